Context: an optimization exercise on an open-source flow, tuned for small area, a short achievable clock period and few clock cycles. The choices shown serve that exercise and are no tape-out recipe. At most, simulation tests tie the RTL to the original design; equivalence was not proved. The runs stand in the order in which they began. Some may have run side by side, so a run need not build on the results above it, and the first need not be the original design. Some runs may be left out. An edit can pass the tests and still lose a function that they never use. For runs 9, 10, 12, 18 and 31, only the layout was checked, not whether the RTL still works.

==> flow/design.v <==
module pae_a_encoder (
    input  wire       clk,
    input  wire       rst,
    input  wire       start,
    input  wire [3:0] cfg_width,
    input  wire       cfg_swap,
    input  wire [1:0] cfg_mode,
    output wire       busy,
    output wire       done,
    input  wire       in_valid,
    input  wire [7:0] in_data,
    output wire       in_ready,
    output wire       out_valid,
    output wire [7:0] out_data,
    input  wire       out_ready
);
    localparam [3:0] S_IDLE   = 4'd0,
                     S_HDR    = 4'd1,    
                     S_PSTART = 4'd2,    
                     S_SCAN   = 4'd3,    
                     S_RUN1   = 4'd4,    
                     S_RUN0   = 4'd5,    
                     S_ROFF   = 4'd6,    
                     S_DHI    = 4'd7,    
                     S_DLO    = 4'd8,    
                     S_MODE0  = 4'd9,
                     S_MODE1  = 4'd10,
                     S_FLUSH  = 4'd11,   
                     S_DRAIN  = 4'd12,   
                     S_DONE   = 4'd13;
    reg [3:0]  state;
    reg [3:0]  w;
    reg        swp;
    reg [1:0]  md;
    reg [12:0] npairs;
    reg [7:0]  ibyte;
    reg [2:0]  ipairs;          
    wire       have_pair = (ipairs != 3'd0);
    wire [1:0] pair      = ibyte[7:6];
    reg        plane;
    reg [12:0] pcnt;            
    reg        rle;
    reg [12:0] count;           
    reg        run_last;        
    reg [1:0]  pend;            
    reg        term;            
    reg [8:0]  hsr;
    reg [3:0]  hcnt;
    reg [3:0]  cls;             
    reg [3:0]  ccnt;
    reg [11:0] roff;            
    reg [3:0]  rcnt;
    reg [6:0]  osr;
    reg [2:0]  ocnt;
    reg [7:0]  obuf;
    reg        ofull;
    wire can_emit = !ofull || out_ready;
    assign busy      = (state != S_IDLE) && (state != S_DONE);
    assign done      = (state == S_DONE);
    assign out_valid = ofull;
    assign out_data  = obuf;
    assign in_ready  = !have_pair && ((state == S_PSTART) ||
                                      ((state == S_SCAN) && (pcnt != npairs)));
    wire [7:0] wsq = cfg_width * cfg_width;
    wire [13:0] cnt1 = {1'b0, count} + 14'd1;
    reg  [3:0]  run_cls;
    integer i;
    always @(*) begin
        run_cls = 4'd0;
        for (i = 2; i < 14; i = i + 1)
            if (cnt1[i]) run_cls = i - 1;
    end
    wire [13:0] run_base = (14'd2 << run_cls) - 14'd1;
    wire [13:0] run_off  = {1'b0, count} - run_base;
    reg        emit;
    reg        ebit;
    always @(*) begin
        emit = 1'b0;
        ebit = 1'b0;
        case (state)
        S_HDR:    begin emit = 1'b1; ebit = hsr[8]; end
        S_PSTART: begin emit = have_pair; ebit = (pair != 2'd0); end
        S_RUN1:   begin emit = (ccnt != 4'd0); ebit = 1'b1; end
        S_RUN0:   begin emit = 1'b1; ebit = 1'b0; end
        S_ROFF:   begin emit = 1'b1; ebit = roff[11]; end
        S_DHI:    begin emit = 1'b1; ebit = pend[1]; end
        S_DLO:    begin emit = 1'b1; ebit = pend[0]; end
        S_MODE0:  begin emit = 1'b1; ebit = (md != 2'd0); end
        S_MODE1:  begin emit = 1'b1; ebit = md[1]; end
        default:  ;
        endcase
    end
    wire step = can_emit;       
    always @(posedge clk) begin
        if (rst) begin
            state  <= S_IDLE;
            ofull  <= 1'b0;
            ipairs <= 3'd0;
        end else begin
            if (ofull && out_ready)
                ofull <= 1'b0;
            if (in_ready && in_valid) begin
                ibyte  <= in_data;
                ipairs <= 3'd4;
            end
            if (emit && step) begin
                if (ocnt == 3'd7) begin
                    obuf  <= {osr, ebit};
                    ofull <= 1'b1;
                    ocnt  <= 3'd0;
                end else begin
                    osr  <= {osr[5:0], ebit};
                    ocnt <= ocnt + 3'd1;
                end
            end
            case (state)
            S_IDLE, S_DONE: begin
                if (start) begin
                    w      <= cfg_width;
                    swp    <= cfg_swap;
                    md     <= cfg_mode;
                    npairs <= {wsq, 5'd0};
                    hsr    <= {cfg_width, cfg_width, cfg_swap};
                    hcnt   <= 4'd0;
                    ocnt   <= 3'd0;
                    ipairs <= 3'd0;
                    plane  <= 1'b0;
                    pcnt   <= 13'd0;
                    state  <= S_HDR;
                end else begin
                    state <= S_IDLE;
                end
            end
            S_HDR: if (step) begin
                hsr  <= {hsr[7:0], 1'b0};
                hcnt <= hcnt + 4'd1;
                if (hcnt == 4'd8)
                    state <= S_PSTART;
            end
            S_PSTART: if (have_pair && step) begin
                rle   <= (pair == 2'd0);
                count <= 13'd0;
                pcnt  <= 13'd0;
                state <= S_SCAN;
            end
            S_SCAN: begin
                if (pcnt == npairs) begin
                    if (rle) begin
                        run_last <= 1'b1;
                        state    <= S_RUN1;
                        ccnt     <= run_cls;
                        cls      <= run_cls;
                    end else begin
                        state <= plane ? S_FLUSH : S_MODE0;
                    end
                end else if (have_pair) begin
                    ibyte  <= {ibyte[5:0], 2'b00};
                    ipairs <= ipairs - 3'd1;
                    pcnt   <= pcnt + 13'd1;
                    if (rle) begin
                        if (pair == 2'd0) begin
                            count <= count + 13'd1;
                        end else begin
                            pend     <= pair;
                            term     <= 1'b0;
                            run_last <= 1'b0;
                            ccnt     <= run_cls;
                            cls      <= run_cls;
                            state    <= S_RUN1;
                        end
                    end else begin
                        pend  <= pair;
                        term  <= (pair == 2'd0);
                        state <= S_DHI;
                    end
                end
            end
            S_RUN1: begin
                if (ccnt == 4'd0) begin
                    state <= S_RUN0;
                end else if (step) begin
                    ccnt <= ccnt - 4'd1;
                end
            end
            S_RUN0: if (step) begin
                roff  <= run_off[11:0] << (4'd11 - cls);
                rcnt  <= cls;
                state <= S_ROFF;
            end
            S_ROFF: if (step) begin
                roff <= {roff[10:0], 1'b0};
                rcnt <= rcnt - 4'd1;
                if (rcnt == 4'd0) begin
                    if (run_last) begin
                        state <= plane ? S_FLUSH : S_MODE0;
                    end else begin
                        rle   <= 1'b0;
                        state <= S_DHI;
                    end
                end
            end
            S_DHI: if (step) state <= S_DLO;
            S_DLO: if (step) begin
                if (term) begin
                    rle   <= 1'b1;
                    count <= 13'd1;
                end
                state <= S_SCAN;
            end
            S_MODE0: if (step) begin
                if (md != 2'd0) begin
                    state <= S_MODE1;
                end else begin
                    plane <= 1'b1;
                    state <= S_PSTART;
                end
            end
            S_MODE1: if (step) begin
                plane <= 1'b1;
                state <= S_PSTART;
            end
            S_FLUSH: begin
                if (ocnt == 3'd0) begin
                    state <= S_DRAIN;
                end else if (step) begin
                    obuf  <= {osr, 1'b0} << (3'd7 - ocnt);
                    ofull <= 1'b1;
                    ocnt  <= 3'd0;
                    state <= S_DRAIN;
                end
            end
            S_DRAIN: if (!ofull || out_ready) state <= S_DONE;
            default: state <= S_IDLE;
            endcase
        end
    end
endmodule
==> flow/run.sh <==
#!/bin/bash
# synth_recipe.tcl (not shown) runs the flow's synth.tcl, then flattens the netlist and writes it again
# the make line also repeats each setting of config.mk as NAME=value (left out here)
make -C /OpenROAD-flow-scripts/flow DESIGN_CONFIG=/design/flow/config.mk WORK_HOME=/design/flow/orfs CLKGATE_MAP_FILE= SYNTH_SCRIPT=/design/flow/synth_recipe.tcl finish
==> flow/config.mk <==
export PLATFORM = sky130hd
export DESIGN_NAME = pae_a_encoder
export DESIGN_NICKNAME = pae_a_encoder
export VERILOG_FILES = /design/flow/design.v
export SDC_FILE = /design/flow/constraint.sdc
export NUM_CORES = 4
export LEC_CHECK = 0
export CAP_MARGIN = 20
export CORE_MARGIN = 2
export CORE_UTILIZATION = 40
export PLACE_DENSITY = 0.6
export SLEW_MARGIN = 20
==> flow/constraint.sdc <==
create_clock -name core_clock -period 7.0 [get_ports {clk}]
set_input_delay 1.4000 -clock core_clock [delete_from_list [all_inputs] [get_ports {clk}]]
set_output_delay 1.4000 -clock core_clock [all_outputs]
set_load 0.01 [all_outputs]
==> impl_metrics.ini, run 1 <==
[clock_tree]
clkLatencyLatePin_ns = 0.36
post_cts_resized = 0
clock_sinks = 112
root_buffer = clkbuf_16
post_cts_buffers = 0
numCtsBuffers = 9
path_clk_slew_ns = 0.08
hold_buffers = 0
cts_tree = built
htree_levels = 3
cts_buffer_depth = 2

[synth]
synth_flop_cell = edfxtp_1
syn_avg_cell_area_um2 = 9.32
yosysWarningCount = 1
ys_seq_area_frac = 0.421
synthCells = 837
synth_fp_nets = 893
ys_ff_latch = 112
netlist_area_mm2 = 0.00780
async_flop_share = 0
synth_cell_types = 81
synth_edf_count = 104

[outcome]
status = finished clean

[critical_path]
reg2reg_to = roff[9]
worstSetupPathType = flop to flop
rr_worst_depth = 17
arrival_ns = 5.36
worst-r2r-setup-slack_ns = 1.76
start_kind = flop
endpoint_kind = flop
crit_required_ns = 7.12
worstSetupStartpoint = count[0]
r2r-start = count[0]
critPathMaxFanout = 12

[route]
wl_per_cell_um = 15.8
top_layer = met4
drt_wl_total_mm = 17.5
wl_met3_um = 872
first_pass_iters = 5
viasPerCell = 5.54
antenna_left = 0
drt_iter0_markers = 636
num_vias = 6147
wl_met2_mm = 7.67
wl_met1_mm = 8.61
drc = 0

[sta]
finalSetupTns_ns = 0
relSlewSlack = 0.332
post-route-period-util = 0.749
layout_setup_ws_ns = 1.76
slew_violations = 0
tightest_slew_ns = 0.998
finalClockSkew_ns = 0.0123
grt_setup_unrepaired = no
finalHoldViolCount = 0
min_period_ns = 5.24
clock.fmax_mhz = 191
setup-violations-final = 0

[finish]
diodes = 0
syn_to_final_growth_pct = 10.5
drive_above_1_share = 0.0663
num-nets-final = 896

[global_routing]
grt_pass1_wl_mm = 28.9
grt_usage = 0.175
grt_pass1_vias = 5688
grt_max_degree = 30
grt_overflow = 0
antenna_found_initial = 0

[place]
dp_hpwl_mm = 12.9
io_buffer_count = 31
dp_slack_ns = 1.80
place.gp.congestion = 0.865

[floorplan]
die_w_um = 144
fp.coreArea_mm2 = 0.0193
rows = 51
die_h_um = 144
design.portCount = 32
initial_utilization = 0.405
die_area_mm2 = 0.0206

[hold_path]
hp-class = flop to flop
worstHoldStart = ipairs[1]
holdPathStages = 2
whs_endpoint = ipairs[1]

[flow_run]
cap_violations = 0
==> worst max-delay path: stages (launching register included) <==
cell and delay [ns]:
edfxtp_1 0.61, ha_1 0.40, and4_1 0.49, nand4_4 0.16, mux2i_1 0.17, o211ai_1 0.10, o211ai_2 0.16, a21oi_2 0.37
nand3_1 0.13, ha_1 0.34, ha_1 0.33, a21oi_1 0.25, nor2_1 0.13, o41ai_2 0.42, nor3_1 0.09, nor4_1 0.29
o221ai_1 0.18, a221o_1 0.38
==> stage by stage <==
step,hold slack (ns),cell area (um^2),instances,utilization
floorplan,0.454,7800,837,-
global placement,0.469,8310,1093,0.431
detailed placement,0.477,8310,1094,0.431
CTS,0.495,8610,1110,0.447
global route,0.531,8620,1110,0.447
finish,0.494,8620,1110,0.447
==> cells in the mapped netlist (4+ instances only) <==
| master | instances | share of area |
|---|---|---|
| a31oi_1 | 7 | 0.0056 |
| nor3b_1 | 4 | 0.0038 |
| buf_2 | 15 | 0.0096 |
| a21o_1 | 9 | 0.0087 |
| nor3_1 | 21 | 0.013 |
| and3_1 | 10 | 0.0080 |
| inv_1 | 30 | 0.014 |
| xnor2_1 | 29 | 0.033 |
| nor4_1 | 8 | 0.0064 |
| o31ai_1 | 4 | 0.0038 |
| buf_1 | 6 | 0.0029 |
| o21ai_1 | 11 | 0.0071 |
| mux2_2 | 5 | 0.0072 |
| o22ai_1 | 5 | 0.0040 |
| or3b_1 | 4 | 0.0045 |
| buf_4 | 9 | 0.0087 |
| nand3_1 | 35 | 0.022 |
| dfxtp_1 | 8 | 0.021 |
| nand2_1 | 92 | 0.044 |
| o211ai_1 | 6 | 0.0058 |
| a21oi_1 | 41 | 0.026 |
| a22oi_1 | 4 | 0.0038 |
| a211oi_1 | 9 | 0.0087 |
| nand2b_1 | 22 | 0.018 |
| or3_1 | 6 | 0.0048 |
| mux2i_1 | 28 | 0.036 |
| and2_1 | 11 | 0.0088 |
| o21ai_0 | 38 | 0.024 |
| nor2b_1 | 13 | 0.010 |
| ha_1 | 35 | 0.056 |
| xor2_1 | 19 | 0.021 |
| nand4_1 | 11 | 0.0088 |
| nor2_1 | 85 | 0.041 |
| clkbuf_1 | 22 | 0.011 |
| edfxtp_1 | 104 | 0.40 |
==> worst max path at each step <==
stage                         end  slack [ns]  cells after the start
after floorplan           roff[9]        2.60                     19
after CTS                 roff[9]        1.79                     17
after detailed placement  roff[9]        1.80                     17
after global placement    roff[9]        1.95                     18
after global routing      roff[9]        1.20                     17
final                     roff[9]        1.76                     17
==> cell type report <==
cell class                 instances  area [um^2]
clock buffer                       9          225
clock inverter                     7         71.3
fill                            1938        10700
inverter                          30          113
multi-input combinational        643         4190
sequential                       112         3280
tap                              265          332
timing repair buffer              44          408
==> kinds of logic (layout without fill, tap and decap cells) <==
logic type,count (synthesis),after routing,share of synthesized area
xor gates and xnor gates,48,48,0.0539
and+or+nand+nor,345,345,0.224
adders and majority gates,36,36,0.0587
muxes,33,33,0.0431
buffers and inverters,82,90,0.0462
AOI/OAI and AO/OA,181,181,0.153
DFF,112,112,0.421
==> sequential cells by signal, indices dropped and copies added (netlist names), 2 cells and up <==
register / count
hsr: 9
ibyte: 8
pend: 2
npairs: 7
roff: 12
cls: 4
osr: 7
count: 13
pcnt: 13
ccnt: 4
state: 4
md: 2
hcnt: 4
ipairs: 3
rcnt: 4
obuf: 8
ocnt: 3
==> per-layer routing <==
layer	GRT usage	vias to the layer above
li1	-	3077
met1	0.255	2900
met2	0.262	144
met3	0.0317	26
met4	0.0614	0
met5	0	-
==> cells in the final DEF (no fill, tap or decap), types with 3 or more instances in the layout <==
| cell | instances |
|---|---|
| nand2b_1 | 22 |
| o211ai_1 | 6 |
| a311oi_1 | 3 |
| clkbuf_16 | 9 |
| nor2_1 | 84 |
| nor4b_1 | 3 |
| and3_1 | 10 |
| o31ai_1 | 4 |
| and4_1 | 3 |
| or3_1 | 6 |
| edfxtp_1 | 104 |
| dfxtp_1 | 8 |
| a221oi_1 | 3 |
| and2_1 | 11 |
| o311ai_0 | 3 |
| mux2i_1 | 28 |
| mux2_2 | 5 |
| inv_1 | 30 |
| a21o_1 | 9 |
| xnor2_1 | 29 |
| o21ai_0 | 38 |
| nand4_1 | 11 |
| nand2_1 | 92 |
| o21ai_1 | 11 |
| or3b_1 | 4 |
| nor3_1 | 20 |
| nand3_1 | 35 |
| o22ai_1 | 5 |
| ha_1 | 35 |
| buf_4 | 13 |
| clkdlybuf4s50_1 | 31 |
| a211oi_1 | 9 |
| xor2_1 | 19 |
| a22oi_1 | 4 |
| nor3_2 | 3 |
| a21oi_1 | 41 |
| nor3b_1 | 4 |
| nor2b_1 | 13 |
| nor4_1 | 6 |
| a31oi_1 | 7 |
Testbench counts, summed over its fixed seeds: cycles 338,093.
Power of run 1 is not shown: the default activity estimate is doubtful for this run.
==> inputs of run 2 (changes only) <==
==> flow/design.v (replaced) <==
module pae_a_encoder (
    input  wire       clk,
    input  wire       rst,
    input  wire       start,
    input  wire [3:0] cfg_width,
    input  wire       cfg_swap,
    input  wire [1:0] cfg_mode,
    output wire       busy,
    output wire       done,
    input  wire       in_valid,
    input  wire [7:0] in_data,
    output wire       in_ready,
    output wire       out_valid,
    output wire [7:0] out_data,
    input  wire       out_ready
);
    reg        act;             
    reg        dn;              
    reg [3:0]  w;
    reg [1:0]  md;
    reg        plane;
    reg        first;           
    reg        fin;             
    reg [10:0] bcnt;            
    reg [7:0]  ib;
    reg        ibv;
    reg        rle;             
    reg [12:0] m;               
    reg [1:0]  ph;              
    reg [14:0] acc;
    reg [3:0]  lvl;
    reg [7:0]  obuf;
    reg        ofull;
    assign busy      = act;
    assign done      = dn;
    assign out_valid = ofull;
    assign out_data  = obuf;
    wire [1:0] p0 = ib[7:6], p1 = ib[5:4], p2 = ib[3:2], p3 = ib[1:0];
    wire z0 = (p0 == 2'd0), z1 = (p1 == 2'd0), z2 = (p2 == 2'd0), z3 = (p3 == 2'd0);
    wire allz = z0 & z1 & z2 & z3;
    wire last = (bcnt == 11'd1);
    wire [2:0] lz = !z0 ? 3'd0 : !z1 ? 3'd1 : !z2 ? 3'd2 : !z3 ? 3'd3 : 3'd4;
    wire [12:0] mp = m + {10'd0, lz};
    function [3:0] blen;        
        input [12:0] x;
        integer k;
        begin
            blen = 4'd0;
            for (k = 0; k < 13; k = k + 1)
                if (x[k]) blen = k + 1;
        end
    endfunction
    wire [3:0] bl_m  = blen(m);
    wire [3:0] bl_mp = blen(mp);
    wire       xo = (bl_mp != bl_m) && (bl_mp >= 4'd3);    
    wire [3:0] kk    = bl_mp - 4'd1;                          
    wire       big   = (kk > 4'd6);                           
    wire [6:0] qv = big ? mp[12:6] : mp[6:0];
    wire [2:0] qk = big ? kk[2:0] - 3'd6 : kk[2:0];            
    wire [6:0] qa = qv << (3'd7 - qk);                          
    wire [7:0] rc0 = {1'b0, qa};
    wire [7:0] rc  = xo ? {1'b1, rc0[7:1]} : rc0;
    wire [3:0] rcl = {1'b0, qk} + 4'd1 + {3'd0, xo};
    reg [7:0] h0; reg [3:0] l0;
    reg [7:0] h1; reg [3:0] l1;
    reg [7:0] t1; reg [3:0] tl;
    always @(*) begin
        h0 = 8'd0; l0 = 4'd0;
        if (z0) begin
            if (!rle) begin h0 = 8'b00_000000; l0 = 4'd2; end
        end else begin
            h0 = {p0, 6'd0}; l0 = 4'd2;
        end
        if (z1) begin
            if (!z0) begin h0 = h0; l0 = l0 + 4'd2; end
        end else if (z0 && !rle) begin
            h0 = h0 | ({2'b00, p1, 4'b0000} >> l0); l0 = l0 + 4'd4;
        end else begin
            h0 = h0 | ({p1, 6'd0} >> l0); l0 = l0 + 4'd2;
        end
    end
    always @(*) begin
        h1 = 8'd0; l1 = 4'd0;
        if (z2) begin
            if (!z1) l1 = 4'd2;
        end else if (z1 && !(rle && z0)) begin
            h1 = {1'b0, z0, p2, 4'd0}; l1 = 4'd4;             
        end else begin
            h1 = {p2, 6'd0}; l1 = 4'd2;
        end
        if (z3) begin
            if (!z2) l1 = l1 + 4'd2;
        end else if (z2 && !(rle && z0 && z1)) begin
            if (z1 && z0) begin                                
                h1 = {4'b1000, p3, 2'b00}; l1 = 4'd6;          
            end else begin
                h1 = h1 | ({1'b0, z1, p3, 4'd0} >> l1); l1 = l1 + 4'd4;
            end
        end else begin
            h1 = h1 | ({p3, 6'd0} >> l1); l1 = l1 + 4'd2;
        end
        t1 = 8'd0; tl = 4'd0;
        if (z3 && !(rle && allz)) begin
            if (!z2) begin                                     
                if (last) begin t1 = 8'b00_000000; tl = 4'd2; end
            end else if (!z1) begin                            
                if (last) begin t1 = 8'b01_000000; tl = 4'd2; end
            end else if (!z0) begin                            
                if (last) begin t1 = 8'b1000_0000; tl = 4'd4; end
                else      begin t1 = 8'b1_0000000; tl = 4'd1; end
            end else begin                                     
                if (last) begin t1 = 8'b1001_0000; tl = 4'd4; end
                else      begin t1 = 8'b1_0000000; tl = 4'd1; end
            end
        end
        h1 = h1 | (t1 >> l1);
        l1 = l1 + tl;
    end
    wire [7:0] hb  = h0 | (h1 >> l0);
    wire [3:0] lb  = l0 + l1;
    wire       one = (lb <= 4'd8);
    wire [7:0] csq = cfg_width * cfg_width;
    wire [7:0] wsq = w * w;
    wire go = act && !fin && ibv && !lvl[3];
    reg  [7:0] ch;              
    reg  [3:0] cl;              
    reg        consume;         
    always @(*) begin
        ch = 8'd0; cl = 4'd0; consume = 1'b0;
        if (first) begin
            if (!plane)         begin ch = {!z0, 7'd0};            cl = 4'd1; end
            else if (md == 2'd0) begin ch = {1'b0, !z0, 6'd0};     cl = 4'd2; end
            else                begin ch = {1'b1, md[1], !z0, 5'd0}; cl = 4'd3; end
        end else if (ph == 2'd1) begin
            ch = {m[5:0], 2'b00}; cl = 4'd6;
            consume = allz;     
        end else if (ph == 2'd0 && rle && (!allz || last)) begin
            ch = rc; cl = rcl;
            consume = allz && !big;
        end else if (ph != 2'd0 || !rle) begin
            if (ph == 2'd3) begin
                ch = h1; cl = l1; consume = 1'b1;
            end else if (one) begin
                ch = hb; cl = lb; consume = 1'b1;
            end else begin
                ch = h0; cl = l0;
            end
        end else begin
            ch = {xo, 7'd0}; cl = {3'd0, xo};
            consume = 1'b1;
        end
    end
    wire take   = go && consume;
    wire lastb  = take && last && plane;
    wire fin_n  = fin || lastb;
    wire [14:0] acc_i = go ? (acc | ({ch, 7'd0} >> lvl)) : acc;
    wire [4:0]  lvl_i = go ? ({1'b0, lvl} + {1'b0, cl}) : {1'b0, lvl};
    wire        oroom = !ofull || out_ready;
    wire        push  = oroom && ((lvl_i >= 5'd8) || (fin_n && lvl_i != 5'd0));
    assign in_ready = act && !fin && (!ibv || take);
    always @(posedge clk) begin
        if (rst) begin
            act   <= 1'b0;
            dn    <= 1'b0;
            ofull <= 1'b0;
            ibv   <= 1'b0;
        end else begin
            dn <= 1'b0;
            if (ofull && out_ready)
                ofull <= 1'b0;
            if (start && !act) begin
                act   <= 1'b1;
                w     <= cfg_width;
                md    <= cfg_mode;
                plane <= 1'b0;
                first <= 1'b1;
                fin   <= 1'b0;
                ph    <= 2'd0;
                ibv   <= 1'b0;
                bcnt  <= {csq, 3'b000};
                acc   <= {cfg_width, cfg_width, cfg_swap, 6'd0};
                lvl   <= 4'd9;
            end else if (act) begin
                if (in_valid && in_ready) begin
                    ib  <= in_data;
                    ibv <= 1'b1;
                end else if (take) begin
                    ibv <= 1'b0;
                end
                if (push) begin
                    obuf  <= acc_i[14:7];
                    ofull <= 1'b1;
                    acc   <= {acc_i[6:0], 8'd0};
                    lvl   <= (lvl_i >= 5'd8) ? lvl_i[3:0] - 4'd8 : 4'd0;
                end else begin
                    acc <= acc_i;
                    lvl <= lvl_i[3:0];
                end
                if (go) begin
                    if (first) begin
                        first <= 1'b0;
                        rle   <= z0;
                        m     <= 13'd1;
                        ph    <= 2'd0;
                    end else if (take) begin
                        ph <= 2'd0;
                        if (rle && allz) begin
                            m <= mp;
                        end else begin
                            rle <= z3;
                            m   <= (!z3) ? 13'd1 : (!z2) ? 13'd2 : (!z1) ? 13'd3 :
                                   (!z0) ? 13'd4 : 13'd5;
                        end
                        bcnt <= bcnt - 11'd1;
                        if (last) begin
                            if (!plane) begin
                                plane <= 1'b1;
                                first <= 1'b1;
                                bcnt  <= {wsq, 3'b000};
                            end else begin
                                fin <= 1'b1;
                            end
                        end
                    end else if (ph == 2'd0 && rle) begin
                        m  <= mp;
                        ph <= big ? 2'd1 : 2'd2;
                    end else if (ph == 2'd1) begin
                        ph <= 2'd2;
                    end else begin
                        ph <= 2'd3;
                    end
                end
                if (fin_n && !push && lvl_i == 5'd0 && oroom) begin
                    act <= 1'b0;
                    dn  <= 1'b1;
                end
            end
        end
    end
endmodule
==> run 2 against run 1 <==
  * Still clean on timing, DRC and antenna
  * Critical path depth up 2
  * Clock skew down 0.0047 ns
  * Global-route usage up 5.5 points
  * First-iteration DRC count down 23%
  * Worst setup slack worse by 1.4 ns
  * Maximum frequency down 21%
  * Cell count unchanged
  * Clock-buffer cell count up 1
  * Synthesized area down 12%
  * Non-clock buffer count up 54
  * Critical path type is now flop to output pin
==> impl_metrics.ini, run 2 <==
[outcome]
status = finished clean

[sta]
finalHoldViolCount = 0
post-route-period-util = 0.953
finalClockSkew_ns = 0.00761
finalSetupTns_ns = 0
setup-violations-final = 0
tightest_slew_ns = 0.952
slew_violations = 0
clock.fmax_mhz = 150
min_period_ns = 6.67
relSlewSlack = 0.365

[synth]
synth_flop_cell = edfxtp_1
ys_seq_area_frac = 0.321
netlist_area_mm2 = 0.00690
synthTopCellsByArea = edfxtp_1 (31%), nor2_1 (4.3%), a21oi_1 (4.1%)
synth_fp_nets = 860
synth_edf_count = 71
synthCells = 814
synthTopCellsByCount = nor2_1 (79), nand2_1 (75), edfxtp_1 (71)
synth_cell_types = 91
yosysWarningCount = 1
synth_top_cell_by_area = edfxtp_1
async_flop_share = 0
synth.most_common_cell = nor2_1
synth_top_area_frac = 0.309
syn_avg_cell_area_um2 = 8.47
ys_ff_latch = 75

[finish]
reg_top3 = acc x15, m x13, bcnt x11
final_core_util = 0.488
num-nets-final = 926
syn_to_final_growth_pct = 20.7
layout_commonest_cell = nand2_1
diodes = 0
final_cell_mix = nand2_1 (75), nor2_1 (74), edfxtp_1 (71), buf_4 (65), a21oi_1 (56)
drive_above_1_share = 0.166
largest_register_ffs = 15
top_register = acc

[critical_path]
start_kind = flop
crit_required_ns = 5.60
critPathMaxFanout = 6
endpoint_kind = output pin
rr_worst_depth = 32
r2r-start = ib[3]
reg2reg_to = obuf[2]
worst-r2r-setup-slack_ns = 0.37
arrival_ns = 5.27
worstSetupPathType = flop to output pin

[clock_tree]
cts_buffer_depth = 2
numCtsBuffers = 9
path_clk_slew_ns = 0.06
htree_levels = 3
root_buffer = clkbuf_16
cts_tree = built
clkLatencyLatePin_ns = 0.35
clock_sinks = 75

[hold_path]
worstHoldStart = acc[11]
whs_endpoint = obuf[4]
hp-class = flop to flop
holdPathStages = 2

[global_routing]
grt_overflow = 0
grt_usage = 0.230
antenna_found_initial = 0
grt_pass1_vias = 6331
grt_pass1_wl_mm = 33.3
grt_max_degree = 29

[place]
io_buffer_count = 31
place.gp.congestion = 0.967
dp_hpwl_mm = 15.5

[floorplan]
design.portCount = 32
rows = 48
die_area_mm2 = 0.0183
die_w_um = 135
die_h_um = 135
fp.coreArea_mm2 = 0.0171
initial_utilization = 0.404

[route]
viasPerCell = 6.02
antenna_left = 0
drc = 0
drt_iter0_markers = 490
drt_wl_total_mm = 20.5
first_pass_iters = 5
wl_per_cell_um = 18.4
num_vias = 6684

[flow_run]
cap_violations = 0
run 2: logic make-up after synthesis:
logic type | count (synthesis) | synth area share
XOR/XNOR | 33 | 0.0419
adder cells (fa/ha/maj) | 26 | 0.0526
flip-flops | 75 | 0.321
AO/OA/AOI/OAI | 272 | 0.281
AND/OR/NAND/NOR | 313 | 0.231
multiplexers | 15 | 0.0241
buffers and inverters | 80 | 0.0481
run 2: layout make-up:
type	count	area (um^2)
Fill cell	1690	8730
Multi-Input combinational cell	659	4570
Inverter	37	141
Tap cell	225	282
Clock inverter	6	65.1
Clock buffer	10	229
Sequential cell	75	2210
Timing Repair Buffer	98	830
run 2: worst max path at each step:
stage	start	to	slack (ns)	depth (start not counted)
detailed placement	ib[0]	acc[11]	0.05	30
global route	ib[3]	obuf[6]	-0.02	32
floorplan	ib[7]	acc[14]	0.001	33
finish	bcnt[1]	in_ready	0.33	19
CTS	ib[0]	in_ready	0.03	21
global placement	ib[0]	acc[11]	0.08	30
run 2: what timing repair did:
action | in CTS | in global routing
hold buffers | 0 | 0
pin swaps | 1 | 8
setup buffers | 0 | 9
setup endpoints to repair | 2 | 27
gates resized for setup | 2 | 25
cloned | 0 | 0
run 2: metal layers:
metal	track usage	vias to the layer above	part of all wire
li1	-	3240	-
met1	0.309	3155	0.45
met2	0.371	239	0.47
met3	0.0370	50	0.058
met4	0.0926	0	0.031
met5	0	-	0
run 2: worst max-delay path, stage by stage, from the launching register on:
cell and delay [ns]:
edfxtp_1 0.41, inv_1 0.10, ha_1 0.14, or4b_2 0.58
nor4_1 0.29, inv_1 0.23, nor2_1 0.16, ha_1 0.17
fa_1 0.40, inv_1 0.11, fa_1 0.45, o311ai_0 0.23
nand2_1 0.28, nand2_1 0.15, nand2_1 0.08, a31oi_2 0.24
nor3_2 0.07, inv_1 0.23, a21oi_2 0.10, clkdlybuf4s50_1 0.49
run 2: through the flow:
| step | cell area (um^2) | instances | worst slack [ns] | hold WS, ns |
|---|---|---|---|---|
| after detailed placement | 7820 | 1085 | 0.0461 | 0.512 |
| after global placement | 7820 | 1085 | 0.0806 | 0.504 |
| after floorplan | 6980 | 814 | 0.00121 | 0.484 |
| after global routing | 8330 | 1110 | -0.0203 | 0.565 |
| final | 8330 | 1110 | 0.331 | 0.544 |
| after CTS | 8130 | 1101 | 0.0286 | 0.526 |
Testbench counts for the RTL of run 2, summed over its fixed seeds: cycles 57,307.
Power of run 2 is not shown: the default activity estimate is doubtful for this run.
==> inputs of run 3 (changes only) <==
--- a/flow/design.v
+++ b/flow/design.v
@@ -16,14 +16,18 @@
 );
     reg        act;             
     reg        dn;              
-    reg [3:0]  w;
+    reg [3:0]  wm1;             
     reg [1:0]  md;
     reg        plane;
     reg        first;           
     reg        fin;             
-    reg [10:0] bcnt;            
-    reg [7:0]  ib;
-    reg        ibv;
+    reg [2:0]  ca;              
+    reg [3:0]  cb, cc;
+    reg [7:0]  ib, ib2;
+    reg        ibv, ib2v;
+    reg [7:0]  chk;
+    reg [3:0]  cln;
+    reg        cv;
     reg        rle;             
     reg [12:0] m;               
     reg [1:0]  ph;              
@@ -38,7 +42,7 @@
     wire [1:0] p0 = ib[7:6], p1 = ib[5:4], p2 = ib[3:2], p3 = ib[1:0];
     wire z0 = (p0 == 2'd0), z1 = (p1 == 2'd0), z2 = (p2 == 2'd0), z3 = (p3 == 2'd0);
     wire allz = z0 & z1 & z2 & z3;
-    wire last = (bcnt == 11'd1);
+    wire last = (ca == 3'd0) && (cb == 4'd0) && (cc == 4'd0);
     wire [2:0] lz = !z0 ? 3'd0 : !z1 ? 3'd1 : !z2 ? 3'd2 : !z3 ? 3'd3 : 3'd4;
     wire [12:0] mp = m + {10'd0, lz};
     function [3:0] blen;        
@@ -119,9 +123,7 @@
     wire [7:0] hb  = h0 | (h1 >> l0);
     wire [3:0] lb  = l0 + l1;
     wire       one = (lb <= 4'd8);
-    wire [7:0] csq = cfg_width * cfg_width;
-    wire [7:0] wsq = w * w;
-    wire go = act && !fin && ibv && !lvl[3];
+    wire go = act && !fin && ibv && (!cv || !lvl[3]);
     reg  [7:0] ch;              
     reg  [3:0] cl;              
     reg        consume;         
@@ -151,41 +153,66 @@
         end
     end
     wire take   = go && consume;
-    wire lastb  = take && last && plane;
-    wire fin_n  = fin || lastb;
-    wire [14:0] acc_i = go ? (acc | ({ch, 7'd0} >> lvl)) : acc;
-    wire [4:0]  lvl_i = go ? ({1'b0, lvl} + {1'b0, cl}) : {1'b0, lvl};
+    wire        ins   = cv && !lvl[3];
+    wire [14:0] acc_i = ins ? (acc | ({chk, 7'd0} >> lvl)) : acc;
+    wire [4:0]  lvl_i = ins ? ({1'b0, lvl} + {1'b0, cln}) : {1'b0, lvl};
     wire        oroom = !ofull || out_ready;
-    wire        push  = oroom && ((lvl_i >= 5'd8) || (fin_n && lvl_i != 5'd0));
-    assign in_ready = act && !fin && (!ibv || take);
+    wire        fl    = fin && (!cv || ins);            
+    wire        push  = oroom && ((lvl_i >= 5'd8) || (fl && lvl_i != 5'd0));
+    assign in_ready = act && !ib2v;
     always @(posedge clk) begin
         if (rst) begin
             act   <= 1'b0;
             dn    <= 1'b0;
             ofull <= 1'b0;
             ibv   <= 1'b0;
+            ib2v  <= 1'b0;
+            cv    <= 1'b0;
         end else begin
             dn <= 1'b0;
             if (ofull && out_ready)
                 ofull <= 1'b0;
             if (start && !act) begin
                 act   <= 1'b1;
-                w     <= cfg_width;
+                wm1   <= cfg_width - 4'd1;
+                ca    <= 3'd7;
+                cb    <= cfg_width - 4'd1;
+                cc    <= cfg_width - 4'd1;
+                cv    <= 1'b0;
+                ib2v  <= 1'b0;
                 md    <= cfg_mode;
                 plane <= 1'b0;
                 first <= 1'b1;
                 fin   <= 1'b0;
                 ph    <= 2'd0;
                 ibv   <= 1'b0;
-                bcnt  <= {csq, 3'b000};
                 acc   <= {cfg_width, cfg_width, cfg_swap, 6'd0};
                 lvl   <= 4'd9;
             end else if (act) begin
-                if (in_valid && in_ready) begin
-                    ib  <= in_data;
-                    ibv <= 1'b1;
-                end else if (take) begin
-                    ibv <= 1'b0;
+                if (take) begin
+                    if (ib2v) begin
+                        ib   <= ib2;
+                        ib2v <= 1'b0;
+                    end else if (in_valid && in_ready) begin
+                        ib   <= in_data;
+                    end else begin
+                        ibv  <= 1'b0;
+                    end
+                end else if (in_valid && in_ready) begin
+                    if (ibv) begin
+                        ib2  <= in_data;
+                        ib2v <= 1'b1;
+                    end else begin
+                        ib   <= in_data;
+                        ibv  <= 1'b1;
+                    end
+                end
+                if (go) begin
+                    chk <= ch;
+                    cln <= cl;
+                    cv  <= 1'b1;
+                end else if (ins) begin
+                    cv  <= 1'b0;
                 end
                 if (push) begin
                     obuf  <= acc_i[14:7];
@@ -211,12 +238,19 @@
                             m   <= (!z3) ? 13'd1 : (!z2) ? 13'd2 : (!z1) ? 13'd3 :
                                    (!z0) ? 13'd4 : 13'd5;
                         end
-                        bcnt <= bcnt - 11'd1;
+                        ca <= ca - 3'd1;
+                        if (ca == 3'd0) begin
+                            cb <= cb - 4'd1;
+                            if (cb == 4'd0) begin
+                                cb <= wm1;
+                                cc <= cc - 4'd1;
+                                if (cc == 4'd0) cc <= wm1;
+                            end
+                        end
                         if (last) begin
                             if (!plane) begin
                                 plane <= 1'b1;
                                 first <= 1'b1;
-                                bcnt  <= {wsq, 3'b000};
                             end else begin
                                 fin <= 1'b1;
                             end
@@ -230,7 +264,7 @@
                         ph <= 2'd3;
                     end
                 end
-                if (fin_n && !push && lvl_i == 5'd0 && oroom) begin
+                if (fl && !push && lvl_i == 5'd0 && oroom) begin
                     act <= 1'b0;
                     dn  <= 1'b1;
                 end
==> run 3 against run 2 <==
  * Hold slack got worse by 0.014 ns
  * Still clean on timing, DRC and antenna
  * Highest routed layer unchanged
  * Register-to-register slack improved by 0.20 ns
  * Core utilization decreased by 3.1 points
  * Synthesized cell count decreased by 4.3%
  * First-iteration DRC count increased by 0.82%
  * Worst setup slack improved by 0.24 ns
  * Via count decreased by 9.7%
  * Cell count decreased by 7.6%
==> impl_metrics.ini, run 3 <==
[global_routing]
grt_use_met2 = 0.323
top_usage_layer = met2
grt_overflow = 0
grt_pass1_vias = 5869
grt_use_met1 = 0.277
grt_usage = 0.205
grt_max_degree = 32
grt_pass1_wl_mm = 30.0
grt_util_met3 = 0.0267
antenna_found_initial = 0

[synth]
synth_top_area_frac = 0.388
synth_top_cell_by_area = edfxtp_1
synthTopCellsByCount = edfxtp_1 (91), nor2_1 (86), nand2_1 (76)
synthCells = 779
synth_flop_cell = edfxtp_1
synth.most_common_cell = edfxtp_1
netlist_area_mm2 = 0.00704
synth_fp_nets = 822
ys_seq_area_frac = 0.405
syn_avg_cell_area_um2 = 9.04
synth_cell_types = 74
synthTopCellsByArea = edfxtp_1 (39%), nor2_1 (4.6%), nand2_1 (4.1%)
ys_ff_latch = 97
async_flop_share = 0
yosysWarningCount = 1
synth_edf_count = 91

[floorplan]
rows = 48
initial_utilization = 0.408
die_area_mm2 = 0.0187
die_h_um = 137
fp.coreArea_mm2 = 0.0172
die_w_um = 137
design.portCount = 32

[finish]
diodes = 0
multi_input_area_mm2 = 0.00392
drive_above_1_share = 0.0787
largest_register_ffs = 15
final_cell_mix = edfxtp_1 (91), nor2_1 (84), nand2_1 (76), a21oi_1 (56), o21ai_0 (52)
layout_commonest_cell = edfxtp_1
fill_cells = 1600
seq_area_mm2 = 0.00285
syn_to_final_growth_pct = 12.0
num-nets-final = 839
reg_top3 = acc x15, m x13
top_register = acc

[sta]
slew_violations = 0
min_period_ns = 6.43
post-route-period-util = 0.919
relSlewSlack = 0.320
finalClockSkew_ns = 0.0101
clock.fmax_mhz = 155
setup-violations-final = 0
finalHoldViolCount = 0
finalSetupTns_ns = 0
grt_setup_unrepaired = no
tightest_slew_ns = 1.02

[route]
wl_per_cell_um = 17.8
drc = 0
drt_iter0_markers = 494
num_vias = 6038
first_pass_iters = 5
viasPerCell = 5.88
drt_wl_total_mm = 18.2
antenna_left = 0

[flow_run]
cap_violations = 0

[critical_path]
crit_chain = nor2_2 > nand2_1 > a21oi_1 > ha_1 > inv_1 > fa_1 > nor2b_4 > o211ai_1 > xor2_2 > nand2_1 > o21ai_0 > nor2_4 > ha_1 > nor2_1 > nand2_1 > mux2i_1 > a311oi_2 > o22ai_1 > a2111oi_4 > buf_4 > nand2_2 > or3_1 > a21oi_1
cp_common_cell = nand2_1
worstSetupPathType = flop to flop
path_buf_inv = 2
slowest_stage = a2111oi_4
endpoint_kind = flop
worst-r2r-setup-slack_ns = 0.57
start_kind = flop
crit_required_ns = 7.06
critPathMaxFanout = 14
max_stage_delay_ns = 0.57
path_delay_family = compound AO/OA/AOI/OAI gates
arrival_ns = 6.49

[place]
place.gp.congestion = 0.906
io_buffer_count = 31
dp_hpwl_mm = 13.5

[clock_tree]
root_buffer = clkbuf_16
hold_buffers = 0
post_cts_buffers = 0
htree_levels = 3
clock_sinks = 97
clkLatencyLatePin_ns = 0.36
path_clk_slew_ns = 0.08
cts_buffer_depth = 2
numCtsBuffers = 9
cts_tree = built

[outcome]
status = finished clean

[hold_path]
hp-class = flop to flop
-- run 3: path summary, 6_finish.rpt --
path,start,to,cells after the start
worst max-delay path,ib[2],fin,23
worst min-delay path,acc[11],obuf[4],1
worst max register to register,ib[2],fin,23
worst min register to register,acc[11],obuf[4],1
-- run 3: cells by family (layout without fill, tap and decap cells) --
kind of cell / after synthesis / in the layout / synth area share
DFF: 97 / 97 / 0.405
adders and majority gates: 23 / 23 / 0.0451
and+or+nand+nor: 299 / 299 / 0.211
xor gates and xnor gates: 26 / 26 / 0.0324
AOI/OAI and AO/OA: 227 / 227 / 0.216
muxes: 32 / 32 / 0.0478
buffers and inverters: 75 / 97 / 0.0428
-- run 3: repair_timing --
| action | in CTS | in global routing |
|---|---|---|
| gates resized for setup | 0 | 5 |
| endpoints found under the hold margin | 0 | 0 |
| setup endpoints to repair | 0 | 71 |
-- run 3: layer usage --
layer,wire (um),share of wire
met4,538,0.030
met1,8470,0.47
met3,761,0.042
met2,8440,0.46
met5,0,0
-- run 3: final cells by class --
type	instances	area share
multi-input combinational	607	0.497
sequential	97	0.362
timing repair buffer	42	0.0498
tap	225	0.0357
clock buffer	9	0.0286
inverter	39	0.0186
clock inverter	7	0.00810
-- run 3: worst register-to-register path, stage by stage, from the launching register on --
cell	delay (ns)
edfxtp_1	0.46
nor2_2	0.32
nand2_1	0.13
a21oi_1	0.19
ha_1	0.28
inv_1	0.08
fa_1	0.43
nor2b_4	0.32
o211ai_1	0.18
xor2_2	0.37
nand2_1	0.13
o21ai_0	0.32
nor2_4	0.11
ha_1	0.40
nor2_1	0.07
nand2_1	0.07
mux2i_1	0.16
a311oi_2	0.45
o22ai_1	0.21
a2111oi_4	0.57
buf_4	0.30
nand2_2	0.08
or3_1	0.32
a21oi_1	0.16
-- run 3: stage by stage --
stage                util  hold slack, ns  worst slack, ns  instances  area [um^2]
CTS                 0.456           0.531            0.307       1026         7860
detailed placement  0.439           0.512            0.331       1010         7570
global route        0.457           0.556           0.0851       1026         7880
floorplan               -           0.489            0.736        779         7040
global placement    0.439           0.505            0.495       1010         7570
finish              0.457           0.530            0.569       1026         7880
Testbench counts for the RTL of run 3, summed over its fixed seeds: cycles 57,435.
Power of run 3 is not shown: the default activity estimate is doubtful for this run.
==> inputs of run 4 (changes only) <==
==> flow/design.v (replaced) <==
module pae_a_encoder (
    input  wire       clk,
    input  wire       rst,
    input  wire       start,
    input  wire [3:0] cfg_width,
    input  wire       cfg_swap,
    input  wire [1:0] cfg_mode,
    output wire       busy,
    output wire       done,
    input  wire       in_valid,
    input  wire [7:0] in_data,
    output wire       in_ready,
    output wire       out_valid,
    output wire [7:0] out_data,
    input  wire       out_ready
);
    reg        act;             
    reg        dn;              
    reg [3:0]  wm1;             
    reg [1:0]  md;
    reg        plane;
    reg        first;           
    reg        fin;             
    reg [2:0]  ca;              
    reg [3:0]  cb, cc;
    reg [7:0]  ib, ib2;
    reg        ibv, ib2v;
    reg        rle;             
    reg [12:0] m;               
    reg [1:0]  ph;              
    reg [7:0]  chk;
    reg [3:0]  cln;
    reg        cv;
    reg [14:0] acc;
    reg [3:0]  lvl;
    assign busy      = act;
    assign done      = dn;
    assign out_valid = lvl[3];
    assign out_data  = acc[14:7];
    assign in_ready  = act && !ib2v;
    wire [1:0] p0 = ib[7:6], p1 = ib[5:4], p2 = ib[3:2], p3 = ib[1:0];
    wire z0 = (p0 == 2'd0), z1 = (p1 == 2'd0), z2 = (p2 == 2'd0), z3 = (p3 == 2'd0);
    wire allz = z0 & z1 & z2 & z3;
    wire last = (ca == 3'd0) && (cb == 4'd0) && (cc == 4'd0);
    wire [2:0] lz = !z0 ? 3'd0 : !z1 ? 3'd1 : !z2 ? 3'd2 : !z3 ? 3'd3 : 3'd4;
    wire [10:0] mh = m[12:2];
    reg  [10:0] mhi;
    reg         all1;
    integer j;
    always @(*) begin
        all1 = 1'b1;
        for (j = 0; j < 11; j = j + 1) begin
            mhi[j] = mh[j] ^ all1;
            all1   = all1 & mh[j];
        end
    end
    wire        c  = lz[2] || (lz[1:0] == 2'd3 && m[1:0] != 2'd0) ||
                     (lz[1:0] == 2'd2 && m[1]) || (lz[1:0] == 2'd1 && m[1:0] == 2'd3);
    wire [1:0]  lo = m[1:0] + lz[1:0];
    wire [12:0] mp = {c ? mhi : mh, lo};
    wire        xo = c && ((mh[10:1] & ~mh[9:0]) == 10'd0);
    reg  [12:0] mt;             
    reg         above;
    always @(*) begin
        above = 1'b0;
        mt = 13'd0;
        for (j = 12; j >= 2; j = j - 1) begin
            mt[j] = m[j] && !above;
            above = above || m[j];
        end
        mt[1] = !above;
    end
    wire [12:0] kt  = xo ? {mt[11:0], 1'b0} : mt;
    wire        big = |kt[12:7];                              
    reg  [6:0]  qa;
    reg  [3:0]  ql;
    always @(*) begin
        qa = 7'd0; ql = 4'd0;
        for (j = 1; j <= 6; j = j + 1)
            if (kt[j]) begin
                qa = qa | (mp[6:0] << (7 - j));
                ql = ql | (j + 1);
            end
        for (j = 7; j <= 12; j = j + 1)
            if (kt[j]) begin
                qa = qa | (mp[12:6] << (13 - j));
                ql = ql | (j - 5);
            end
    end
    wire [7:0] rc  = xo ? {2'b10, qa[6:1]} : {1'b0, qa};
    wire [3:0] rcl = xo ? ql + 4'd1 : ql;
    reg [7:0] h0; reg [3:0] l0;
    reg [7:0] h1; reg [3:0] l1;
    reg [7:0] t1; reg [3:0] tl;
    always @(*) begin
        h0 = 8'd0; l0 = 4'd0;
        if (z0) begin
            if (!rle) l0 = 4'd2;
        end else begin
            h0 = {p0, 6'd0}; l0 = 4'd2;
        end
        if (z1) begin
            if (!z0) l0 = l0 + 4'd2;
        end else if (z0 && !rle) begin
            h0 = {4'b0000, p1, 2'b00}; l0 = 4'd6;              
        end else begin
            h0 = h0 | ({p1, 6'd0} >> l0); l0 = l0 + 4'd2;
        end
    end
    always @(*) begin
        h1 = 8'd0; l1 = 4'd0;
        if (z2) begin
            if (!z1) l1 = 4'd2;
        end else if (z1 && !(rle && z0)) begin
            h1 = {1'b0, z0, p2, 4'd0}; l1 = 4'd4;             
        end else begin
            h1 = {p2, 6'd0}; l1 = 4'd2;
        end
        if (z3) begin
            if (!z2) l1 = l1 + 4'd2;
        end else if (z2 && !(rle && z0 && z1)) begin
            if (z1 && z0) begin                                
                h1 = {4'b1000, p3, 2'b00}; l1 = 4'd6;          
            end else begin
                h1 = h1 | ({1'b0, z1, p3, 4'd0} >> l1); l1 = l1 + 4'd4;
            end
        end else begin
            h1 = h1 | ({p3, 6'd0} >> l1); l1 = l1 + 4'd2;
        end
        t1 = 8'd0; tl = 4'd0;
        if (z3 && !(rle && allz)) begin
            if (!z2) begin                                     
                if (last) tl = 4'd2;
            end else if (!z1) begin                            
                if (last) begin t1 = 8'b01_000000; tl = 4'd2; end
            end else if (!z0) begin                            
                if (last) begin t1 = 8'b1000_0000; tl = 4'd4; end
                else      begin t1 = 8'b1_0000000; tl = 4'd1; end
            end else begin                                     
                if (last) begin t1 = 8'b1001_0000; tl = 4'd4; end
                else      begin t1 = 8'b1_0000000; tl = 4'd1; end
            end
        end
        h1 = h1 | (t1 >> l1);
        l1 = l1 + tl;
    end
    wire [7:0] hb = h0 | (h1 >> l0);
    wire [3:0] lb = l0 + l1;
    reg lng;
    always @(*) begin
        case ({rle, last, z0, z1, z2, z3})
        6'b00_0010, 6'b00_0100, 6'b00_0101, 6'b00_1000, 6'b00_1001, 6'b00_1010,
        6'b01_0001, 6'b01_0010, 6'b01_0100, 6'b01_0101, 6'b01_1000, 6'b01_1001,
        6'b01_1010, 6'b01_1011, 6'b01_1101,
        6'b10_0010, 6'b10_0100, 6'b10_0101,
        6'b11_0001, 6'b11_0010, 6'b11_0100, 6'b11_0101:
            lng = 1'b1;
        default:
            lng = 1'b0;
        endcase
    end
    wire tail_st  = !first && ph == 2'd0 && rle && (!allz || last);
    wire zero_st  = !first && ph == 2'd0 && rle && allz && !last;
    wire short_st = !first && (ph[1] || (ph == 2'd0 && !rle));
    wire consume  = zero_st || (short_st && (ph == 2'd3 || !lng));
    reg  [7:0] ch;
    reg  [3:0] cl;
    always @(*) begin
        ch = 8'd0; cl = 4'd0;
        if (first) begin
            if (!plane)          begin ch = {!z0, 7'd0};              cl = 4'd1; end
            else if (md == 2'd0) begin ch = {1'b0, !z0, 6'd0};        cl = 4'd2; end
            else                 begin ch = {1'b1, md[1], !z0, 5'd0}; cl = 4'd3; end
        end else if (ph == 2'd1) begin
            ch = {m[5:0], 2'b00}; cl = 4'd6;
        end else if (tail_st) begin
            ch = rc; cl = rcl;
        end else if (zero_st) begin
            ch = {xo, 7'd0}; cl = {3'd0, xo};
        end else if (ph == 2'd3) begin
            ch = h1; cl = l1;
        end else if (lng) begin
            ch = h0; cl = l0;
        end else begin
            ch = hb; cl = lb;
        end
    end
    wire        pop   = lvl[3] && out_ready;
    wire        ins   = cv && (!lvl[3] || out_ready);
    wire [14:0] acc_s = pop ? {acc[6:0], 8'd0} : acc;
    wire [3:0]  lvl_s = pop ? {1'b0, lvl[2:0]} : lvl;
    wire [14:0] acc_n = ins ? (acc_s | ({chk, 7'd0} >> lvl[2:0])) : acc_s;
    wire [3:0]  lvl_a = ins ? (lvl_s + cln) : lvl_s;
    wire        fl    = fin && (!cv || ins);                  
    wire [3:0]  lvl_n = (fl && lvl_a != 4'd0 && !lvl_a[3]) ? 4'd8 : lvl_a;
    wire go   = act && !fin && ibv && (!cv || ins);
    wire take = go && consume;
    always @(posedge clk) begin
        if (rst) begin
            act  <= 1'b0;
            dn   <= 1'b0;
            lvl  <= 4'd0;
            ibv  <= 1'b0;
            ib2v <= 1'b0;
            cv   <= 1'b0;
        end else if (start && !act) begin
            act   <= 1'b1;
            dn    <= 1'b0;
            wm1   <= cfg_width - 4'd1;
            md    <= cfg_mode;
            ca    <= 3'd7;
            cb    <= cfg_width - 4'd1;
            cc    <= cfg_width - 4'd1;
            plane <= 1'b0;
            first <= 1'b1;
            fin   <= 1'b0;
            ph    <= 2'd0;
            ibv   <= 1'b0;
            ib2v  <= 1'b0;
            cv    <= 1'b0;
            acc   <= {cfg_width, cfg_width, cfg_swap, 6'd0};
            lvl   <= 4'd9;
        end else begin
            dn <= 1'b0;
            if (act) begin
                if (take) begin
                    if (ib2v) begin
                        ib   <= ib2;
                        ib2v <= 1'b0;
                    end else if (in_valid && in_ready) begin
                        ib   <= in_data;
                    end else begin
                        ibv  <= 1'b0;
                    end
                end else if (in_valid && in_ready) begin
                    if (ibv) begin
                        ib2  <= in_data;
                        ib2v <= 1'b1;
                    end else begin
                        ib   <= in_data;
                        ibv  <= 1'b1;
                    end
                end
                acc <= acc_n;
                lvl <= lvl_n;
                if (go) begin
                    chk <= ch;
                    cln <= cl;
                    cv  <= 1'b1;
                end else if (ins) begin
                    cv  <= 1'b0;
                end
                if (go) begin
                    if (first) begin
                        first <= 1'b0;
                        rle   <= z0;
                        m     <= 13'd1;
                    end else if (take) begin
                        ph <= 2'd0;
                        if (zero_st) begin
                            m <= mp;
                        end else begin
                            rle <= z3;
                            m   <= (!z3) ? 13'd1 : (!z2) ? 13'd2 : (!z1) ? 13'd3 :
                                   (!z0) ? 13'd4 : 13'd5;
                        end
                        ca <= ca - 3'd1;
                        if (ca == 3'd0) begin
                            cb <= cb - 4'd1;
                            if (cb == 4'd0) begin
                                cb <= wm1;
                                cc <= cc - 4'd1;
                                if (cc == 4'd0) cc <= wm1;
                            end
                        end
                        if (last) begin
                            if (!plane) begin
                                plane <= 1'b1;
                                first <= 1'b1;
                            end else begin
                                fin <= 1'b1;
                            end
                        end
                    end else if (tail_st) begin
                        m  <= mp;
                        ph <= big ? 2'd1 : 2'd2;
                    end else if (ph == 2'd1) begin
                        ph <= 2'd2;
                    end else begin
                        ph <= 2'd3;
                    end
                end
                if (fl && lvl_n == 4'd0) begin
                    act <= 1'b0;
                    dn  <= 1'b1;
                end
            end
        end
    end
endmodule
==> run 4 against run 3 <==
  * Via count grew 3.1%
  * Final area down 3.2%
  * Register-to-register slack better by 2.3 ns
  * Critical path type unchanged
  * Largest cell class unchanged
  * Highest routed layer unchanged
==> impl_metrics.ini, run 4 <==
[outcome]
status = finished clean

[finish]
fill_cells = 1736
top_register = acc
reg_top3 = acc x15, m x13
final_cell_mix = nand2_1 (97), nor2_1 (85), edfxtp_1 (79), a21oi_1 (65), o21ai_0 (46)
syn_to_final_growth_pct = 9.55
final_cell_count_no_fill = 1034
layout_commonest_cell = nand2_1
seq_area_mm2 = 0.00255
num-nets-final = 852
largest_register_ffs = 15
diodes = 0
final_core_util = 0.444
drive_above_1_share = 0.0630
multi_input_area_mm2 = 0.00402

[sta]
finalClockSkew_ns = 0.0109
whs_ns = 0.518
finalSetupTns_ns = 0
setup-violations-final = 0
finalHoldViolCount = 0
relSlewSlack = 0.339
grt_setup_unrepaired = no
min_period_ns = 4.14
slew_violations = 0
clock.fmax_mhz = 242
tightest_slew_ns = 0.989
post-route-period-util = 0.591

[global_routing]
grt_overflow = 0
grt_pass1_vias = 5949
grt_usage = 0.213
grt_max_degree = 32
grt_pass1_wl_mm = 31.2
antenna_found_initial = 0

[synth]
synthTopCellsByCount = nand2_1 (97), nor2_1 (85), edfxtp_1 (79)
synth_cell_types = 80
async_flop_share = 0
synth.most_common_cell = nand2_1
netlist_area_mm2 = 0.00697
synth_top_area_frac = 0.341
syn_avg_cell_area_um2 = 8.52
synthTopCellsByArea = edfxtp_1 (34%), nand2_1 (5.2%), a21oi_1 (4.7%)
synthCells = 818
synth_top_cell_by_area = edfxtp_1
yosysWarningCount = 1
synth_flop_cell = edfxtp_1
ys_seq_area_frac = 0.366
synth_fp_nets = 866
synth_edf_count = 79
ys_ff_latch = 88

[floorplan]
rows = 48
design.portCount = 32
fp.coreArea_mm2 = 0.0172
die_w_um = 136
initial_utilization = 0.406
die_h_um = 136
die_area_mm2 = 0.0185

[clock_tree]
cts_tree = built
numCtsBuffers = 9
cts_buffer_depth = 2
clock_sinks = 88
post_cts_buffers = 0
root_buffer = clkbuf_16
post_cts_resized = 0
htree_levels = 3
hold_buffers = 0
path_clk_slew_ns = 0.07
clkLatencyLatePin_ns = 0.36

[place]
dp_hpwl_mm = 13.9
io_buffer_count = 31
place.gp.congestion = 0.929
post-place-cells = 1018

[critical_path]
crit_required_ns = 7.10
critPathMaxFanout = 25
r2r-start = ib[0]
rr_worst_depth = 10
arrival_ns = 4.24
worstSetupPathType = flop to flop
endpoint_kind = flop
start_kind = flop
worstSetupStartpoint = ib[0]

[flow_run]
cap_violations = 0

[hold_path]
hp-class = flop to flop
holdPathStages = 2
worstHoldStart = ibv

[route]
antenna_left = 0
viasPerCell = 6.02
first_pass_iters = 6
drt_iter0_markers = 723
wl_per_cell_um = 18.4
drc = 0
num_vias = 6227
drt_wl_total_mm = 19.0
run 4: changes by cell type in the layout (fill, tap and decap cells not counted), moves of 7 or more:
cell | before | now
nand2_1 | 76 | 97
a221oi_1 | 1 | 13
edfxtp_1 | 91 | 79
or2_2 | 14 | 2
a21oi_1 | 56 | 65
mux2_1 | 8 | 0
nand3_1 | 14 | 22
a22oi_1 | 4 | 11
mux2i_1 | 19 | 26
nor2b_1 | 20 | 13
run 4: cells by family after synthesis:
logic type | synth area share
adders and majority gates | 0.0535
AOI/OAI and AO/OA | 0.223
xor gates and xnor gates | 0.0151
buffers and inverters | 0.0584
muxes | 0.0535
and+or+nand+nor | 0.230
DFF | 0.366
run 4: worst paths after layout:
check                           slack (ns)      to
worst max register to register        2.86  chk[2]
worst max-delay path                  2.86  chk[2]
worst min register to register        0.52     ibv
worst min-delay path                  0.52     ibv
run 4: area by class of cell:
| cell class | count | share of cell area |
|---|---|---|
| clock inverter | 6 | 0.00639 |
| sequential | 88 | 0.334 |
| timing repair buffer | 38 | 0.0475 |
| tap | 225 | 0.0369 |
| clock buffer | 10 | 0.0328 |
| inverter | 31 | 0.0152 |
| multi-input combinational | 636 | 0.527 |
run 4: metal layers:
| layer | global-route usage | vias up | wire [um] |
|---|---|---|---|
| met4 | 0.0527 | 0 | 327 |
| met1 | 0.290 | 2947 | 8700 |
| met3 | 0.0433 | 29 | 1270 |
| met2 | 0.346 | 249 | 8750 |
| li1 | - | 3002 | - |
| met5 | 0 | - | 0 |
run 4: critical path, stage by stage (launching register included):
cell      delay, ns
edfxtp_1       0.48
or2_2          0.43
ha_1           0.24
or3_1          0.38
a311o_1        0.41
a21oi_4        0.54
nor2_2         0.26
a311oi_1       0.42
o221ai_1       0.15
a21o_1         0.20
a221o_1        0.36
run 4: stage by stage:
step           setup WS, ns  area [um^2]
2_1_floorplan          3.34         6970
3_3_place_gp           2.64         7330
3_5_place_dp           2.54         7330
4_1_cts                2.88         7630
5_1_grt                2.62         7630
6_report               2.86         7630
Testbench counts for the RTL of run 4, summed over its fixed seeds: cycles 57,578.
Power of run 4 is not shown: the default activity estimate is doubtful for this run.
==> inputs of run 5 (changes only) <==
--- a/flow/config.mk
+++ b/flow/config.mk
@@ -9,4 +9,5 @@
 export CORE_MARGIN = 2
 export CORE_UTILIZATION = 40
 export PLACE_DENSITY = 0.6
+export SETUP_SLACK_MARGIN = 3.0
 export SLEW_MARGIN = 20
==> run 5 against run 4 <==
  * Sequential share of layout area down 1.0 points
  * Critical path depth up 7
  * Global-route usage up 0.25 points
  * Clock-buffer cell count unchanged
  * Maximum frequency up 8.1%
  * First-iteration DRC count up 9.7%
  * Core utilization up 1.4 points
  * Synthesized area unchanged
  * Still clean on timing, DRC and antenna
==> impl_metrics.ini, run 5 <==
[outcome]
status = finished clean

[clock_tree]
numCtsBuffers = 9
clock_sinks = 88
cts_buffer_depth = 2
path_clk_slew_ns = 0.07
root_buffer = clkbuf_16
cts_tree = built
htree_levels = 3
clkLatencyLatePin_ns = 0.36

[finish]
layout_commonest_cell = nand2_1
fill_cells = 1714
drive_above_1_share = 0.101
final_cell_mix = nand2_1 (97), nor2_1 (83), edfxtp_1 (79), a21oi_1 (63), o21ai_0 (46)
num-nets-final = 872
reg_top3 = acc x15, m x13
top_register = acc
largest_register_ffs = 15
diodes = 0
syn_to_final_growth_pct = 13.0

[route]
drc = 0
first_pass_iters = 6
num_vias = 6364
drt_wl_total_mm = 19.6
antenna_left = 0
drt_iter0_markers = 793
viasPerCell = 6.04
wl_per_cell_um = 18.6

[place]
dp_hpwl_mm = 13.9
place.gp.congestion = 0.929
io_buffer_count = 31

[synth]
synth.most_common_cell = nand2_1
synthTopCellsByArea = edfxtp_1 (34%), nand2_1 (5.2%), a21oi_1 (4.7%)
synth_edf_count = 79
ys_ff_latch = 88
synthCells = 818
netlist_area_mm2 = 0.00697
synth_cell_types = 80
synth_top_area_frac = 0.341
async_flop_share = 0
synth_top_cell_by_area = edfxtp_1
synthTopCellsByCount = nand2_1 (97), nor2_1 (85), edfxtp_1 (79)
yosysWarningCount = 1
ys_seq_area_frac = 0.366
synth_flop_cell = edfxtp_1
synth_fp_nets = 866
syn_avg_cell_area_um2 = 8.52

[floorplan]
die_area_mm2 = 0.0185
rows = 48
fp.coreArea_mm2 = 0.0172
die_h_um = 136
design.portCount = 32
initial_utilization = 0.406
die_w_um = 136

[critical_path]
arrival_ns = 3.92
start_kind = flop
worstSetupPathType = flop to flop
r2r-start = m[3]
worst-r2r-setup-slack_ns = 3.17
crit_required_ns = 7.09
reg2reg_to = chk[5]
worstSetupStartpoint = m[3]
rr_worst_depth = 17
endpoint_kind = flop
critPathMaxFanout = 13

[global_routing]
antenna_found_initial = 0
grt_overflow = 0
grt_max_degree = 32
grt_usage = 0.215
grt_pass1_wl_mm = 31.4
grt_pass1_vias = 6002

[sta]
min_period_ns = 3.83
grt_setup_unrepaired = yes
tightest_slew_ns = 0.771
clock.fmax_mhz = 261
finalSetupTns_ns = 0
finalClockSkew_ns = 0.0100
setup-violations-final = 0
post-route-period-util = 0.547
slew_violations = 0
relSlewSlack = 0.481
finalHoldViolCount = 0

[hold_path]
worstHoldStart = ibv
whs_endpoint = ibv
hp-class = flop to flop
holdPathStages = 2

[flow_run]
cap_violations = 0
==> run 5: cell count changes in the layout (fill, tap and decap cells not counted), moves of 2 or more <==
cell / delta
a21oi_1: -2
a21oi_2: +3
buf_4: +18
inv_1: -2
nor2_1: -2
nor2_4: +2
==> run 5: area by class of cell <==
type	count	area [um^2]	share of cell area
Clock buffer	10	250	0.0318
Clock inverter	6	48.8	0.00620
Inverter	31	120	0.0153
Multi-Input combinational cell	637	4110	0.522
Sequential cell	88	2550	0.324
Tap cell	225	282	0.0358
Timing Repair Buffer	57	509	0.0647
==> run 5: kinds of logic (layout without fill, tap and decap cells) <==
group / Yosys count / count (layout) / share of synthesized area
simple gates: 325 / 325 / 0.230
mux: 36 / 36 / 0.0535
xor+xnor: 12 / 12 / 0.0151
fa+ha+maj: 28 / 28 / 0.0535
flops: 88 / 88 / 0.366
compound gates: 235 / 236 / 0.223
buf+inv: 94 / 104 / 0.0584
==> run 5: critical path, stage by stage, from the launching register on <==
cell and delay [ns]:
edfxtp_1 0.36, buf_4 0.20, ha_1 0.21, ha_1 0.19
ha_1 0.19, ha_1 0.18, ha_1 0.19, ha_1 0.18
ha_1 0.21, ha_4 0.24, nand2_1 0.07, a31oi_1 0.05
a311oi_1 0.22, o2111ai_1 0.18, a222oi_1 0.39, o2111ai_1 0.22
o21ai_1 0.18, o211ai_1 0.11
==> run 5: worst max-delay path by stage <==
stage	depth (start not counted)	end
2_1_floorplan	12	ib[0]
3_3_place_gp	8	m[11]
3_5_place_dp	8	m[11]
4_1_cts	16	chk[5]
5_1_grt	17	chk[5]
6_report	17	chk[5]
==> run 5: timing repair <==
item                                    4_1_cts  5_1_grt
hold buffers                                  0        0
setup buffers                                 3       16
cloned                                        1        0
pin swaps                                     1        6
resized for setup                             4       16
endpoints found under the setup margin       27       37
==> run 5: metal layers <==
metal,routed length (um),vias to the layer above,part of all wire,GRT usage
met4,257,0,0.013,0.0527
met1,8970,3038,0.46,0.290
li1,-,3045,-,-
met5,0,-,0,0
met3,1240,26,0.063,0.0455
met2,9120,255,0.47,0.353
==> run 5: metrics by stage <==
stage                util  instance area, um^2  hold WS (ns)  setup slack [ns]  cells
finish              0.458                 7870         0.517              3.17   1054
global route        0.458                 7870         0.554              2.95   1054
CTS                 0.447                 7680         0.515              3.01   1038
detailed placement  0.427                 7330         0.504              2.54   1018
global placement    0.427                 7330         0.510              2.64   1018
floorplan               -                 6970         0.471              3.34    818
Power of run 5 is not shown: the default activity estimate is doubtful for this run.
==> inputs of run 6 (changes only) <==
--- a/flow/config.mk
+++ b/flow/config.mk
@@ -5,6 +5,7 @@
 export SDC_FILE = /design/flow/constraint.sdc
 export NUM_CORES = 4
 export LEC_CHECK = 0
+export ABC_CLOCK_PERIOD_IN_PS = 3000
 export CAP_MARGIN = 20
 export CORE_MARGIN = 2
 export CORE_UTILIZATION = 40
==> run 6 against run 5 <==
  * Still clean
  * First-iteration DRC count is the same
  * Non-clock buffer count did not move
  * Synthesized cell count did not move
  * Sequential cell count stayed put
  * Register-to-register slack about the same
  * Final area unchanged
  * Cell count unchanged
  * Clock-buffer cell count did not move
  * Global-route usage unchanged
  * Sequential share of layout area is the same
  * Largest cell class unchanged
==> impl_metrics.ini, run 6 <==
[outcome]
status = finished clean

[route]
first_pass_iters = 6
antenna_left = 0
num_vias = 6364
drt_iter0_markers = 793
viasPerCell = 6.04
drc = 0
wl_per_cell_um = 18.6
drt_wl_total_mm = 19.6

[finish]
largest_register_ffs = 15
final_cell_mix = nand2_1 (97), nor2_1 (83), edfxtp_1 (79), a21oi_1 (63), o21ai_0 (46)
reg_top3 = acc x15, m x13
top_register = acc
diodes = 0
syn_to_final_growth_pct = 13.0
drive_above_1_share = 0.101
layout_commonest_cell = nand2_1
num-nets-final = 872

[clock_tree]
clock_sinks = 88
numCtsBuffers = 9
path_clk_slew_ns = 0.07
cts_buffer_depth = 2
clkLatencyLatePin_ns = 0.36
root_buffer = clkbuf_16
htree_levels = 3
cts_tree = built

[critical_path]
worstSetupPathType = flop to flop
r2r-start = m[3]
endpoint_kind = flop
crit_required_ns = 7.09
slowest_stage = a222oi_1
critPathMaxFanout = 13
worst-r2r-setup-slack_ns = 3.17
max_stage_delay_ns = 0.39
worstSetupStartpoint = m[3]
arrival_ns = 3.92
start_kind = flop
crit_chain = buf_4 > ha_1 > ha_1 > ha_1 > ha_1 > ha_1 > ha_1 > ha_1 > ha_4 > nand2_1 > a31oi_1 > a311oi_1 > o2111ai_1 > a222oi_1 > o2111ai_1 > o21ai_1 > o211ai_1
cp_common_cell = ha_1

[sta]
finalHoldViolCount = 0
setup-violations-final = 0
finalSetupTns_ns = 0
slew_violations = 0
whs_ns = 0.517
layout_setup_ws_ns = 3.17
finalClockSkew_ns = 0.0100
relSlewSlack = 0.481
min_period_ns = 3.83
clock.fmax_mhz = 261
grt_setup_unrepaired = yes
post-route-period-util = 0.547
tightest_slew_ns = 0.771

[synth]
muxShareOfSynthArea = 0.0535
ys_seq_area_frac = 0.366
synth_comb_area_leader = simple AND/OR/NAND/NOR gates
synth_top_area_frac = 0.341
synth_fp_nets = 866
synth-xor-area-share = 0.0151
synth_cell_types = 80
synth.most_common_cell = nand2_1
synth_top_cell_by_area = edfxtp_1
synthTopCellsByArea = edfxtp_1 (34%), nand2_1 (5.2%), a21oi_1 (4.7%)
netlist_area_mm2 = 0.00697
synth_simple_gate_area_frac = 0.230
synthTopCellsByCount = nand2_1 (97), nor2_1 (85), edfxtp_1 (79)
async_flop_share = 0
yosysWarningCount = 1
synth_fa_ha_area_frac = 0.0535
synth_edf_count = 79
ys_ff_latch = 88
synth_flop_cell = edfxtp_1
synthCells = 818
synth-compound-area-share = 0.223
syn_avg_cell_area_um2 = 8.52

[floorplan]
fp.coreArea_mm2 = 0.0172
initial_utilization = 0.406
die_area_mm2 = 0.0185
die_w_um = 136
rows = 48
die_h_um = 136
design.portCount = 32

[place]
io_buffer_count = 31
dp_slack_ns = 2.54
place.gp.congestion = 0.929
dp_hpwl_mm = 13.9

[hold_path]
hp-class = flop to flop
worstHoldStart = ibv

[global_routing]
grt_max_degree = 32
grt_pass1_vias = 6002
grt_usage = 0.215
antenna_found_initial = 0
grt_overflow = 0
grt_pass1_wl_mm = 31.4

[flow_run]
cap_violations = 0
==> run 6: stage by stage <==
step,instances,area (um^2),utilization
5_1_grt,1054,7870,0.458
3_5_place_dp,1018,7330,0.427
6_report,1054,7870,0.458
2_1_floorplan,818,6970,-
3_3_place_gp,1018,7330,0.427
4_1_cts,1038,7680,0.447
==> run 6: critical path, delay by kind of cell, from the launching register on <==
kind / cells / cell delay (ns)
AND/OR/NAND/NOR: 1 / 0.07
adder cells (fa/ha/maj): 8 / 1.59
buffers and inverters: 1 / 0.20
flip-flops: 1 / 0.36
AO/OA/AOI/OAI: 7 / 1.35
==> run 6: layout make-up <==
type,count,area (um^2)
inverters,31,120
flip-flops and latches,88,2550
repair buffers,57,509
fillers,1714,9310
multi-input cells,637,4110
clock inverters,6,48.8
well taps,225,282
clock buffers,10,250
==> run 6: timing repair <==
item / CTS / global route
hold buffers: 0 / 0
cloned: 1 / 0
endpoints found under the setup margin: 27 / 37
gates resized for setup: 4 / 16
pin swaps: 1 / 6
setup buffers: 3 / 16
==> run 6: cell families after synthesis <==
group | Yosys count
AO/OA/AOI/OAI | 235
XOR/XNOR | 12
adder cells (fa/ha/maj) | 28
buffers and inverters | 94
flip-flops | 88
multiplexers | 36
AND/OR/NAND/NOR | 325
==> run 6: routing by layer <==
layer  part of all wire  vias to the layer above  wire length [um]  track usage
li1                   -                     3045                 -            -
met1               0.46                     3038              8970        0.290
met2               0.47                      255              9120        0.353
met3              0.063                       26              1240       0.0455
met4              0.013                        0               257       0.0527
met5                  0                        -                 0            0
==> run 6: final timing paths <==
check	end	depth (start not counted)
max reg2reg	chk[5]	17
max	chk[5]	17
min reg2reg	ibv	2
min	ibv	2
Power of run 6 is not shown: the default activity estimate is doubtful for this run.
==> inputs of run 7 (changes only) <==
--- a/flow/config.mk
+++ b/flow/config.mk
@@ -5,10 +5,9 @@
 export SDC_FILE = /design/flow/constraint.sdc
 export NUM_CORES = 4
 export LEC_CHECK = 0
-export ABC_CLOCK_PERIOD_IN_PS = 3000
 export CAP_MARGIN = 20
 export CORE_MARGIN = 2
 export CORE_UTILIZATION = 40
 export PLACE_DENSITY = 0.6
-export SETUP_SLACK_MARGIN = 3.0
+export SETUP_SLACK_MARGIN = 4.4
 export SLEW_MARGIN = 20
==> run 7 against run 6 <==
  * Still clean on timing, DRC and antenna
  * Synthesized area stayed put
  * Cell count is 10% higher
  * Non-clock buffer count is 103 higher
  * Core utilization is 9.8 points higher
  * Sequential cell count stayed put
  * Critical path depth is 1 lower
  * Largest cell class unchanged
==> impl_metrics.ini, run 7 <==
[finish]
layout_commonest_cell = buf_4
largest_register_ffs = 15
final_area_mm2 = 0.00956
drive_above_1_share = 0.329
top_register = acc
syn_to_final_growth_pct = 37.2
num-nets-final = 980
reg_top3 = acc x15, m x13
diodes = 0
final_cell_count_no_fill = 1162
final_cell_mix = buf_4 (108), nand2_1 (87), edfxtp_1 (79), nor2_1 (69), a21oi_1 (54)

[global_routing]
grt_pass1_vias = 6687
grt_pass1_wl_mm = 36.8
grt_usage = 0.258
grt_overflow = 0
grt_max_degree = 24
antenna_found_initial = 0

[synth]
synth-compound-area-share = 0.223
synth_fa_ha_area_frac = 0.0535
syn_avg_cell_area_um2 = 8.52
synth_fp_nets = 866
synth.most_common_cell = nand2_1
synthTopCellsByCount = nand2_1 (97), nor2_1 (85), edfxtp_1 (79)
synth_simple_gate_area_frac = 0.230
synth-xor-area-share = 0.0151
synth_top_cell_by_area = edfxtp_1
ys_ff_latch = 88
ys_seq_area_frac = 0.366
yosysWarningCount = 1
synth_cell_types = 80
synthCells = 818
synth_comb_area_leader = simple AND/OR/NAND/NOR gates
synth_top_area_frac = 0.341
async_flop_share = 0
netlist_area_mm2 = 0.00697
synth_flop_cell = edfxtp_1
synthTopCellsByArea = edfxtp_1 (34%), nand2_1 (5.2%), a21oi_1 (4.7%)
synth_edf_count = 79
muxShareOfSynthArea = 0.0535

[route]
wl_met2_mm = 11.7
first_pass_iters = 5
drt_wl_total_mm = 24.1
top_layer = met4
wl_met3_mm = 1.49
wl_met1_mm = 10.2
antenna_left = 0
wl_per_cell_um = 20.7
viasPerCell = 6.18
drc = 0
drt_iter0_markers = 742
num_vias = 7186

[hold_path]
worstHoldStart = ibv
holdPathStages = 2
whs_endpoint = ibv
hp-class = flop to flop

[clock_tree]
numCtsBuffers = 9
htree_levels = 3
cts_buffer_depth = 2
clock_sinks = 88
path_clk_slew_ns = 0.07
clkLatencyLatePin_ns = 0.36
cts_tree = built
root_buffer = clkbuf_16

[floorplan]
initial_utilization = 0.406
die_w_um = 136
fp.coreArea_mm2 = 0.0172
die_area_mm2 = 0.0185
rows = 48
design.portCount = 32
die_h_um = 136

[critical_path]
critPathMaxFanout = 2
start_kind = flop
worstSetupPathType = flop to flop
crit_required_ns = 7.07
endpoint_kind = flop
rr_worst_depth = 16
arrival_ns = 3.73
r2r-start = m[2]
reg2reg_to = chk[5]
worst-r2r-setup-slack_ns = 3.34

[sta]
min_period_ns = 3.66
finalHoldViolCount = 0
relSlewSlack = 0.482
setup-violations-final = 0
post-route-period-util = 0.522
grt_setup_unrepaired = yes
slew_violations = 0
finalSetupTns_ns = 0
clock.fmax_mhz = 273
finalClockSkew_ns = 0.0130
tightest_slew_ns = 0.771

[flow_run]
cap_violations = 0

[place]
post-place-cells = 1014
io_buffer_count = 31
place.gp.congestion = 0.930
placed_cell_area_mm2 = 0.00754
dp_hpwl_mm = 15.1

[outcome]
status = finished clean
-- run 7: cell types whose count changed in the layout (fill, tap and decap cells not counted), sizes merged --
cell           before  now
buf                26  129
clkdlybuf4s50      31   14
dlygate4sd2         0   12
clkbuf             10   13
a21o                6    8
bufinv              0    1
clkdlybuf4s15       0    1
dlymetal6s2s        0    1
o21a                6    7
o31a                1    2
-- run 7: metrics by stage --
| step | hold WS [ns] | util | setup slack, ns |
|---|---|---|---|
| global route | 0.561 | 0.556 | 3.26 |
| floorplan | 0.476 | - | 3.72 |
| detailed placement | 0.512 | 0.439 | 2.51 |
| finish | 0.531 | 0.556 | 3.34 |
| CTS | 0.529 | 0.520 | 3.36 |
| global placement | 0.497 | 0.439 | 2.65 |
-- run 7: repair_timing --
item / CTS / global route
setup buffers: 85 / 39
endpoints found under the setup margin: 156 / 123
gates resized for setup: 116 / 75
pin swaps: 55 / 48
gates cloned: 6 / 2
hold buffers: 0 / 0
-- run 7: worst max path at each step --
stage,startpoint,to,cells after the start
6_report,m[2],chk[5],16
3_5_place_dp,ib[6],cln[1],10
2_1_floorplan,ib[1],chk[2],13
5_1_grt,m[2],chk[5],16
3_3_place_gp,ib[6],cln[1],10
4_1_cts,m[2],chk[5],16
-- run 7: cell type report --
| cell class | count | area [um^2] |
|---|---|---|
| Inverter | 31 | 133 |
| Fill cell | 1546 | 7620 |
| Multi-Input combinational cell | 641 | 4890 |
| Clock inverter | 6 | 73.8 |
| Clock buffer | 10 | 239 |
| Timing Repair Buffer | 160 | 1370 |
| Sequential cell | 88 | 2570 |
| Tap cell | 225 | 282 |
| Timing Repair inverter | 1 | 8.76 |
-- run 7: cell families after synthesis --
kind of cell	Yosys count
flip-flops	88
adder cells (fa/ha/maj)	28
AO/OA/AOI/OAI	235
buffers and inverters	94
XOR/XNOR	12
multiplexers	36
AND/OR/NAND/NOR	325
-- run 7: layer usage --
metal | track usage | vias up
met3 | 0.0485 | 67
met1 | 0.333 | 3529
met5 | 0 | -
met4 | 0.0984 | 0
met2 | 0.430 | 308
li1 | - | 3282
-- run 7: worst max-delay path, stage by stage (launching register included) --
cell and delay [ns]:
edfxtp_1 0.47, ha_4 0.21, ha_4 0.16, ha_4 0.17, ha_4 0.16, ha_4 0.15, ha_4 0.15, ha_4 0.15
ha_4 0.22, nand2_2 0.07, a31oi_2 0.04, a311oi_1 0.24, o2111ai_1 0.21, a222oi_1 0.46, o2111ai_2 0.23, o21ai_1 0.17
o211ai_1 0.13
Power of run 7 is not shown: the default activity estimate is doubtful for this run.
==> inputs of run 8 (changes only) <==
--- a/flow/config.mk
+++ b/flow/config.mk
@@ -9,5 +9,5 @@
 export CORE_MARGIN = 2
 export CORE_UTILIZATION = 40
 export PLACE_DENSITY = 0.6
-export SETUP_SLACK_MARGIN = 4.4
+export SETUP_SLACK_MARGIN = 3.6
 export SLEW_MARGIN = 20
==> run 8 against run 7 <==
  * Still clean on timing, DRC and antenna
  * Global-route usage shrank 2.9 points
  * Cell count shrank 4.6%
  * First-iteration DRC count grew 5.0%
  * Via count shrank 5.9%
  * Critical path depth is the same
  * Hold slack lost 0.012 ns
  * Worst setup slack gained 0.017 ns
  * Final area shrank 7.9%
  * Synthesized area is the same
  * Sequential cell count is the same
  * Register-to-register slack gained 0.02 ns
  * Critical endpoint unchanged
  * Highest routed layer unchanged
==> impl_metrics.ini, run 8 <==
[sta]
finalHoldViolCount = 0
finalClockSkew_ns = 0.00979
setup-violations-final = 0
clock.fmax_mhz = 275
grt_setup_unrepaired = yes
relSlewSlack = 0.523
tightest_slew_ns = 0.714
slew_violations = 0
finalSetupTns_ns = 0
post-route-period-util = 0.520
min_period_ns = 3.64

[finish]
drive_above_1_share = 0.232
diodes = 0
top_register = acc
reg_top3 = acc x15, m x13
num-nets-final = 927
largest_register_ffs = 15
final_cell_mix = nand2_1 (91), nor2_1 (79), edfxtp_1 (79), buf_4 (68), a21oi_1 (60)
layout_commonest_cell = nand2_1
final_area_mm2 = 0.00881
syn_to_final_growth_pct = 26.4

[route]
drc = 0
wl_per_cell_um = 19.1
drt_wl_total_mm = 21.2
drt_iter0_markers = 779
antenna_left = 0
num_vias = 6760
first_pass_iters = 6
viasPerCell = 6.10

[global_routing]
grt_overflow = 0
grt_max_degree = 25
grt_pass1_wl_mm = 33.3
grt_pass1_vias = 6259
grt_usage = 0.229
antenna_found_initial = 0

[synth]
netlist_area_mm2 = 0.00697
syn_avg_cell_area_um2 = 8.52
synth_flop_cell = edfxtp_1
synth_cell_types = 80
synth_edf_count = 79
synth.most_common_cell = nand2_1
synth_top_area_frac = 0.341
ys_ff_latch = 88
synthTopCellsByCount = nand2_1 (97), nor2_1 (85), edfxtp_1 (79)
async_flop_share = 0
synth_top_cell_by_area = edfxtp_1
synthCells = 818
yosysWarningCount = 1
synth_fp_nets = 866
synthTopCellsByArea = edfxtp_1 (34%), nand2_1 (5.2%), a21oi_1 (4.7%)
ys_seq_area_frac = 0.366

[place]
dp_hpwl_mm = 13.9
place.gp.congestion = 0.938
io_buffer_count = 31
placed_cell_area_mm2 = 0.00733

[critical_path]
max_stage_delay_ns = 0.47
worstSetupPathType = flop to flop
critPathMaxFanout = 2
arrival_ns = 3.72
endpoint_kind = flop
crit_required_ns = 7.08
start_kind = flop
slowest_stage = a222oi_1
cp_common_cell = ha_4
crit_chain = ha_2 > ha_4 > ha_4 > ha_4 > ha_4 > ha_4 > ha_4 > ha_4 > nand2_2 > a31oi_1 > a311oi_1 > o2111ai_1 > a222oi_1 > o2111ai_2 > o21ai_2 > o211ai_1

[flow_run]
cap_violations = 0

[clock_tree]
hold_buffers = 0
numCtsBuffers = 9
cts_buffer_depth = 2
clock_sinks = 88
path_clk_slew_ns = 0.07
htree_levels = 3
cts_tree = built
root_buffer = clkbuf_16
clkLatencyLatePin_ns = 0.36

[floorplan]
design.portCount = 32
die_area_mm2 = 0.0185
die_h_um = 136
fp.coreArea_mm2 = 0.0172
rows = 48
die_w_um = 136
initial_utilization = 0.406

[hold_path]
hp-class = flop to flop

[outcome]
status = finished clean
-- run 8: cells by family (layout without fill, tap and decap cells) --
kind of cell               Yosys count  in the layout  share of synthesized area
and+or+nand+nor                    325            325                      0.230
AOI/OAI and AO/OA                  235            237                      0.223
buffers and inverters               94            158                     0.0584
DFF                                 88             88                      0.366
muxes                               36             36                     0.0535
adders and majority gates           28             28                     0.0535
xor gates and xnor gates            12             12                     0.0151
-- run 8: final timing paths --
| check | end | cells past startpoint | slack (ns) | startpoint |
|---|---|---|---|---|
| setup / recovery | chk[5] | 16 | 3.36 | m[2] |
| hold / removal | ibv | 2 | 0.52 | ibv |
| setup reg to reg | chk[5] | 16 | 3.36 | m[2] |
| hold reg to reg | ibv | 2 | 0.52 | ibv |
-- run 8: cell type report --
cell class                 count  area [um^2]
tap                          225          282
fill                        1626         8370
clock inverter                 7         55.1
sequential                    88         2550
clock buffer                   9          225
multi-input combinational    638         4590
timing repair buffer         111          973
inverter                      31          123
-- run 8: layer usage --
layer  vias to the layer above  track usage  share of wire
met5                         -            0              0
met4                         0       0.0961          0.039
met3                        67       0.0447          0.065
met1                      3202        0.298           0.43
li1                       3164            -              -
met2                       327        0.373           0.47
-- run 8: repair_timing --
| action | 4_1_cts | 5_1_grt |
|---|---|---|
| setup endpoints to repair | 94 | 74 |
| cloned | 2 | 0 |
| pin swaps | 39 | 31 |
| setup buffers | 55 | 22 |
| resized for setup | 79 | 45 |
-- run 8: per-stage QoR --
stage	utilization	setup slack [ns]	hold WS, ns	cells
floorplan	-	3.60	0.471	818
global placement	0.426	2.23	0.503	1014
detailed placement	0.427	2.13	0.509	1014
CTS	0.492	3.49	0.519	1087
global route	0.513	3.31	0.551	1109
finish	0.513	3.36	0.520	1109
-- run 8: worst max-delay path, delay by kind of cell (launching register included) --
kind | cells | cell delay, ns
compound gates | 7 | 1.52
fa+ha+maj | 8 | 1.39
flops | 1 | 0.42
simple gates | 1 | 0.06
Power of run 8 is not shown: the default activity estimate is doubtful for this run.
==> inputs of run 9 (changes only) <==
--- a/flow/design.v
+++ b/flow/design.v
@@ -23,6 +23,7 @@
     reg        fin;             
     reg [2:0]  ca;              
     reg [3:0]  cb, cc;
+    reg        last;            
     reg [7:0]  ib, ib2;
     reg        ibv, ib2v;
     reg        rle;             
@@ -41,7 +42,6 @@
     wire [1:0] p0 = ib[7:6], p1 = ib[5:4], p2 = ib[3:2], p3 = ib[1:0];
     wire z0 = (p0 == 2'd0), z1 = (p1 == 2'd0), z2 = (p2 == 2'd0), z3 = (p3 == 2'd0);
     wire allz = z0 & z1 & z2 & z3;
-    wire last = (ca == 3'd0) && (cb == 4'd0) && (cc == 4'd0);
     wire [2:0] lz = !z0 ? 3'd0 : !z1 ? 3'd1 : !z2 ? 3'd2 : !z3 ? 3'd3 : 3'd4;
     wire [10:0] mh = m[12:2];
     reg  [10:0] mhi;
@@ -203,23 +203,6 @@
             ibv  <= 1'b0;
             ib2v <= 1'b0;
             cv   <= 1'b0;
-        end else if (start && !act) begin
-            act   <= 1'b1;
-            dn    <= 1'b0;
-            wm1   <= cfg_width - 4'd1;
-            md    <= cfg_mode;
-            ca    <= 3'd7;
-            cb    <= cfg_width - 4'd1;
-            cc    <= cfg_width - 4'd1;
-            plane <= 1'b0;
-            first <= 1'b1;
-            fin   <= 1'b0;
-            ph    <= 2'd0;
-            ibv   <= 1'b0;
-            ib2v  <= 1'b0;
-            cv    <= 1'b0;
-            acc   <= {cfg_width, cfg_width, cfg_swap, 6'd0};
-            lvl   <= 4'd9;
         end else begin
             dn <= 1'b0;
             if (act) begin
@@ -265,6 +248,7 @@
                                    (!z0) ? 13'd4 : 13'd5;
                         end
                         ca <= ca - 3'd1;
+                        last <= (ca == 3'd1) && (cb == 4'd0) && (cc == 4'd0);
                         if (ca == 3'd0) begin
                             cb <= cb - 4'd1;
                             if (cb == 4'd0) begin
@@ -295,6 +279,21 @@
                     dn  <= 1'b1;
                 end
             end
+            if (start && !act) begin
+                act   <= 1'b1;
+                wm1   <= cfg_width - 4'd1;
+                md    <= cfg_mode;
+                ca    <= 3'd7;
+                cb    <= cfg_width - 4'd1;
+                cc    <= cfg_width - 4'd1;
+                last  <= 1'b0;
+                plane <= 1'b0;
+                first <= 1'b1;
+                fin   <= 1'b0;
+                ph    <= 2'd0;
+                acc   <= {cfg_width, cfg_width, cfg_swap, 6'd0};
+                lvl   <= 4'd9;
+            end
         end
     end
 endmodule
--- a/flow/config.mk
+++ b/flow/config.mk
@@ -9,5 +9,5 @@
 export CORE_MARGIN = 2
 export CORE_UTILIZATION = 40
 export PLACE_DENSITY = 0.6
-export SETUP_SLACK_MARGIN = 3.6
+export SETUP_SLACK_MARGIN = 3.0
 export SLEW_MARGIN = 20
==> run 9 against run 8 <==
  * Synthesized cell count is 2.1% higher
  * Critical endpoint is now cln[1]
  * Final area is 7.7% lower
  * Cell count decreased by 3.1%
  * Critical path depth fell by 7
  * Largest cell class unchanged
  * Hold slack improved by 0.032 ns
  * Sequential cell count is 1 higher
==> impl_metrics.ini, run 9 <==
[global_routing]
grt_pass1_wl_mm = 32.7
grt_max_degree = 29
grt_usage = 0.211
grt_overflow = 0
antenna_found_initial = 0
grt_pass1_vias = 6079

[clock_tree]
hold_buffers = 0
cts_buffer_depth = 2
clock_sinks = 89
numCtsBuffers = 9
root_buffer = clkbuf_16
cts_tree = built
htree_levels = 3
clkLatencyLatePin_ns = 0.35
path_clk_slew_ns = 0.07

[finish]
top_register = acc
multi_input_area_mm2 = 0.00430
num-nets-final = 890
layout_commonest_cell = nand2_1
largest_register_ffs = 15
seq_area_mm2 = 0.00258
final_cell_mix = nand2_1 (87), edfxtp_1 (80), nor2_1 (74), a21oi_1 (62), o21ai_0 (49)
reg_top3 = acc x15, m x13
syn_to_final_growth_pct = 12.6
final_core_util = 0.456
fill_cells = 1734
drive_above_1_share = 0.108
diodes = 0

[sta]
post-route-period-util = 0.561
finalSetupTns_ns = 0
finalHoldViolCount = 0
setup-violations-final = 0
finalClockSkew_ns = 0.0107
grt_setup_unrepaired = no
slew_violations = 0
clock.fmax_mhz = 255
tightest_slew_ns = 0.843
min_period_ns = 3.93
relSlewSlack = 0.434

[critical_path]
path_delay_family = simple AND/OR/NAND/NOR gates
slowest_stage = edfxtp_1
max_stage_delay_ns = 0.62
crit_required_ns = 7.05
start_kind = flop
path_depth = 9
rr_worst_depth = 9
critPathMaxFanout = 14
worstSetupPathType = flop to flop
path_buf_inv = 0
arrival_ns = 3.98
crit_chain = or2_4 > a221oi_2 > nand3_2 > or4_1 > a211oi_1 > nand4_1 > ha_1 > a221oi_1 > a22oi_1
endpoint_kind = flop

[place]
place.gp.congestion = 0.971
dp_hpwl_mm = 14.9
io_buffer_count = 31

[route]
antenna_left = 0
wl_per_cell_um = 19.3
drt_wl_total_mm = 20.8
drt_iter0_markers = 749
viasPerCell = 6.22
num_vias = 6688
first_pass_iters = 6
drc = 0

[hold_path]
holdPathStages = 2
hp-class = flop to flop

[synth]
ys_ff_latch = 89
synth_top_area_frac = 0.333
syn_avg_cell_area_um2 = 8.65
synthCells = 835
synth.most_common_cell = nand2_1
ys_seq_area_frac = 0.358
synthTopCellsByArea = edfxtp_1 (33%), nand2_1 (4.5%), ha_1 (4.5%)
synth_flop_cell = edfxtp_1
synth_edf_count = 80
synth_fp_nets = 884
synthTopCellsByCount = nand2_1 (87), edfxtp_1 (80), nor2_1 (75)
synth_top_cell_by_area = edfxtp_1
netlist_area_mm2 = 0.00722
async_flop_share = 0
synth_cell_types = 81
yosysWarningCount = 1

[floorplan]
die_area_mm2 = 0.0191
design.portCount = 32
die_h_um = 138
die_w_um = 138
fp.coreArea_mm2 = 0.0178
initial_utilization = 0.405
rows = 49

[outcome]
status = finished clean

[flow_run]
cap_violations = 0
## run 9: cell types whose count changed in the layout (fill, tap and decap cells not counted), sizes merged, moves of 6 or more
cell	previous run	this run
buf	80	28
nand2b	19	6
nor2	87	75
nor3	20	32
nand2	98	88
o31ai	3	11
o211ai	2	9
a31oi	16	22
## run 9: layout make-up
class	instances	area share
timing repair buffer	59	0.0680
clock inverter	7	0.00892
sequential	89	0.318
multi-input combinational	651	0.528
tap	229	0.0352
inverter	31	0.0143
clock buffer	9	0.0277
## run 9: worst min-delay path, stage by stage, from the launching register on
cell	delay, ns
dfxtp_1	0.35
o21ai_0	0.09
a21oi_1	0.06
## run 9: cell families after synthesis
kind of cell	after synthesis	share of synthesized area
simple gates	309	0.210
compound gates	256	0.242
buf+inv	96	0.0586
flops	89	0.358
mux	44	0.0641
fa+ha+maj	29	0.0534
xor+xnor	12	0.0146
## run 9: per-layer routing
layer / track usage / vias to the layer above / share of wire
met4: 0.0795 / 0 / 0.031
met5: 0 / - / 0
met3: 0.0333 / 57 / 0.070
met2: 0.329 / 325 / 0.45
li1: - / 3179 / -
met1: 0.296 / 3127 / 0.45
## run 9: path summary, 6_finish.rpt
| path | from | endpoint | slack (ns) |
|---|---|---|---|
| max | m[7] | cln[1] | 3.07 |
| min | cv | cv | 0.55 |
| max reg2reg | m[7] | cln[1] | 3.07 |
| min reg2reg | cv | cv | 0.55 |
## run 9: repair_timing
item	CTS	global route
pin swaps	1	4
gates resized for setup	4	11
cloned	0	1
setup buffers	6	13
setup endpoints to repair	7	57
## run 9: through the flow
stage	hold WS (ns)	std cells	setup WS, ns	cell area (um^2)
after floorplan	0.497	835	3.10	7220
after global placement	0.530	1039	2.73	7580
after detailed placement	0.537	1039	2.68	7580
after CTS	0.545	1061	2.99	7970
after global routing	0.567	1075	2.97	8130
final	0.551	1075	3.07	8130
Power of run 9 is not shown: the default activity estimate is doubtful for this run.
==> inputs of run 10 (changes only) <==
--- a/flow/design.v
+++ b/flow/design.v
@@ -28,6 +28,7 @@
     reg        ibv, ib2v;
     reg        rle;             
     reg [12:0] m;               
+    reg [3:0]  kt;              
     reg [1:0]  ph;              
     reg [7:0]  chk;
     reg [3:0]  cln;
@@ -59,36 +60,41 @@
     wire [1:0]  lo = m[1:0] + lz[1:0];
     wire [12:0] mp = {c ? mhi : mh, lo};
     wire        xo = c && ((mh[10:1] & ~mh[9:0]) == 10'd0);
-    reg  [12:0] mt;             
-    reg         above;
-    always @(*) begin
-        above = 1'b0;
-        mt = 13'd0;
-        for (j = 12; j >= 2; j = j - 1) begin
-            mt[j] = m[j] && !above;
-            above = above || m[j];
-        end
-        mt[1] = !above;
-    end
-    wire [12:0] kt  = xo ? {mt[11:0], 1'b0} : mt;
-    wire        big = |kt[12:7];                              
-    reg  [6:0]  qa;
-    reg  [3:0]  ql;
-    always @(*) begin
-        qa = 7'd0; ql = 4'd0;
-        for (j = 1; j <= 6; j = j + 1)
-            if (kt[j]) begin
-                qa = qa | (mp[6:0] << (7 - j));
-                ql = ql | (j + 1);
-            end
-        for (j = 7; j <= 12; j = j + 1)
-            if (kt[j]) begin
-                qa = qa | (mp[12:6] << (13 - j));
-                ql = ql | (j - 5);
-            end
+    reg  [3:0] kk;
+    reg        big;
+    reg  [2:0] qs;
+    reg  [3:0] ql;
+    always @(*) begin
+        case ({kt, xo})
+        5'b0001_0: begin kk = 4'd1;  big = 1'b0; qs = 3'd6; ql = 4'd2; end
+        5'b0001_1: begin kk = 4'd2;  big = 1'b0; qs = 3'd5; ql = 4'd4; end
+        5'b0010_0: begin kk = 4'd2;  big = 1'b0; qs = 3'd5; ql = 4'd3; end
+        5'b0010_1: begin kk = 4'd3;  big = 1'b0; qs = 3'd4; ql = 4'd5; end
+        5'b0011_0: begin kk = 4'd3;  big = 1'b0; qs = 3'd4; ql = 4'd4; end
+        5'b0011_1: begin kk = 4'd4;  big = 1'b0; qs = 3'd3; ql = 4'd6; end
+        5'b0100_0: begin kk = 4'd4;  big = 1'b0; qs = 3'd3; ql = 4'd5; end
+        5'b0100_1: begin kk = 4'd5;  big = 1'b0; qs = 3'd2; ql = 4'd7; end
+        5'b0101_0: begin kk = 4'd5;  big = 1'b0; qs = 3'd2; ql = 4'd6; end
+        5'b0101_1: begin kk = 4'd6;  big = 1'b0; qs = 3'd1; ql = 4'd8; end
+        5'b0110_0: begin kk = 4'd6;  big = 1'b0; qs = 3'd1; ql = 4'd7; end
+        5'b0110_1: begin kk = 4'd7;  big = 1'b1; qs = 3'd6; ql = 4'd3; end
+        5'b0111_0: begin kk = 4'd7;  big = 1'b1; qs = 3'd6; ql = 4'd2; end
+        5'b0111_1: begin kk = 4'd8;  big = 1'b1; qs = 3'd5; ql = 4'd4; end
+        5'b1000_0: begin kk = 4'd8;  big = 1'b1; qs = 3'd5; ql = 4'd3; end
+        5'b1000_1: begin kk = 4'd9;  big = 1'b1; qs = 3'd4; ql = 4'd5; end
+        5'b1001_0: begin kk = 4'd9;  big = 1'b1; qs = 3'd4; ql = 4'd4; end
+        5'b1001_1: begin kk = 4'd10; big = 1'b1; qs = 3'd3; ql = 4'd6; end
+        5'b1010_0: begin kk = 4'd10; big = 1'b1; qs = 3'd3; ql = 4'd5; end
+        5'b1010_1: begin kk = 4'd11; big = 1'b1; qs = 3'd2; ql = 4'd7; end
+        5'b1011_0: begin kk = 4'd11; big = 1'b1; qs = 3'd2; ql = 4'd6; end
+        5'b1011_1: begin kk = 4'd12; big = 1'b1; qs = 3'd1; ql = 4'd8; end
+        default:   begin kk = 4'd12; big = 1'b1; qs = 3'd1; ql = 4'd7; end
+        endcase
     end
+    wire [6:0] qv  = big ? mp[12:6] : mp[6:0];
+    wire [6:0] qa  = qv << qs;                                 
     wire [7:0] rc  = xo ? {2'b10, qa[6:1]} : {1'b0, qa};
-    wire [3:0] rcl = xo ? ql + 4'd1 : ql;
+    wire [3:0] rcl = ql;
     reg [7:0] h0; reg [3:0] l0;
     reg [7:0] h1; reg [3:0] l1;
     reg [7:0] t1; reg [3:0] tl;
@@ -238,11 +244,14 @@
                         first <= 1'b0;
                         rle   <= z0;
                         m     <= 13'd1;
+                        kt    <= 4'd1;
                     end else if (take) begin
                         ph <= 2'd0;
                         if (zero_st) begin
-                            m <= mp;
+                            m  <= mp;
+                            kt <= kk;
                         end else begin
+                            kt  <= (z3 && z2 && z1) ? 4'd2 : 4'd1;
                             rle <= z3;
                             m   <= (!z3) ? 13'd1 : (!z2) ? 13'd2 : (!z1) ? 13'd3 :
                                    (!z0) ? 13'd4 : 13'd5;
@@ -267,6 +276,7 @@
                         end
                     end else if (tail_st) begin
                         m  <= mp;
+                        kt <= kk;
                         ph <= big ? 2'd1 : 2'd2;
                     end else if (ph == 2'd1) begin
                         ph <= 2'd2;
==> run 10 against run 9 <==
  * Register-to-register slack about the same
  * Non-clock buffer count is 3 higher
  * Cell count shrank 4.2%
  * Clock skew fell by 0.0023 ns
  * Maximum frequency up 0.14%
  * Synthesized area fell by 1.4%
  * Critical path type unchanged
  * Highest routed layer unchanged
  * Hold slack got worse by 0.012 ns
==> impl_metrics.ini, run 10 <==
[outcome]
status = finished clean

[clock_tree]
clock_sinks = 93
cts_tree = built
path_clk_slew_ns = 0.07
clkLatencyLatePin_ns = 0.36
root_buffer = clkbuf_16
htree_levels = 3
cts_buffer_depth = 2
numCtsBuffers = 9
hold_buffers = 0

[critical_path]
crit_required_ns = 7.11
worstSetupStartpoint = ib[3]
worst-r2r-setup-slack_ns = 3.08
crit_chain = or2_4 > inv_4 > ha_2 > and2_4 > o2111ai_4 > nand2_4 > nand2b_4 > ha_1 > and3b_2 > nor3_1 > buf_4 > buf_4 > buf_4 > mux2i_1 > a221oi_1 > a211o_1 > o211ai_1 > a221o_1
path_depth = 18
start_kind = flop
rr_worst_depth = 18
arrival_ns = 4.03
path_buf_inv = 4
slowest_stage = edfxtp_1
r2r-start = ib[3]
reg2reg_to = chk[5]
crit_path_end = chk[5]
critPathMaxFanout = 9
worstSetupPathType = flop to flop
endpoint_kind = flop
cp_common_cell = buf_4
path_delay_family = simple AND/OR/NAND/NOR gates
max_stage_delay_ns = 0.40

[sta]
min_period_ns = 3.92
slew_violations = 0
post-route-period-util = 0.560
finalClockSkew_ns = 0.00838
finalSetupTns_ns = 0
clock.fmax_mhz = 255
grt_setup_unrepaired = yes
finalHoldViolCount = 0
tightest_slew_ns = 0.977
setup-violations-final = 0
relSlewSlack = 0.343

[place]
io_buffer_count = 31
placed_cell_area_mm2 = 0.00750
dp_hpwl_mm = 13.6
place.gp.congestion = 0.966

[route]
wl_per_cell_um = 18.4
drt_iter0_markers = 416
drt_wl_total_mm = 18.9
first_pass_iters = 5
num_vias = 6152
drc = 0
antenna_left = 0
viasPerCell = 5.97

[synth]
async_flop_share = 0
synth_cell_types = 89
synth_edf_count = 84
synthTopCellsByArea = edfxtp_1 (35%), ha_1 (5.1%), mux2i_1 (4.6%)
syn_avg_cell_area_um2 = 9.03
yosysWarningCount = 1
ys_ff_latch = 93
synth_top_area_frac = 0.354
synth.most_common_cell = edfxtp_1
netlist_area_mm2 = 0.00712
synthCells = 788
synth_fp_nets = 840
synth_flop_cell = edfxtp_1
ys_seq_area_frac = 0.380
synthTopCellsByCount = edfxtp_1 (84), nand2_1 (81), nor2_1 (69)
synth_top_cell_by_area = edfxtp_1

[hold_path]
hp-class = flop to flop

[global_routing]
grt_use_met2 = 0.324
antenna_found_initial = 0
grt_use_met1 = 0.280
grt_util_met3 = 0.0386
grt_pass1_vias = 5848
top_usage_layer = met2
grt_overflow = 0
grt_pass1_wl_mm = 30.5
grt_usage = 0.204
grt_max_degree = 27

[finish]
reg_top3 = acc x15, m x13
diodes = 0
drive_above_1_share = 0.119
fill_cells = 1638
layout_commonest_cell = edfxtp_1
top_register = acc
seq_area_mm2 = 0.00270
num-nets-final = 852
final_area_mm2 = 0.00807
syn_to_final_growth_pct = 13.4
final_cell_mix = edfxtp_1 (84), nand2_1 (81), nor2_1 (69), a21oi_1 (62), o21ai_0 (35)
largest_register_ffs = 15
multi_input_area_mm2 = 0.00410

[floorplan]
fp.coreArea_mm2 = 0.0174
rows = 48
die_h_um = 137
design.portCount = 32
initial_utilization = 0.410
die_w_um = 137
die_area_mm2 = 0.0189

[flow_run]
cap_violations = 0
[run 10: changes by cell type after synthesis, sizes merged, moves of 5 or more]
cell / change
clkbuf: -12
o21ai: -12
nor3: -11
a211oi: +10
buf: +8
a31oi: -7
nand2b: +7
nand2: -6
mux2: -5
[run 10: cell families after synthesis]
group	after synthesis	synth area share
buffers and inverters	93	0.0598
AND/OR/NAND/NOR	285	0.198
XOR/XNOR	8	0.00985
adder cells (fa/ha/maj)	32	0.0594
AO/OA/AOI/OAI	234	0.231
flip-flops	93	0.380
multiplexers	43	0.0622
[run 10: worst min path at each step]
stage                start  endpoint  slack (ns)  depth (start not counted)
floorplan           ib2[0]     ib[0]        0.51                          1
global placement    ib2[1]     ib[1]        0.52                          1
detailed placement  ib2[7]     ib[7]        0.52                          1
CTS                 ib2[7]     ib[7]        0.54                          1
global route        ib2[7]     ib[7]        0.54                          1
finish              ib2[7]     ib[7]        0.54                          1
[run 10: what timing repair did]
item / CTS / global route
setup buffers: 12 / 8
pin swaps: 3 / 3
gates resized for setup: 11 / 14
endpoints found under the setup margin: 25 / 23
[run 10: area by class of cell]
class,count,share of cell area
Multi-Input combinational cell,602,0.508
Sequential cell,93,0.335
Timing Repair Buffer,62,0.0704
Tap cell,225,0.0349
Clock buffer,9,0.0279
Inverter,32,0.0157
Clock inverter,7,0.00806
[run 10: metal layers]
layer	routed length [um]	vias up
met5	0	-
met4	472	0
met3	1110	39
met2	8710	233
met1	8620	2920
li1	-	2960
[run 10: per-stage QoR]
step	setup WS, ns	utilization	cells	hold slack (ns)
floorplan	3.01	-	788	0.508
global placement	2.23	0.432	994	0.523
detailed placement	2.07	0.432	994	0.520
CTS	3.04	0.458	1022	0.539
global route	2.87	0.465	1030	0.545
finish	3.08	0.465	1030	0.540
Power of run 10 is not shown: the default activity estimate is doubtful for this run.
==> inputs of run 11 (changes only) <==
==> flow/design.v: back to that of run 4 <==
--- a/flow/config.mk
+++ b/flow/config.mk
@@ -7,7 +7,7 @@
 export LEC_CHECK = 0
 export CAP_MARGIN = 20
 export CORE_MARGIN = 2
-export CORE_UTILIZATION = 40
-export PLACE_DENSITY = 0.6
+export CORE_UTILIZATION = 60
+export PLACE_DENSITY = 0.75
 export SETUP_SLACK_MARGIN = 3.0
 export SLEW_MARGIN = 20
==> run 11 against run 10 <==
  * Still clean on timing, DRC and antenna
  * Maximum frequency decreased by 1.2%
  * Die area shrank 34%
  * Final area down 3.2%
  * Cell count is 5.2% lower
  * Register-to-register slack lost 0.05 ns
  * Highest routed layer unchanged
==> impl_metrics.ini, run 11 <==
[sta]
tightest_slew_ns = 1.05
min_period_ns = 3.97
finalSetupTns_ns = 0
relSlewSlack = 0.301
grt_setup_unrepaired = yes
whs_ns = 0.521
finalClockSkew_ns = 0.00880
finalHoldViolCount = 0
layout_setup_ws_ns = 3.03
setup-violations-final = 0
clock.fmax_mhz = 252
post-route-period-util = 0.567
slew_violations = 0

[floorplan]
die_w_um = 112
rows = 39
die_area_mm2 = 0.0125
initial_utilization = 0.613
die_h_um = 112
fp.coreArea_mm2 = 0.0114
design.portCount = 32

[critical_path]
path_delay_family = simple AND/OR/NAND/NOR gates
worstSetupPathType = flop to flop
start_kind = flop
arrival_ns = 4.06
slowest_stage = edfxtp_1
crit_required_ns = 7.09
path_buf_inv = 1
crit_chain = nand2b_1 > and4_1 > nand3_1 > or4_1 > a21oi_2 > inv_1 > nand3_1 > ha_1 > nand2_1 > xnor2_1 > a21oi_1 > nor2_1
endpoint_kind = flop
cp_common_cell = nand3_1
critPathMaxFanout = 18
max_stage_delay_ns = 0.80

[clock_tree]
clkLatencyLatePin_ns = 0.36
clock_sinks = 88
root_buffer = clkbuf_16
numCtsBuffers = 9
htree_levels = 3
cts_buffer_depth = 2
hold_buffers = 0
cts_tree = built
path_clk_slew_ns = 0.07

[place]
dp_hpwl_mm = 14.4
post-place-cells = 934
place.gp.congestion = 1.02
dp_slack_ns = 2.65
io_buffer_count = 31

[synth]
synth_top_cell_by_area = edfxtp_1
synthTopCellsByCount = nand2_1 (97), nor2_1 (85), edfxtp_1 (79)
syn_avg_cell_area_um2 = 8.52
synth_top_area_frac = 0.341
synthTopCellsByArea = edfxtp_1 (34%), nand2_1 (5.2%), a21oi_1 (4.7%)
synth_flop_cell = edfxtp_1
ys_ff_latch = 88
synth_cell_types = 80
yosysWarningCount = 1
ys_seq_area_frac = 0.366
netlist_area_mm2 = 0.00697
synth_edf_count = 79
synthCells = 818
synth_fp_nets = 866
synth.most_common_cell = nand2_1
async_flop_share = 0

[global_routing]
grt_use_met2 = 0.537
grt_util_met3 = 0.0626
grt_use_met1 = 0.440
grt_pass1_wl_mm = 33.1
grt_usage = 0.332
antenna_found_initial = 0
grt_overflow = 0
grt_max_degree = 32
grt_pass1_vias = 6292
top_usage_layer = met2

[finish]
num-nets-final = 876
diodes = 0
syn_to_final_growth_pct = 12.1
seq_area_mm2 = 0.00255
final_cell_mix = nand2_1 (97), nor2_1 (83), edfxtp_1 (79), a21oi_1 (64), o21ai_0 (45)
fill_cells = 956
final_cell_count_no_fill = 976
multi_input_area_mm2 = 0.00411
layout_commonest_cell = nand2_1
reg_top3 = acc x15, m x13
largest_register_ffs = 15
top_register = acc
drive_above_1_share = 0.0960

[flow_run]
cap_violations = 0

[route]
drt_iter0_markers = 1068
wl_per_cell_um = 21.4
drc = 0
num_vias = 6753
viasPerCell = 6.92
drt_wl_total_mm = 20.9
first_pass_iters = 8
antenna_left = 0

[outcome]
status = finished clean

[hold_path]
hp-class = flop to flop
==> run 11: cell count changes after synthesis, sizes merged, moves of 5 or more <==
cell    change
edfxtp      -5
a221oi      +6
buf         -7
nor2       +14
mux2i       -7
clkbuf      +9
o211ai      -6
nand3       -6
o21ai       +8
nand2      +16
a211oi      -6
nand2b      +6
==> run 11: path summary, 6_finish.rpt <==
path | start | end | slack [ns] | cells past startpoint
worst min register to register | ibv | ibv | 0.52 | 2
worst max-delay path | m[11] | cln[2] | 3.03 | 12
worst max register to register | m[11] | cln[2] | 3.03 | 12
worst min-delay path | ibv | ibv | 0.52 | 2
==> run 11: cells by family (layout without fill, tap and decap cells) <==
logic type	after synthesis	in the layout	synth area share
AND/OR/NAND/NOR	325	325	0.230
XOR/XNOR	12	12	0.0151
adder cells (fa/ha/maj)	28	28	0.0535
buffers and inverters	94	107	0.0584
multiplexers	36	36	0.0535
AO/OA/AOI/OAI	235	237	0.223
flip-flops	88	88	0.366
==> run 11: tightest hold or removal path, stage by stage, from the launching register on <==
cell	delay (ns)
dfxtp_1	0.34
nand2_1	0.06
a21oi_1	0.06
==> run 11: what timing repair did <==
action,CTS,global route
setup buffers,1,23
resized for setup,5,12
gates cloned,1,1
pin swaps,2,2
setup endpoints to repair,17,40
==> run 11: layout make-up <==
type	instances	share of cell area
timing repair buffer	60	0.0692
sequential	88	0.327
tap	143	0.0229
clock inverter	5	0.0104
inverter	31	0.0154
clock buffer	11	0.0298
multi-input combinational	638	0.526
==> run 11: through the flow <==
| step | utilization | cell area, um^2 |
|---|---|---|
| 3_5_place_dp | 0.635 | 7220 |
| 5_1_grt | 0.687 | 7810 |
| 2_1_floorplan | - | 6970 |
| 6_report | 0.687 | 7810 |
| 4_1_cts | 0.666 | 7570 |
| 3_3_place_gp | 0.635 | 7220 |
==> run 11: per-layer routing <==
layer	up-vias	wire, um
met5	-	0
met4	0	799
met3	78	1920
met2	406	10000
met1	3216	8190
li1	3053	-
Testbench counts for the RTL of run 11, summed over its fixed seeds: cycles 57,578.
Power of run 11 is not shown: the default activity estimate is doubtful for this run.
==> inputs of run 12 (changes only) <==
--- a/flow/design.v
+++ b/flow/design.v
@@ -45,14 +45,11 @@
     wire [2:0] lz = !z0 ? 3'd0 : !z1 ? 3'd1 : !z2 ? 3'd2 : !z3 ? 3'd3 : 3'd4;
     wire [10:0] mh = m[12:2];
     reg  [10:0] mhi;
-    reg         all1;
     integer j;
     always @(*) begin
-        all1 = 1'b1;
-        for (j = 0; j < 11; j = j + 1) begin
-            mhi[j] = mh[j] ^ all1;
-            all1   = all1 & mh[j];
-        end
+        mhi[0] = !mh[0];
+        for (j = 1; j < 11; j = j + 1)
+            mhi[j] = mh[j] ^ (&(mh | ~((11'd1 << j) - 11'd1)));
     end
     wire        c  = lz[2] || (lz[1:0] == 2'd3 && m[1:0] != 2'd0) ||
                      (lz[1:0] == 2'd2 && m[1]) || (lz[1:0] == 2'd1 && m[1:0] == 2'd3);
--- a/flow/config.mk
+++ b/flow/config.mk
@@ -7,7 +7,7 @@
 export LEC_CHECK = 0
 export CAP_MARGIN = 20
 export CORE_MARGIN = 2
-export CORE_UTILIZATION = 60
-export PLACE_DENSITY = 0.75
+export CORE_UTILIZATION = 40
+export PLACE_DENSITY = 0.6
 export SETUP_SLACK_MARGIN = 3.0
 export SLEW_MARGIN = 20
==> run 12 against run 11 <==
  * Register-to-register slack better by 0.10 ns
  * Non-clock buffer count down 5
  * Maximum frequency up 2.7%
  * Critical path type unchanged
  * Clock skew about the same
  * Sequential share of layout area down 0.51 points
  * Still clean
  * Worst setup slack better by 0.10 ns
  * Largest cell class unchanged
  * First-iteration DRC count down 31%
  * Critical endpoint is now cln[3]
  * Cell count up 7.7%
==> impl_metrics.ini, run 12 <==
[synth]
syn_avg_cell_area_um2 = 8.61
synth_top_area_frac = 0.336
synth_flop_cell = edfxtp_1
synth_cell_types = 87
synth_fp_nets = 862
ys_seq_area_frac = 0.362
yosysWarningCount = 1
synthCells = 819
synth_edf_count = 79
synthTopCellsByCount = nor2_1 (91), edfxtp_1 (79), nand2_1 (75)
async_flop_share = 0
synthTopCellsByArea = edfxtp_1 (34%), nor2_1 (4.8%), a21oi_1 (4.3%)
synth_top_cell_by_area = edfxtp_1
synth.most_common_cell = nor2_1
netlist_area_mm2 = 0.00705
ys_ff_latch = 88

[finish]
seq_area_mm2 = 0.00255
multi_input_area_mm2 = 0.00416
largest_register_ffs = 15
top_register = acc
num-nets-final = 864
diodes = 0
final_cell_count_no_fill = 1051
reg_top3 = acc x15, m x13
drive_above_1_share = 0.109
syn_to_final_growth_pct = 12.5
layout_commonest_cell = nor2_1
final_cell_mix = nor2_1 (90), edfxtp_1 (79), nand2_1 (75), a21oi_1 (59), o21ai_0 (43)
final_area_mm2 = 0.00794
fill_cells = 1719

[sta]
finalSetupTns_ns = 0
finalClockSkew_ns = 0.00879
finalHoldViolCount = 0
tightest_slew_ns = 0.948
min_period_ns = 3.87
clock.fmax_mhz = 259
relSlewSlack = 0.363
grt_setup_unrepaired = yes
slew_violations = 0
post-route-period-util = 0.552
setup-violations-final = 0

[place]
post-place-cells = 1018
dp_hpwl_mm = 13.9
io_buffer_count = 31
place.gp.congestion = 0.927
placed_cell_area_mm2 = 0.00739

[floorplan]
die_w_um = 137
design.portCount = 32
die_area_mm2 = 0.0187
fp.coreArea_mm2 = 0.0173
rows = 48
initial_utilization = 0.408
die_h_um = 137

[clock_tree]
hold_buffers = 0
clkLatencyLatePin_ns = 0.36
clock_sinks = 88
path_clk_slew_ns = 0.07
cts_tree = built
numCtsBuffers = 9
root_buffer = clkbuf_16
htree_levels = 3
cts_buffer_depth = 2

[critical_path]
r2r-start = ib[2]
arrival_ns = 3.97
start_kind = flop
crit_required_ns = 7.10
path_delay_family = adder cells
crit_chain = buf_4 > nor4_2 > nor2_1 > ha_1 > o31ai_1 > fa_1 > fa_1 > a21oi_1 > nor2_1 > a31o_2 > nand2_1 > a21oi_1
max_stage_delay_ns = 0.64
slowest_stage = nor4_2
worstSetupStartpoint = ib[2]
endpoint_kind = flop
path_buf_inv = 1
critPathMaxFanout = 7
worstSetupPathType = flop to flop

[route]
drt_wl_total_mm = 19.6
viasPerCell = 6.09
antenna_left = 0
num_vias = 6401
wl_per_cell_um = 18.6
drt_iter0_markers = 732
first_pass_iters = 6
drc = 0

[global_routing]
grt_pass1_vias = 5953
grt_overflow = 0
grt_usage = 0.215
grt_pass1_wl_mm = 31.4
antenna_found_initial = 0
grt_max_degree = 28

[flow_run]
cap_violations = 0

[hold_path]
hp-class = flop to flop
worstHoldStart = ib2[2]

[outcome]
status = finished clean
run 12: changes by cell type after synthesis, moves of 7 or more:
cell	delta
buf_2	+7
nand3_1	+10
mux2_2	-7
nand2_1	-22
mux2_1	+8
run 12: stage by stage:
step / hold slack [ns] / util / setup slack, ns
5_1_grt: 0.551 / 0.459 / 2.96
2_1_floorplan: 0.471 / - / 3.09
3_3_place_gp: 0.496 / 0.427 / 2.17
4_1_cts: 0.530 / 0.449 / 3.02
6_report: 0.528 / 0.459 / 3.13
3_5_place_dp: 0.517 / 0.427 / 2.50
run 12: worst paths after layout:
check / endpoint / slack (ns) / cells after the start
setup reg to reg: cln[3] / 3.13 / 12
setup / recovery: cln[3] / 3.13 / 12
hold / removal: ib[2] / 0.53 / 1
hold reg to reg: ib[2] / 0.53 / 1
run 12: final cells by class:
| cell class | instances | area share |
|---|---|---|
| multi-input combinational | 634 | 0.524 |
| inverter | 33 | 0.0161 |
| clock inverter | 6 | 0.0115 |
| clock buffer | 10 | 0.0289 |
| timing repair buffer | 55 | 0.0623 |
| tap | 225 | 0.0355 |
| sequential | 88 | 0.322 |
run 12: kinds of logic (layout without fill, tap and decap cells):
logic type               count (synthesis)  after routing  share of synthesized area
AND/OR/NAND/NOR                        327            327                      0.240
adder cells (fa/ha/maj)                 23             23                     0.0440
multiplexers                            31             31                     0.0459
XOR/XNOR                                20             20                     0.0270
AO/OA/AOI/OAI                          233            233                      0.219
flip-flops                              88             88                      0.362
buffers and inverters                   97            104                     0.0621
run 12: timing repair:
item                       CTS  global route
setup buffers                2            15
gates resized for setup     10             9
setup endpoints to repair   27            10
pin swaps                    0             0
run 12: routing by layer:
| layer | track usage | up-vias | wire [um] |
|---|---|---|---|
| li1 | - | 3054 | - |
| met1 | 0.296 | 3034 | 8790 |
| met2 | 0.336 | 283 | 9060 |
| met3 | 0.0367 | 30 | 1330 |
| met4 | 0.0888 | 0 | 417 |
| met5 | 0 | - | 0 |
Power of run 12 is not shown: the default activity estimate is doubtful for this run.
==> inputs of run 13 (changes only) <==
--- a/flow/design.v
+++ b/flow/design.v
@@ -23,14 +23,18 @@
     reg        fin;             
     reg [2:0]  ca;              
     reg [3:0]  cb, cc;
+    reg        last;            
     reg [7:0]  ib, ib2;
     reg        ibv, ib2v;
     reg        rle;             
     reg [12:0] m;               
+    reg [3:0]  kt;              
     reg [1:0]  ph;              
     reg [7:0]  chk;
     reg [3:0]  cln;
     reg        cv;
+    reg        ctl;             
+    reg        xr;              
     reg [14:0] acc;
     reg [3:0]  lvl;
     assign busy      = act;
@@ -41,7 +45,6 @@
     wire [1:0] p0 = ib[7:6], p1 = ib[5:4], p2 = ib[3:2], p3 = ib[1:0];
     wire z0 = (p0 == 2'd0), z1 = (p1 == 2'd0), z2 = (p2 == 2'd0), z3 = (p3 == 2'd0);
     wire allz = z0 & z1 & z2 & z3;
-    wire last = (ca == 3'd0) && (cb == 4'd0) && (cc == 4'd0);
     wire [2:0] lz = !z0 ? 3'd0 : !z1 ? 3'd1 : !z2 ? 3'd2 : !z3 ? 3'd3 : 3'd4;
     wire [10:0] mh = m[12:2];
     reg  [10:0] mhi;
@@ -56,36 +59,14 @@
     wire [1:0]  lo = m[1:0] + lz[1:0];
     wire [12:0] mp = {c ? mhi : mh, lo};
     wire        xo = c && ((mh[10:1] & ~mh[9:0]) == 10'd0);
-    reg  [12:0] mt;             
-    reg         above;
-    always @(*) begin
-        above = 1'b0;
-        mt = 13'd0;
-        for (j = 12; j >= 2; j = j - 1) begin
-            mt[j] = m[j] && !above;
-            above = above || m[j];
-        end
-        mt[1] = !above;
-    end
-    wire [12:0] kt  = xo ? {mt[11:0], 1'b0} : mt;
-    wire        big = |kt[12:7];                              
-    reg  [6:0]  qa;
-    reg  [3:0]  ql;
-    always @(*) begin
-        qa = 7'd0; ql = 4'd0;
-        for (j = 1; j <= 6; j = j + 1)
-            if (kt[j]) begin
-                qa = qa | (mp[6:0] << (7 - j));
-                ql = ql | (j + 1);
-            end
-        for (j = 7; j <= 12; j = j + 1)
-            if (kt[j]) begin
-                qa = qa | (mp[12:6] << (13 - j));
-                ql = ql | (j - 5);
-            end
-    end
-    wire [7:0] rc  = xo ? {2'b10, qa[6:1]} : {1'b0, qa};
-    wire [3:0] rcl = xo ? ql + 4'd1 : ql;
+    wire [3:0] ktn = kt + {3'd0, xo};
+    wire       big = (ktn > 4'd6);                            
+    wire       bg  = (kt > 4'd6);
+    wire [2:0] qs  = (bg ? 3'd5 : 3'd7) - kt[2:0];            
+    wire [6:0] qv  = bg ? m[12:6] : m[6:0];
+    wire [6:0] qa  = qv << qs;                                 
+    wire [7:0] rc  = xr ? {2'b10, qa[6:1]} : {1'b0, qa};
+    wire [3:0] rcl = 4'd8 - {1'b0, qs} + {3'd0, xr};
     reg [7:0] h0; reg [3:0] l0;
     reg [7:0] h1; reg [3:0] l1;
     reg [7:0] t1; reg [3:0] tl;
@@ -171,7 +152,7 @@
         end else if (ph == 2'd1) begin
             ch = {m[5:0], 2'b00}; cl = 4'd6;
         end else if (tail_st) begin
-            ch = rc; cl = rcl;
+            ch = 8'd0; cl = 4'd0;
         end else if (zero_st) begin
             ch = {xo, 7'd0}; cl = {3'd0, xo};
         end else if (ph == 2'd3) begin
@@ -186,8 +167,10 @@
     wire        ins   = cv && (!lvl[3] || out_ready);
     wire [14:0] acc_s = pop ? {acc[6:0], 8'd0} : acc;
     wire [3:0]  lvl_s = pop ? {1'b0, lvl[2:0]} : lvl;
-    wire [14:0] acc_n = ins ? (acc_s | ({chk, 7'd0} >> lvl[2:0])) : acc_s;
-    wire [3:0]  lvl_a = ins ? (lvl_s + cln) : lvl_s;
+    wire [7:0]  ech   = ctl ? rc : chk;
+    wire [3:0]  ecl   = ctl ? rcl : cln;
+    wire [14:0] acc_n = ins ? (acc_s | ({ech, 7'd0} >> lvl[2:0])) : acc_s;
+    wire [3:0]  lvl_a = ins ? (lvl_s + ecl) : lvl_s;
     wire        fl    = fin && (!cv || ins);                  
     wire [3:0]  lvl_n = (fl && lvl_a != 4'd0 && !lvl_a[3]) ? 4'd8 : lvl_a;
     wire go   = act && !fin && ibv && (!cv || ins);
@@ -200,23 +183,6 @@
             ibv  <= 1'b0;
             ib2v <= 1'b0;
             cv   <= 1'b0;
-        end else if (start && !act) begin
-            act   <= 1'b1;
-            dn    <= 1'b0;
-            wm1   <= cfg_width - 4'd1;
-            md    <= cfg_mode;
-            ca    <= 3'd7;
-            cb    <= cfg_width - 4'd1;
-            cc    <= cfg_width - 4'd1;
-            plane <= 1'b0;
-            first <= 1'b1;
-            fin   <= 1'b0;
-            ph    <= 2'd0;
-            ibv   <= 1'b0;
-            ib2v  <= 1'b0;
-            cv    <= 1'b0;
-            acc   <= {cfg_width, cfg_width, cfg_swap, 6'd0};
-            lvl   <= 4'd9;
         end else begin
             dn <= 1'b0;
             if (act) begin
@@ -243,6 +209,8 @@
                 if (go) begin
                     chk <= ch;
                     cln <= cl;
+                    ctl <= tail_st;
+                    xr  <= xo;
                     cv  <= 1'b1;
                 end else if (ins) begin
                     cv  <= 1'b0;
@@ -252,16 +220,20 @@
                         first <= 1'b0;
                         rle   <= z0;
                         m     <= 13'd1;
+                        kt    <= 4'd1;
                     end else if (take) begin
                         ph <= 2'd0;
                         if (zero_st) begin
-                            m <= mp;
+                            m  <= mp;
+                            kt <= ktn;
                         end else begin
+                            kt  <= (z3 && z2 && z1) ? 4'd2 : 4'd1;
                             rle <= z3;
                             m   <= (!z3) ? 13'd1 : (!z2) ? 13'd2 : (!z1) ? 13'd3 :
                                    (!z0) ? 13'd4 : 13'd5;
                         end
                         ca <= ca - 3'd1;
+                        last <= (ca == 3'd1) && (cb == 4'd0) && (cc == 4'd0);
                         if (ca == 3'd0) begin
                             cb <= cb - 4'd1;
                             if (cb == 4'd0) begin
@@ -280,6 +252,7 @@
                         end
                     end else if (tail_st) begin
                         m  <= mp;
+                        kt <= ktn;
                         ph <= big ? 2'd1 : 2'd2;
                     end else if (ph == 2'd1) begin
                         ph <= 2'd2;
@@ -292,6 +265,21 @@
                     dn  <= 1'b1;
                 end
             end
+            if (start && !act) begin
+                act   <= 1'b1;
+                wm1   <= cfg_width - 4'd1;
+                md    <= cfg_mode;
+                ca    <= 3'd7;
+                cb    <= cfg_width - 4'd1;
+                cc    <= cfg_width - 4'd1;
+                last  <= 1'b0;
+                plane <= 1'b0;
+                first <= 1'b1;
+                fin   <= 1'b0;
+                ph    <= 2'd0;
+                acc   <= {cfg_width, cfg_width, cfg_swap, 6'd0};
+                lvl   <= 4'd9;
+            end
         end
     end
 endmodule
--- a/flow/config.mk
+++ b/flow/config.mk
@@ -9,5 +9,5 @@
 export CORE_MARGIN = 2
 export CORE_UTILIZATION = 40
 export PLACE_DENSITY = 0.6
-export SETUP_SLACK_MARGIN = 3.0
+export SETUP_SLACK_MARGIN = 3.5
 export SLEW_MARGIN = 20
==> run 13 against run 12 <==
  * Via count shrank 7.4%
  * Global-route usage shrank 1.8 points
  * Wire length shrank 7.7%
  * Register-to-register slack gained 0.49 ns
  * Cell count shrank 4.3%
  * First-iteration DRC count shrank 38%
  * Clock-buffer cell count is the same
  * Critical path type unchanged
  * Largest cell class unchanged
==> impl_metrics.ini, run 13 <==
[outcome]
status = finished clean

[critical_path]
reg2reg_to = cln[2]
crit_required_ns = 7.06
r2r-start = ib[5]
endpoint_kind = flop
critPathMaxFanout = 8
worstSetupPathType = flop to flop
start_kind = flop
arrival_ns = 3.44
rr_worst_depth = 9
worst-r2r-setup-slack_ns = 3.62

[hold_path]
holdPathStages = 1
worstHoldStart = ib2[0]
hp-class = flop to flop
whs_endpoint = ib[0]

[synth]
synth_comb_area_leader = compound AO/OA/AOI/OAI gates
netlist_area_mm2 = 0.00689
syn_avg_cell_area_um2 = 9.13
synthTopCellsByArea = edfxtp_1 (37%), nor2_1 (4.8%), ha_1 (4.4%)
synth_flop_cell = edfxtp_1
synth_cell_types = 85
ys_ff_latch = 95
synth_top_cell_by_area = edfxtp_1
synthTopCellsByCount = nor2_1 (89), edfxtp_1 (86), nand2_1 (70)
yosysWarningCount = 1
synth-compound-area-share = 0.219
synth_fa_ha_area_frac = 0.0523
synth-xor-area-share = 0.0256
synth_fp_nets = 802
async_flop_share = 0
synth_simple_gate_area_frac = 0.198
synthCells = 755
synth.most_common_cell = nor2_1
ys_seq_area_frac = 0.401
synth_top_area_frac = 0.375
muxShareOfSynthArea = 0.0514
synth_edf_count = 86

[floorplan]
die_area_mm2 = 0.0183
design.portCount = 32
fp.coreArea_mm2 = 0.0171
die_w_um = 135
die_h_um = 135
rows = 48
initial_utilization = 0.404

[flow_run]
cap_violations = 0

[finish]
drive_above_1_share = 0.143
top_register = acc
num-nets-final = 823
final_cell_mix = edfxtp_1 (86), nor2_1 (84), nand2_1 (70), a21oi_1 (54), o21ai_0 (40)
reg_top3 = acc x15, m x13
largest_register_ffs = 15
fill_cells = 1655
seq_area_mm2 = 0.00276
diodes = 0
layout_commonest_cell = edfxtp_1
multi_input_area_mm2 = 0.00390
syn_to_final_growth_pct = 14.3

[clock_tree]
clock_sinks = 95
hold_buffers = 0
htree_levels = 3
clkLatencyLatePin_ns = 0.35
numCtsBuffers = 9
cts_buffer_depth = 2
cts_tree = built
path_clk_slew_ns = 0.07
root_buffer = clkbuf_16

[place]
dp_hpwl_mm = 12.9
io_buffer_count = 31
place.gp.congestion = 0.911

[route]
viasPerCell = 5.89
drt_wl_total_mm = 18.1
wl_per_cell_um = 18.0
antenna_left = 0
num_vias = 5925
drt_iter0_markers = 454
first_pass_iters = 5
drc = 0

[global_routing]
grt_pass1_vias = 5537
grt_overflow = 0
grt_pass1_wl_mm = 28.8
grt_max_degree = 28
antenna_found_initial = 0
grt_usage = 0.197

[sta]
min_period_ns = 3.38
relSlewSlack = 0.454
finalClockSkew_ns = 0.0110
clock.fmax_mhz = 296
grt_setup_unrepaired = no
slew_violations = 0
finalSetupTns_ns = 0
finalHoldViolCount = 0
post-route-period-util = 0.483
setup-violations-final = 0
tightest_slew_ns = 0.818
run 13: cell types whose count changed in the layout (fill, tap and decap cells not counted), moves of 6 or more:
| cell | delta |
|---|---|
| mux2i_1 | -9 |
| a31oi_1 | -8 |
| inv_1 | -6 |
| mux2_4 | +8 |
| buf_4 | +7 |
| nor2_1 | -6 |
| mux2_1 | -8 |
| mux2_2 | +8 |
| edfxtp_1 | +7 |
run 13: what timing repair did:
action / in CTS / in global routing
setup endpoints to repair: 66 / 88
gates resized for setup: 9 / 19
setup buffers: 6 / 21
pin swaps: 0 / 3
gates cloned: 0 / 2
run 13: area by class of cell:
| type | count | share of cell area |
|---|---|---|
| Multi-Input combinational cell | 581 | 0.494 |
| Sequential cell | 95 | 0.350 |
| Timing Repair Buffer | 61 | 0.0679 |
| Tap cell | 225 | 0.0357 |
| Clock buffer | 10 | 0.0303 |
| Inverter | 27 | 0.0143 |
| Clock inverter | 6 | 0.00635 |
| Timing Repair inverter | 1 | 0.000635 |
run 13: worst max path at each step:
stage / start / to / slack [ns] / depth (start not counted)
floorplan: out_ready / ib2[0] / 3.67 / 6
global placement: out_ready / m[9] / 2.77 / 5
detailed placement: out_ready / m[9] / 2.68 / 5
CTS: out_ready / m[3] / 3.30 / 5
global route: kt[1] / lvl[1] / 3.48 / 14
finish: ib[5] / cln[2] / 3.62 / 9
run 13: cell families after synthesis:
group,count (synthesis)
buf+inv,80
fa+ha+maj,27
compound gates,219
flops,95
mux,30
xor+xnor,18
simple gates,286
run 13: metal layers:
layer / global-route usage / up-vias / share of wire
met5: 0 / - / 0
met4: 0.0538 / 0 / 0.021
met3: 0.0307 / 36 / 0.047
met2: 0.319 / 182 / 0.47
met1: 0.275 / 2848 / 0.46
li1: - / 2859 / -
run 13: critical path, cell delays in order, from the launching register on:
cell and delay [ns]:
edfxtp_1 0.55, or4_4 0.60, a21oi_1 0.17, a21oi_1 0.08, ha_1 0.22, fa_1 0.55
fa_1 0.42, mux2_2 0.28, a21oi_1 0.14, nor3_1 0.08
run 13: stage by stage:
step	instance area [um^2]	util	hold slack [ns]	instances	setup WS (ns)
after floorplan	6900	-	0.503	755	3.67
after global placement	7250	0.425	0.534	961	2.77
after detailed placement	7250	0.425	0.545	961	2.68
after CTS	7630	0.447	0.562	983	3.30
after global routing	7880	0.462	0.572	1006	3.48
final	7880	0.462	0.558	1006	3.62
Testbench counts for the RTL of run 13, summed over its fixed seeds: cycles 57,578.
Power of run 13 is not shown: the default activity estimate is doubtful for this run.
==> inputs of run 14 (changes only) <==
--- a/flow/config.mk
+++ b/flow/config.mk
@@ -9,5 +9,5 @@
 export CORE_MARGIN = 2
 export CORE_UTILIZATION = 40
 export PLACE_DENSITY = 0.6
-export SETUP_SLACK_MARGIN = 3.5
+export SETUP_SLACK_MARGIN = 4.0
 export SLEW_MARGIN = 20
==> run 14 against run 13 <==
  * Clock-buffer cell count grew 1
  * Synthesized cell count is the same
  * Non-clock buffer count is 50 higher
  * Critical endpoint unchanged
  * Sequential cell count is the same
  * Maximum frequency is 8.3% higher
  * Final area is 12% higher
  * Sequential share of layout area decreased by 3.8 points
==> impl_metrics.ini, run 14 <==
[outcome]
status = finished clean

[clock_tree]
numCtsBuffers = 9
root_buffer = clkbuf_16
cts_tree = built
clkLatencyLatePin_ns = 0.35
hold_buffers = 0
clock_sinks = 95
htree_levels = 3
path_clk_slew_ns = 0.07
cts_buffer_depth = 2

[sta]
relSlewSlack = 0.361
finalClockSkew_ns = 0.0101
clock.fmax_mhz = 320
setup-violations-final = 0
slew_violations = 0
post-route-period-util = 0.446
min_period_ns = 3.12
finalSetupTns_ns = 0
finalHoldViolCount = 0
tightest_slew_ns = 0.958
grt_setup_unrepaired = yes

[hold_path]
whs_endpoint = dn
holdPathStages = 2
hp-class = flop to flop
worstHoldStart = act

[critical_path]
worstSetupStartpoint = ib[2]
crit_required_ns = 7.08
rr_worst_depth = 9
worstSetupPathType = flop to flop
path_delay_family = adder cells
reg2reg_to = cln[2]
endpoint_kind = flop
start_kind = flop
critPathMaxFanout = 4
path_buf_inv = 0
worst-r2r-setup-slack_ns = 3.88
crit_chain = or4_4 > a21oi_2 > a21oi_2 > ha_4 > fa_1 > fa_1 > mux2_4 > a21oi_2 > nor3_2
cp_common_cell = a21oi_2
max_stage_delay_ns = 0.60
slowest_stage = or4_4
arrival_ns = 3.20
r2r-start = ib[2]

[flow_run]
cap_violations = 0

[route]
first_pass_iters = 6
drt_wl_total_mm = 19.9
num_vias = 6326
antenna_left = 0
viasPerCell = 6.00
wl_per_cell_um = 18.9
drc = 0
drt_iter0_markers = 696

[place]
place.gp.congestion = 0.920
post-place-cells = 960
io_buffer_count = 31
placed_cell_area_mm2 = 0.00730
dp_hpwl_mm = 12.8

[finish]
reg_top3 = acc x15, m x13
multi_input_area_mm2 = 0.00439
drive_above_1_share = 0.267
layout_commonest_cell = edfxtp_1
diodes = 0
final_area_mm2 = 0.00886
largest_register_ffs = 15
num-nets-final = 872
fill_cells = 1526
seq_area_mm2 = 0.00277
final_cell_count_no_fill = 1055
final_cell_mix = edfxtp_1 (86), nor2_1 (81), buf_4 (69), nand2_1 (68), a21oi_1 (47)
top_register = acc
syn_to_final_growth_pct = 28.5

[synth]
ys_ff_latch = 95
synthTopCellsByCount = nor2_1 (89), edfxtp_1 (86), nand2_1 (70)
async_flop_share = 0
yosysWarningCount = 1
synth_cell_types = 85
synth_top_cell_by_area = edfxtp_1
netlist_area_mm2 = 0.00689
synth_edf_count = 86
synthCells = 755
synth_flop_cell = edfxtp_1
synth_top_area_frac = 0.375
synth_fp_nets = 802
synthTopCellsByArea = edfxtp_1 (37%), nor2_1 (4.8%), ha_1 (4.4%)
syn_avg_cell_area_um2 = 9.13
synth.most_common_cell = nor2_1
ys_seq_area_frac = 0.401

[floorplan]
rows = 48
die_w_um = 135
initial_utilization = 0.404
design.portCount = 32
die_h_um = 135
fp.coreArea_mm2 = 0.0171
die_area_mm2 = 0.0183

[global_routing]
grt_max_degree = 29
grt_overflow = 0
antenna_found_initial = 0
grt_pass1_vias = 5986
grt_usage = 0.214
grt_pass1_wl_mm = 31.3
run 14: cell counts after synthesis:
No cell type changed its count.
run 14: per-layer routing:
metal	up-vias	part of all wire	GRT usage
met4	0	0.034	0.0926
met2	252	0.48	0.342
li1	2950	-	-
met1	3066	0.44	0.289
met3	58	0.046	0.0322
met5	-	0	0
run 14: area by class of cell:
cell class                 count  area share
tap                          225      0.0318
timing repair buffer         111       0.114
multi-input combinational    580       0.496
timing repair inverter         1    0.000565
sequential                    95       0.312
clock inverter                 5     0.00452
clock buffer                  11      0.0274
inverter                      27      0.0136
run 14: cell families after synthesis:
kind of cell	count (synthesis)	share of synthesized area
XOR/XNOR	18	0.0256
flip-flops	95	0.401
AO/OA/AOI/OAI	219	0.219
AND/OR/NAND/NOR	286	0.198
buffers and inverters	80	0.0528
multiplexers	30	0.0514
adder cells (fa/ha/maj)	27	0.0523
run 14: what timing repair did:
action,4_1_cts,5_1_grt
endpoints found under the setup margin,125,54
gates resized for setup,62,75
pin swaps,20,34
setup buffers,53,23
cloned,1,2
run 14: stage by stage:
stage | hold slack [ns] | util | setup WS [ns]
global route | 0.565 | 0.519 | 3.80
finish | 0.543 | 0.519 | 3.88
floorplan | 0.503 | - | 3.87
CTS | 0.558 | 0.483 | 3.92
detailed placement | 0.542 | 0.428 | 2.94
global placement | 0.531 | 0.428 | 3.01
run 14: worst min-delay path, stage by stage, from the launching register on:
cell,delay (ns)
dfxtp_4,0.39
nand3_2,0.08
nor2_1,0.04
run 14: worst max-delay path by stage:
| stage | to | cells after the start |
|---|---|---|
| 6_report | cln[2] | 9 |
| 5_1_grt | cln[2] | 9 |
| 4_1_cts | cln[2] | 8 |
| 3_5_place_dp | m[11] | 5 |
| 3_3_place_gp | m[11] | 5 |
| 2_1_floorplan | kt[0] | 5 |
Power of run 14 is not shown: the default activity estimate is doubtful for this run.
==> inputs of run 15 (changes only) <==
--- a/flow/config.mk
+++ b/flow/config.mk
@@ -9,5 +9,5 @@
 export CORE_MARGIN = 2
 export CORE_UTILIZATION = 40
 export PLACE_DENSITY = 0.6
-export SETUP_SLACK_MARGIN = 4.0
+export SETUP_SLACK_MARGIN = 3.75
 export SLEW_MARGIN = 20
==> run 15 against run 14 <==
  * Global-route usage fell by 0.67 points
  * Largest cell class unchanged
  * Critical path depth fell by 1
  * Critical endpoint unchanged
  * Die area did not move
  * Maximum frequency fell by 3.3%
  * Critical path type unchanged
==> impl_metrics.ini, run 15 <==
[synth]
yosysWarningCount = 1
netlist_area_mm2 = 0.00689
ys_ff_latch = 95
synthCells = 755
syn_avg_cell_area_um2 = 9.13
synth_flop_cell = edfxtp_1
async_flop_share = 0
ys_seq_area_frac = 0.401
synth_edf_count = 86
synth_fp_nets = 802
synth_cell_types = 85
synth_top_area_frac = 0.375
synth.most_common_cell = nor2_1
synth_top_cell_by_area = edfxtp_1
synthTopCellsByCount = nor2_1 (89), edfxtp_1 (86), nand2_1 (70)
synthTopCellsByArea = edfxtp_1 (37%), nor2_1 (4.8%), ha_1 (4.4%)

[global_routing]
grt_usage = 0.207
grt_max_degree = 29
grt_overflow = 0
grt_pass1_wl_mm = 30.0
antenna_found_initial = 0
grt_pass1_vias = 5741

[place]
place.gp.congestion = 0.967
io_buffer_count = 31
dp_hpwl_mm = 13.0
placed_cell_area_mm2 = 0.00726

[floorplan]
fp.coreArea_mm2 = 0.0171
design.portCount = 32
die_area_mm2 = 0.0183
initial_utilization = 0.404
rows = 48
die_w_um = 135
die_h_um = 135

[critical_path]
r2r-start = ib[5]
start_kind = flop
cp_common_cell = fa_1
max_stage_delay_ns = 0.61
endpoint_kind = flop
slowest_stage = or4_4
worstSetupStartpoint = ib[5]
worstSetupPathType = flop to flop
critPathMaxFanout = 5
arrival_ns = 3.29
crit_required_ns = 7.06
crit_chain = or4_4 > and3_4 > ha_2 > fa_1 > fa_1 > mux2_4 > a21oi_2 > nor3_1

[sta]
relSlewSlack = 0.447
clock.fmax_mhz = 310
post-route-period-util = 0.461
whs_ns = 0.561
finalSetupTns_ns = 0
grt_setup_unrepaired = yes
setup-violations-final = 0
slew_violations = 0
tightest_slew_ns = 0.829
finalClockSkew_ns = 0.0116
finalHoldViolCount = 0
min_period_ns = 3.23

[finish]
top_register = acc
syn_to_final_growth_pct = 19.9
multi_input_area_mm2 = 0.00403
seq_area_mm2 = 0.00276
largest_register_ffs = 15
drive_above_1_share = 0.194
final_cell_mix = edfxtp_1 (86), nor2_1 (83), nand2_1 (70), buf_4 (56), a21oi_1 (51)
final_core_util = 0.485
fill_cells = 1602
final_area_mm2 = 0.00827
reg_top3 = acc x15, m x13
diodes = 0
num-nets-final = 850
layout_commonest_cell = edfxtp_1

[clock_tree]
htree_levels = 3
numCtsBuffers = 9
cts_buffer_depth = 2
cts_tree = built
clock_sinks = 95
clkLatencyLatePin_ns = 0.35
root_buffer = clkbuf_16
hold_buffers = 0
path_clk_slew_ns = 0.07

[route]
wl_per_cell_um = 18.4
first_pass_iters = 5
drt_iter0_markers = 572
drt_wl_total_mm = 19.0
viasPerCell = 5.87
antenna_left = 0
num_vias = 6064
drc = 0

[hold_path]
hp-class = flop to flop
worstHoldStart = ib2[2]

[flow_run]
cap_violations = 0

[outcome]
status = finished clean
-- run 15: what timing repair did --
| action | CTS | global route |
|---|---|---|
| gates cloned | 2 | 0 |
| pin swaps | 1 | 17 |
| resized for setup | 23 | 33 |
| setup endpoints to repair | 102 | 81 |
| setup buffers | 23 | 31 |
-- run 15: worst paths after layout --
path / depth (start not counted) / end / slack [ns]
setup / recovery: 8 / cln[2] / 3.77
hold / removal: 1 / ib[2] / 0.56
setup reg to reg: 8 / cln[2] / 3.77
hold reg to reg: 1 / ib[2] / 0.56
-- run 15: metrics by stage --
stage	setup WS (ns)	cells
2_1_floorplan	3.77	755
3_3_place_gp	3.00	961
3_5_place_dp	2.94	961
4_1_cts	3.67	1002
5_1_grt	3.71	1033
6_report	3.77	1033
-- run 15: kinds of logic (layout without fill, tap and decap cells) --
logic type | after synthesis | in the layout | share of synthesized area
flip-flops | 95 | 95 | 0.401
AND/OR/NAND/NOR | 286 | 286 | 0.198
buffers and inverters | 80 | 132 | 0.0528
adder cells (fa/ha/maj) | 27 | 27 | 0.0523
multiplexers | 30 | 30 | 0.0514
AO/OA/AOI/OAI | 219 | 220 | 0.219
XOR/XNOR | 18 | 18 | 0.0256
-- run 15: per-layer routing --
metal / vias to the layer above / wire [um] / track usage
met4: 0 / 437 / 0.0637
met5: - / 0 / 0
met3: 37 / 781 / 0.0307
met2: 192 / 9050 / 0.336
li1: 2913 / - / -
met1: 2922 / 8730 / 0.287
-- run 15: final cells by class --
type,instances,area share
Clock inverter,6,0.0117
Sequential cell,95,0.334
Inverter,27,0.0135
Clock buffer,10,0.0289
Multi-Input combinational cell,581,0.487
Timing Repair Buffer,88,0.0898
Tap cell,225,0.0341
Timing Repair inverter,1,0.000605
-- run 15: critical path, delay by kind of cell, from the launching register on --
kind                     cells  cell delay (ns)
flip-flops                   1             0.47
AO/OA/AOI/OAI                1             0.13
multiplexers                 1             0.28
adder cells (fa/ha/maj)      3             1.16
AND/OR/NAND/NOR              3             0.88
Power of run 15 is not shown: the default activity estimate is doubtful for this run.
==> inputs of run 16 (changes only) <==
--- a/flow/config.mk
+++ b/flow/config.mk
@@ -5,9 +5,10 @@
 export SDC_FILE = /design/flow/constraint.sdc
 export NUM_CORES = 4
 export LEC_CHECK = 0
+export ABC_AREA = 1
 export CAP_MARGIN = 20
 export CORE_MARGIN = 2
 export CORE_UTILIZATION = 40
 export PLACE_DENSITY = 0.6
-export SETUP_SLACK_MARGIN = 3.75
+export SETUP_SLACK_MARGIN = 3.5
 export SLEW_MARGIN = 20
==> run 16 against run 15 <==
  * Via count down 5.6%
  * Largest cell class unchanged
  * Hold slack worse by 0.040 ns
  * Clock skew fell by 0.0033 ns
  * Worst setup slack worse by 0.078 ns
  * Register-to-register slack about the same
  * Maximum frequency shrank 2.4%
  * Sequential share of layout area rose by 3.5 points
  * Clock-buffer cell count is 2 higher
  * Core utilization shrank 3.0 points
  * Critical path depth fell by 1
  * Final area is 9.4% lower
  * Critical path type is now input pin to flop
  * Cell count rose by 4.5%
==> impl_metrics.ini, run 16 <==
[outcome]
status = finished clean

[synth]
synth_edf_count = 86
synth_comb_area_leader = simple AND/OR/NAND/NOR gates
synth_fp_nets = 882
syn_avg_cell_area_um2 = 8.02
synthTopCellsByArea = edfxtp_1 (39%), nand2_1 (9.1%), nand3_1 (7.6%)
synth-compound-area-share = 0.133
synth_top_area_frac = 0.386
yosysWarningCount = 1
synth_fa_ha_area_frac = 0.0538
async_flop_share = 0
synth_cell_types = 58
muxShareOfSynthArea = 0.0239
synth-xor-area-share = 0.0157
synth_top_cell_by_area = edfxtp_1
ys_ff_latch = 95
synth_flop_cell = edfxtp_1
ys_seq_area_frac = 0.413
synthTopCellsByCount = nand2_1 (162), inv_1 (102), nand3_1 (102)
synth.most_common_cell = nand2_1
synth_simple_gate_area_frac = 0.273
netlist_area_mm2 = 0.00669
synthCells = 835

[global_routing]
grt_overflow = 0
grt_usage = 0.182
grt_pass1_vias = 5305
grt_max_degree = 28
antenna_found_initial = 0
grt_pass1_wl_mm = 26.0

[critical_path]
start_kind = input pin
endpoint_kind = flop
critPathMaxFanout = 27
arrival_ns = 3.49
crit_required_ns = 7.18
worstSetupPathType = input pin to flop

[place]
placed_cell_area_mm2 = 0.00716
place.gp.congestion = 0.933
io_buffer_count = 31
dp_slack_ns = 3.16
dp_hpwl_mm = 12.1

[finish]
diodes = 0
seq_area_mm2 = 0.00276
reg_top3 = acc x15, m x13
fill_cells = 1674
num-nets-final = 901
final_cell_mix = nand2_1 (161), inv_1 (102), nand3_1 (102), edfxtp_1 (86), nor2_1 (69)
multi_input_area_mm2 = 0.00340
drive_above_1_share = 0.0943
final_area_mm2 = 0.00749
syn_to_final_growth_pct = 11.9
top_register = acc
largest_register_ffs = 15
final_core_util = 0.455
layout_commonest_cell = nand2_1

[sta]
grt_setup_unrepaired = no
tightest_slew_ns = 0.785
slew_violations = 0
finalSetupTns_ns = 0
setup-violations-final = 0
post-route-period-util = 0.472
layout_setup_ws_ns = 3.69
min_period_ns = 3.31
clock.fmax_mhz = 302
finalClockSkew_ns = 0.00834
relSlewSlack = 0.475
finalHoldViolCount = 0

[route]
viasPerCell = 5.31
num_vias = 5725
wl_met1_mm = 7.67
top_layer = met4
wl_met3_um = 662
wl_per_cell_um = 14.6
drt_wl_total_mm = 15.7
first_pass_iters = 5
antenna_left = 0
wl_met2_mm = 7.11
drt_iter0_markers = 575
drc = 0

[clock_tree]
hold_buffers = 0
cts_buffer_depth = 2
root_buffer = clkbuf_16
htree_levels = 3
numCtsBuffers = 9
clkLatencyLatePin_ns = 0.35
path_clk_slew_ns = 0.07
cts_tree = built
clock_sinks = 95

[floorplan]
initial_utilization = 0.406
die_area_mm2 = 0.0178
die_w_um = 133
die_h_um = 133
fp.coreArea_mm2 = 0.0165
design.portCount = 32
rows = 47

[hold_path]
hp-class = flop to flop

[flow_run]
cap_violations = 0
==> run 16: layer usage <==
metal / vias up / global-route usage
met1: 2676 / 0.253
met2: 140 / 0.292
met4: 0 / 0.0538
met5: - / 0
li1: 2884 / -
met3: 25 / 0.0312
==> run 16: area by class of cell <==
class                           instances  area share
Clock buffer                           12      0.0316
Clock inverter                          4     0.00384
Inverter                              116      0.0585
Multi-Input combinational cell        596       0.454
Sequential cell                        95       0.369
Tap cell                              220      0.0368
Timing Repair Buffer                   36      0.0465
==> run 16: per-stage QoR <==
stage / hold WS, ns / cells
2_1_floorplan: 0.472 / 835
3_3_place_gp: 0.508 / 1061
3_5_place_dp: 0.507 / 1061
4_1_cts: 0.518 / 1077
5_1_grt: 0.554 / 1079
6_report: 0.521 / 1079
==> run 16: kinds of logic after synthesis <==
logic type,count (synthesis)
AO/OA/AOI/OAI,150
XOR/XNOR,12
adder cells (fa/ha/maj),27
buffers and inverters,144
flip-flops,95
multiplexers,12
AND/OR/NAND/NOR,395
==> run 16: what timing repair did <==
item                                   4_1_cts  5_1_grt
endpoints found under the hold margin        0        0
setup endpoints to repair                    8       23
pin swaps                                    0        1
cloned                                       0        0
gates resized for setup                      1       10
setup buffers                                0        2
==> run 16: path summary, 6_finish.rpt <==
kind / start / endpoint / slack [ns] / depth (start not counted)
max: start / cb[0] / 3.69 / 7
min: lvl[2] / lvl[2] / 0.52 / 2
max reg2reg: ib[5] / cln[3] / 3.78 / 12
min reg2reg: lvl[2] / lvl[2] / 0.52 / 2
==> run 16: worst max-delay path, stage by stage <==
cell	delay, ns
clkdlybuf4s50_1	0.48
inv_1	0.04
nor2_1	0.13
clkinv_1	0.63
nor2_1	0.59
inv_1	0.11
o21ai_0	0.11
Power of run 16 is not shown: the default activity estimate is doubtful for this run.
==> inputs of run 17 (changes only) <==
--- a/flow/config.mk
+++ b/flow/config.mk
@@ -10,5 +10,5 @@
 export CORE_MARGIN = 2
 export CORE_UTILIZATION = 40
 export PLACE_DENSITY = 0.6
-export SETUP_SLACK_MARGIN = 3.5
+export SETUP_SLACK_MARGIN = 3.9
 export SLEW_MARGIN = 20
==> run 17 against run 16 <==
  * Synthesized area stayed put
  * Synthesized cell count stayed put
  * Non-clock buffer count is 31 higher
  * Hold slack better by 0.0081 ns
  * Global-route usage is 0.87 points higher
  * Critical endpoint is now in_ready
  * Critical path depth is 4 lower
==> impl_metrics.ini, run 17 <==
[route]
antenna_left = 0
drt_wl_total_mm = 16.4
first_pass_iters = 5
drc = 0
drt_iter0_markers = 530
wl_per_cell_um = 14.8
num_vias = 5780
viasPerCell = 5.21

[critical_path]
worstSetupPathType = flop to output pin
endpoint_kind = output pin
critPathMaxFanout = 8
crit_required_ns = 5.60
rr_worst_depth = 11
arrival_ns = 1.61
start_kind = flop

[synth]
synth_top_area_frac = 0.386
synth_flop_cell = edfxtp_1
yosysWarningCount = 1
synth_fp_nets = 882
async_flop_share = 0
synth_edf_count = 86
ys_ff_latch = 95
netlist_area_mm2 = 0.00669
synth_cell_types = 58
ys_seq_area_frac = 0.413
synthTopCellsByCount = nand2_1 (162), inv_1 (102), nand3_1 (102)
synth.most_common_cell = nand2_1
synth_top_cell_by_area = edfxtp_1
synthCells = 835
synthTopCellsByArea = edfxtp_1 (39%), nand2_1 (9.1%), nand3_1 (7.6%)
syn_avg_cell_area_um2 = 8.02

[finish]
largest_register_ffs = 15
num-nets-final = 932
final_cell_mix = nand2_1 (157), nand3_1 (102), inv_1 (98), edfxtp_1 (86), nor2_1 (63)
layout_commonest_cell = nand2_1
top_register = acc
drive_above_1_share = 0.157
reg_top3 = acc x15, m x13
syn_to_final_growth_pct = 18.1
diodes = 0

[clock_tree]
hold_buffers = 0
clock_sinks = 95
cts_tree = built
root_buffer = clkbuf_16
numCtsBuffers = 9
path_clk_slew_ns = 0.07
clkLatencyLatePin_ns = 0.35
cts_buffer_depth = 2
htree_levels = 3

[sta]
finalSetupTns_ns = 0
setup-violations-final = 0
relSlewSlack = 0.476
slew_violations = 0
finalHoldViolCount = 0
tightest_slew_ns = 0.783
min_period_ns = 3.01
clock.fmax_mhz = 332
grt_setup_unrepaired = no
post-route-period-util = 0.431
finalClockSkew_ns = 0.00703

[global_routing]
grt_max_degree = 28
grt_overflow = 0
antenna_found_initial = 0
grt_usage = 0.191
grt_pass1_vias = 5463
grt_pass1_wl_mm = 27.2

[floorplan]
die_area_mm2 = 0.0178
rows = 47
initial_utilization = 0.406
design.portCount = 32
die_h_um = 133
die_w_um = 133
fp.coreArea_mm2 = 0.0165

[hold_path]
hp-class = flop to flop
holdPathStages = 2

[place]
dp_hpwl_mm = 12.2
place.gp.congestion = 0.909
io_buffer_count = 31

[flow_run]
cap_violations = 0

[outcome]
status = finished clean
==> run 17: cell counts after synthesis <==
No cell type changed its count.
==> run 17: per-layer routing <==
metal	global-route usage	vias to the layer above	share of wire	wire length, um
met5	0	-	0	0
met1	0.263	2653	0.48	7810
met2	0.296	147	0.45	7410
met3	0.0381	29	0.050	813
met4	0.0751	0	0.023	385
li1	-	2951	-	-
==> run 17: stage by stage <==
stage	utilization	setup WS (ns)	cells	hold WS (ns)	instance area (um^2)
global route	0.480	3.89	1110	0.547	7900
global placement	0.435	3.16	1060	0.506	7160
finish	0.480	3.99	1110	0.529	7900
detailed placement	0.435	3.04	1060	0.499	7160
CTS	0.464	3.88	1087	0.519	7630
floorplan	-	3.92	835	0.472	6710
==> run 17: critical path: stages (launching register included) <==
cell and delay (ns):
dfxtp_2 0.44, inv_2 0.13, nor2_1 0.14, clkdlybuf4s50_1 0.55
==> run 17: kinds of logic (layout without fill, tap and decap cells) <==
kind of cell	Yosys count	count (layout)	synth area share
xor gates and xnor gates	12	12	0.0157
and+or+nand+nor	395	395	0.273
muxes	12	12	0.0239
adders and majority gates	27	27	0.0538
buffers and inverters	144	199	0.0873
AOI/OAI and AO/OA	150	150	0.133
DFF	95	95	0.413
==> run 17: cell type report <==
type                    count  area (um^2)
well taps                 220          275
fillers                  1653         8560
inverters                 116          450
multi-input cells         596         3520
flip-flops and latches     95         2760
repair buffers             67          599
clock buffers              11          254
clock inverters             5         42.5
==> run 17: what timing repair did <==
item | CTS | global route
setup buffers | 11 | 23
resized for setup | 27 | 24
pin swaps | 4 | 12
setup endpoints to repair | 81 | 66
==> run 17: worst paths after layout <==
path	from	to	slack (ns)
max	act	in_ready	3.99
max reg2reg	ib[5]	cln[2]	4.06
min reg2reg	lvl[2]	lvl[2]	0.53
min	lvl[2]	lvl[2]	0.53
Power of run 17 is not shown: the default activity estimate is doubtful for this run.
==> inputs of run 18 (changes only) <==
--- a/flow/design.v
+++ b/flow/design.v
@@ -37,10 +37,12 @@
     reg        xr;              
     reg [14:0] acc;
     reg [3:0]  lvl;
+    reg [7:0]  obuf;            
+    reg        ofull;
     assign busy      = act;
     assign done      = dn;
-    assign out_valid = lvl[3];
-    assign out_data  = acc[14:7];
+    assign out_valid = ofull;
+    assign out_data  = obuf;
     assign in_ready  = act && !ib2v;
     wire [1:0] p0 = ib[7:6], p1 = ib[5:4], p2 = ib[3:2], p3 = ib[1:0];
     wire z0 = (p0 == 2'd0), z1 = (p1 == 2'd0), z2 = (p2 == 2'd0), z3 = (p3 == 2'd0);
@@ -163,23 +165,22 @@
             ch = hb; cl = lb;
         end
     end
-    wire        pop   = lvl[3] && out_ready;
-    wire        ins   = cv && (!lvl[3] || out_ready);
-    wire [14:0] acc_s = pop ? {acc[6:0], 8'd0} : acc;
-    wire [3:0]  lvl_s = pop ? {1'b0, lvl[2:0]} : lvl;
+    wire        ins   = cv && !lvl[3];
     wire [7:0]  ech   = ctl ? rc : chk;
     wire [3:0]  ecl   = ctl ? rcl : cln;
-    wire [14:0] acc_n = ins ? (acc_s | ({ech, 7'd0} >> lvl[2:0])) : acc_s;
-    wire [3:0]  lvl_a = ins ? (lvl_s + ecl) : lvl_s;
+    wire [14:0] acc_i = ins ? (acc | ({ech, 7'd0} >> lvl[2:0])) : acc;
+    wire [3:0]  lvl_i = ins ? (lvl + ecl) : lvl;
     wire        fl    = fin && (!cv || ins);                  
-    wire [3:0]  lvl_n = (fl && lvl_a != 4'd0 && !lvl_a[3]) ? 4'd8 : lvl_a;
-    wire go   = act && !fin && ibv && (!cv || ins);
+    wire        oroom = !ofull || out_ready;
+    wire        push  = oroom && (lvl_i[3] || (fl && lvl_i != 4'd0));
+    wire go   = act && !fin && ibv && (!cv || !lvl[3]);
     wire take = go && consume;
     always @(posedge clk) begin
         if (rst) begin
             act  <= 1'b0;
             dn   <= 1'b0;
             lvl  <= 4'd0;
+            ofull <= 1'b0;
             ibv  <= 1'b0;
             ib2v <= 1'b0;
             cv   <= 1'b0;
@@ -204,8 +205,16 @@
                         ibv  <= 1'b1;
                     end
                 end
-                acc <= acc_n;
-                lvl <= lvl_n;
+                if (push) begin
+                    obuf  <= acc_i[14:7];
+                    ofull <= 1'b1;
+                    acc   <= {acc_i[6:0], 8'd0};
+                    lvl   <= {1'b0, lvl_i[2:0] & {3{lvl_i[3]}}};
+                end else begin
+                    if (out_ready) ofull <= 1'b0;
+                    acc   <= acc_i;
+                    lvl   <= lvl_i;
+                end
                 if (go) begin
                     chk <= ch;
                     cln <= cl;
@@ -260,7 +269,7 @@
                         ph <= 2'd3;
                     end
                 end
-                if (fl && lvl_n == 4'd0) begin
+                if (fl && !push && lvl_i == 4'd0 && oroom) begin
                     act <= 1'b0;
                     dn  <= 1'b1;
                 end
--- a/flow/config.mk
+++ b/flow/config.mk
@@ -10,5 +10,5 @@
 export CORE_MARGIN = 2
 export CORE_UTILIZATION = 40
 export PLACE_DENSITY = 0.6
-export SETUP_SLACK_MARGIN = 3.9
+export SETUP_SLACK_MARGIN = 3.5
 export SLEW_MARGIN = 20
==> run 18 against run 17 <==
  * Synthesized cell count up 8.1%
  * Highest routed layer unchanged
  * Still clean
  * Final area up 1.5%
  * Maximum frequency down 8.9%
  * Wire length up 1.2%
  * Sequential cell count up 9
  * Die area up 5.8%
  * Worst setup slack worse by 0.30 ns
  * Hold slack worse by 0.030 ns
  * Cell count up 5.3%
  * Non-clock buffer count down 25
  * Sequential share of layout area up 2.7 points
  * Clock skew up 0.011 ns
==> impl_metrics.ini, run 18 <==
[clock_tree]
cts_buffer_depth = 2
hold_buffers = 0
htree_levels = 3
clock_sinks = 104
root_buffer = clkbuf_16
clkLatencyLatePin_ns = 0.36
path_clk_slew_ns = 0.08
cts_tree = built
numCtsBuffers = 9

[synth]
synth_flop_cell = edfxtp_1
synth_top_cell_by_area = edfxtp_1
syn_avg_cell_area_um2 = 7.85
synth_edf_count = 94
ys_ff_latch = 104
netlist_area_mm2 = 0.00709
synthCells = 903
synth_cell_types = 56
synth_fp_nets = 951
async_flop_share = 0
synthTopCellsByCount = nand2_1 (214), inv_1 (126), edfxtp_1 (94)
ys_seq_area_frac = 0.426
yosysWarningCount = 1
synth_top_area_frac = 0.398
synth.most_common_cell = nand2_1
synthTopCellsByArea = edfxtp_1 (40%), nand2_1 (11%), inv_1 (6.7%)

[critical_path]
critPathMaxFanout = 10
worstSetupPathType = flop to flop
max_stage_delay_ns = 0.50
crit_required_ns = 7.12
crit_chain = nand3_4 > nand2_8 > ha_4 > ha_1 > nand2_1 > nand2_1 > fa_1 > o21ai_0 > nand3_1 > nand3_1 > nand2_4 > nand2_4 > nand2_4 > clkinv_4 > a21oi_1 > nand2_1
start_kind = flop
slowest_stage = fa_1
endpoint_kind = flop
arrival_ns = 3.43

[floorplan]
die_area_mm2 = 0.0188
die_w_um = 137
rows = 48
initial_utilization = 0.410
fp.coreArea_mm2 = 0.0173
die_h_um = 137
design.portCount = 32

[route]
drt_iter0_markers = 474
drt_wl_total_mm = 16.6
first_pass_iters = 5
viasPerCell = 5.13
drc = 0
num_vias = 5999
antenna_left = 0
wl_per_cell_um = 14.2

[finish]
multi_input_area_mm2 = 0.00351
diodes = 0
top_register = acc
largest_register_ffs = 15
syn_to_final_growth_pct = 13.1
layout_commonest_cell = nand2_1
drive_above_1_share = 0.103
fill_cells = 1716
final_cell_mix = nand2_1 (213), inv_1 (124), edfxtp_1 (94), nand3_1 (90), nor2_1 (81)
final_area_mm2 = 0.00802
reg_top3 = acc x15, m x13
num-nets-final = 987
seq_area_mm2 = 0.00302

[sta]
finalHoldViolCount = 0
min_period_ns = 3.31
setup-violations-final = 0
finalSetupTns_ns = 0
clock.fmax_mhz = 302
post-route-period-util = 0.473
relSlewSlack = 0.483
grt_setup_unrepaired = no
whs_ns = 0.499
slew_violations = 0
finalClockSkew_ns = 0.0184
tightest_slew_ns = 0.776

[outcome]
status = finished clean

[place]
place.gp.congestion = 0.897
io_buffer_count = 31
dp_hpwl_mm = 12.7
placed_cell_area_mm2 = 0.00761

[global_routing]
grt_overflow = 0
grt_usage = 0.185
antenna_found_initial = 0
grt_pass1_wl_mm = 27.3
grt_pass1_vias = 5506
grt_max_degree = 23

[hold_path]
hp-class = flop to flop

[flow_run]
cap_violations = 0
run 18: cell count changes after synthesis, sizes merged, moves of 4 or more:
cell,delta
a211oi,-6
clkbuf,-7
edfxtp,+8
inv,+20
mux2,-8
mux2i,-4
nand2,+64
nand4,-6
nor2,+14
xor2,-4
run 18: layout make-up:
class	instances	area share
clock buffer	10	0.0286
clock inverter	6	0.00624
inverter	136	0.0660
multi-input combinational	645	0.437
sequential	104	0.377
tap	225	0.0351
timing repair buffer	42	0.0490
timing repair inverter	1	0.000624
run 18: worst paths after layout:
kind                             from      end  depth (start not counted)  slack [ns]
worst max-delay path            kt[2]  acc[13]                         16        3.69
worst min-delay path              ibv      ibv                          2        0.50
worst max register to register  kt[2]  acc[13]                         16        3.69
worst min register to register    ibv      ibv                          2        0.50
run 18: cells by family (layout without fill, tap and decap cells):
group | after synthesis | count (layout) | synth area share
adder cells (fa/ha/maj) | 28 | 28 | 0.0526
buffers and inverters | 154 | 195 | 0.0865
AND/OR/NAND/NOR | 462 | 462 | 0.305
XOR/XNOR | 9 | 9 | 0.0111
AO/OA/AOI/OAI | 146 | 146 | 0.119
flip-flops | 104 | 104 | 0.426
run 18: critical path: cells and delay by family (launching register included):
family,cells,cell delay [ns]
compound gates,2,0.30
fa+ha+maj,3,1.09
buf+inv,1,0.11
flops,1,0.49
simple gates,10,1.10
run 18: layer usage:
| layer | vias to the layer above | global-route usage | share of wire | wire (um) |
|---|---|---|---|---|
| met2 | 131 | 0.295 | 0.46 | 7700 |
| met1 | 2754 | 0.256 | 0.48 | 7950 |
| met4 | 0 | 0.0676 | 0.021 | 342 |
| met5 | - | 0 | 0 | 0 |
| li1 | 3092 | - | - | - |
| met3 | 22 | 0.0270 | 0.037 | 618 |
run 18: metrics by stage:
step	utilization	worst slack [ns]	cells
2_1_floorplan	-	3.66	903
3_3_place_gp	0.440	3.16	1144
3_5_place_dp	0.440	3.12	1144
4_1_cts	0.459	3.51	1162
5_1_grt	0.464	3.49	1169
6_report	0.464	3.69	1169
run 18: repair_timing:
action | in CTS | in global routing
resized for setup | 7 | 7
setup buffers | 2 | 6
hold endpoints to repair | 0 | 0
setup endpoints to repair | 41 | 33
cloned | 0 | 1
Power of run 18 is not shown: the default activity estimate is doubtful for this run.
==> inputs of run 19 (changes only) <==
==> flow/design.v: back to that of run 13 <==
--- a/flow/config.mk
+++ b/flow/config.mk
@@ -10,5 +10,5 @@
 export CORE_MARGIN = 2
 export CORE_UTILIZATION = 40
 export PLACE_DENSITY = 0.6
-export SETUP_SLACK_MARGIN = 3.5
+export SETUP_SLACK_MARGIN = 4.3
 export SLEW_MARGIN = 20
==> run 19 against run 18 <==
  * Still clean
  * Wire length rose by 13%
  * Sequential share of layout area shrank 6.4 points
  * Cell count barely moved
  * Sequential cell count decreased by 9
  * Critical path depth shrank 4
  * Worst setup slack improved by 0.47 ns
  * Synthesized cell count fell by 7.5%
  * Clock skew fell by 0.0026 ns
  * Synthesized area down 5.6%
  * Final area up 10%
  * Clock-buffer cell count is the same
  * Largest cell class unchanged
==> impl_metrics.ini, run 19 <==
[floorplan]
die_h_um = 133
design.portCount = 32
die_w_um = 133
initial_utilization = 0.406
die_area_mm2 = 0.0178
rows = 47
fp.coreArea_mm2 = 0.0165

[place]
io_buffer_count = 31
place.gp.congestion = 0.916
dp_hpwl_mm = 12.4

[global_routing]
grt_usage = 0.208
grt_pass1_wl_mm = 29.4
antenna_found_initial = 0
grt_overflow = 0
grt_max_degree = 22
grt_pass1_vias = 5974

[sta]
finalClockSkew_ns = 0.0158
relSlewSlack = 0.418
finalSetupTns_ns = 0
post-route-period-util = 0.405
tightest_slew_ns = 0.870
grt_setup_unrepaired = yes
setup-violations-final = 0
clock.fmax_mhz = 353
min_period_ns = 2.84
finalHoldViolCount = 0
slew_violations = 0

[finish]
num-nets-final = 990
syn_to_final_growth_pct = 32.0
fill_cells = 1533
drive_above_1_share = 0.266
largest_register_ffs = 15
reg_top3 = acc x15, m x13
final_cell_mix = nand2_1 (148), nand3_1 (100), inv_1 (89), edfxtp_1 (86), buf_4 (71)
top_register = acc
diodes = 0
layout_commonest_cell = nand2_1

[clock_tree]
clkLatencyLatePin_ns = 0.36
htree_levels = 3
clock_sinks = 95
root_buffer = clkbuf_16
numCtsBuffers = 9
cts_tree = built
cts_buffer_depth = 2
hold_buffers = 0
path_clk_slew_ns = 0.07

[synth]
ys_ff_latch = 95
synth_cell_types = 58
synth_edf_count = 86
synth.most_common_cell = nand2_1
async_flop_share = 0
synthTopCellsByArea = edfxtp_1 (39%), nand2_1 (9.1%), nand3_1 (7.6%)
synth_fp_nets = 882
syn_avg_cell_area_um2 = 8.02
ys_seq_area_frac = 0.413
yosysWarningCount = 1
synthCells = 835
synth_top_cell_by_area = edfxtp_1
netlist_area_mm2 = 0.00669
synth_flop_cell = edfxtp_1
synthTopCellsByCount = nand2_1 (162), inv_1 (102), nand3_1 (102)
synth_top_area_frac = 0.386

[route]
viasPerCell = 5.36
drt_wl_total_mm = 18.7
num_vias = 6256
first_pass_iters = 5
wl_per_cell_um = 16.0
drt_iter0_markers = 530
antenna_left = 0
drc = 0

[hold_path]
holdPathStages = 2
hp-class = flop to flop

[critical_path]
start_kind = flop
endpoint_kind = flop
worstSetupPathType = flop to flop
rr_worst_depth = 12
critPathMaxFanout = 5
arrival_ns = 3.07
crit_required_ns = 7.23

[outcome]
status = finished clean

[flow_run]
cap_violations = 0
## run 19: worst max-delay path, stage by stage, from the launching register on
cell      delay (ns)
edfxtp_1        0.43
nor2_4          0.21
nand2_2         0.13
inv_4           0.10
nor2_1          0.07
o21ai_1         0.07
nand2_1         0.09
ha_2            0.20
fa_1            0.52
fa_2            0.36
nand3_1         0.08
or3b_4          0.39
inv_2           0.07
## run 19: cells by family after synthesis
family          share of synthesized area
compound gates                      0.133
xor+xnor                           0.0157
fa+ha+maj                          0.0538
buf+inv                            0.0873
flops                               0.413
mux                                0.0239
simple gates                        0.273
## run 19: area by class of cell
class	count	area, um^2	area share
Clock buffer	10	229	0.0259
Clock inverter	6	50.0	0.00567
Inverter	116	474	0.0537
Multi-Input combinational cell	596	3850	0.436
Sequential cell	95	2770	0.313
Tap cell	220	275	0.0312
Timing Repair Buffer	124	1180	0.134
Timing Repair inverter	1	5.00	0.000567
## run 19: path summary, 6_finish.rpt
kind / from / to / slack [ns]
min: act / lvl[2] / 0.53
max reg2reg: ib[2] / cln[3] / 4.16
min reg2reg: act / lvl[2] / 0.53
max: ib[2] / cln[3] / 4.16
## run 19: through the flow
stage | instances | hold slack (ns) | util | cell area [um^2] | worst slack, ns
4_1_cts | 1134 | 0.522 | 0.503 | 8280 | 4.19
2_1_floorplan | 835 | 0.472 | - | 6840 | 4.28
3_3_place_gp | 1059 | 0.504 | 0.441 | 7260 | 3.28
5_1_grt | 1168 | 0.555 | 0.536 | 8830 | 4.08
3_5_place_dp | 1059 | 0.505 | 0.441 | 7260 | 3.22
6_report | 1168 | 0.529 | 0.536 | 8830 | 4.16
## run 19: timing repair
| item | 4_1_cts | 5_1_grt |
|---|---|---|
| setup buffers | 58 | 31 |
| resized for setup | 77 | 61 |
| endpoints found under the hold margin | 0 | 0 |
| endpoints found under the setup margin | 151 | 90 |
| cloned | 1 | 3 |
| pin swaps | 39 | 26 |
## run 19: layer usage
layer,vias up,GRT usage,share of wire
li1,3072,-,-
met1,2927,0.273,0.44
met2,215,0.339,0.48
met3,42,0.0289,0.049
met4,0,0.0987,0.030
met5,-,0,0
Testbench counts for the RTL of run 19, summed over its fixed seeds: cycles 57,578.
Power of run 19 is not shown: the default activity estimate is doubtful for this run.
==> inputs of run 20 (changes only) <==
--- a/flow/config.mk
+++ b/flow/config.mk
@@ -8,7 +8,7 @@
 export ABC_AREA = 1
 export CAP_MARGIN = 20
 export CORE_MARGIN = 2
-export CORE_UTILIZATION = 40
-export PLACE_DENSITY = 0.6
-export SETUP_SLACK_MARGIN = 4.3
+export CORE_UTILIZATION = 55
+export PLACE_DENSITY = 0.75
+export SETUP_SLACK_MARGIN = 3.9
 export SLEW_MARGIN = 20
==> run 20 against run 19 <==
  * Still clean on timing, DRC and antenna
  * Sequential cell count did not move
  * Cell count fell by 12%
  * Non-clock buffer count fell by 64
  * Maximum frequency fell by 6.5%
  * First-iteration DRC count rose by 4.0%
  * Core utilization rose by 11 points
  * Critical path depth rose by 1
  * Final area fell by 13%
  * Sequential share of layout area rose by 4.5 points
  * Critical path type unchanged
  * Highest routed layer unchanged
==> impl_metrics.ini, run 20 <==
[outcome]
status = finished clean

[sta]
clock.fmax_mhz = 330
post-route-period-util = 0.433
tightest_slew_ns = 0.780
min_period_ns = 3.03
finalSetupTns_ns = 0
grt_setup_unrepaired = yes
whs_ns = 0.545
relSlewSlack = 0.478
finalHoldViolCount = 0
finalClockSkew_ns = 0.00649
setup-violations-final = 0
slew_violations = 0

[flow_run]
cap_violations = 0

[critical_path]
rr_worst_depth = 13
critPathMaxFanout = 11
crit_required_ns = 7.25
slowest_stage = fa_1
arrival_ns = 3.29
reg2reg_to = dn
crit_path_end = dn
r2r-start = kt[2]
worst-r2r-setup-slack_ns = 3.97
crit_chain = nand3_4 > nand2_4 > ha_4 > ha_1 > nand2_1 > nand2_1 > fa_1 > o21ai_0 > inv_1 > nor3_1 > inv_1 > buf_4 > nor4_2
worstSetupStartpoint = kt[2]
worstSetupPathType = flop to flop
start_kind = flop
endpoint_kind = flop
max_stage_delay_ns = 0.47

[route]
drc = 0
num_vias = 6010
first_pass_iters = 7
drt_wl_total_mm = 16.7
wl_per_cell_um = 16.2
drt_iter0_markers = 551
antenna_left = 0
viasPerCell = 5.83

[global_routing]
grt_usage = 0.266
antenna_found_initial = 0
grt_max_degree = 28
grt_pass1_vias = 5823
grt_pass1_wl_mm = 27.6
grt_overflow = 0

[synth]
synth_comb_area_leader = simple AND/OR/NAND/NOR gates
syn_avg_cell_area_um2 = 8.02
synth_top_cell_by_area = edfxtp_1
synth_flop_cell = edfxtp_1
synth_simple_gate_area_frac = 0.273
synth-compound-area-share = 0.133
synthTopCellsByCount = nand2_1 (162), inv_1 (102), nand3_1 (102)
ys_seq_area_frac = 0.413
synth_edf_count = 86
synth_fp_nets = 882
synth_fa_ha_area_frac = 0.0538
netlist_area_mm2 = 0.00669
async_flop_share = 0
synth-xor-area-share = 0.0157
synthTopCellsByArea = edfxtp_1 (39%), nand2_1 (9.1%), nand3_1 (7.6%)
ys_ff_latch = 95
synth_top_area_frac = 0.386
muxShareOfSynthArea = 0.0239
synth.most_common_cell = nand2_1
synthCells = 835
synth_cell_types = 58
yosysWarningCount = 1

[hold_path]
hp-class = flop to flop

[clock_tree]
root_buffer = clkbuf_16
clock_sinks = 95
cts_buffer_depth = 2
cts_tree = built
clkLatencyLatePin_ns = 0.35
numCtsBuffers = 9
path_clk_slew_ns = 0.06
htree_levels = 3

[finish]
largest_register_ffs = 15
fill_cells = 1012
final_cell_mix = nand2_1 (159), nand3_1 (102), inv_1 (100), edfxtp_1 (86), nor2_1 (64)
final_core_util = 0.646
syn_to_final_growth_pct = 15.4
multi_input_area_mm2 = 0.00350
top_register = acc
diodes = 0
num-nets-final = 925
drive_above_1_share = 0.137
seq_area_mm2 = 0.00276
layout_commonest_cell = nand2_1
reg_top3 = acc x15, m x13

[floorplan]
initial_utilization = 0.560
fp.coreArea_mm2 = 0.0120
design.portCount = 32
die_h_um = 114
die_w_um = 114
die_area_mm2 = 0.0131
rows = 40

[place]
io_buffer_count = 31
dp_hpwl_mm = 12.4
place.gp.congestion = 0.928
==> run 20: how the worst min path moves through the flow <==
stage | depth (start not counted) | endpoint | from | slack [ns]
final | 2 | lvl[2] | lvl[2] | 0.55
after global routing | 2 | lvl[2] | lvl[2] | 0.55
after CTS | 2 | lvl[2] | lvl[2] | 0.53
after detailed placement | 2 | lvl[3] | lvl[3] | 0.50
after global placement | 2 | lvl[2] | lvl[2] | 0.50
after floorplan | 2 | lvl[2] | lvl[2] | 0.47
==> run 20: cells by family (layout without fill, tap and decap cells) <==
| kind of cell | after synthesis | in the layout |
|---|---|---|
| compound gates | 150 | 150 |
| xor+xnor | 12 | 12 |
| buf+inv | 144 | 192 |
| simple gates | 395 | 395 |
| flops | 95 | 95 |
| mux | 12 | 12 |
| fa+ha+maj | 27 | 27 |
==> run 20: area by class of cell <==
cell class	count	share of cell area
multi-input combinational	596	0.453
sequential	95	0.358
tap	147	0.0238
clock inverter	2	0.00194
clock buffer	14	0.0343
inverter	116	0.0580
timing repair buffer	60	0.0706
==> run 20: layer usage <==
layer,wire length (um),vias to the layer above,GRT usage
li1,-,2933,-
met1,7300,2798,0.344
met2,8010,236,0.442
met3,901,43,0.0476
met4,512,0,0.112
met5,0,-,0
==> run 20: worst max-delay path: cells and delay by family, from the launching register on <==
family                     cells  cell delay (ns)
AOI/OAI and AO/OA              1             0.21
adders and majority gates      3             1.07
buffers and inverters          3             0.33
DFF                            1             0.46
and+or+nand+nor                6             0.86
==> run 20: stage by stage <==
stage / instances / instance area (um^2) / setup slack [ns]
4_1_cts: 1013 / 7510 / 3.89
2_1_floorplan: 835 / 6710 / 3.92
3_5_place_dp: 987 / 7070 / 3.07
6_report: 1030 / 7720 / 3.97
5_1_grt: 1030 / 7720 / 3.84
3_3_place_gp: 987 / 7070 / 3.16
==> run 20: what timing repair did <==
action | CTS | global route
pin swaps | 4 | 11
endpoints found under the hold margin | 0 | 0
hold buffers | 0 | 0
setup buffers | 10 | 17
endpoints found under the setup margin | 74 | 98
gates resized for setup | 21 | 21
Power of run 20 is not shown: the default activity estimate is doubtful for this run.
==> inputs of run 21 (changes only) <==
--- a/flow/design.v
+++ b/flow/design.v
@@ -26,6 +26,7 @@
     reg        last;            
     reg [7:0]  ib, ib2;
     reg        ibv, ib2v;
+    reg        irdy;            
     reg        rle;             
     reg [12:0] m;               
     reg [3:0]  kt;              
@@ -41,7 +42,7 @@
     assign done      = dn;
     assign out_valid = lvl[3];
     assign out_data  = acc[14:7];
-    assign in_ready  = act && !ib2v;
+    assign in_ready  = irdy;
     wire [1:0] p0 = ib[7:6], p1 = ib[5:4], p2 = ib[3:2], p3 = ib[1:0];
     wire z0 = (p0 == 2'd0), z1 = (p1 == 2'd0), z2 = (p2 == 2'd0), z3 = (p3 == 2'd0);
     wire allz = z0 & z1 & z2 & z3;
@@ -175,6 +176,12 @@
     wire [3:0]  lvl_n = (fl && lvl_a != 4'd0 && !lvl_a[3]) ? 4'd8 : lvl_a;
     wire go   = act && !fin && ibv && (!cv || ins);
     wire take = go && consume;
+    wire ib2v_nx = act && !take && ((in_valid && irdy && ibv) || ib2v);
+    wire act_nx  = act ? !(fl && lvl_n == 4'd0) : start;
+    always @(posedge clk) begin
+        if (rst) irdy <= 1'b0;
+        else     irdy <= act_nx && !ib2v_nx;
+    end
     always @(posedge clk) begin
         if (rst) begin
             act  <= 1'b0;
--- a/flow/config.mk
+++ b/flow/config.mk
@@ -8,7 +8,7 @@
 export ABC_AREA = 1
 export CAP_MARGIN = 20
 export CORE_MARGIN = 2
-export CORE_UTILIZATION = 55
-export PLACE_DENSITY = 0.75
+export CORE_UTILIZATION = 40
+export PLACE_DENSITY = 0.6
 export SETUP_SLACK_MARGIN = 3.9
 export SLEW_MARGIN = 20
==> run 21 against run 20 <==
  * Synthesized cell count up 4.3%
  * First-iteration DRC count shrank 15%
  * Worst setup slack improved by 0.039 ns
  * Via count is 0.28% lower
  * Register-to-register slack better by 0.08 ns
  * Wire length is 1.8% higher
  * Core utilization decreased by 17 points
  * Non-clock buffer count rose by 7
  * Maximum frequency rose by 1.3%
  * Global-route usage shrank 7.1 points
  * Critical endpoint is now ib2[1]
  * Largest cell class unchanged
  * Highest routed layer unchanged
==> impl_metrics.ini, run 21 <==
[outcome]
status = finished clean

[sta]
finalClockSkew_ns = 0.00962
grt_setup_unrepaired = yes
slew_violations = 0
finalSetupTns_ns = 0
finalHoldViolCount = 0
clock.fmax_mhz = 334
post-route-period-util = 0.428
relSlewSlack = 0.490
setup-violations-final = 0
min_period_ns = 2.99
tightest_slew_ns = 0.764

[clock_tree]
path_clk_slew_ns = 0.07
htree_levels = 3
clkLatencyLatePin_ns = 0.36
root_buffer = clkbuf_16
clock_sinks = 96
hold_buffers = 0
cts_buffer_depth = 2
cts_tree = built
numCtsBuffers = 9

[synth]
synth.most_common_cell = nand2_1
synthTopCellsByArea = edfxtp_1 (38%), nand2_1 (11%), nand3_1 (7.4%)
synth_flop_cell = edfxtp_1
synth_fp_nets = 918
synth_cell_types = 52
synth_top_cell_by_area = edfxtp_1
yosysWarningCount = 1
synth_top_area_frac = 0.384
synthTopCellsByCount = nand2_1 (195), inv_1 (106), nand3_1 (99)
netlist_area_mm2 = 0.00673
synthCells = 871
syn_avg_cell_area_um2 = 7.73
async_flop_share = 0
ys_seq_area_frac = 0.413
ys_ff_latch = 96
synth_edf_count = 86

[global_routing]
grt_pass1_wl_mm = 27.9
grt_usage = 0.196
grt_pass1_vias = 5682
grt_use_met1 = 0.264
grt_use_met2 = 0.321
top_usage_layer = met2
grt_overflow = 0
antenna_found_initial = 0
grt_util_met3 = 0.0293
grt_max_degree = 22

[route]
viasPerCell = 5.25
drc = 0
antenna_left = 0
drt_iter0_markers = 468
drt_wl_total_mm = 17.0
wl_per_cell_um = 14.9
num_vias = 5993
first_pass_iters = 6

[place]
dp_hpwl_mm = 12.3
place.gp.congestion = 0.947
io_buffer_count = 31
placed_cell_area_mm2 = 0.00716

[finish]
top_register = acc
layout_commonest_cell = nand2_1
reg_top3 = acc x15, m x13
syn_to_final_growth_pct = 17.4
drive_above_1_share = 0.136
largest_register_ffs = 15
diodes = 0
final_area_mm2 = 0.00790
fill_cells = 1586
final_cell_mix = nand2_1 (192), inv_1 (102), nand3_1 (99), edfxtp_1 (86), nor2_1 (62)
final_core_util = 0.478
num-nets-final = 963

[floorplan]
rows = 47
design.portCount = 32
fp.coreArea_mm2 = 0.0165
die_w_um = 134
initial_utilization = 0.407
die_area_mm2 = 0.0179
die_h_um = 134

[hold_path]
worstHoldStart = ibv
holdPathStages = 2
whs_endpoint = ibv
hp-class = flop to flop

[critical_path]
worstSetupPathType = input pin to flop
slowest_stage = clkdlybuf4s50_1
worstSetupStartpoint = out_ready
start_kind = input pin
crit_required_ns = 7.01
path_buf_inv = 2
endpoint_kind = flop
r2r-start = kt[0]
path_depth = 7
reg2reg_to = irdy
worst-r2r-setup-slack_ns = 4.05
path_delay_family = simple AND/OR/NAND/NOR gates
rr_worst_depth = 16
crit_chain = clkdlybuf4s50_1 > nor2_2 > nand2_1 > nand2_1 > a21oi_4 > buf_4 > nor2_2
arrival_ns = 3.00
critPathMaxFanout = 8
max_stage_delay_ns = 0.43

[flow_run]
cap_violations = 0
-- run 21: final cells by class --
type	instances	area (um^2)	area share
clock buffers	10	239	0.0302
clock inverters	6	72.6	0.00918
inverters	118	457	0.0578
multi-input cells	623	3470	0.439
flip-flops and latches	96	2780	0.352
well taps	220	275	0.0348
repair buffers	67	597	0.0755
repair inverters	1	7.51	0.000950
-- run 21: cell families after synthesis --
group / Yosys count / share of synthesized area
XOR/XNOR: 11 / 0.0143
adder cells (fa/ha/maj): 27 / 0.0535
AO/OA/AOI/OAI: 155 / 0.132
buffers and inverters: 152 / 0.0944
AND/OR/NAND/NOR: 427 / 0.288
multiplexers: 3 / 0.00446
flip-flops: 96 / 0.413
-- run 21: worst min-delay path, cell delays in order (launching register included) --
cell and delay (ns):
dfxtp_1 0.31, o21ai_1 0.07, o21ai_1 0.06
-- run 21: what timing repair did --
item	in CTS	in global routing
endpoints found under the setup margin	62	57
setup buffers	10	24
pin swaps	2	10
gates cloned	1	0
gates resized for setup	16	25
-- run 21: worst max-delay path by stage --
stage,end,slack [ns]
2_1_floorplan,kt[0],3.92
3_3_place_gp,m[10],3.05
3_5_place_dp,m[10],2.98
4_1_cts,acc[11],3.88
5_1_grt,irdy,3.87
6_report,ib2[1],4.01
-- run 21: per-layer routing --
| layer | share of wire | routed length [um] |
|---|---|---|
| met3 | 0.040 | 676 |
| met5 | 0 | 0 |
| met1 | 0.47 | 7970 |
| met4 | 0.020 | 337 |
| met2 | 0.47 | 8040 |
-- run 21: through the flow --
stage | setup WS, ns | hold slack, ns | cells
after floorplan | 3.92 | 0.451 | 871
after global placement | 3.05 | 0.465 | 1090
after detailed placement | 2.98 | 0.470 | 1090
after CTS | 3.88 | 0.482 | 1117
after global routing | 3.87 | 0.523 | 1141
final | 4.01 | 0.487 | 1141
Testbench counts for the RTL of run 21, summed over its fixed seeds: cycles 57,578.
Power of run 21 is not shown: the default activity estimate is doubtful for this run.
==> inputs of run 22 (changes only) <==
--- a/flow/config.mk
+++ b/flow/config.mk
@@ -10,5 +10,5 @@
 export CORE_MARGIN = 2
 export CORE_UTILIZATION = 40
 export PLACE_DENSITY = 0.6
-export SETUP_SLACK_MARGIN = 3.9
+export SETUP_SLACK_MARGIN = 3.7
 export SLEW_MARGIN = 20
==> run 22 against run 21 <==
  * Hold slack got worse by 0.0073 ns
  * Clock skew rose by 0.0037 ns
  * Sequential share of layout area rose by 1.3 points
  * Global-route usage fell by 0.47 points
  * Final area fell by 3.5%
==> impl_metrics.ini, run 22 <==
[outcome]
status = finished clean

[global_routing]
grt_usage = 0.191
grt_pass1_vias = 5612
grt_pass1_wl_mm = 27.5
grt_overflow = 0
antenna_found_initial = 0
grt_max_degree = 31

[critical_path]
slowest_stage = clkdlybuf4s50_1
worstSetupPathType = input pin to flop
endpoint_kind = flop
crit_chain = clkdlybuf4s50_1 > inv_1 > nor2_1 > inv_1 > nand2_1 > o21ai_0 > nor2_1
reg2reg_to = ph[0]
start_kind = input pin
crit_required_ns = 7.02
worstSetupStartpoint = start
worst-r2r-setup-slack_ns = 3.95
rr_worst_depth = 14
critPathMaxFanout = 30
arrival_ns = 3.16
r2r-start = ib[1]
max_stage_delay_ns = 0.49

[route]
drt_wl_total_mm = 16.4
drc = 0
wl_per_cell_um = 14.7
first_pass_iters = 5
drt_iter0_markers = 465
antenna_left = 0
viasPerCell = 5.27
num_vias = 5870

[clock_tree]
hold_buffers = 0
clock_sinks = 96
cts_tree = built
htree_levels = 3
numCtsBuffers = 9
root_buffer = clkbuf_16
clkLatencyLatePin_ns = 0.35
cts_buffer_depth = 2
path_clk_slew_ns = 0.07

[floorplan]
die_h_um = 134
design.portCount = 32
rows = 47
die_w_um = 134
die_area_mm2 = 0.0179
fp.coreArea_mm2 = 0.0165
initial_utilization = 0.407

[finish]
layout_commonest_cell = nand2_1
reg_top3 = acc x15, m x13
top_register = acc
seq_area_mm2 = 0.00278
fill_cells = 1617
largest_register_ffs = 15
num-nets-final = 935
diodes = 0
syn_to_final_growth_pct = 13.2
final_cell_mix = nand2_1 (194), inv_1 (105), nand3_1 (99), edfxtp_1 (86), nor2_1 (67)
drive_above_1_share = 0.0941
multi_input_area_mm2 = 0.00343

[sta]
min_period_ns = 3.14
setup-violations-final = 0
finalClockSkew_ns = 0.0133
tightest_slew_ns = 0.954
clock.fmax_mhz = 319
finalHoldViolCount = 0
post-route-period-util = 0.448
finalSetupTns_ns = 0
slew_violations = 0
grt_setup_unrepaired = yes
relSlewSlack = 0.364

[synth]
yosysWarningCount = 1
synth-compound-area-share = 0.132
netlist_area_mm2 = 0.00673
synth_flop_cell = edfxtp_1
synthTopCellsByCount = nand2_1 (195), inv_1 (106), nand3_1 (99)
synth_fp_nets = 918
syn_avg_cell_area_um2 = 7.73
synth.most_common_cell = nand2_1
synthCells = 871
ys_seq_area_frac = 0.413
async_flop_share = 0
synth_edf_count = 86
synth-xor-area-share = 0.0143
muxShareOfSynthArea = 0.00446
synthTopCellsByArea = edfxtp_1 (38%), nand2_1 (11%), nand3_1 (7.4%)
synth_cell_types = 52
synth_comb_area_leader = simple AND/OR/NAND/NOR gates
synth_simple_gate_area_frac = 0.288
ys_ff_latch = 96
synth_top_cell_by_area = edfxtp_1
synth_fa_ha_area_frac = 0.0535
synth_top_area_frac = 0.384

[flow_run]
cap_violations = 0

[hold_path]
worstHoldStart = ib2v
holdPathStages = 2
hp-class = flop to flop
whs_endpoint = ib2v

[place]
dp_hpwl_mm = 12.2
io_buffer_count = 31
place.gp.congestion = 0.905
## run 22: cell types whose count changed in the layout (fill, tap and decap cells not counted), sizes merged
cell / delta
buf: -27
clkinvlp: -1
inv: -2
clkbuf: +2
## run 22: layout make-up
type                            instances  share of cell area
Clock inverter                          4             0.00722
Timing Repair Buffer                   40              0.0512
Tap cell                              220              0.0361
Clock buffer                           12              0.0310
Inverter                              118              0.0594
Multi-Input combinational cell        623               0.450
Sequential cell                        96               0.365
## run 22: how the worst max path moves through the flow
stage / depth (start not counted) / to
final: 7 / cb[1]
after global routing: 14 / irdy
after CTS: 16 / irdy
after detailed placement: 7 / m[10]
after global placement: 7 / m[10]
after floorplan: 6 / kt[0]
## run 22: cell families (layout without fill, tap and decap cells)
family          Yosys count  in the layout
buf+inv                 152            174
fa+ha+maj                27             27
flops                    96             96
mux                       3              3
simple gates            427            427
compound gates          155            155
xor+xnor                 11             11
## run 22: what timing repair did
action,CTS,global route
pin swaps,1,1
setup endpoints to repair,41,21
gates resized for setup,9,15
setup buffers,5,2
## run 22: worst max-delay path, delay by kind of cell
kind                   cells  cell delay [ns]
buffers and inverters      3             0.96
and+or+nand+nor            3             0.69
AOI/OAI and AO/OA          1             0.11
## run 22: per-layer routing
layer,GRT usage,routed length [um],vias to the layer above
met4,0.0691,317,0
met3,0.0293,492,25
met5,0,0,-
met2,0.311,7750,114
li1,-,-,2987
met1,0.258,7790,2744
## run 22: through the flow
step	instance area (um^2)	hold slack, ns	setup slack, ns	util	std cells
floorplan	6740	0.451	3.74	-	871
global placement	7150	0.469	2.74	0.433	1090
detailed placement	7150	0.473	2.70	0.433	1090
CTS	7550	0.483	3.77	0.457	1111
global route	7620	0.502	3.70	0.461	1113
finish	7620	0.480	3.86	0.461	1113
Power of run 22 is not shown: the default activity estimate is doubtful for this run.
==> inputs of run 23 (changes only) <==
--- a/flow/config.mk
+++ b/flow/config.mk
@@ -10,5 +10,5 @@
 export CORE_MARGIN = 2
 export CORE_UTILIZATION = 40
 export PLACE_DENSITY = 0.6
-export SETUP_SLACK_MARGIN = 3.7
+export SETUP_SLACK_MARGIN = 4.1
 export SLEW_MARGIN = 20
==> run 23 against run 22 <==
  * Register-to-register slack better by 0.26 ns
  * Wire length increased by 8.0%
  * Synthesized area is the same
  * Critical path type unchanged
  * Final area rose by 7.5%
  * First-iteration DRC count increased by 16%
  * Core utilization rose by 3.5 points
  * Global-route usage grew 0.43 points
  * Synthesized cell count unchanged
  * Maximum frequency up 9.9%
  * Clock-buffer cell count decreased by 1
  * Critical path depth decreased by 1
==> impl_metrics.ini, run 23 <==
[global_routing]
antenna_found_initial = 0
grt_pass1_wl_mm = 27.7
grt_max_degree = 22
grt_pass1_vias = 5560
grt_overflow = 0
grt_usage = 0.195

[hold_path]
whs_endpoint = ib2v
holdPathStages = 2
worstHoldStart = ib2v
hp-class = flop to flop

[floorplan]
fp.coreArea_mm2 = 0.0165
die_w_um = 134
rows = 47
die_area_mm2 = 0.0179
die_h_um = 134
initial_utilization = 0.407
design.portCount = 32

[clock_tree]
htree_levels = 3
cts_buffer_depth = 2
clkLatencyLatePin_ns = 0.36
root_buffer = clkbuf_16
cts_tree = built
path_clk_slew_ns = 0.07
hold_buffers = 0
clock_sinks = 96
numCtsBuffers = 9

[sta]
post-route-period-util = 0.408
finalClockSkew_ns = 0.0131
finalSetupTns_ns = 0
tightest_slew_ns = 0.615
grt_setup_unrepaired = yes
slew_violations = 0
relSlewSlack = 0.589
clock.fmax_mhz = 350
min_period_ns = 2.85
finalHoldViolCount = 0
setup-violations-final = 0

[route]
num_vias = 6166
wl_per_cell_um = 15.2
drt_iter0_markers = 539
first_pass_iters = 5
drt_wl_total_mm = 17.7
drc = 0
antenna_left = 0
viasPerCell = 5.32

[critical_path]
endpoint_kind = flop
worstSetupPathType = input pin to flop
max_stage_delay_ns = 0.48
arrival_ns = 2.87
reg2reg_to = irdy
critPathMaxFanout = 7
crit_chain = clkdlybuf4s50_1 > inv_1 > nor2_4 > clkinvlp_4 > buf_4 > nor2_2
worstSetupStartpoint = start
crit_required_ns = 7.01
path_buf_inv = 4
start_kind = input pin
slowest_stage = clkdlybuf4s50_1
rr_worst_depth = 16
r2r-start = kt[1]
path_delay_family = buffers and inverters
worst-r2r-setup-slack_ns = 4.21

[synth]
async_flop_share = 0
synthCells = 871
syn_avg_cell_area_um2 = 7.73
synth_cell_types = 52
yosysWarningCount = 1
synth.most_common_cell = nand2_1
ys_ff_latch = 96
synthTopCellsByArea = edfxtp_1 (38%), nand2_1 (11%), nand3_1 (7.4%)
synthTopCellsByCount = nand2_1 (195), inv_1 (106), nand3_1 (99)
synth_edf_count = 86
synth_fp_nets = 918
synth_flop_cell = edfxtp_1
netlist_area_mm2 = 0.00673
synth_top_cell_by_area = edfxtp_1
ys_seq_area_frac = 0.413
synth_top_area_frac = 0.384

[place]
place.gp.congestion = 0.903
io_buffer_count = 31
dp_hpwl_mm = 12.2
post-place-cells = 1090

[finish]
num-nets-final = 981
fill_cells = 1559
final_cell_count_no_fill = 1159
syn_to_final_growth_pct = 21.7
layout_commonest_cell = nand2_1
top_register = acc
diodes = 0
largest_register_ffs = 15
drive_above_1_share = 0.185
final_cell_mix = nand2_1 (188), nand3_1 (99), inv_1 (91), edfxtp_1 (86), nor2_1 (59)
reg_top3 = acc x15, m x13

[outcome]
status = finished clean

[flow_run]
cap_violations = 0
==> run 23: cell count changes in the layout (fill, tap and decap cells not counted), sizes merged <==
cell / delta
dlymetal6s2s: +1
clkinvlp: +3
bufinv: -1
nand2: +1
clkbuf: -1
dlygate4sd2: +1
buf: +44
clkdlybuf4s50: -2
==> run 23: stage by stage <==
step           setup slack [ns]  cell area, um^2   util  hold WS [ns]
6_report                   4.15             8190  0.496         0.481
5_1_grt                    4.04             8190  0.496         0.489
4_1_cts                    4.07             7760  0.470         0.482
3_5_place_dp               3.26             7180  0.435         0.474
3_3_place_gp               3.32             7180  0.435         0.472
2_1_floorplan              4.11             6770      -         0.451
==> run 23: final cells by class <==
cell class,instances,area (um^2),share of cell area
Sequential cell,96,2780,0.340
Multi-Input combinational cell,624,3630,0.443
Timing Repair inverter,1,7.51,0.000916
Inverter,118,465,0.0568
Clock buffer,11,243,0.0296
Tap cell,220,275,0.0336
Clock inverter,5,38.8,0.00473
Timing Repair Buffer,84,754,0.0921
==> run 23: worst register-to-register path: cells and delay by family (launching register included) <==
family | cells | cell delay (ns)
adder cells (fa/ha/maj) | 3 | 0.73
AND/OR/NAND/NOR | 8 | 0.80
flip-flops | 1 | 0.46
buffers and inverters | 1 | 0.05
AO/OA/AOI/OAI | 4 | 0.64
==> run 23: logic make-up (layout without fill, tap and decap cells) <==
logic type,Yosys count,in the layout,synth area share
simple gates,427,428,0.288
compound gates,155,155,0.132
buf+inv,152,219,0.0944
flops,96,96,0.413
fa+ha+maj,27,27,0.0535
xor+xnor,11,11,0.0143
mux,3,3,0.00446
==> run 23: metal layers <==
layer  GRT usage  routed length [um]  vias to the layer above
li1            -                   -                     3085
met1       0.262                7850                     2871
met2       0.317                8600                      176
met3      0.0289                 817                       34
met4      0.0792                 391                        0
met5           0                   0                        -
==> run 23: what timing repair did <==
item	4_1_cts	5_1_grt
pin swaps	8	25
resized for setup	42	46
gates cloned	1	1
setup buffers	17	34
setup endpoints to repair	90	66
==> run 23: how the worst max path moves through the flow <==
stage,to,slack [ns],cells past startpoint
2_1_floorplan,ca[0],4.11,6
3_3_place_gp,m[10],3.32,7
3_5_place_dp,cc[1],3.26,6
4_1_cts,cb[3],4.07,7
5_1_grt,act,4.04,16
6_report,wm1[3],4.15,6
Power of run 23 is not shown: the default activity estimate is doubtful for this run.
==> inputs of run 24 (changes only) <==
--- a/flow/config.mk
+++ b/flow/config.mk
@@ -10,5 +10,5 @@
 export CORE_MARGIN = 2
 export CORE_UTILIZATION = 40
 export PLACE_DENSITY = 0.6
-export SETUP_SLACK_MARGIN = 4.1
+export SETUP_SLACK_MARGIN = 4.2
 export SLEW_MARGIN = 20
==> run 24 against run 23 <==
  * Register-to-register slack worse by 0.04 ns
  * Sequential share of layout area is 0.19 points lower
  * Highest routed layer unchanged
  * Worst setup slack better by 0.028 ns
  * Cell count increased by 0.26%
  * Core utilization rose by 0.32 points
==> impl_metrics.ini, run 24 <==
[route]
drt_iter0_markers = 472
drc = 0
first_pass_iters = 5
viasPerCell = 5.25
wl_per_cell_um = 15.0
antenna_left = 0
num_vias = 6100
drt_wl_total_mm = 17.5

[synth]
synthTopCellsByArea = edfxtp_1 (38%), nand2_1 (11%), nand3_1 (7.4%)
ys_seq_area_frac = 0.413
synth_edf_count = 86
synth_flop_cell = edfxtp_1
synth_cell_types = 52
synth_top_cell_by_area = edfxtp_1
synthCells = 871
synth_fp_nets = 918
yosysWarningCount = 1
syn_avg_cell_area_um2 = 7.73
synth.most_common_cell = nand2_1
netlist_area_mm2 = 0.00673
synth_top_area_frac = 0.384
async_flop_share = 0
synthTopCellsByCount = nand2_1 (195), inv_1 (106), nand3_1 (99)
ys_ff_latch = 96

[flow_run]
cap_violations = 0

[floorplan]
die_area_mm2 = 0.0179
fp.coreArea_mm2 = 0.0165
initial_utilization = 0.407
design.portCount = 32
rows = 47
die_w_um = 134
die_h_um = 134

[critical_path]
endpoint_kind = flop
path_buf_inv = 2
path_depth = 15
crit_required_ns = 7.25
max_stage_delay_ns = 0.49
critPathMaxFanout = 4
path_delay_family = adder cells
worstSetupPathType = flop to flop
worstSetupStartpoint = kt[0]
slowest_stage = edfxtp_1
cp_common_cell = nand2_4
arrival_ns = 3.07
start_kind = flop
rr_worst_depth = 15
crit_chain = nand3_4 > nand2_4 > ha_4 > ha_4 > nand2_4 > nand2_4 > fa_1 > o21ai_1 > inv_1 > nor2_1 > inv_1 > nor3_2 > nand2_2 > o21ai_2 > nor2_1
r2r-start = kt[0]

[place]
io_buffer_count = 31
post-place-cells = 1091
dp_hpwl_mm = 12.3
place.gp.congestion = 0.942

[sta]
finalClockSkew_ns = 0.00629
setup-violations-final = 0
finalHoldViolCount = 0
finalSetupTns_ns = 0
relSlewSlack = 0.489
grt_setup_unrepaired = yes
post-route-period-util = 0.404
slew_violations = 0
clock.fmax_mhz = 354
min_period_ns = 2.83
tightest_slew_ns = 0.766

[clock_tree]
htree_levels = 3
cts_tree = built
cts_buffer_depth = 2
clkLatencyLatePin_ns = 0.36
root_buffer = clkbuf_16
numCtsBuffers = 9
clock_sinks = 96
path_clk_slew_ns = 0.07

[global_routing]
grt_pass1_vias = 5811
grt_overflow = 0
grt_usage = 0.199
grt_max_degree = 22
grt_pass1_wl_mm = 28.6
antenna_found_initial = 0

[finish]
layout_commonest_cell = nand2_1
syn_to_final_growth_pct = 22.5
reg_top3 = acc x15, m x13
diodes = 0
final_cell_count_no_fill = 1162
drive_above_1_share = 0.192
num-nets-final = 984
final_core_util = 0.499
fill_cells = 1568
largest_register_ffs = 15
top_register = acc
final_cell_mix = nand2_1 (186), nand3_1 (99), inv_1 (92), edfxtp_1 (86), nor2_1 (61)

[hold_path]
worstHoldStart = ibv
hp-class = flop to flop
holdPathStages = 2

[outcome]
status = finished clean
[run 24: changes by cell type in the layout (fill, tap and decap cells not counted), moves of 2 or more]
cell	delta
o21ai_0	+3
nand2_4	+2
inv_2	+2
nand2_1	-2
clkinvlp_4	-4
nor2_2	-2
ha_2	+2
buf_4	+3
o21ai_1	-3
nor2_1	+2
buf_6	+2
ha_1	-2
[run 24: cell families after synthesis]
| group | count (synthesis) | synth area share |
|---|---|---|
| buffers and inverters | 152 | 0.0944 |
| and+or+nand+nor | 427 | 0.288 |
| adders and majority gates | 27 | 0.0535 |
| xor gates and xnor gates | 11 | 0.0143 |
| muxes | 3 | 0.00446 |
| DFF | 96 | 0.413 |
| AOI/OAI and AO/OA | 155 | 0.132 |
[run 24: metrics by stage]
stage / hold slack (ns) / cell area (um^2) / setup WS (ns)
after floorplan: 0.451 / 6810 / 4.13
after global placement: 0.479 / 7220 / 3.30
after detailed placement: 0.476 / 7220 / 3.28
after CTS: 0.488 / 7990 / 4.18
after global routing: 0.497 / 8250 / 4.02
final: 0.481 / 8250 / 4.17
[run 24: final cells by class]
class                           count  area, um^2  share of cell area
Sequential cell                    96        2790               0.338
Timing Repair Buffer               88         776              0.0941
Clock buffer                       11         233              0.0282
Inverter                          118         450              0.0546
Multi-Input combinational cell    624        3660               0.444
Clock inverter                      5        65.1             0.00789
Tap cell                          220         275              0.0334
[run 24: worst register-to-register path, delay by kind of cell, from the launching register on]
| family | cells | cell delay, ns |
|---|---|---|
| and+or+nand+nor | 8 | 0.80 |
| buffers and inverters | 2 | 0.13 |
| DFF | 1 | 0.49 |
| adders and majority gates | 3 | 0.96 |
| AOI/OAI and AO/OA | 2 | 0.34 |
[run 24: final timing paths]
check,to,slack [ns]
max,irdy,4.17
max reg2reg,irdy,4.17
min reg2reg,ibv,0.48
min,ibv,0.48
[run 24: repair_timing]
item	in CTS	in global routing
cloned	0	1
hold endpoints to repair	0	0
hold buffers	0	0
gates resized for setup	51	33
pin swaps	25	30
setup buffers	38	16
endpoints found under the setup margin	108	73
[run 24: routing by layer]
metal / global-route usage / share of wire
met1: 0.266 / 0.47
met4: 0.0827 / 0.025
met5: 0 / 0
met2: 0.325 / 0.47
met3: 0.0266 / 0.030
Power of run 24 is not shown: the default activity estimate is doubtful for this run.
==> inputs of run 25 (changes only) <==
--- a/flow/config.mk
+++ b/flow/config.mk
@@ -9,6 +9,8 @@
 export CAP_MARGIN = 20
 export CORE_MARGIN = 2
 export CORE_UTILIZATION = 40
+export CTS_BUF_LIST = sky130_fd_sc_hd__clkbuf_8
+export CTS_CLUSTER_SIZE = 40
 export PLACE_DENSITY = 0.6
-export SETUP_SLACK_MARGIN = 4.2
+export SETUP_SLACK_MARGIN = 4.1
 export SLEW_MARGIN = 20
==> run 25 against run 24 <==
  * Sequential cell count is the same
  * Maximum frequency is 0.75% lower
  * Wire length decreased by 0.74%
  * Clock-buffer cell count shrank 1
  * Critical endpoint is now wm1[3]
  * Sequential share of layout area rose by 0.50 points
  * Synthesized cell count stayed put
  * Cell count is 0.17% higher
  * Worst setup slack worse by 0.021 ns
  * Still clean on timing, DRC and antenna
  * Synthesized area is the same
==> impl_metrics.ini, run 25 <==
[sta]
whs_ns = 0.485
setup-violations-final = 0
finalClockSkew_ns = 0.0196
grt_setup_unrepaired = yes
finalHoldViolCount = 0
finalSetupTns_ns = 0
min_period_ns = 2.85
layout_setup_ws_ns = 4.15
post-route-period-util = 0.407
clock.fmax_mhz = 351
relSlewSlack = 0.587
slew_violations = 0
tightest_slew_ns = 0.617

[place]
dp_hpwl_mm = 12.2
place.gp.congestion = 0.903
io_buffer_count = 31
dp_slack_ns = 3.26

[synth]
muxShareOfSynthArea = 0.00446
synth_simple_gate_area_frac = 0.288
syn_avg_cell_area_um2 = 7.73
synthTopCellsByArea = edfxtp_1 (38%), nand2_1 (11%), nand3_1 (7.4%)
synth_top_cell_by_area = edfxtp_1
synth_fa_ha_area_frac = 0.0535
synth_cell_types = 52
synth_top_area_frac = 0.384
async_flop_share = 0
synthTopCellsByCount = nand2_1 (195), inv_1 (106), nand3_1 (99)
synthCells = 871
netlist_area_mm2 = 0.00673
synth_fp_nets = 918
synth_flop_cell = edfxtp_1
synth_comb_area_leader = simple AND/OR/NAND/NOR gates
synth_edf_count = 86
ys_seq_area_frac = 0.413
yosysWarningCount = 1
synth-compound-area-share = 0.132
synth.most_common_cell = nand2_1
synth-xor-area-share = 0.0143
ys_ff_latch = 96

[clock_tree]
cts_buffer_depth = 2
clock_sinks = 96
hold_buffers = 0
path_clk_slew_ns = 0.10
root_buffer = clkbuf_8
clkLatencyLatePin_ns = 0.38
htree_levels = 3
numCtsBuffers = 9
cts_tree = built

[finish]
layout_commonest_cell = nand2_1
largest_register_ffs = 15
top_register = acc
final_cell_mix = nand2_1 (187), nand3_1 (99), inv_1 (94), edfxtp_1 (86), nor2_1 (60)
num-nets-final = 986
fill_cells = 1569
reg_top3 = acc x15, m x13
syn_to_final_growth_pct = 20.6
diodes = 0
drive_above_1_share = 0.190

[global_routing]
antenna_found_initial = 0
grt_usage = 0.193
grt_pass1_wl_mm = 27.6
grt_overflow = 0
grt_max_degree = 22
grt_pass1_vias = 5606

[hold_path]
hp-class = flop to flop
worstHoldStart = ib2v

[route]
drt_iter0_markers = 511
drc = 0
first_pass_iters = 7
num_vias = 6111
antenna_left = 0
viasPerCell = 5.25
drt_wl_total_mm = 17.3
wl_per_cell_um = 14.9

[floorplan]
initial_utilization = 0.407
fp.coreArea_mm2 = 0.0165
die_w_um = 134
die_h_um = 134
rows = 47
die_area_mm2 = 0.0179
design.portCount = 32

[critical_path]
r2r-start = kt[0]
worstSetupStartpoint = start
critPathMaxFanout = 6
start_kind = input pin
worstSetupPathType = input pin to flop
crit_required_ns = 7.05
endpoint_kind = flop
arrival_ns = 2.89

[outcome]
status = finished clean

[flow_run]
cap_violations = 0
## run 25: metal layers
layer  GRT usage  share of wire  vias up
li1            -              -     3087
met1       0.259           0.45     2819
met2       0.313           0.48      172
met3      0.0377          0.049       33
met4      0.0632          0.023        0
met5           0              0        -
## run 25: logic make-up after synthesis
kind of cell	after synthesis
DFF	96
and+or+nand+nor	427
muxes	3
AOI/OAI and AO/OA	155
buffers and inverters	152
xor gates and xnor gates	11
adders and majority gates	27
## run 25: repair_timing
action,CTS,global route
setup endpoints to repair,90,77
resized for setup,41,46
pin swaps,10,27
cloned,1,0
setup buffers,19,38
## run 25: area by class of cell
class,instances,area [um^2],share of cell area
multi-input combinational,623,3630,0.447
sequential,96,2780,0.343
timing repair inverter,1,7.51,0.000924
inverter,118,468,0.0576
clock inverter,6,42.5,0.00524
clock buffer,10,138,0.0169
timing repair buffer,90,772,0.0951
tap,220,275,0.0339
## run 25: worst max-delay path, stage by stage
cell	delay, ns
clkdlybuf4s50_1	0.48
inv_1	0.06
nor2_2	0.24
clkinvlp_4	0.22
buf_4	0.18
nor2_2	0.31
## run 25: worst paths after layout
kind,slack [ns],end,depth (start not counted)
min reg2reg,0.48,ib2v,2
min,0.48,ib2v,2
max,4.15,wm1[3],6
max reg2reg,4.17,irdy,17
## run 25: stage by stage
stage               utilization  cells  area, um^2
floorplan                     -    871        6770
global placement          0.435   1090        7180
detailed placement        0.435   1090        7180
CTS                       0.464   1126        7670
global route              0.491   1164        8120
finish                    0.491   1164        8120
Power of run 25 is not shown: the default activity estimate is doubtful for this run.
==> inputs of run 26 (changes only) <==
--- a/flow/config.mk
+++ b/flow/config.mk
@@ -10,7 +10,6 @@
 export CORE_MARGIN = 2
 export CORE_UTILIZATION = 40
 export CTS_BUF_LIST = sky130_fd_sc_hd__clkbuf_8
-export CTS_CLUSTER_SIZE = 40
 export PLACE_DENSITY = 0.6
 export SETUP_SLACK_MARGIN = 4.1
 export SLEW_MARGIN = 20
==> run 26 against run 25 <==
  * Still clean
  * Hold slack unchanged
  * Die area did not move
  * Register-to-register slack hardly changed
  * Critical endpoint unchanged
  * Largest cell class unchanged
==> impl_metrics.ini, run 26 <==
[route]
num_vias = 6111
viasPerCell = 5.25
wl_per_cell_um = 14.9
drc = 0
drt_wl_total_mm = 17.3
first_pass_iters = 7
drt_iter0_markers = 511
antenna_left = 0

[synth]
ys_seq_area_frac = 0.413
synth-xor-area-share = 0.0143
synth.most_common_cell = nand2_1
ys_ff_latch = 96
syn_avg_cell_area_um2 = 7.73
synthTopCellsByCount = nand2_1 (195), inv_1 (106), nand3_1 (99)
synthCells = 871
netlist_area_mm2 = 0.00673
synth_cell_types = 52
synth-compound-area-share = 0.132
yosysWarningCount = 1
synth_simple_gate_area_frac = 0.288
synth_fa_ha_area_frac = 0.0535
synth_comb_area_leader = simple AND/OR/NAND/NOR gates
synthTopCellsByArea = edfxtp_1 (38%), nand2_1 (11%), nand3_1 (7.4%)
synth_flop_cell = edfxtp_1
synth_top_area_frac = 0.384
synth_edf_count = 86
synth_top_cell_by_area = edfxtp_1
muxShareOfSynthArea = 0.00446
async_flop_share = 0
synth_fp_nets = 918

[clock_tree]
cts_tree = built
clkLatencyLatePin_ns = 0.38
cts_buffer_depth = 2
clock_sinks = 96
numCtsBuffers = 9
htree_levels = 3
path_clk_slew_ns = 0.10
root_buffer = clkbuf_8
hold_buffers = 0

[floorplan]
design.portCount = 32
die_area_mm2 = 0.0179
rows = 47
die_w_um = 134
fp.coreArea_mm2 = 0.0165
die_h_um = 134
initial_utilization = 0.407

[critical_path]
worstSetupPathType = input pin to flop
crit_required_ns = 7.05
arrival_ns = 2.89
critPathMaxFanout = 6
start_kind = input pin
endpoint_kind = flop

[global_routing]
grt_usage = 0.193
grt_overflow = 0
grt_pass1_wl_mm = 27.6
antenna_found_initial = 0
grt_max_degree = 22
grt_pass1_vias = 5606

[sta]
clock.fmax_mhz = 351
whs_ns = 0.485
relSlewSlack = 0.587
min_period_ns = 2.85
post-route-period-util = 0.407
finalSetupTns_ns = 0
finalHoldViolCount = 0
slew_violations = 0
tightest_slew_ns = 0.617
grt_setup_unrepaired = yes
setup-violations-final = 0
finalClockSkew_ns = 0.0196

[flow_run]
cap_violations = 0

[finish]
largest_register_ffs = 15
num-nets-final = 986
syn_to_final_growth_pct = 20.6
fill_cells = 1569
final_cell_count_no_fill = 1164
layout_commonest_cell = nand2_1
top_register = acc
reg_top3 = acc x15, m x13
final_cell_mix = nand2_1 (187), nand3_1 (99), inv_1 (94), edfxtp_1 (86), nor2_1 (60)
diodes = 0
drive_above_1_share = 0.190

[place]
place.gp.congestion = 0.903
io_buffer_count = 31
post-place-cells = 1090
dp_hpwl_mm = 12.2

[outcome]
status = finished clean

[hold_path]
hp-class = flop to flop
-- run 26: through the flow --
step                      cell area (um^2)  worst slack (ns)  utilization
after floorplan                       6770              4.11            -
after global placement                7180              3.32        0.435
after detailed placement              7180              3.26        0.435
after CTS                             7670              4.08        0.464
after global routing                  8120              4.02        0.491
final                                 8120              4.15        0.491
-- run 26: final timing paths --
kind                             from  cells after the start  slack [ns]      to
worst min register to register   ib2v                      2        0.48    ib2v
worst min-delay path             ib2v                      2        0.48    ib2v
worst max register to register  kt[0]                     17        4.17    irdy
worst max-delay path            start                      6        4.15  wm1[3]
-- run 26: logic make-up (layout without fill, tap and decap cells) --
group / Yosys count / count (layout)
AOI/OAI and AO/OA: 155 / 155
xor gates and xnor gates: 11 / 11
adders and majority gates: 27 / 27
buffers and inverters: 152 / 225
DFF: 96 / 96
muxes: 3 / 3
and+or+nand+nor: 427 / 427
-- run 26: worst max-delay path, stage by stage --
cell             delay [ns]
clkdlybuf4s50_1        0.48
inv_1                  0.06
nor2_2                 0.24
clkinvlp_4             0.22
buf_4                  0.18
nor2_2                 0.31
-- run 26: layer usage --
metal / track usage / wire [um]
met1: 0.259 / 7850
met2: 0.313 / 8230
met3: 0.0377 / 848
met4: 0.0632 / 392
met5: 0 / 0
-- run 26: layout make-up --
class / instances / area, um^2 / area share
clock buffers: 10 / 138 / 0.0169
clock inverters: 6 / 42.5 / 0.00524
inverters: 118 / 468 / 0.0576
multi-input cells: 623 / 3630 / 0.447
flip-flops and latches: 96 / 2780 / 0.343
well taps: 220 / 275 / 0.0339
repair buffers: 90 / 772 / 0.0951
repair inverters: 1 / 7.51 / 0.000924
-- run 26: timing repair --
action                     in CTS  in global routing
pin swaps                      10                 27
setup endpoints to repair      90                 77
resized for setup              41                 46
cloned                          1                  0
setup buffers                  19                 38
Power of run 26 is not shown: the default activity estimate is doubtful for this run.
==> inputs of run 27 (changes only) <==
--- a/flow/config.mk
+++ b/flow/config.mk
@@ -11,5 +11,5 @@
 export CORE_UTILIZATION = 40
 export CTS_BUF_LIST = sky130_fd_sc_hd__clkbuf_8
 export PLACE_DENSITY = 0.6
-export SETUP_SLACK_MARGIN = 4.1
+export SETUP_SLACK_MARGIN = 4.25
 export SLEW_MARGIN = 20
==> run 27 against run 26 <==
  * Still clean on timing, DRC and antenna
  * Final area rose by 1.8%
  * Clock skew down 0.0029 ns
  * First-iteration DRC count is 4.9% higher
  * Worst setup slack improved by 0.0080 ns
  * Register-to-register slack barely moved
  * Core utilization grew 0.87 points
  * Cell count grew 0.69%
  * Non-clock buffer count is 8 higher
  * Sequential cell count did not move
  * Critical endpoint is now lvl[3]
  * Largest cell class unchanged
==> impl_metrics.ini, run 27 <==
[sta]
post-route-period-util = 0.406
min_period_ns = 2.84
slew_violations = 0
relSlewSlack = 0.572
finalClockSkew_ns = 0.0168
finalHoldViolCount = 0
finalSetupTns_ns = 0
tightest_slew_ns = 0.640
grt_setup_unrepaired = yes
setup-violations-final = 0
clock.fmax_mhz = 352

[synth]
synth_flop_cell = edfxtp_1
netlist_area_mm2 = 0.00673
synthTopCellsByCount = nand2_1 (195), inv_1 (106), nand3_1 (99)
synth.most_common_cell = nand2_1
synthTopCellsByArea = edfxtp_1 (38%), nand2_1 (11%), nand3_1 (7.4%)
synth_top_area_frac = 0.384
synth_edf_count = 86
synth_fa_ha_area_frac = 0.0535
synthCells = 871
synth-compound-area-share = 0.132
ys_ff_latch = 96
synth_fp_nets = 918
synth_comb_area_leader = simple AND/OR/NAND/NOR gates
ys_seq_area_frac = 0.413
synth_top_cell_by_area = edfxtp_1
muxShareOfSynthArea = 0.00446
async_flop_share = 0
yosysWarningCount = 1
synth-xor-area-share = 0.0143
syn_avg_cell_area_um2 = 7.73
synth_cell_types = 52
synth_simple_gate_area_frac = 0.288

[hold_path]
holdPathStages = 2
hp-class = flop to flop

[route]
drc = 0
num_vias = 6145
wl_per_cell_um = 15.2
drt_iter0_markers = 536
first_pass_iters = 5
viasPerCell = 5.24
antenna_left = 0
drt_wl_total_mm = 17.8

[critical_path]
endpoint_kind = flop
worstSetupStartpoint = kt[0]
reg2reg_to = lvl[3]
rr_worst_depth = 18
worstSetupPathType = flop to flop
worst-r2r-setup-slack_ns = 4.16
arrival_ns = 3.15
start_kind = flop
r2r-start = kt[0]
crit_path_end = lvl[3]
critPathMaxFanout = 4
crit_required_ns = 7.31

[clock_tree]
htree_levels = 3
path_clk_slew_ns = 0.10
cts_buffer_depth = 2
hold_buffers = 0
clock_sinks = 96
root_buffer = clkbuf_8
cts_tree = built
numCtsBuffers = 9
clkLatencyLatePin_ns = 0.39

[finish]
final_cell_mix = nand2_1 (186), nand3_1 (98), inv_1 (92), edfxtp_1 (86), buf_4 (63)
top_register = acc
num-nets-final = 994
layout_commonest_cell = nand2_1
drive_above_1_share = 0.206
syn_to_final_growth_pct = 22.7
reg_top3 = acc x15, m x13
seq_area_mm2 = 0.00279
fill_cells = 1551
multi_input_area_mm2 = 0.00372
diodes = 0
largest_register_ffs = 15

[global_routing]
grt_overflow = 0
grt_use_met2 = 0.322
antenna_found_initial = 0
grt_util_met3 = 0.0365
grt_max_degree = 22
top_usage_layer = met2
grt_pass1_vias = 5691
grt_use_met1 = 0.264
grt_pass1_wl_mm = 28.2
grt_usage = 0.198

[floorplan]
die_w_um = 134
fp.coreArea_mm2 = 0.0165
design.portCount = 32
initial_utilization = 0.407
die_h_um = 134
die_area_mm2 = 0.0179
rows = 47

[flow_run]
cap_violations = 0

[place]
io_buffer_count = 31
place.gp.congestion = 0.902
dp_hpwl_mm = 12.3

[outcome]
status = finished clean
## run 27: cell families (layout without fill, tap and decap cells)
logic type	count (synthesis)	count (layout)
AND/OR/NAND/NOR	427	427
AO/OA/AOI/OAI	155	155
multiplexers	3	3
flip-flops	96	96
buffers and inverters	152	233
XOR/XNOR	11	11
adder cells (fa/ha/maj)	27	27
## run 27: how the worst min path moves through the flow
stage / end / start
after CTS: ib2v / ib2v
after global routing: ib2v / ib2v
after detailed placement: ib2v / ib2v
after floorplan: ibv / ibv
final: ib2v / ib2v
after global placement: ib2v / ib2v
## run 27: timing repair
| action | CTS | global route |
|---|---|---|
| setup buffers | 36 | 29 |
| endpoints found under the hold margin | 0 | 0 |
| setup endpoints to repair | 111 | 95 |
| gates resized for setup | 48 | 50 |
| gates cloned | 1 | 0 |
| pin swaps | 29 | 24 |
## run 27: area by class of cell
type / instances / area share
multi-input cells: 623 / 0.450
flip-flops and latches: 96 / 0.337
repair buffers: 98 / 0.102
inverters: 118 / 0.0557
well taps: 220 / 0.0333
clock buffers: 9 / 0.0150
clock inverters: 7 / 0.00590
repair inverters: 1 / 0.000908
## run 27: stage by stage
step	cells	util	hold WS, ns	instance area, um^2	setup slack, ns
after global routing	1172	0.500	0.513	8260	4.02
after floorplan	871	-	0.451	6840	4.23
after detailed placement	1090	0.438	0.478	7240	3.36
after CTS	1143	0.475	0.489	7850	4.20
after global placement	1090	0.438	0.469	7240	3.41
final	1172	0.500	0.492	8260	4.16
## run 27: critical path: stages (launching register included)
cell      delay (ns)
edfxtp_1        0.51
nand3_4         0.12
nand2_4         0.06
ha_4            0.23
ha_4            0.27
nand2_4         0.05
nand2_4         0.09
ha_4            0.19
a21o_1          0.15
a21oi_2         0.10
inv_1           0.06
a21oi_1         0.17
o21ai_2         0.10
nand2_2         0.10
nor3_2          0.05
buf_4           0.14
buf_4           0.12
o21a_1          0.16
nor2_1          0.11
## run 27: metal layers
layer	wire length, um	vias to the layer above
met5	0	-
met4	378	0
met3	780	36
met2	8460	183
met1	8220	2820
li1	-	3106
Power of run 27 is not shown: the default activity estimate is doubtful for this run.
==> inputs of run 28 (changes only) <==
--- a/flow/config.mk
+++ b/flow/config.mk
@@ -8,8 +8,8 @@
 export ABC_AREA = 1
 export CAP_MARGIN = 20
 export CORE_MARGIN = 2
-export CORE_UTILIZATION = 40
+export CORE_UTILIZATION = 50
 export CTS_BUF_LIST = sky130_fd_sc_hd__clkbuf_8
-export PLACE_DENSITY = 0.6
-export SETUP_SLACK_MARGIN = 4.25
+export PLACE_DENSITY = 0.7
+export SETUP_SLACK_MARGIN = 4.1
 export SLEW_MARGIN = 20
==> run 28 against run 27 <==
  * Non-clock buffer count decreased by 14
  * Synthesized cell count unchanged
  * Hold slack improved by 0.010 ns
  * Clock-buffer cell count increased by 1
  * Highest routed layer unchanged
  * Wire length decreased by 4.8%
  * Core utilization increased by 11 points
  * First-iteration DRC count decreased by 17%
  * Critical path depth decreased by 2
  * Sequential cell count unchanged
==> impl_metrics.ini, run 28 <==
[outcome]
status = finished clean

[synth]
synthTopCellsByArea = edfxtp_1 (38%), nand2_1 (11%), nand3_1 (7.4%)
synth-xor-area-share = 0.0143
synth.most_common_cell = nand2_1
synth_simple_gate_area_frac = 0.288
synth_fp_nets = 918
synth-compound-area-share = 0.132
muxShareOfSynthArea = 0.00446
netlist_area_mm2 = 0.00673
ys_seq_area_frac = 0.413
synth_cell_types = 52
synthCells = 871
synth_edf_count = 86
ys_ff_latch = 96
async_flop_share = 0
synth_fa_ha_area_frac = 0.0535
synth_flop_cell = edfxtp_1
synth_comb_area_leader = simple AND/OR/NAND/NOR gates
yosysWarningCount = 1
synth_top_area_frac = 0.384
syn_avg_cell_area_um2 = 7.73
synthTopCellsByCount = nand2_1 (195), inv_1 (106), nand3_1 (99)
synth_top_cell_by_area = edfxtp_1

[route]
drt_iter0_markers = 444
wl_per_cell_um = 15.2
first_pass_iters = 5
antenna_left = 0
num_vias = 6204
viasPerCell = 5.57
drt_wl_total_mm = 17.0
drc = 0

[finish]
drive_above_1_share = 0.180
final_cell_count_no_fill = 1114
largest_register_ffs = 15
top_register = acc
final_cell_mix = nand2_1 (188), nand3_1 (98), inv_1 (96), edfxtp_1 (86), nor2_1 (62)
syn_to_final_growth_pct = 19.8
layout_commonest_cell = nand2_1
diodes = 0
num-nets-final = 981
reg_top3 = acc x15, m x13

[critical_path]
rr_worst_depth = 16
r2r-start = kt[1]
crit_path_end = irdy
reg2reg_to = irdy
path_depth = 16
worstSetupStartpoint = kt[1]
arrival_ns = 3.15
path_delay_family = simple AND/OR/NAND/NOR gates
crit_chain = nand3_4 > nand2_8 > ha_4 > ha_4 > nand2_2 > nand2_4 > ha_4 > a21o_1 > a21oi_2 > inv_2 > o21ai_2 > nand2_2 > nor3_2 > nand2_1 > o21ai_2 > nor2_1
start_kind = flop
worst-r2r-setup-slack_ns = 4.13
path_buf_inv = 1
critPathMaxFanout = 5
crit_required_ns = 7.28
max_stage_delay_ns = 0.45
endpoint_kind = flop
worstSetupPathType = flop to flop
slowest_stage = edfxtp_1
cp_common_cell = ha_4

[sta]
grt_setup_unrepaired = yes
whs_ns = 0.502
finalClockSkew_ns = 0.0203
min_period_ns = 2.87
finalHoldViolCount = 0
clock.fmax_mhz = 349
finalSetupTns_ns = 0
setup-violations-final = 0
slew_violations = 0
tightest_slew_ns = 0.755
post-route-period-util = 0.410
relSlewSlack = 0.496

[floorplan]
design.portCount = 32
fp.coreArea_mm2 = 0.0132
rows = 42
initial_utilization = 0.510
die_h_um = 120
die_area_mm2 = 0.0144
die_w_um = 120

[place]
post-place-cells = 1046
place.gp.congestion = 0.943
dp_hpwl_mm = 11.7
io_buffer_count = 31

[global_routing]
grt_max_degree = 22
grt_overflow = 0
grt_usage = 0.231
antenna_found_initial = 0
grt_pass1_vias = 5520
grt_pass1_wl_mm = 26.6

[clock_tree]
clock_sinks = 96
clkLatencyLatePin_ns = 0.39
root_buffer = clkbuf_8
cts_tree = built
path_clk_slew_ns = 0.10
htree_levels = 3
numCtsBuffers = 9
cts_buffer_depth = 2

[hold_path]
worstHoldStart = ibv
hp-class = flop to flop

[flow_run]
cap_violations = 0
## run 28: changes by cell type in the layout (fill, tap and decap cells not counted), moves of 3 or more
cell,delta
nand2_4,-4
nor2_4,-3
buf_4,-13
dlygate4sd2_1,-3
inv_2,-4
inv_1,+4
clkdlybuf4s50_1,+5
nor2_1,+4
## run 28: stage by stage
step                       util  setup WS (ns)  area (um^2)
final                     0.612           4.13         8070
after global routing      0.612           3.99         8070
after CTS                 0.571           3.93         7540
after detailed placement  0.540           3.25         7130
after global placement    0.540           3.34         7130
after floorplan               -           4.11         6770
## run 28: worst min-delay path: cells and delay by family, from the launching register on
| kind | cells | cell delay [ns] |
|---|---|---|
| flip-flops | 1 | 0.33 |
| AO/OA/AOI/OAI | 2 | 0.13 |
## run 28: layer usage
layer / global-route usage / wire (um) / vias to the layer above
met3: 0.0314 / 977 / 39
li1: - / - / 3086
met2: 0.380 / 8160 / 196
met1: 0.311 / 7410 / 2883
met4: 0.0875 / 418 / 0
met5: 0 / 0 / -
## run 28: cell families after synthesis
family                     Yosys count
AOI/OAI and AO/OA                  155
xor gates and xnor gates            11
adders and majority gates           27
buffers and inverters              152
DFF                                 96
muxes                                3
and+or+nand+nor                    427
## run 28: repair_timing
action / CTS / global route
setup buffers: 13 / 38
gates cloned: 1 / 1
pin swaps: 3 / 31
endpoints found under the hold margin: 0 / 0
resized for setup: 20 / 60
endpoints found under the setup margin: 86 / 82
hold buffers: 0 / 0
## run 28: cell type report
class / count / area, um^2
Timing Repair Buffer: 84 / 742
Timing Repair inverter: 1 / 7.51
Inverter: 118 / 463
Sequential cell: 96 / 2780
Tap cell: 176 / 220
Multi-Input combinational cell: 624 / 3630
Fill cell: 1156 / 5120
Clock inverter: 5 / 81.3
Clock buffer: 10 / 138
## run 28: how the worst min path moves through the flow
stage	to	slack, ns	cells after the start
floorplan	ibv	0.45	2
global placement	ibv	0.48	2
detailed placement	ibv	0.49	2
CTS	ibv	0.50	2
global route	ib2v	0.54	2
finish	ibv	0.50	2
Power of run 28 is not shown: the default activity estimate is doubtful for this run.
==> inputs of run 29 (changes only) <==
--- a/flow/config.mk
+++ b/flow/config.mk
@@ -8,8 +8,8 @@
 export ABC_AREA = 1
 export CAP_MARGIN = 20
 export CORE_MARGIN = 2
-export CORE_UTILIZATION = 50
+export CORE_UTILIZATION = 40
 export CTS_BUF_LIST = sky130_fd_sc_hd__clkbuf_8
-export PLACE_DENSITY = 0.7
+export PLACE_DENSITY = 0.5
 export SETUP_SLACK_MARGIN = 4.1
 export SLEW_MARGIN = 20
==> run 29 against run 28 <==
  * Maximum frequency increased by 1.6%
  * Via count is 1.5% lower
  * Synthesized cell count unchanged
  * Non-clock buffer count is 5 lower
  * Worst setup slack gained 0.044 ns
  * Core utilization is 12 points lower
  * Final area is 0.11% lower
==> impl_metrics.ini, run 29 <==
[outcome]
status = finished clean

[synth]
synth_fp_nets = 918
syn_avg_cell_area_um2 = 7.73
synth_top_area_frac = 0.384
synth_edf_count = 86
synthTopCellsByArea = edfxtp_1 (38%), nand2_1 (11%), nand3_1 (7.4%)
netlist_area_mm2 = 0.00673
yosysWarningCount = 1
synth_flop_cell = edfxtp_1
ys_seq_area_frac = 0.413
async_flop_share = 0
synthCells = 871
synth_cell_types = 52
synth_top_cell_by_area = edfxtp_1
synth.most_common_cell = nand2_1
ys_ff_latch = 96
synthTopCellsByCount = nand2_1 (195), inv_1 (106), nand3_1 (99)

[sta]
setup-violations-final = 0
min_period_ns = 2.82
tightest_slew_ns = 0.654
finalClockSkew_ns = 0.0201
post-route-period-util = 0.403
clock.fmax_mhz = 354
grt_setup_unrepaired = yes
relSlewSlack = 0.563
slew_violations = 0
finalHoldViolCount = 0
finalSetupTns_ns = 0

[place]
dp_hpwl_mm = 13.3
place.gp.congestion = 0.930
io_buffer_count = 31

[finish]
diodes = 0
seq_area_mm2 = 0.00279
layout_commonest_cell = nand2_1
fill_cells = 1625
largest_register_ffs = 15
multi_input_area_mm2 = 0.00365
reg_top3 = acc x15, m x13
final_cell_mix = nand2_1 (189), nand3_1 (99), inv_1 (95), edfxtp_1 (86), nor2_1 (60)
num-nets-final = 977
drive_above_1_share = 0.178
syn_to_final_growth_pct = 19.7
top_register = acc

[critical_path]
critPathMaxFanout = 8
worstSetupPathType = flop to flop
arrival_ns = 3.11
crit_required_ns = 7.29
start_kind = flop
endpoint_kind = flop

[clock_tree]
clkLatencyLatePin_ns = 0.40
cts_buffer_depth = 2
htree_levels = 3
clock_sinks = 96
cts_tree = built
numCtsBuffers = 9
path_clk_slew_ns = 0.10
root_buffer = clkbuf_8

[floorplan]
die_area_mm2 = 0.0179
die_h_um = 134
rows = 47
initial_utilization = 0.407
die_w_um = 134
fp.coreArea_mm2 = 0.0165
design.portCount = 32

[route]
first_pass_iters = 5
drc = 0
num_vias = 6114
drt_iter0_markers = 406
antenna_left = 0
wl_per_cell_um = 16.1
viasPerCell = 5.29
drt_wl_total_mm = 18.6

[hold_path]
hp-class = flop to flop

[flow_run]
cap_violations = 0

[global_routing]
grt_pass1_wl_mm = 29.8
grt_usage = 0.212
grt_pass1_vias = 5756
antenna_found_initial = 0
grt_overflow = 0
grt_max_degree = 21
==> run 29: cell counts after synthesis <==
No cell type changed its count.
==> run 29: worst max-delay path: stages (launching register included) <==
cell and delay (ns):
edfxtp_1 0.48, nand3_4 0.15, nand2_8 0.08, ha_4 0.30
ha_4 0.19, nand2_1 0.07, nand2_2 0.08, ha_4 0.22
a21o_1 0.18, a21oi_2 0.14, inv_2 0.07, o21ai_4 0.15
nand2_2 0.08, nor3_2 0.19, nand2_1 0.12, o21ai_2 0.17
nor2_1 0.06
==> run 29: path summary, 6_finish.rpt <==
kind	to	slack (ns)	start	depth (start not counted)
max	irdy	4.18	kt[2]	16
min reg2reg	ibv	0.48	ibv	2
min	ibv	0.48	ibv	2
max reg2reg	irdy	4.18	kt[2]	16
==> run 29: through the flow <==
| stage | hold WS, ns | util | area, um^2 | worst slack [ns] | instances |
|---|---|---|---|---|---|
| final | 0.478 | 0.488 | 8060 | 4.18 | 1155 |
| after global routing | 0.526 | 0.488 | 8060 | 4.01 | 1155 |
| after CTS | 0.481 | 0.466 | 7690 | 4.04 | 1128 |
| after detailed placement | 0.466 | 0.434 | 7170 | 3.24 | 1089 |
| after global placement | 0.468 | 0.434 | 7170 | 3.32 | 1089 |
| after floorplan | 0.451 | - | 6770 | 4.11 | 871 |
==> run 29: cell families (layout without fill, tap and decap cells) <==
family                   Yosys count  count (layout)  synth area share
AO/OA/AOI/OAI                    155             155             0.132
buffers and inverters            152             215            0.0944
AND/OR/NAND/NOR                  427             428             0.288
XOR/XNOR                          11              11            0.0143
flip-flops                        96              96             0.413
adder cells (fa/ha/maj)           27              27            0.0535
multiplexers                       3               3           0.00446
==> run 29: routing by layer <==
layer / track usage / share of wire
met1: 0.292 / 0.48
met2: 0.347 / 0.47
met3: 0.0308 / 0.031
met4: 0.0591 / 0.017
met5: 0 / 0
==> run 29: area by class of cell <==
| cell class | instances | share of cell area |
|---|---|---|
| Timing Repair Buffer | 79 | 0.0860 |
| Clock inverter | 7 | 0.00652 |
| Multi-Input combinational cell | 624 | 0.453 |
| Timing Repair inverter | 2 | 0.00155 |
| Sequential cell | 96 | 0.346 |
| Tap cell | 220 | 0.0342 |
| Clock buffer | 9 | 0.0154 |
| Inverter | 118 | 0.0571 |
==> run 29: repair_timing <==
action                     4_1_cts  5_1_grt
hold buffers                     0        0
gates resized for setup         43       41
pin swaps                       11       27
setup endpoints to repair      110       92
setup buffers                   21       26
gates cloned                     2        1
Power of run 29 is not shown: the default activity estimate is doubtful for this run.
==> inputs of run 30 (changes only) <==
--- a/flow/config.mk
+++ b/flow/config.mk
@@ -10,6 +10,6 @@
 export CORE_MARGIN = 2
 export CORE_UTILIZATION = 40
 export CTS_BUF_LIST = sky130_fd_sc_hd__clkbuf_8
-export PLACE_DENSITY = 0.5
+export PLACE_DENSITY = 0.4
 export SETUP_SLACK_MARGIN = 4.1
 export SLEW_MARGIN = 20
==> run 30 against run 29 <==
  * Hold slack better by 0.0041 ns
  * First-iteration DRC count is 26% higher
  * Clock skew is 0.0033 ns higher
  * Cell count increased by 0.69%
  * Non-clock buffer count up 11
  * Final area increased by 1.2%
  * Die area unchanged
  * Synthesized area stayed put
==> impl_metrics.ini, run 30 <==
[clock_tree]
cts_buffer_depth = 2
numCtsBuffers = 9
htree_levels = 3
cts_tree = built
clock_sinks = 96
clkLatencyLatePin_ns = 0.40
root_buffer = clkbuf_8
path_clk_slew_ns = 0.10

[critical_path]
arrival_ns = 3.14
worstSetupPathType = input pin to flop
crit_required_ns = 7.29
critPathMaxFanout = 5
max_stage_delay_ns = 0.53
slowest_stage = clkdlybuf4s50_1
crit_chain = clkdlybuf4s50_1 > nor2_4 > nor2_4 > inv_2 > o21ai_1 > inv_1 > nor2_1 > inv_1 > nor3_4 > nand2_2 > o21ai_2 > nor2_1
endpoint_kind = flop
start_kind = input pin

[sta]
finalSetupTns_ns = 0
clock.fmax_mhz = 351
relSlewSlack = 0.484
post-route-period-util = 0.407
setup-violations-final = 0
grt_setup_unrepaired = yes
whs_ns = 0.482
min_period_ns = 2.85
tightest_slew_ns = 0.773
finalHoldViolCount = 0
slew_violations = 0
finalClockSkew_ns = 0.0234

[finish]
syn_to_final_growth_pct = 21.2
layout_commonest_cell = nand2_1
drive_above_1_share = 0.186
final_cell_mix = nand2_1 (188), nand3_1 (98), inv_1 (96), edfxtp_1 (86), nor2_1 (60)
top_register = acc
reg_top3 = acc x15, m x13
fill_cells = 1693
num-nets-final = 985
final_area_mm2 = 0.00816
final_core_util = 0.494
largest_register_ffs = 15
diodes = 0

[synth]
synthCells = 871
synth.most_common_cell = nand2_1
synth_flop_cell = edfxtp_1
synthTopCellsByCount = nand2_1 (195), inv_1 (106), nand3_1 (99)
async_flop_share = 0
syn_avg_cell_area_um2 = 7.73
ys_ff_latch = 96
synth_fp_nets = 918
synth_top_area_frac = 0.384
netlist_area_mm2 = 0.00673
synthTopCellsByArea = edfxtp_1 (38%), nand2_1 (11%), nand3_1 (7.4%)
synth_top_cell_by_area = edfxtp_1
synth_edf_count = 86
synth_cell_types = 52
ys_seq_area_frac = 0.413
yosysWarningCount = 1

[floorplan]
rows = 47
die_area_mm2 = 0.0179
die_w_um = 134
fp.coreArea_mm2 = 0.0165
design.portCount = 32
die_h_um = 134
initial_utilization = 0.407

[global_routing]
grt_usage = 0.211
grt_pass1_vias = 5889
grt_overflow = 0
grt_max_degree = 23
grt_pass1_wl_mm = 29.9
antenna_found_initial = 0

[route]
drc = 0
drt_wl_total_mm = 18.6
viasPerCell = 5.27
num_vias = 6130
wl_per_cell_um = 16.0
antenna_left = 0
first_pass_iters = 5
drt_iter0_markers = 513

[place]
placed_cell_area_mm2 = 0.00719
dp_hpwl_mm = 13.6
place.gp.congestion = 0.865
io_buffer_count = 31

[outcome]
status = finished clean

[flow_run]
cap_violations = 0

[hold_path]
hp-class = flop to flop
==> run 30: final timing paths <==
kind,from,end,slack [ns],cells past startpoint
worst max-delay path,out_ready,irdy,4.15,12
worst min-delay path,ibv,ibv,0.48,2
worst max register to register,kt[0],irdy,4.18,15
worst min register to register,ibv,ibv,0.48,2
==> run 30: layout make-up <==
type | instances | area, um^2 | area share
Multi-Input combinational cell | 623 | 3650 | 0.447
Sequential cell | 96 | 2790 | 0.342
Timing Repair Buffer | 90 | 803 | 0.0985
Inverter | 118 | 458 | 0.0561
Tap cell | 220 | 275 | 0.0337
Clock buffer | 10 | 138 | 0.0169
Clock inverter | 6 | 50.0 | 0.00613
==> run 30: metrics by stage <==
step | setup slack [ns] | instances
5_1_grt | 4.04 | 1163
3_5_place_dp | 3.23 | 1091
4_1_cts | 4.10 | 1134
3_3_place_gp | 3.31 | 1091
2_1_floorplan | 4.11 | 871
6_report | 4.15 | 1163
==> run 30: kinds of logic (layout without fill, tap and decap cells) <==
kind of cell / after synthesis / count (layout) / synth area share
flip-flops: 96 / 96 / 0.413
XOR/XNOR: 11 / 11 / 0.0143
multiplexers: 3 / 3 / 0.00446
adder cells (fa/ha/maj): 27 / 27 / 0.0535
buffers and inverters: 152 / 224 / 0.0944
AO/OA/AOI/OAI: 155 / 155 / 0.132
AND/OR/NAND/NOR: 427 / 427 / 0.288
==> run 30: timing repair <==
item / 4_1_cts / 5_1_grt
resized for setup: 45 / 40
hold buffers: 0 / 0
setup endpoints to repair: 109 / 64
pin swaps: 16 / 26
gates cloned: 1 / 0
setup buffers: 26 / 29
==> run 30: layer usage <==
layer,vias to the layer above,wire (um),global-route usage
li1,3085,-,-
met4,0,317,0.0757
met5,-,0,0
met2,122,8670,0.339
met1,2899,9070,0.291
met3,24,566,0.0278
==> run 30: worst max-delay path, delay by kind of cell <==
kind                   cells  cell delay (ns)
buffers and inverters      4             0.76
AND/OR/NAND/NOR            6             0.64
AO/OA/AOI/OAI              2             0.32
Power of run 30 is not shown: the default activity estimate is doubtful for this run.
==> inputs of run 31 (changes only) <==
--- a/flow/design.v
+++ b/flow/design.v
@@ -46,6 +46,7 @@
     wire [1:0] p0 = ib[7:6], p1 = ib[5:4], p2 = ib[3:2], p3 = ib[1:0];
     wire z0 = (p0 == 2'd0), z1 = (p1 == 2'd0), z2 = (p2 == 2'd0), z3 = (p3 == 2'd0);
     wire allz = z0 & z1 & z2 & z3;
+    wire fz0  = ibv ? z0 : (in_data[7:6] == 2'd0);
     wire [2:0] lz = !z0 ? 3'd0 : !z1 ? 3'd1 : !z2 ? 3'd2 : !z3 ? 3'd3 : 3'd4;
     wire [10:0] mh = m[12:2];
     reg  [10:0] mhi;
@@ -147,9 +148,9 @@
     always @(*) begin
         ch = 8'd0; cl = 4'd0;
         if (first) begin
-            if (!plane)          begin ch = {!z0, 7'd0};              cl = 4'd1; end
-            else if (md == 2'd0) begin ch = {1'b0, !z0, 6'd0};        cl = 4'd2; end
-            else                 begin ch = {1'b1, md[1], !z0, 5'd0}; cl = 4'd3; end
+            if (!plane)          begin ch = {!fz0, 7'd0};              cl = 4'd1; end
+            else if (md == 2'd0) begin ch = {1'b0, !fz0, 6'd0};        cl = 4'd2; end
+            else                 begin ch = {1'b1, md[1], !fz0, 5'd0}; cl = 4'd3; end
         end else if (ph == 2'd1) begin
             ch = {m[5:0], 2'b00}; cl = 4'd6;
         end else if (tail_st) begin
@@ -174,7 +175,7 @@
     wire [3:0]  lvl_a = ins ? (lvl_s + ecl) : lvl_s;
     wire        fl    = fin && (!cv || ins);                  
     wire [3:0]  lvl_n = (fl && lvl_a != 4'd0 && !lvl_a[3]) ? 4'd8 : lvl_a;
-    wire go   = act && !fin && ibv && (!cv || ins);
+    wire go   = act && !fin && (ibv || (first && in_valid && irdy)) && (!cv || ins);
     wire take = go && consume;
     wire ib2v_nx = act && !take && ((in_valid && irdy && ibv) || ib2v);
     wire act_nx  = act ? !(fl && lvl_n == 4'd0) : start;
@@ -225,7 +226,7 @@
                 if (go) begin
                     if (first) begin
                         first <= 1'b0;
-                        rle   <= z0;
+                        rle   <= fz0;
                         m     <= 13'd1;
                         kt    <= 4'd1;
                     end else if (take) begin
--- a/flow/config.mk
+++ b/flow/config.mk
@@ -10,6 +10,6 @@
 export CORE_MARGIN = 2
 export CORE_UTILIZATION = 40
 export CTS_BUF_LIST = sky130_fd_sc_hd__clkbuf_8
-export PLACE_DENSITY = 0.4
+export PLACE_DENSITY = 0.5
 export SETUP_SLACK_MARGIN = 4.1
 export SLEW_MARGIN = 20
==> run 31 against run 30 <==
  * Still clean on timing, DRC and antenna
  * Non-clock buffer count increased by 2
  * Critical path depth unchanged
  * Wire length shrank 3.2%
  * Sequential share of layout area decreased by 0.32 points
  * Clock skew fell by 0.0074 ns
  * Sequential cell count stayed put
  * Die area down 0.13%
  * Core utilization up 0.46 points
  * Global-route usage down 0.56 points
  * Worst setup slack worse by 0.073 ns
  * Via count shrank 0.83%
  * Critical endpoint is now cln[2]
==> impl_metrics.ini, run 31 <==
[global_routing]
grt_pass1_vias = 5900
grt_max_degree = 28
antenna_found_initial = 0
grt_overflow = 0
grt_usage = 0.205
grt_pass1_wl_mm = 29.3

[finish]
fill_cells = 1602
diodes = 0
num-nets-final = 971
final_cell_mix = nand2_1 (160), nand3_1 (109), inv_1 (103), edfxtp_1 (86), nor2_1 (61)
layout_commonest_cell = nand2_1
largest_register_ffs = 15
syn_to_final_growth_pct = 22.5
drive_above_1_share = 0.197
reg_top3 = acc x15, m x13
top_register = acc

[critical_path]
slowest_stage = fa_1
r2r-start = ib[5]
max_stage_delay_ns = 0.52
critPathMaxFanout = 7
endpoint_kind = flop
crit_required_ns = 7.14
worst-r2r-setup-slack_ns = 4.08
worstSetupPathType = flop to flop
rr_worst_depth = 12
crit_chain = nor2_4 > buf_4 > nand2_4 > nor2_4 > inv_1 > nor2_2 > nand2_1 > fa_1 > inv_1 > fa_1 > o211ai_1 > a21oi_1
arrival_ns = 3.06
reg2reg_to = cln[2]
start_kind = flop

[sta]
finalHoldViolCount = 0
tightest_slew_ns = 0.651
finalClockSkew_ns = 0.0160
clock.fmax_mhz = 343
finalSetupTns_ns = 0
min_period_ns = 2.92
slew_violations = 0
grt_setup_unrepaired = yes
setup-violations-final = 0
post-route-period-util = 0.417
relSlewSlack = 0.566

[synth]
synth_flop_cell = edfxtp_1
yosysWarningCount = 1
syn_avg_cell_area_um2 = 7.91
synth_cell_types = 51
synthCells = 850
netlist_area_mm2 = 0.00672
synth_top_cell_by_area = edfxtp_1
ys_seq_area_frac = 0.414
synthTopCellsByCount = nand2_1 (168), nand3_1 (111), inv_1 (109)
synthTopCellsByArea = edfxtp_1 (38%), nand2_1 (9.4%), nand3_1 (8.3%)
synth.most_common_cell = nand2_1
synth_top_area_frac = 0.384
async_flop_share = 0
synth_fp_nets = 897
synth_edf_count = 86
ys_ff_latch = 96

[floorplan]
die_w_um = 134
rows = 47
initial_utilization = 0.407
design.portCount = 32
die_h_um = 134
fp.coreArea_mm2 = 0.0165
die_area_mm2 = 0.0179

[route]
drc = 0
wl_per_cell_um = 15.7
drt_iter0_markers = 455
num_vias = 6079
antenna_left = 0
drt_wl_total_mm = 18.0
first_pass_iters = 5
viasPerCell = 5.29

[clock_tree]
cts_tree = built
root_buffer = clkbuf_8
htree_levels = 3
numCtsBuffers = 9
clock_sinks = 96
cts_buffer_depth = 2
path_clk_slew_ns = 0.11
clkLatencyLatePin_ns = 0.39

[place]
dp_hpwl_mm = 13.1
io_buffer_count = 31
place.gp.congestion = 0.860

[hold_path]
whs_endpoint = cv
holdPathStages = 2
hp-class = flop to flop
worstHoldStart = cv

[flow_run]
cap_violations = 0

[outcome]
status = finished clean
## run 31: cell types whose count changed after synthesis, sizes merged, moves of 6 or more
cell / before / now
nand2: 205 / 177
nand3: 102 / 113
a21oi: 56 / 49
nor3: 17 / 10
buf: 19 / 13
mux2: 0 / 6
## run 31: cells by family (layout without fill, tap and decap cells)
family / Yosys count / after routing / share of synthesized area
mux: 9 / 9 / 0.0145
simple gates: 411 / 411 / 0.285
flops: 96 / 96 / 0.414
fa+ha+maj: 27 / 27 / 0.0536
buf+inv: 149 / 228 / 0.0917
compound gates: 147 / 147 / 0.127
xor+xnor: 11 / 11 / 0.0143
## run 31: metal layers
metal,vias up,routed length (um),share of wire,GRT usage
met5,-,0,0,0
met4,0,381,0.021,0.0715
met3,31,543,0.030,0.0251
met2,120,8480,0.47,0.334
met1,2879,8620,0.48,0.283
li1,3049,-,-,-
## run 31: critical path, delay by kind of cell, from the launching register on
family	cells	cell delay, ns
buffers and inverters	3	0.31
AO/OA/AOI/OAI	2	0.30
adder cells (fa/ha/maj)	2	0.95
flip-flops	1	0.46
AND/OR/NAND/NOR	5	0.65
## run 31: what timing repair did
action	CTS	global route
setup buffers	33	26
gates resized for setup	47	46
gates cloned	1	0
pin swaps	15	33
hold buffers	0	0
setup endpoints to repair	106	75
## run 31: layout make-up
cell class	instances	area, um^2	area share
multi-input cells	605	3680	0.447
clock inverters	6	51.3	0.00623
well taps	220	275	0.0334
flip-flops and latches	96	2790	0.338
repair buffers	92	818	0.0994
clock buffers	10	138	0.0167
inverters	120	483	0.0587
## run 31: worst max-delay path by stage
stage | from | to | slack, ns | cells past startpoint
final | ib[5] | cln[2] | 4.08 | 12
after global routing | ib[5] | cln[2] | 3.95 | 12
after CTS | ib[4] | ph[0] | 4.07 | 14
after detailed placement | in_valid | m[10] | 3.05 | 8
after global placement | in_valid | m[9] | 3.09 | 8
after floorplan | in_valid | kt[0] | 4.02 | 7
## run 31: per-stage QoR
step	hold WS (ns)	util	setup slack, ns	cell area, um^2	instances
floorplan	0.454	-	4.02	6770	850
global placement	0.495	0.436	3.09	7210	1073
detailed placement	0.475	0.436	3.05	7210	1073
CTS	0.490	0.475	4.07	7840	1123
global route	0.528	0.498	3.95	8230	1149
finish	0.503	0.498	4.08	8230	1149
Power of run 31 is not shown: the default activity estimate is doubtful for this run.

afterwards: timing with drivers on the ports:
The flow's constraints put no driver on any port. The routed layouts listed below were extracted and timed again, unchanged, in two steps. Step 1 sets driving cells, clkbuf_16 on the clock port and buf_2 on the other inputs (assumed; they add their load-dependent delay and slew). Step 2 times the ports against the registers' clock, not the clock port: input delays grow and output delays shrink by t, the midpoint of the rising clock arrivals with the driver on. Slacks: ideal ports / drivers / drivers and shift; pairs: ideal ports / drivers.
| run | t, ns | slack for setup (ns) | worst setup path at the end |
|---|---|---|---|
| run 1 | 0.401 | 1.759 / 1.759 / 1.759 | register to register |
| run 2 | 0.393 | 0.331 / 0.286 / 0.374 | register to register |
| run 3 | 0.401 | 0.569 / 0.569 / 0.569 | register to register |
| run 4 | 0.395 | 2.862 / 2.862 / 2.539 | input to register |
| run 5 | 0.396 | 3.171 / 3.171 / 3.029 | input to register |
| run 6 | 0.396 | 3.171 / 3.171 / 3.029 | input to register |
| run 7 | 0.393 | 3.343 / 3.343 / 3.343 | register to register |
| run 8 | 0.397 | 3.360 / 3.360 / 3.357 | input to register |
| run 9 | 0.391 | 3.073 / 3.073 / 2.925 | input to register |
| run 10 | 0.396 | 3.078 / 3.078 / 3.056 | input to register |
| run 11 | 0.396 | 3.030 / 3.030 / 3.017 | input to register |
| run 12 | 0.401 | 3.133 / 3.133 / 2.851 | input to register |
| run 13 | 0.392 | 3.619 / 3.619 / 3.275 | input to register |
| run 14 | 0.393 | 3.878 / 3.878 / 3.762 | input to register |
| run 15 | 0.391 | 3.771 / 3.771 / 3.430 | input to register |
| run 16 | 0.386 | 3.693 / 3.708 / 3.322 | input to register |
| run 17 | 0.392 | 3.986 / 3.942 / 3.634 | input to register |
| run 18 | 0.396 | 3.690 / 3.686 / 3.397 | input to register |
| run 19 | 0.403 | 4.164 / 4.164 / 3.925 | input to register |
| run 20 | 0.393 | 3.966 / 3.966 / 3.602 | input to register |
| run 21 | 0.398 | 4.006 / 3.969 / 3.628 | input to register |
| run 22 | 0.385 | 3.862 / 3.876 / 3.492 | input to register |
| run 23 | 0.393 | 4.146 / 4.126 / 3.768 | input to register |
| run 24 | 0.396 | 4.174 / 4.174 / 3.889 | input to register |
| run 25 | 0.408 | 4.153 / 4.118 / 3.757 | input to register |
| run 26 | 0.408 | 4.153 / 4.118 / 3.757 | input to register |
| run 27 | 0.417 | 4.160 / 4.161 / 3.896 | input to register |
| run 28 | 0.414 | 4.133 / 4.133 / 3.783 | input to register |
| run 29 | 0.422 | 4.178 / 4.174 / 3.776 | input to register |
| run 30 | 0.429 | 4.154 / 4.148 / 3.740 | input to register |
| run 31 | 0.421 | 4.081 / 4.081 / 3.765 | input to register |
After both steps every run listed still meets setup and hold. The setup slack of run 30, which loses most, moves by -0.006 ns with the drivers and by -0.414 ns with both steps.
